From an optimization exercise on the open Yosys and OpenROAD flow, aimed at small area and a short achievable clock period; shortcuts taken in it are not production practice.
At most, simulation tests tie the RTL to the original design; equivalence was not proved.
The runs stand in the order in which they began. Some may have run side by side, so a run need not build on the results above it, and the first need not be the original design.
Not every run is shown, and edits may drop behaviour that the tests do not exercise.
For runs 2 to 4, only the layout was checked, not whether the RTL still works.
Power and IR drop assume default switching activity.

**flow/constraint.sdc**
```tcl
create_clock -name core_clock -period 8.0 [get_ports {clk}]
set_input_delay 1.6000 -clock core_clock [delete_from_list [all_inputs] [get_ports {clk}]]
set_output_delay 1.6000 -clock core_clock [all_outputs]
set_load 0.01 [all_outputs]
```
**flow/run.sh**
```bash
#!/bin/bash
# synth_recipe.tcl (not shown) runs the flow's synth.tcl, then flattens the netlist and writes it again
# the make line also repeats each setting of config.mk as NAME=value (left out here)
make -C /OpenROAD-flow-scripts/flow DESIGN_CONFIG=/design/flow/config.mk WORK_HOME=/design/flow/orfs CLKGATE_MAP_FILE= SYNTH_SCRIPT=/design/flow/synth_recipe.tcl finish
```
**flow/config.mk**
```make
export PLATFORM = sky130hd
export DESIGN_NAME = p4_core
export DESIGN_NICKNAME = p4_core
export VERILOG_FILES = /design/flow/design.v
export SDC_FILE = /design/flow/constraint.sdc
export NUM_CORES = 4
export LEC_CHECK = 0
export CAP_MARGIN = 20
export CORE_MARGIN = 2
export CORE_UTILIZATION = 40
export SLEW_MARGIN = 20
```
**flow/design.v**
```verilog
module p4_core (
    input  wire        clk,
    input  wire        rst,           
    output wire [14:0] imem_addr,
    input  wire [15:0] imem_rdata,
    output wire [15:0] d_addr,
    output wire [15:0] d_wdata,
    output wire        d_we,
    output wire        d_re,
    input  wire [15:0] d_rdata,
    input  wire [15:0] irq,
    output wire        halted
);
    localparam [15:0] ADDR_IMASK = 16'hFFFA;
    reg [15:0] regs [1:7];
    reg [14:0] pc;
    reg        jp;
    reg [14:0] jt;
    reg        flag_e, flag_z, flag_c, flag_n, flag_o;
    reg [15:0] imask;
    reg [15:0] ipend;
    reg        se;
    reg [14:0] ra_reg;
    reg        rescan;
    reg        run_illegal;
    reg [15:0] held_irq;      
    wire [15:0] w = imem_rdata;
    assign imem_addr = pc;
    wire [1:0] fmt   = w[15:14];
    wire [1:0] c_op  = w[13:12];
    wire [3:0] cond  = w[11:8];
    wire [2:0] rd    = w[13:11];
    wire [2:0] sub   = w[10:8];
    wire [2:0] ra    = w[5:3];
    wire [2:0] rb    = w[2:0];
    wire [4:0] code  = w[10:6];
    wire [7:0] imm8  = w[7:0];
    wire is_nop  = (fmt == 2'b00) && (c_op == 2'd0);
    wire is_br   = (fmt == 2'b00) && (c_op == 2'd1);
    wire is_jmp  = (fmt == 2'b00) && (c_op == 2'd2);
    wire is_jal  = (fmt == 2'b00) && (c_op == 2'd3);
    wire cond_ok = (cond >= 4'd1) && (cond <= 4'd11);
    wire is_mov  = (fmt == 2'b01) && (sub == 3'd0);
    wire is_load = (fmt == 2'b01) && (sub == 3'd2);
    wire is_stor = (fmt == 2'b01) && (sub == 3'd3);
    wire is_eni  = (fmt == 2'b01) && (sub == 3'd4);
    wire is_dsi  = (fmt == 2'b01) && (sub == 3'd5);
    wire is_rti  = (fmt == 2'b01) && (sub == 3'd6);
    wire is_int  = (fmt == 2'b01) && (sub == 3'd7);
    wire is_alu  = (fmt == 2'b10);
    wire alu_ok  = (code <= 5'd5) || ((code >= 5'd8) && (code <= 5'd11)) ||
                   ((code >= 5'd16) && (code <= 5'd23));
    wire is_mvi  = (fmt == 2'b11) && (sub == 3'd0);
    wire is_mvih = (fmt == 2'b11) && (sub == 3'd2);
    wire is_mvil = (fmt == 2'b11) && (sub == 3'd3);
    wire is_clc  = (fmt == 2'b11) && (sub == 3'd4);
    wire is_stc  = (fmt == 2'b11) && (sub == 3'd5);
    wire is_cmc  = (fmt == 2'b11) && (sub == 3'd6);
    reg legal;
    always @(*) begin
        case (fmt)
            2'b00:   legal = is_nop || cond_ok;
            2'b01:   legal = (sub != 3'd1);
            2'b10:   legal = alu_ok;
            default: legal = (sub != 3'd1) && (sub != 3'd7);
        endcase
    end
    wire step = !run_illegal;
    wire exec = step && legal;
    function [15:0] read_reg(input [2:0] idx);
        begin
            if (idx == 3'd0)
                read_reg = 16'h0000;
            else
                read_reg = regs[idx];
        end
    endfunction
    wire [15:0] a_val  = read_reg(ra);
    wire [15:0] b_val  = read_reg(rb);
    wire [15:0] d_val  = read_reg(rd);
    reg cond_base;
    always @(*) begin
        case (cond[3:1])
            3'd0:    cond_base = 1'b0;
            3'd1:    cond_base = flag_z;
            3'd2:    cond_base = flag_c;
            3'd3:    cond_base = flag_n;
            3'd4:    cond_base = flag_o;
            3'd5:    cond_base = ~(flag_n | flag_z);
            default: cond_base = 1'b0;
        endcase
    end
    wire cond_true = cond_base ^ cond[0];
    reg [16:0] raw;
    reg [15:0] alu_r;
    reg        alu_c, alu_o;
    reg        alu_wc, alu_wo;    
    always @(*) begin
        raw    = 17'd0;
        alu_r  = 16'h0000;
        alu_c  = flag_c;
        alu_o  = flag_o;
        alu_wc = 1'b0;
        alu_wo = 1'b0;
        case (code)
            5'd0: begin  
                raw    = {1'b0, a_val} + {1'b0, b_val};
                alu_r  = raw[15:0];
                alu_c  = raw[16];
                alu_o  = (a_val[15] == b_val[15]) && (alu_r[15] != a_val[15]);
                alu_wc = 1'b1; alu_wo = 1'b1;
            end
            5'd1: begin  
                raw    = {1'b0, a_val} - {1'b0, b_val};
                alu_r  = raw[15:0];
                alu_c  = raw[16];
                alu_o  = (a_val[15] != b_val[15]) && (alu_r[15] != a_val[15]);
                alu_wc = 1'b1; alu_wo = 1'b1;
            end
            5'd2: begin  
                raw    = {1'b0, a_val} + {1'b0, b_val} + {16'd0, flag_c};
                alu_r  = raw[15:0];
                alu_c  = raw[16];
                alu_o  = (a_val[15] == b_val[15]) && (alu_r[15] != a_val[15]);
                alu_wc = 1'b1; alu_wo = 1'b1;
            end
            5'd3: begin  
                raw    = {1'b0, a_val} - {1'b0, b_val} - {16'd0, flag_c};
                alu_r  = raw[15:0];
                alu_c  = raw[16];
                alu_o  = (a_val[15] != b_val[15]) && (alu_r[15] != a_val[15]);
                alu_wc = 1'b1; alu_wo = 1'b1;
            end
            5'd4: begin  
                raw    = {1'b0, a_val} - 17'd1;
                alu_r  = raw[15:0];
                alu_c  = raw[16];
                alu_o  = a_val[15] && !alu_r[15];
                alu_wc = 1'b1; alu_wo = 1'b1;
            end
            5'd5: begin  
                raw    = {1'b0, a_val} + 17'd1;
                alu_r  = raw[15:0];
                alu_c  = raw[16];
                alu_o  = !a_val[15] && alu_r[15];
                alu_wc = 1'b1; alu_wo = 1'b1;
            end
            5'd8:  alu_r = ~a_val;           
            5'd9:  alu_r = a_val & b_val;    
            5'd10: alu_r = a_val | b_val;    
            5'd11: alu_r = a_val ^ b_val;    
            5'd16: begin  
                alu_r  = {1'b0, a_val[15:1]};
                alu_c  = a_val[0];
                alu_wc = 1'b1;
            end
            5'd17: begin  
                alu_r  = {a_val[14:0], 1'b0};
                alu_c  = a_val[15];
                alu_wc = 1'b1;
            end
            5'd18: begin  
                alu_r  = {a_val[15], a_val[15:1]};
                alu_c  = a_val[0];
                alu_wc = 1'b1;
            end
            5'd19: begin  
                alu_r  = {a_val[14:0], 1'b0};
                alu_c  = a_val[15];
                alu_o  = a_val[15] != alu_r[15];
                alu_wc = 1'b1; alu_wo = 1'b1;
            end
            5'd20: begin  
                alu_r  = {a_val[0], a_val[15:1]};
                alu_c  = a_val[0];
                alu_wc = 1'b1;
            end
            5'd21: begin  
                alu_r  = {a_val[14:0], a_val[15]};
                alu_c  = a_val[15];
                alu_wc = 1'b1;
            end
            5'd22: begin  
                alu_r  = {flag_c, a_val[15:1]};
                alu_c  = a_val[0];
                alu_wc = 1'b1;
            end
            5'd23: begin  
                alu_r  = {a_val[14:0], flag_c};
                alu_c  = a_val[15];
                alu_wc = 1'b1;
            end
            default: ;
        endcase
    end
    wire addr_is_imask = (a_val == ADDR_IMASK);
    assign d_addr  = a_val;
    assign d_wdata = b_val;
    assign d_we    = exec && is_stor && !addr_is_imask;
    assign d_re    = exec && is_load && !addr_is_imask;
    wire [15:0] load_val = addr_is_imask ? imask : d_rdata;
    reg        wr_en;
    reg [2:0]  wr_idx;
    reg [15:0] wr_val;
    wire [14:0] link_val = pc + 15'd2;
    always @(*) begin
        wr_en  = 1'b0;
        wr_idx = rd;
        wr_val = 16'h0000;
        if (is_jal && cond_true) begin
            wr_en  = 1'b1;
            wr_idx = 3'd7;
            wr_val = {1'b0, link_val};
        end else if (is_mov) begin
            wr_en  = 1'b1;
            wr_val = a_val;
        end else if (is_load) begin
            wr_en  = 1'b1;
            wr_val = load_val;
        end else if (is_alu) begin
            wr_en  = 1'b1;
            wr_val = alu_r;
        end else if (is_mvi) begin
            wr_en  = 1'b1;
            wr_val = {{8{imm8[7]}}, imm8};
        end else if (is_mvih) begin
            wr_en  = 1'b1;
            wr_val = {imm8, d_val[7:0]};
        end else if (is_mvil) begin
            wr_en  = 1'b1;
            wr_val = {d_val[15:8], imm8};
        end
    end
    reg        e_exec, z_exec, c_exec, n_exec, o_exec;
    reg        rescan_exec;
    reg [15:0] imask_exec;
    always @(*) begin
        e_exec      = flag_e;
        z_exec      = flag_z;
        c_exec      = flag_c;
        n_exec      = flag_n;
        o_exec      = flag_o;
        rescan_exec = rescan;
        imask_exec  = imask;
        if (is_alu) begin
            z_exec = (alu_r == 16'h0000);
            n_exec = alu_r[15];
            if (alu_wc) c_exec = alu_c;
            if (alu_wo) o_exec = alu_o;
        end
        if (is_clc) c_exec = 1'b0;
        if (is_stc) c_exec = 1'b1;
        if (is_cmc) c_exec = ~flag_c;
        if (is_eni) begin
            e_exec      = 1'b1;
            rescan_exec = 1'b1;
        end
        if (is_dsi) e_exec = 1'b0;
        if (is_rti) begin
            e_exec      = se;
            rescan_exec = 1'b1;
        end
        if (is_stor && addr_is_imask) imask_exec = b_val;
    end
    reg        take;
    reg [14:0] take_target;
    always @(*) begin
        take        = 1'b0;
        take_target = 15'd0;
        if (is_br && cond_true) begin
            take        = 1'b1;
            take_target = pc + {{7{imm8[7]}}, imm8};
        end else if ((is_jmp || is_jal) && cond_true) begin
            take        = 1'b1;
            take_target = b_val[14:0];
        end else if (is_rti) begin
            take        = 1'b1;
            take_target = ra_reg;
        end
    end
    wire [14:0] pc_seq = jp ? jt : (pc + 15'd1);
    wire [15:0] raises = irq | held_irq;
    function [15:0] lowest_onehot(input [15:0] v);
        integer k;
        reg found;
        begin
            lowest_onehot = 16'h0000;
            found = 1'b0;
            for (k = 0; k < 16; k = k + 1) begin
                if (v[k] && !found) begin
                    lowest_onehot[k] = 1'b1;
                    found = 1'b1;
                end
            end
        end
    endfunction
    function [3:0] onehot_index(input [15:0] v);
        integer k;
        begin
            onehot_index = 4'd0;
            for (k = 0; k < 16; k = k + 1)
                if (v[k]) onehot_index = k[3:0];
        end
    endfunction
    wire [15:0] rescan_hits   = ipend & imask_exec;
    wire [15:0] rescan_pick   = lowest_onehot(rescan_hits);
    wire [15:0] raise_ok      = e_exec ? (raises & (imask_exec | 16'h8000)) : 16'h0000;
    wire [15:0] raise_pick    = lowest_onehot(raise_ok);
    reg        svc;            
    reg [14:0] svc_vector;
    reg [15:0] svc_clear;      
    reg [15:0] svc_taken;      
    reg        rescan_next;
    always @(*) begin
        svc         = 1'b0;
        svc_vector  = 15'd0;
        svc_clear   = 16'h0000;
        svc_taken   = 16'h0000;
        rescan_next = rescan_exec;
        if (is_int) begin
            svc        = 1'b1;
            svc_vector = {7'h7F, imm8};
        end else begin
            if (rescan_exec) begin
                rescan_next = 1'b0;
                if (rescan_hits != 16'h0000) begin
                    svc        = 1'b1;
                    svc_clear  = rescan_pick;
                    svc_vector = {7'h7F, onehot_index(rescan_pick), 4'h0};
                end
            end
            if (!svc && (raise_ok != 16'h0000)) begin
                svc        = 1'b1;
                svc_taken  = raise_pick;
                svc_vector = {7'h7F, onehot_index(raise_pick), 4'h0};
            end
        end
    end
    integer i;
    always @(posedge clk) begin
        if (rst) begin
            for (i = 1; i < 8; i = i + 1)
                regs[i] <= 16'h0000;
            pc          <= 15'd0;
            jp          <= 1'b0;
            jt          <= 15'd0;
            flag_e      <= 1'b0;
            flag_z      <= 1'b0;
            flag_c      <= 1'b0;
            flag_n      <= 1'b0;
            flag_o      <= 1'b0;
            imask       <= 16'h0000;
            ipend       <= 16'h0000;
            se          <= 1'b0;
            ra_reg      <= 15'd0;
            rescan      <= 1'b0;
            run_illegal <= 1'b0;
            held_irq    <= 16'h0000;
        end else if (step && !legal) begin
            run_illegal <= 1'b1;
        end else if (exec) begin
            if (wr_en && wr_idx != 3'd0)
                regs[wr_idx] <= wr_val;
            flag_z <= z_exec;
            flag_c <= c_exec;
            flag_n <= n_exec;
            flag_o <= o_exec;
            imask  <= imask_exec;
            jt     <= take ? take_target : jt;
            if (take) begin
                jp       <= 1'b1;
                pc       <= pc_seq;
                flag_e   <= e_exec;
                rescan   <= rescan_exec;
                held_irq <= raises;
            end else begin
                jp       <= 1'b0;
                held_irq <= 16'h0000;
                rescan   <= rescan_next;
                ipend    <= (ipend & ~svc_clear) | (raises & ~svc_taken);
                if (svc) begin
                    se     <= e_exec;
                    flag_e <= 1'b0;
                    ra_reg <= pc_seq;
                    pc     <= svc_vector;
                end else begin
                    flag_e <= e_exec;
                    pc     <= pc_seq;
                end
            end
        end
    end
    assign halted = run_illegal;
endmodule
```
==> results.sh, run 1 <==
export IMPL_status="no timing/DRC/antenna violations"
export IMPL_synthFlopType="edfxtp_1"
export IMPL_initial_core_util_pct=40.49
export IMPL_synth_top_area_cell="edfxtp_1"
export IMPL_maxCapViolCount=0
export IMPL_crit_path_max_fanout=8
export IMPL_setup_worst_path_class="in -> out"
export IMPL_grt_usage_pct=33.42
export IMPL_pwr_share_seq_pct=33.8
export IMPL_finalWeightedCongestion=1.022
export IMPL_synth_seq_area_share_pct=28.49
export IMPL_layout_nets=2525
export IMPL_max_flop_register="regs"
export IMPL_grt_pass1_vias=18860
export IMPL_grt_max_degree=63
export IMPL_fin_crit_sh_pct=92.11
export IMPL_cts_tree="built"
export IMPL_worstPathRequired_ns=6.40
export IMPL_cts_htree_levels=1
export IMPL_syn_area_um2=19290
export IMPL_fin_cells=3032
export IMPL_worstSetupEndpointType="output pin"
export IMPL_setup_violations=0
export IMPL_route_final_wire_length_mm=85.48
export IMPL_synthCells=2303
export IMPL_antenna_found_initial=2
export IMPL_p_switching_w=0.001436
export IMPL_fp_coreArea_um2=47650
export IMPL_wire_per_inst_um=28.19
export IMPL_vias=19900
export IMPL_cp_top_family="simple AND/OR/NAND/NOR gates"
export IMPL_comb_power_share_pct=35.5
export IMPL_synth_edf_count=115
export IMPL_timing_fmax_ghz=0.1357
export IMPL_cts_sinks=217
export IMPL_slowest_delay_ns=0.73
export IMPL_power_density_nw_per_um2=174.5
export IMPL_clkLatencyLatePin_ns=0.57
export IMPL_viasPerCell=6.562
export IMPL_power_total_w=0.003864
export IMPL_relSlewSlack_pct=18.03
export IMPL_p_sw_share_pct=37.15
export IMPL_ctsLongestPathBuffers=3
export IMPL_leakagePower_nw=8.187
export IMPL_cts_resized=0
export IMPL_dp_hpwl_mm=64.00
export IMPL_period_minus_slack_ns=7.369
export IMPL_yosys_area_top_type_share_pct=17.90
export IMPL_drive_above_1_share_pct=13.66
export IMPL_dp_cells=2985
export IMPL_die_h_um=223.6
export IMPL_report_final_slew_viol_count=0
export IMPL_root_buffer="clkbuf_16"
export IMPL_yosysWarnings=1
export IMPL_worst_ep_arrival_time_ns=5.77
export IMPL_synthTopCellsByArea="edfxtp_1 (18%), dfxtp_1 (11%), nor2_1 (6.2%)"
export IMPL_rsz0062_at_grt="no"
export IMPL_dr_pass1_iters=7
export IMPL_grt_overflow_total=0
export IMPL_finClkSkew_ns=0.01173
export IMPL_vdd_drop_max_mv=0.1688
export IMPL_yosys_cell_types_count=96
export IMPL_grt_pass1_wl_mm=124.7
export IMPL_worst_pin_slew_ns=1.229
export IMPL_min_path_type="reg -> reg"
export IMPL_cts_hold_buf=0
export IMPL_numPortBuffers=99
export IMPL_syn_area_per_cell_um2=8.376
export IMPL_die_w_um=223.6
export IMPL_mostFrequentLayoutCells="nor2_1 (317), nand2_1 (203), a21oi_1 (137)"
export IMPL_die_area_um2=50000
export IMPL_hold_viol_final=0
export IMPL_timing_critical_path_slowest_stage_cell="nor2b_1"
export IMPL_final_common_cell="nor2_1"
export IMPL_largest_reg_flops=115
export IMPL_clkTransAtPathRegs_ns=0.06
export IMPL_cts_setup_buffers=0
export IMPL_finish_utilization_pct=46.49
export IMPL_cts_buffers=25
export IMPL_final_setup_tns_ns=0
export IMPL_initialDrtViolationCount=2567
export IMPL_critPathLaunchType="input port"
export IMPL_pwr_share_clk_pct=30.7
export IMPL_syn_to_final_growth_pct=14.83
export IMPL_drc=0
export IMPL_async_reset_ff_share_pct=0
export IMPL_rows=80
export IMPL_synth_seq_cells=217
export IMPL_io_pins=100
export IMPL_crit_buf_inv=3
export IMPL_crit_chain="clkdlybuf4s50_1 > nor2b_1 > a22oi_1 > nand2_1 > inv_1 > and4_1 > nand2_1 > nor3_1 > nor3_1 > clkdlybuf4s50_1"
export IMPL_intPower_w=0.002429
export IMPL_route_antenna_remaining_nets=0
worst min-delay path, delay by kind of cell (launching register included):
kind             cells  cell delay, ns
AO/OA/AOI/OAI        1            0.04
flip-flops           1            0.32
AND/OR/NAND/NOR      1            0.06
stage by stage:
| stage | hold WS, ns | cell area (µm²) | setup WS, ns |
|---|---|---|---|
| global route | 0.4762 | 22150 | 0.4889 |
| floorplan | 0.4293 | 19300 | 0.4346 |
| detailed placement | 0.4469 | 21320 | 0.4177 |
| global placement | 0.4412 | 21300 | 0.4135 |
| CTS | 0.4621 | 22140 | 0.7567 |
| finish | 0.4571 | 22150 | 0.6310 |
cell families (layout without fill, tap and decap cells):
group,after synthesis,in the layout,synth area share (%)
and+or+nand+nor,877,877,21.64
AOI/OAI and AO/OA,616,616,22.25
buffers and inverters,242,353,5.247
DFF,217,217,28.49
muxes,181,181,13.05
xor gates and xnor gates,91,91,4.132
adders and majority gates,78,78,5.176
other,1,4,0.01944
power groups by stage:
stage / clock network [W] / logic, W / registers, W
2_1_floorplan: 0 / 0.000838 / 0.00130
3_5_place_dp: 0 / 0.00133 / 0.00133
5_1_grt: 0.00123 / 0.00146 / 0.00131
4_1_cts: 0.00119 / 0.00134 / 0.00130
6_report: 0.00119 / 0.00137 / 0.00131
3_3_place_gp: 0 / 0.00132 / 0.00132
final timing paths:
check	endpoint	slack [ns]	startpoint	cells past startpoint
max	d_re	0.63	imem_rdata[5]	10
min	held_irq[12]	0.46	held_irq[12]	2
max reg2reg	regs[7][12]	2.16	regs[4][0]	19
min reg2reg	held_irq[12]	0.46	held_irq[12]	2
layout make-up:
class / count / area, µm²
diodes: 1 / 2.502
clock buffers: 28 / 646.9
clock inverters: 18 / 181.4
fillers: 4690 / 25490
inverters: 80 / 300.3
multi-input cells: 1846 / 12810
flip-flops and latches: 217 / 5495
well taps: 615 / 769.5
repair buffers: 227 / 1947
synth_stat cells (9+ instances only):
library cell and count:
a2111oi_0 11, a211o_1 13, a211oi_1 53, a21o_1 15, a21oi_1 137, a221o_1 10, a221oi_1 31, a222oi_1 10
a22oi_1 50, a311oi_1 9, a31oi_1 14, and2_1 21, and3_1 24, buf_1 13, clkbuf_1 132, dfxtp_1 102
edfxtp_1 115, ha_1 75, inv_1 76, mux2_2 63, mux2i_1 67, mux4_2 50, nand2_1 203, nand2b_1 33
nand3_1 56, nand4_1 31, nor2_1 318, nor2b_1 27, nor3_1 62, nor4_1 18, o211ai_1 21, o21ai_0 94
o21ai_1 10, o221ai_1 16, o22ai_1 16, o31ai_1 21, or2_2 16, or3_1 20, xnor2_1 62, xor2_1 29
layer usage:
layer,track usage (%),part of all wire (%),up-vias
li1,-,-,8818
met1,45.42,41,9750
met2,51.60,44,1136
met3,6.558,10,193
met4,14.86,5.0,0
met5,0,0,-
==> inputs of run 2 (changes only) <==
==> flow/design.v (replaced) <==
module p4_core (
    input  wire        clk,
    input  wire        rst,           
    output wire [14:0] imem_addr,
    input  wire [15:0] imem_rdata,
    output wire [15:0] d_addr,
    output wire [15:0] d_wdata,
    output wire        d_we,
    output wire        d_re,
    input  wire [15:0] d_rdata,
    input  wire [15:0] irq,
    output wire        halted
);
    reg [15:0] regs [1:7];
    reg [14:0] pc;
    reg        jp;
    reg [14:0] jt;            
    reg        flag_e, flag_z, flag_c, flag_n, flag_o;
    reg [15:0] imask;
    reg [15:0] ipend;
    reg        se;
    reg [14:0] ra_reg;
    reg        rescan;
    reg        run_illegal;
    reg [15:0] held_irq;
    wire [15:0] w = imem_rdata;
    assign imem_addr = pc;
    wire [1:0] fmt   = w[15:14];
    wire [1:0] c_op  = w[13:12];
    wire [3:0] cond  = w[11:8];
    wire [2:0] rd    = w[13:11];
    wire [2:0] sub   = w[10:8];
    wire [2:0] ra    = w[5:3];
    wire [2:0] rb    = w[2:0];
    wire [4:0] code  = w[10:6];
    wire [7:0] imm8  = w[7:0];
    wire f0 = (fmt == 2'b00);
    wire f1 = (fmt == 2'b01);
    wire f2 = (fmt == 2'b10);
    wire f3 = (fmt == 2'b11);
    wire is_br   = f0 && (c_op == 2'd1);
    wire is_jmp  = f0 && (c_op == 2'd2);
    wire is_jal  = f0 && (c_op == 2'd3);
    wire is_mov  = f1 && (sub == 3'd0);
    wire is_load = f1 && (sub == 3'd2);
    wire is_stor = f1 && (sub == 3'd3);
    wire is_eni  = f1 && (sub == 3'd4);
    wire is_dsi  = f1 && (sub == 3'd5);
    wire is_rti  = f1 && (sub == 3'd6);
    wire is_int  = f1 && (sub == 3'd7);
    wire is_imm  = f3 && (sub[2:1] == 2'b00 || sub[2:1] == 2'b01) && (sub != 3'd1);
    wire is_mvih = f3 && (sub == 3'd2);
    wire is_mvil = f3 && (sub == 3'd3);
    wire is_clc  = f3 && (sub == 3'd4);
    wire is_stc  = f3 && (sub == 3'd5);
    wire is_cmc  = f3 && (sub == 3'd6);
    wire cond_ok = (cond != 4'd0) && (cond <= 4'd11);
    wire alu_ok  = code[4] ? (code[3] == 1'b0)
                           : (code[3] ? (code[2] == 1'b0) : (code[2:1] != 2'b11));
    reg legal;
    always @(*) begin
        case (fmt)
            2'b00:   legal = (c_op == 2'd0) || cond_ok;
            2'b01:   legal = (sub != 3'd1);
            2'b10:   legal = alu_ok;
            default: legal = (sub != 3'd1) && (sub != 3'd7);
        endcase
    end
    wire exec = !run_illegal && legal;
    wire [15:0] a_val = (ra == 3'd0) ? 16'h0000 : regs[ra];
    wire [15:0] b_val = (rb == 3'd0) ? 16'h0000 : regs[rb];
    reg cond_base;
    always @(*) begin
        case (cond[3:1])
            3'd1:    cond_base = flag_z;
            3'd2:    cond_base = flag_c;
            3'd3:    cond_base = flag_n;
            3'd4:    cond_base = flag_o;
            3'd5:    cond_base = ~(flag_n | flag_z);
            default: cond_base = 1'b0;
        endcase
    end
    wire cond_true = cond_base ^ cond[0];
    wire        unary  = code[2];
    wire        sub_op = unary ? ~code[0] : code[0];    
    wire [15:0] b_op   = unary ? {16{~code[0]}} : (b_val ^ {16{code[0]}});
    wire        cin    = unary ? code[0] : (code[1] ? (flag_c ^ code[0]) : code[0]);
    wire [16:0] sum    = {1'b0, a_val} + {1'b0, b_op} + {16'd0, cin};
    wire        add_c  = sum[16] ^ sub_op;
    wire        add_o  = (a_val[15] == b_op[15]) && (sum[15] != a_val[15]);
    reg [15:0] logic_r;
    always @(*) begin
        case (code[1:0])
            2'd0: logic_r = ~a_val;
            2'd1: logic_r = a_val & b_val;
            2'd2: logic_r = a_val | b_val;
            default: logic_r = a_val ^ b_val;
        endcase
    end
    reg in_bit;
    always @(*) begin
        case (code[2:1])
            2'd0: in_bit = 1'b0;
            2'd1: in_bit = code[0] ? 1'b0 : a_val[15];
            2'd2: in_bit = code[0] ? a_val[15] : a_val[0];
            default: in_bit = flag_c;
        endcase
    end
    wire [15:0] shift_r = code[0] ? {a_val[14:0], in_bit} : {in_bit, a_val[15:1]};
    wire        shift_c = code[0] ? a_val[15] : a_val[0];
    wire        shla_o  = a_val[15] ^ a_val[14];
    wire [15:0] alu_r = code[4] ? shift_r : (code[3] ? logic_r : sum[15:0]);
    wire addr_is_imask = (a_val == 16'hFFFA);
    assign d_addr  = a_val;
    assign d_wdata = b_val;
    assign d_we    = !run_illegal && is_stor && !addr_is_imask;
    assign d_re    = !run_illegal && is_load && !addr_is_imask;
    wire [15:0] load_val = addr_is_imask ? imask : d_rdata;
    wire        take = (cond_true && (is_br || is_jmp || is_jal)) || is_rti;
    wire [14:0] pc_add = pc + (is_br ? {{7{imm8[7]}}, imm8} : 15'd2);
    wire [14:0] take_target = is_rti ? ra_reg : (is_br ? pc_add : b_val[14:0]);
    wire [14:0] pc_seq = jp ? jt : (pc + 15'd1);
    wire wr_link = is_jal && cond_true;
    wire wr_full = wr_link || is_mov || is_load || f2 || (is_imm && !is_mvih && !is_mvil);
    wire wr_hi   = wr_full || is_mvih;
    wire wr_lo   = wr_full || is_mvil;
    wire [2:0] wr_idx = wr_link ? 3'd7 : rd;
    wire [15:0] imm_val = {is_mvih ? imm8 : {8{imm8[7]}}, imm8};
    wire [15:0] wr_val =
        wr_link ? {1'b0, pc_add} :
        is_mov  ? a_val :
        is_load ? load_val :
        f2      ? alu_r :
                  imm_val;
    wire arith = f2 && !code[4] && !code[3];
    wire z_n = f2 ? (alu_r == 16'h0000) : flag_z;
    wire n_n = f2 ? alu_r[15] : flag_n;
    wire c_n = f2 ? (code[4] ? shift_c : (code[3] ? flag_c : add_c)) :
               is_clc ? 1'b0 : is_stc ? 1'b1 : is_cmc ? ~flag_c : flag_c;
    wire o_n = f2 ? (code[4] ? ((code[2:0] == 3'd3) ? shla_o : flag_o)
                             : (code[3] ? flag_o : add_o)) : flag_o;
    wire e_exec = is_eni ? 1'b1 : is_dsi ? 1'b0 : is_rti ? se : flag_e;
    wire        stor_imask  = is_stor && addr_is_imask;
    wire [15:0] imask_exec  = stor_imask ? b_val : imask;
    wire [15:0] raises      = irq | held_irq;
    wire        rescan_exec = rescan || is_eni;      
    wire [15:0] rescan_hits = ipend & imask_exec;
    wire        rescan_hit  = rescan_exec && (rescan_hits != 16'h0000);
    wire [15:0] raise_ok    = e_exec ? (raises & (imask_exec | 16'h8000)) : 16'h0000;
    wire        raise_hit   = (raise_ok != 16'h0000);
    wire [15:0] cand        = rescan_hit ? rescan_hits : raise_ok;
    wire [15:0] pick = cand & (~cand + 16'd1);
    wire [3:0]  pick_idx;
    assign pick_idx[0] = |(pick & 16'hAAAA);
    assign pick_idx[1] = |(pick & 16'hCCCC);
    assign pick_idx[2] = |(pick & 16'hF0F0);
    assign pick_idx[3] = |(pick & 16'hFF00);
    wire        svc        = is_int || rescan_hit || raise_hit;
    wire [14:0] svc_vector = {7'h7F, is_int ? imm8 : {pick_idx, 4'h0}};
    wire [15:0] svc_clear  = (!is_int && rescan_hit) ? pick : 16'h0000;
    wire [15:0] svc_taken  = (!is_int && !rescan_hit) ? pick : 16'h0000;
    wire [15:0] wr_val_r = wr_val & {16{~rst}};
    integer i;
    always @(posedge clk) begin
        for (i = 1; i < 8; i = i + 1) begin
            if (rst || (exec && wr_hi && wr_idx == i))
                regs[i][15:8] <= wr_val_r[15:8];
            if (rst || (exec && wr_lo && wr_idx == i))
                regs[i][7:0] <= wr_val_r[7:0];
        end
    end
    always @(posedge clk) begin
        jt <= take_target;
        if (rst) begin
            pc          <= 15'd0;
            jp          <= 1'b0;
            flag_e      <= 1'b0;
            flag_z      <= 1'b0;
            flag_c      <= 1'b0;
            flag_n      <= 1'b0;
            flag_o      <= 1'b0;
            imask       <= 16'h0000;
            ipend       <= 16'h0000;
            se          <= 1'b0;
            ra_reg      <= 15'd0;
            rescan      <= 1'b0;
            run_illegal <= 1'b0;
            held_irq    <= 16'h0000;
        end else if (!run_illegal && !legal) begin
            run_illegal <= 1'b1;
        end else if (exec) begin
            flag_z <= z_n;
            flag_c <= c_n;
            flag_n <= n_n;
            flag_o <= o_n;
            imask  <= imask_exec;
            if (take) begin
                jp       <= 1'b1;
                pc       <= pc_seq;
                flag_e   <= e_exec;
                rescan   <= rescan || is_rti;
                held_irq <= raises;
            end else begin
                jp       <= 1'b0;
                held_irq <= 16'h0000;
                rescan   <= is_int && rescan;
                ipend    <= (ipend & ~svc_clear) | (raises & ~svc_taken);
                if (svc) begin
                    se     <= e_exec;
                    flag_e <= 1'b0;
                    ra_reg <= pc_seq;
                    pc     <= svc_vector;
                end else begin
                    flag_e <= e_exec;
                    pc     <= pc_seq;
                end
            end
        end
    end
    assign halted = run_illegal;
endmodule
==> results.sh, run 2 <==
export IMPL_status="no timing/DRC/antenna violations"
export IMPL_initialDrtViolationCount=2064
export IMPL_worstSetupEndpointType="flop"
export IMPL_fin_cells=2482
export IMPL_synthCells=1851
export IMPL_ctsLongestPathBuffers=3
export IMPL_cts_htree_levels=1
export IMPL_critPathLaunchType="input port"
export IMPL_rows=72
export IMPL_numPortBuffers=99
export IMPL_cts_sinks=214
export IMPL_yosysWarnings=18
export IMPL_die_h_um=202.0
export IMPL_leakagePower_nw=6.882
export IMPL_dr_pass1_iters=6
export IMPL_grt_usage_pct=30.59
export IMPL_grt_pass1_vias=14710
export IMPL_viasPerCell=6.307
export IMPL_drive_above_1_share_pct=10.55
export IMPL_route_antenna_remaining_nets=0
export IMPL_max_flop_register="regs"
export IMPL_yosys_area_top_type_share_pct=21.44
export IMPL_period_minus_slack_ns=7.447
export IMPL_die_w_um=202.0
export IMPL_synth_seq_cells=214
export IMPL_finish_utilization_pct=47.15
export IMPL_synth_edf_count=112
export IMPL_cts_setup_buffers=0
export IMPL_relSlewSlack_pct=28.20
export IMPL_layout_nets=2063
export IMPL_initial_core_util_pct=40.59
export IMPL_ys_top_cells_by_count="nor2_1 (210), nand2_1 (193), a21oi_1 (154)"
export IMPL_clkLatencyLatePin_ns=0.57
export IMPL_final_setup_tns_ns=0
export IMPL_setup_worst_path_class="in -> reg"
export IMPL_power_density_nw_per_um2=190.0
export IMPL_largest_reg_flops=112
export IMPL_hold_viol_final=0
export IMPL_die_area_um2=40820
export IMPL_fin_crit_sh_pct=93.08
export IMPL_timing_fmax_ghz=0.1343
export IMPL_crit_chain="buf_2 > buf_4 > nor2b_1 > nor2b_1 > a221oi_1 > a21oi_1 > nor2_1 > xnor2_1 > ha_1 > nor2b_1 > o21ai_0 > a21boi_0 > o21ai_0 > a21boi_0 > o2111ai_1 > a31oi_1 > a31oi_1 > xnor2_1 > a211oi_1 > a21oi_1 > o221ai_1 > a311oi_1"
export IMPL_grt_pass1_wl_mm=94.37
export IMPL_timing_critical_path_slowest_stage_cell="a311oi_1"
export IMPL_worst_pin_slew_ns=1.070
export IMPL_crit_path_max_fanout=27
export IMPL_yosysMostFrequentCell="nor2_1"
export IMPL_syn_area_um2=15690
export IMPL_cts_resized=0
export IMPL_report_final_slew_viol_count=0
export IMPL_cts_buffers=25
export IMPL_vdd_drop_max_mv=0.1377
export IMPL_async_reset_ff_share_pct=0
export IMPL_grt_overflow_total=0
export IMPL_worstPathRequired_ns=8.23
export IMPL_placed_cell_area_um2=17450
export IMPL_root_buffer="clkbuf_16"
export IMPL_synth_top_area_cell="edfxtp_1"
export IMPL_mostFrequentLayoutCells="nor2_1 (209), nand2_1 (193), a21oi_1 (154)"
export IMPL_clkTransAtPathRegs_ns=0.06
export IMPL_grt_met3_usage_pct=5.708
export IMPL_synth_seq_area_share_pct=34.46
export IMPL_syn_area_per_cell_um2=8.475
export IMPL_setup_violations=0
export IMPL_finClkSkew_ns=0.02605
export IMPL_grtUsageMet1_pct=42.12
export IMPL_reg2reg_from="regs[6][0]"
export IMPL_rsz0062_at_grt="no"
export IMPL_route_final_wire_length_mm=63.95
export IMPL_finalWeightedCongestion=1.065
export IMPL_final_common_cell="nor2_1"
export IMPL_worst_ep_arrival_time_ns=7.68
export IMPL_min_from="ra_reg[5]"
export IMPL_maxCapViolCount=0
export IMPL_min_path_type="reg -> reg"
export IMPL_worst_path_most_repeated_cell="nor2b_1"
export IMPL_drc=0
export IMPL_yosys_cell_types_count=100
export IMPL_dp_cells=2436
export IMPL_crit_start="imem_rdata[1]"
export IMPL_vias=15660
export IMPL_syn_to_final_growth_pct=16.17
export IMPL_nFillCells=3750
export IMPL_top_usage_layer="met2"
export IMPL_io_pins=100
export IMPL_antenna_found_initial=0
export IMPL_cts_tree="built"
export IMPL_synthTopCellsByArea="edfxtp_1 (21%), dfxtp_1 (13%), ha_1 (5.2%)"
export IMPL_fp_coreArea_um2=38650
export IMPL_grt_max_degree=63
export IMPL_synthFlopType="edfxtp_1"
export IMPL_slowest_delay_ns=0.86
export IMPL_cts_hold_buf=0
export IMPL_wire_per_inst_um=25.77
export IMPL_final_cell_area_um2=18220
export IMPL_dp_hpwl_mm=47.76
export IMPL_grtUsageMet2_pct=46.31
-- run 2: cell type report --
cell class	count	area (µm²)	share of cell area, %
multi-input combinational	1446	9509	52.18
sequential	214	5405	29.66
timing repair buffer	188	1624	8.912
clock buffer	33	675.6	3.708
tap	518	648.1	3.556
inverter	70	262.8	1.442
clock inverter	12	96.34	0.5287
antenna	1	2.502	0.01373
-- run 2: metrics by stage --
| step | power, W | hold WS, ns | worst slack, ns |
|---|---|---|---|
| finish | 0.003462 | 0.4532 | 0.5535 |
| global route | 0.003592 | 0.4867 | 0.2108 |
| CTS | 0.003449 | 0.4594 | 0.6599 |
| detailed placement | 0.002350 | 0.4397 | 0.1871 |
| global placement | 0.002340 | 0.4438 | 0.2029 |
| floorplan | 0.001926 | 0.4199 | 1.252 |
-- run 2: critical path, delay by kind of cell --
| kind | cells | cell delay, ns |
|---|---|---|
| AOI/OAI and AO/OA | 13 | 3.59 |
| xor gates and xnor gates | 2 | 0.32 |
| adders and majority gates | 1 | 0.33 |
| buffers and inverters | 2 | 0.68 |
| and+or+nand+nor | 4 | 1.12 |
-- run 2: power by group --
| group | switching (W) | total, W | internal [W] | leakage [nW] |
|---|---|---|---|---|
| registers | 0.0000778 | 0.00134 | 0.00126 | 1.98 |
| logic | 0.000628 | 0.00102 | 0.000388 | 4.53 |
| clock network | 0.000479 | 0.00111 | 0.000627 | 0.379 |
-- run 2: kinds of logic after synthesis --
logic type / after synthesis / synth area share (%)
compound gates: 576 / 24.64
xor+xnor: 52 / 2.903
fa+ha+maj: 68 / 5.567
buf+inv: 191 / 5.025
flops: 214 / 34.46
mux: 117 / 8.606
simple gates: 633 / 18.81
-- run 2: layer usage --
layer  routed length (µm)  share of wire, %
met4                 3062               4.8
met5                    0                 0
met3                 6288               9.8
met2                27620                43
met1                26980                42
-- run 2: worst paths after layout --
kind	depth (start not counted)	slack, ns	endpoint
max reg2reg	22	1.82	regs[7][14]
min	2	0.45	jt[5]
min reg2reg	2	0.45	jt[5]
max	22	0.55	regs[7][14]
==> inputs of run 3 (changes only) <==
--- a/flow/design.v
+++ b/flow/design.v
@@ -81,22 +81,39 @@
         endcase
     end
     wire cond_true = cond_base ^ cond[0];
-    wire        unary  = code[2];
-    wire        sub_op = unary ? ~code[0] : code[0];    
-    wire [15:0] b_op   = unary ? {16{~code[0]}} : (b_val ^ {16{code[0]}});
-    wire        cin    = unary ? code[0] : (code[1] ? (flag_c ^ code[0]) : code[0]);
-    wire [16:0] sum    = {1'b0, a_val} + {1'b0, b_op} + {16'd0, cin};
-    wire        add_c  = sum[16] ^ sub_op;
-    wire        add_o  = (a_val[15] == b_op[15]) && (sum[15] != a_val[15]);
-    reg [15:0] logic_r;
-    always @(*) begin
-        case (code[1:0])
-            2'd0: logic_r = ~a_val;
-            2'd1: logic_r = a_val & b_val;
-            2'd2: logic_r = a_val | b_val;
-            default: logic_r = a_val ^ b_val;
-        endcase
-    end
+    wire arith  = f2 && (code[4:3] == 2'b00);
+    wire logic_op = f2 && (code[4:3] == 2'b01);
+    wire use_b  = f2 && (code[3] ? (code[1:0] != 2'b00) : !code[2]);
+    wire inv_b  = f2 && (code[3] ? (code[1:0] == 2'b00) : (code[2] ^ code[0]));
+    wire cin    = code[2] ? code[0] : (code[1] ? (flag_c ^ code[0]) : code[0]);
+    wire [15:0] b_op = (b_val & {16{use_b}}) ^ {16{inv_b}};
+    wire [15:0] p    = a_val ^ b_op;
+    wire [15:0] g    = a_val & b_op;
+    wire [15:0] t    = a_val | b_op;
+    wire [15:0] kg [0:4];
+    wire [15:0] kp [0:4];
+    assign kg[0] = {g[15:1], g[0] | (p[0] & cin)};
+    assign kp[0] = p;
+    genvar lv, bt;
+    generate
+        for (lv = 0; lv < 4; lv = lv + 1) begin : ks_level
+            for (bt = 0; bt < 16; bt = bt + 1) begin : ks_bit
+                if (bt >= (1 << lv)) begin : ks_node
+                    assign kg[lv+1][bt] = kg[lv][bt] | (kp[lv][bt] & kg[lv][bt-(1<<lv)]);
+                    assign kp[lv+1][bt] = kp[lv][bt] & kp[lv][bt-(1<<lv)];
+                end else begin : ks_pass
+                    assign kg[lv+1][bt] = kg[lv][bt];
+                    assign kp[lv+1][bt] = kp[lv][bt];
+                end
+            end
+        end
+    endgenerate
+    wire [16:0] carry = {kg[4], cin};
+    wire [16:0] sum   = {carry[16], p ^ carry[15:0]};
+    wire        add_c = sum[16] ^ inv_b;
+    wire        add_o = (a_val[15] == b_op[15]) && (sum[15] != a_val[15]);
+    wire [15:0] zbits = {~(p[15:1] ^ t[14:0]), ~(p[0] ^ cin)};
+    wire        sum_zero = &zbits;
     reg in_bit;
     always @(*) begin
         case (code[2:1])
@@ -106,11 +123,25 @@
             default: in_bit = flag_c;
         endcase
     end
-    wire [15:0] shift_r = code[0] ? {a_val[14:0], in_bit} : {in_bit, a_val[15:1]};
-    wire        shift_c = code[0] ? a_val[15] : a_val[0];
-    wire        shla_o  = a_val[15] ^ a_val[14];
-    wire [15:0] alu_r = code[4] ? shift_r : (code[3] ? logic_r : sum[15:0]);
-    wire addr_is_imask = (a_val == 16'hFFFA);
+    wire        shift_op = f2 && code[4];
+    wire        sel_shl  = shift_op && code[0];
+    wire        sel_shr  = shift_op && !code[0];
+    wire [15:0] shl_r    = {a_val[14:0], in_bit};
+    wire [15:0] shr_r    = {in_bit, a_val[15:1]};
+    wire        shift_c  = code[0] ? a_val[15] : a_val[0];
+    wire        shla_o   = a_val[15] ^ a_val[14];
+    wire sel_p = (logic_op && (code[1:0] != 2'b01)) || is_mov;
+    wire sel_g1 = logic_op && (code[1:0] != 2'b00) && (code[1:0] != 2'b11);
+    wire [15:0] other_r = (p & {16{sel_p}}) | (g & {16{sel_g1}}) |
+                          (shl_r & {16{sel_shl}}) | (shr_r & {16{sel_shr}});
+    wire [15:0] alu_r   = arith ? sum[15:0] : other_r;
+    wire        alu_zero = arith ? sum_zero : (other_r == 16'h0000);
+    reg [7:1] reg_is_imask;
+    integer ci;
+    always @(*)
+        for (ci = 1; ci < 8; ci = ci + 1)
+            reg_is_imask[ci] = (regs[ci] == 16'hFFFA);
+    wire addr_is_imask = (ra != 3'd0) && reg_is_imask[ra];
     assign d_addr  = a_val;
     assign d_wdata = b_val;
     assign d_we    = !run_illegal && is_stor && !addr_is_imask;
@@ -126,14 +157,15 @@
     wire wr_lo   = wr_full || is_mvil;
     wire [2:0] wr_idx = wr_link ? 3'd7 : rd;
     wire [15:0] imm_val = {is_mvih ? imm8 : {8{imm8[7]}}, imm8};
+    wire        sel_sum = arith;
+    wire        sel_oth = (f2 && !arith) || is_mov;
     wire [15:0] wr_val =
-        wr_link ? {1'b0, pc_add} :
-        is_mov  ? a_val :
-        is_load ? load_val :
-        f2      ? alu_r :
-                  imm_val;
-    wire arith = f2 && !code[4] && !code[3];
-    wire z_n = f2 ? (alu_r == 16'h0000) : flag_z;
+        ({16{wr_link}} & {1'b0, pc_add}) |
+        ({16{sel_sum}} & sum[15:0]) |
+        ({16{sel_oth}} & other_r) |
+        ({16{is_load}} & load_val) |
+        ({16{is_imm}}  & imm_val);
+    wire z_n = f2 ? alu_zero : flag_z;
     wire n_n = f2 ? alu_r[15] : flag_n;
     wire c_n = f2 ? (code[4] ? shift_c : (code[3] ? flag_c : add_c)) :
                is_clc ? 1'b0 : is_stc ? 1'b1 : is_cmc ? ~flag_c : flag_c;
==> results.sh, run 3 <==
export IMPL_synth_edf_count=112
export IMPL_relSlewSlack_pct=23.09
export IMPL_mostFrequentLayoutCells="nor2_1 (190), nand2_1 (180), a21oi_1 (119)"
export IMPL_setup_violations=0
export IMPL_die_h_um=199.7
export IMPL_cts_sinks=214
export IMPL_cts_hold_buf=0
export IMPL_min_path_type="reg -> reg"
export IMPL_final_common_cell="nor2_1"
export IMPL_vias=15190
export IMPL_cts_resized=0
export IMPL_yosys_cell_types_count=91
export IMPL_cts_htree_levels=1
export IMPL_viasPerCell=6.432
export IMPL_worst_pin_slew_ns=1.149
export IMPL_drc=0
export IMPL_status="no timing/DRC/antenna violations"
export IMPL_ctsLongestPathBuffers=3
export IMPL_fp_coreArea_um2=37670
export IMPL_root_buffer="clkbuf_16"
export IMPL_report_final_slew_viol_count=0
export IMPL_synth_top_area_cell="edfxtp_1"
export IMPL_placed_cell_area_um2=16910
export IMPL_async_reset_ff_share_pct=0
export IMPL_cts_setup_buffers=0
export IMPL_syn_area_per_cell_um2=8.668
export IMPL_synth_xor_area_share_pct=4.115
export IMPL_final_cell_area_um2=17730
export IMPL_grt_usage_pct=31.39
export IMPL_synthTopCellsByArea="edfxtp_1 (22%), dfxtp_1 (13%), nor2_1 (4.7%)"
export IMPL_finish_utilization_pct=47.08
export IMPL_yosys_area_share_simple_pct=19.57
export IMPL_clkLatencyLatePin_ns=0.57
export IMPL_rows=71
export IMPL_syn_to_final_growth_pct=15.71
export IMPL_initial_core_util_pct=40.69
export IMPL_critPathLaunchType="input port"
export IMPL_die_area_um2=39890
export IMPL_hold_ws_ns=0.4547
export IMPL_nFillCells=3663
export IMPL_ys_top_cells_by_count="nor2_1 (191), nand2_1 (180), a21oi_1 (119)"
export IMPL_synth_comb_area_leader="compound AO/OA/AOI/OAI gates"
export IMPL_hold_viol_final=0
export IMPL_power_density_nw_per_um2=191.3
export IMPL_worst_ep_arrival_time_ns=7.17
export IMPL_setup_worst_path_class="in -> reg"
export IMPL_worst_slack_ns=1.117
export IMPL_die_w_um=199.7
export IMPL_maxCapViolCount=0
export IMPL_cts_buffers=26
export IMPL_route_met3_wl_mm=7.159
export IMPL_largest_reg_flops=112
export IMPL_crit_path_max_fanout=15
export IMPL_leakagePower_nw=6.539
export IMPL_clkTransAtPathRegs_ns=0.06
export IMPL_drive_above_1_share_pct=9.951
export IMPL_syn_area_um2=15320
export IMPL_numPortBuffers=99
export IMPL_synthCells=1768
export IMPL_synth_seq_area_share_pct=35.27
export IMPL_grt_pass1_wl_mm=92.73
export IMPL_finalWeightedCongestion=1.022
export IMPL_dr_pass1_iters=8
export IMPL_cts_tree="built"
export IMPL_yosysWarnings=18
export IMPL_maxUsedRoutingLayer="met4"
export IMPL_antenna_found_initial=0
export IMPL_worstSetupEndpointType="flop"
export IMPL_grt_max_degree=49
export IMPL_final_setup_tns_ns=0
export IMPL_route_antenna_remaining_nets=0
export IMPL_synth_fa_ha_area_share_pct=4.556
export IMPL_synthFlopType="edfxtp_1"
export IMPL_route_final_wire_length_mm=63.27
export IMPL_wl_met2_mm=26.83
export IMPL_timing_fmax_ghz=0.1453
export IMPL_initialDrtViolationCount=2275
export IMPL_worstPathRequired_ns=8.29
export IMPL_rsz0062_at_grt="no"
export IMPL_vdd_drop_max_mv=0.1544
export IMPL_wire_per_inst_um=26.80
export IMPL_muxShareOfSynthArea_pct=8.434
export IMPL_yosys_area_top_type_share_pct=21.95
export IMPL_io_pins=100
export IMPL_finClkSkew_ns=0.02411
export IMPL_grt_pass1_vias=14010
export IMPL_wl_met1_mm=26.10
export IMPL_dp_hpwl_mm=47.20
export IMPL_synth_compound_area_share_pct=23.20
export IMPL_max_flop_register="regs"
export IMPL_fin_crit_sh_pct=86.04
export IMPL_post_place_ws_ns=0.7340
export IMPL_period_minus_slack_ns=6.883
export IMPL_grt_overflow_total=0
export IMPL_synth_seq_cells=214
export IMPL_yosysMostFrequentCell="nor2_1"
export IMPL_layout_nets=1939
==> run 3: cell count changes in the layout (fill, tap and decap cells not counted), moves of 20 or more <==
cell | before | now
a211oi_1 | 39 | 11
a21oi_1 | 154 | 119
a222oi_1 | 2 | 30
a22oi_1 | 11 | 39
and2_1 | 9 | 29
buf_4 | 89 | 61
nand4_1 | 7 | 29
o21ai_0 | 116 | 76
xor2_1 | 12 | 39
==> run 3: cell type report <==
cell class | instances | area [µm²] | area share [%]
antenna | 1 | 2.502 | 0.01411
clock buffer | 35 | 715.7 | 4.036
clock inverter | 7 | 92.59 | 0.5222
inverter | 59 | 221.5 | 1.249
multi-input combinational | 1373 | 9206 | 51.92
sequential | 214 | 5405 | 30.48
tap | 511 | 639.4 | 3.606
timing repair buffer | 161 | 1449 | 8.171
==> run 3: kinds of logic (layout without fill, tap and decap cells) <==
group,count (synthesis),after routing
DFF,214,214
xor gates and xnor gates,72,72
adders and majority gates,54,54
muxes,119,119
other,0,1
and+or+nand+nor,628,628
AOI/OAI and AO/OA,500,500
buffers and inverters,181,262
==> run 3: routing by layer <==
layer  up-vias  track usage (%)
met5         -                0
met4         0            14.18
met3       162            6.754
met2       936            46.98
met1      7329            43.42
li1       6759                -
==> run 3: power by group <==
part / switching [W] / internal, W / total (W) / leakage, nW
sequential: 0.000101 / 0.00125 / 0.00135 / 1.99
combinational: 0.000539 / 0.000331 / 0.000870 / 4.16
clock: 0.000484 / 0.000685 / 0.00117 / 0.389
==> run 3: metrics by stage <==
| stage | total power, W | std cells |
|---|---|---|
| after global placement | 0.002215 | 2318 |
| after detailed placement | 0.002215 | 2318 |
| final | 0.003393 | 2361 |
| after CTS | 0.003379 | 2360 |
| after floorplan | 0.001835 | 1768 |
| after global routing | 0.003514 | 2360 |
==> run 3: critical path, stage by stage <==
cell and delay [ns]:
clkdlybuf4s50_1 0.78, nand2_1 0.28, or3_1 0.52, nor4_1 0.39, xnor2_1 0.20, fa_1 0.46
fa_1 0.45, a21o_1 0.19, a21oi_1 0.24, o21bai_1 0.10, a21oi_1 0.23, o21bai_1 0.10
a21oi_1 0.32, o311a_1 0.26, a21oi_1 0.11, a21oi_1 0.21, xnor2_1 0.14, a2bb2oi_1 0.09
a21oi_1 0.48
==> run 3: worst paths after layout <==
check / startpoint / to / slack [ns] / cells after the start
setup / recovery: imem_rdata[15] / regs[6][14] / 1.12 / 19
hold / removal: held_irq[0] / held_irq[0] / 0.45 / 2
setup reg to reg: regs[1][2] / regs[5][15] / 2.80 / 18
hold reg to reg: held_irq[0] / held_irq[0] / 0.45 / 2
==> inputs of run 4 (changes only) <==
--- a/flow/config.mk
+++ b/flow/config.mk
@@ -8,4 +8,5 @@
 export CAP_MARGIN = 20
 export CORE_MARGIN = 2
 export CORE_UTILIZATION = 40
+export SETUP_SLACK_MARGIN = 2.0
 export SLEW_MARGIN = 20
==> results.sh, run 4 <==
export IMPL_status="no timing/DRC/antenna violations"
export IMPL_grt_overflow_total=0
export IMPL_wire_per_inst_um=27.23
export IMPL_yosys_area_top_type_share_pct=21.95
export IMPL_crit_path_max_fanout=24
export IMPL_async_reset_ff_share_pct=0
export IMPL_fp_coreArea_um2=37670
export IMPL_antenna_found_initial=2
export IMPL_root_buffer="clkbuf_16"
export IMPL_period_minus_slack_ns=5.989
export IMPL_timing_fmax_ghz=0.1670
export IMPL_syn_to_final_growth_pct=18.48
export IMPL_yosys_cell_types_count=91
export IMPL_finalWeightedCongestion=1.015
export IMPL_largest_reg_flops=112
export IMPL_route_met3_wl_mm=7.046
export IMPL_cts_htree_levels=1
export IMPL_synthTopCellsByArea="edfxtp_1 (22%), dfxtp_1 (13%), nor2_1 (4.7%)"
export IMPL_max_flop_register="regs"
export IMPL_cts_tree="built"
export IMPL_yosysWarnings=18
export IMPL_syn_area_um2=15320
export IMPL_timing_rr_end="pc[4]"
export IMPL_cts_hold_buf=0
export IMPL_cts_buffers=26
export IMPL_hold_viol_final=0
export IMPL_clkLatencyLatePin_ns=0.58
export IMPL_grt_max_degree=51
export IMPL_synth_edf_count=112
export IMPL_relSlewSlack_pct=26.62
export IMPL_worstPathRequired_ns=6.40
export IMPL_synth_top_area_cell="edfxtp_1"
export IMPL_grt_usage_pct=32.20
export IMPL_final_common_cell="nor2_1"
export IMPL_power_density_nw_per_um2=194.1
export IMPL_grt_pass1_vias=14220
export IMPL_ctsLongestPathBuffers=3
export IMPL_drc=0
export IMPL_reg2reg_from="regs[2][0]"
export IMPL_wl_met2_mm=27.44
export IMPL_synthCells=1768
export IMPL_worst_pin_slew_ns=1.097
export IMPL_die_h_um=199.7
export IMPL_dr_pass1_iters=9
export IMPL_final_setup_tns_ns=0
export IMPL_crit_start="imem_rdata[1]"
export IMPL_maxCapViolCount=0
export IMPL_worstSetupEndpointType="output pin"
export IMPL_vias=15410
export IMPL_finClkSkew_ns=0.03084
export IMPL_clkTransAtPathRegs_ns=0.05
export IMPL_initial_core_util_pct=40.69
export IMPL_drive_above_1_share_pct=13.57
export IMPL_report_final_slew_viol_count=0
export IMPL_die_area_um2=39890
export IMPL_crit_path_end="d_wdata[13]"
export IMPL_viasPerCell=6.474
export IMPL_maxUsedRoutingLayer="met5"
export IMPL_synth_seq_cells=214
export IMPL_synth_seq_area_share_pct=35.27
export IMPL_grt_pass1_wl_mm=94.53
export IMPL_route_final_wire_length_mm=64.81
export IMPL_setup_violations=0
export IMPL_syn_area_per_cell_um2=8.668
export IMPL_critPathLaunchType="input port"
export IMPL_worst_ep_arrival_time_ns=4.39
export IMPL_reg2reg_depth=13
export IMPL_fin_crit_sh_pct=74.86
export IMPL_finish_utilization_pct=48.21
export IMPL_mostFrequentLayoutCells="nor2_1 (189), nand2_1 (179), edfxtp_1 (112)"
export IMPL_initialDrtViolationCount=2267
export IMPL_synthFlopType="edfxtp_1"
export IMPL_ys_top_cells_by_count="nor2_1 (191), nand2_1 (180), a21oi_1 (119)"
export IMPL_setup_worst_path_class="in -> out"
export IMPL_leakagePower_nw=6.761
export IMPL_vdd_drop_max_mv=0.1549
export IMPL_layout_nets=1950
export IMPL_route_antenna_remaining_nets=0
export IMPL_dp_hpwl_mm=47.98
export IMPL_rrSetupSlack_ns=3.04
export IMPL_cts_sinks=214
export IMPL_numPortBuffers=99
export IMPL_die_w_um=199.7
export IMPL_rows=71
export IMPL_rsz0062_at_grt="no"
export IMPL_wl_met1_mm=26.74
export IMPL_min_path_type="reg -> reg"
export IMPL_yosysMostFrequentCell="nor2_1"
export IMPL_io_pins=100
==> run 4: cell types whose count changed in the layout (fill, tap and decap cells not counted), sizes merged <==
cell,previous run,this run
buf,66,79
clkdlybuf4s50,95,86
clkinv,2,7
clkbuf,35,38
diode,1,4
dlygate4sd2,0,2
dlymetal6s2s,0,2
bufinv,2,3
inv,61,60
==> run 4: kinds of logic (layout without fill, tap and decap cells) <==
| kind of cell | Yosys count | in the layout | synth area share, % |
|---|---|---|---|
| AND/OR/NAND/NOR | 628 | 628 | 19.57 |
| AO/OA/AOI/OAI | 500 | 500 | 23.20 |
| flip-flops | 214 | 214 | 35.27 |
| buffers and inverters | 181 | 278 | 4.858 |
| multiplexers | 119 | 119 | 8.434 |
| XOR/XNOR | 72 | 72 | 4.115 |
| adder cells (fa/ha/maj) | 54 | 54 | 4.556 |
| other | 0 | 4 | 0 |
==> run 4: layout make-up <==
cell class	instances	area, µm²
multi-input cells	1373	9444
well taps	511	639.4
diodes	4	10.01
clock buffers	35	745.7
flip-flops and latches	214	5405
fillers	3656	19510
clock inverters	12	171.4
repair buffers	172	1516
inverters	59	225.2
==> run 4: where the power goes <==
part	total (W)	internal [W]	switching (W)
Sequential	0.00135	0.00125	0.0000990
Clock	0.00127	0.000756	0.000513
Combinational	0.000904	0.000342	0.000562
==> run 4: worst min path at each step <==
| stage | startpoint | end | slack (ns) | depth (start not counted) |
|---|---|---|---|---|
| floorplan | ra_reg[1] | jt[1] | 0.42 | 2 |
| global placement | held_irq[13] | held_irq[13] | 0.44 | 2 |
| detailed placement | ra_reg[14] | jt[14] | 0.45 | 1 |
| CTS | held_irq[12] | held_irq[12] | 0.46 | 2 |
| global route | ra_reg[14] | jt[14] | 0.49 | 1 |
| finish | held_irq[12] | held_irq[12] | 0.46 | 2 |
==> run 4: metal layers <==
metal	vias to the layer above	track usage, %
met5	-	0
met2	1041	48.19
met4	2	14.60
met1	7401	44.84
met3	191	6.435
li1	6774	-
==> run 4: critical path: stages <==
cell and delay (ns):
buf_4 0.28, buf_6 0.30, nor3b_1 0.65, a22oi_1 0.21, a21oi_1 0.45, buf_4 0.31
clkdlybuf4s50_1 0.57
==> run 4: timing repair <==
action,in CTS,in global routing
resized for setup,29,49
pin swaps,2,7
setup buffers,2,5
endpoints found under the setup margin,145,121
==> run 4: through the flow <==
step	instances	area (µm²)	total power, W	hold WS, ns	setup slack (ns)
floorplan	1768	15380	0.001841	0.4248	2.017
global placement	2322	16970	0.002229	0.4405	0.8707
detailed placement	2322	16970	0.002229	0.4494	0.6923
CTS	2371	17960	0.003502	0.4650	1.984
global route	2376	18150	0.003651	0.4860	2.004
finish	2380	18160	0.003525	0.4585	2.011
==> inputs of run 5 (changes only) <==
--- a/flow/design.v
+++ b/flow/design.v
@@ -90,25 +90,8 @@
     wire [15:0] p    = a_val ^ b_op;
     wire [15:0] g    = a_val & b_op;
     wire [15:0] t    = a_val | b_op;
-    wire [15:0] kg [0:4];
-    wire [15:0] kp [0:4];
-    assign kg[0] = {g[15:1], g[0] | (p[0] & cin)};
-    assign kp[0] = p;
-    genvar lv, bt;
-    generate
-        for (lv = 0; lv < 4; lv = lv + 1) begin : ks_level
-            for (bt = 0; bt < 16; bt = bt + 1) begin : ks_bit
-                if (bt >= (1 << lv)) begin : ks_node
-                    assign kg[lv+1][bt] = kg[lv][bt] | (kp[lv][bt] & kg[lv][bt-(1<<lv)]);
-                    assign kp[lv+1][bt] = kp[lv][bt] & kp[lv][bt-(1<<lv)];
-                end else begin : ks_pass
-                    assign kg[lv+1][bt] = kg[lv][bt];
-                    assign kp[lv+1][bt] = kp[lv][bt];
-                end
-            end
-        end
-    endgenerate
-    wire [16:0] carry = {kg[4], cin};
+    wire [16:0] carry;
+    p4_carry16 u_carry (.p(p), .g(g), .cin(cin), .carry(carry));
     wire [16:0] sum   = {carry[16], p ^ carry[15:0]};
     wire        add_c = sum[16] ^ inv_b;
     wire        add_o = (a_val[15] == b_op[15]) && (sum[15] != a_val[15]);
@@ -251,3 +234,29 @@
     end
     assign halted = run_illegal;
 endmodule
+module p4_carry16 (
+    input  wire [15:0] p,
+    input  wire [15:0] g,
+    input  wire        cin,
+    output wire [16:0] carry
+);
+    wire [15:0] kg [0:4];
+    wire [15:0] kp [0:4];
+    assign kg[0] = {g[15:1], g[0] | (p[0] & cin)};
+    assign kp[0] = p;
+    genvar lv, bt;
+    generate
+        for (lv = 0; lv < 4; lv = lv + 1) begin : ks_level
+            for (bt = 0; bt < 16; bt = bt + 1) begin : ks_bit
+                if (bt >= (1 << lv)) begin : ks_node
+                    assign kg[lv+1][bt] = kg[lv][bt] | (kp[lv][bt] & kg[lv][bt-(1<<lv)]);
+                    assign kp[lv+1][bt] = kp[lv][bt] & kp[lv][bt-(1<<lv)];
+                end else begin : ks_pass
+                    assign kg[lv+1][bt] = kg[lv][bt];
+                    assign kp[lv+1][bt] = kp[lv][bt];
+                end
+            end
+        end
+    endgenerate
+    assign carry = {kg[4], cin};
+endmodule
--- a/flow/config.mk
+++ b/flow/config.mk
@@ -8,5 +8,7 @@
 export CAP_MARGIN = 20
 export CORE_MARGIN = 2
 export CORE_UTILIZATION = 40
-export SETUP_SLACK_MARGIN = 2.0
+export CTS_BUF_LIST = sky130_fd_sc_hd__clkbuf_4 sky130_fd_sc_hd__clkbuf_8
 export SLEW_MARGIN = 20
+export SYNTH_HIERARCHICAL = 1
+export SYNTH_MINIMUM_KEEP_SIZE = 0
==> results.sh, run 5 <==
export IMPL_cts_resized=0
export IMPL_pwr_share_seq_pct=40.6
export IMPL_grt_overflow_total=0
export IMPL_dr_pass1_iters=6
export IMPL_p_switching_w=0.001155
export IMPL_intPower_w=0.002180
export IMPL_drive_above_1_share_pct=11.78
export IMPL_initialDrtViolationCount=2343
export IMPL_ys_top_cells_by_count="nor2_1 (195), nand2_1 (143), a21oi_1 (127)"
export IMPL_viasPerCell=6.411
export IMPL_fp_coreArea_um2=37400
export IMPL_synth_top_area_cell="edfxtp_1"
export IMPL_wire_per_inst_um=26.89
export IMPL_die_area_um2=39280
export IMPL_clkTransAtPathRegs_ns=0.06
export IMPL_maxCapViolCount=0
export IMPL_clkLatencyLatePin_ns=0.62
export IMPL_nFillCells=3668
export IMPL_seq_area_um2=5405
export IMPL_fin_cells=2380
export IMPL_syn_area_um2=15080
export IMPL_io_pins=100
export IMPL_dp_hpwl_mm=47.65
export IMPL_dp_cells=2309
export IMPL_cts_htree_levels=2
export IMPL_max_flop_register="regs"
export IMPL_die_h_um=198.2
export IMPL_finClkSkew_ns=0.03255
export IMPL_worstPathRequired_ns=6.40
export IMPL_synth_seq_area_share_pct=35.84
export IMPL_grt_usage_pct=32.35
export IMPL_yosys_area_top_type_share_pct=22.30
export IMPL_crit_chain="clkdlybuf4s50_1 > inv_1 > ha_1 > o21ai_0 > and2_1 > a221o_1 > nand2b_1 > a21oi_1 > buf_4 > inv_1 > clkdlybuf4s50_1"
export IMPL_slowest_delay_ns=0.66
export IMPL_synthCells=1735
export IMPL_numPortBuffers=99
export IMPL_status="no timing/DRC/antenna violations"
export IMPL_relSlewSlack_pct=25.29
export IMPL_rrSetupSlack_ns=2.84
export IMPL_period_minus_slack_ns=6.986
export IMPL_grt_pass1_wl_mm=93.14
export IMPL_vdd_drop_max_mv=0.1388
export IMPL_cts_setup_buffers=0
export IMPL_final_setup_tns_ns=0
export IMPL_finalWeightedCongestion=0.9911
export IMPL_multi_input_area_um2=9011
export IMPL_yosysMostFrequentCell="nor2_1"
export IMPL_timing_critical_path_slowest_stage_cell="clkdlybuf4s50_1"
export IMPL_cts_sinks=214
export IMPL_route_antenna_remaining_nets=0
export IMPL_pwr_share_clk_pct=32.4
export IMPL_worstSetupEndpointType="output pin"
export IMPL_min_path_type="reg -> reg"
export IMPL_syn_to_final_growth_pct=16.52
export IMPL_rsz0062_at_grt="no"
export IMPL_worst_ep_arrival_time_ns=5.39
export IMPL_ctsLongestPathBuffers=3
export IMPL_route_final_wire_length_mm=63.99
export IMPL_yosys_cell_types_count=96
export IMPL_power_density_nw_per_um2=189.7
export IMPL_crit_path_max_fanout=20
export IMPL_antenna_found_initial=0
export IMPL_layout_nets=1942
export IMPL_report_final_slew_viol_count=0
export IMPL_cts_buffers=40
export IMPL_synth_edf_count=112
export IMPL_cts_tree="built"
export IMPL_p_sw_share_pct=34.63
export IMPL_setup_violations=0
export IMPL_fin_crit_sh_pct=87.32
export IMPL_synthTopCellsByArea="edfxtp_1 (22%), dfxtp_1 (14%), nor2_1 (4.9%)"
export IMPL_setup_worst_path_class="in -> out"
export IMPL_timing_fmax_ghz=0.1431
export IMPL_synthFlopType="edfxtp_1"
export IMPL_worst_pin_slew_ns=1.117
export IMPL_async_reset_ff_share_pct=0
export IMPL_leakagePower_nw=6.468
export IMPL_cp_top_family="buffers and inverters"
export IMPL_initial_core_util_pct=40.33
export IMPL_yosysWarnings=25
export IMPL_vias=15260
export IMPL_hold_viol_final=0
export IMPL_final_common_cell="nor2_1"
export IMPL_synth_seq_cells=214
export IMPL_grt_pass1_vias=13920
export IMPL_syn_area_per_cell_um2=8.693
export IMPL_mostFrequentLayoutCells="nor2_1 (195), nand2_1 (143), a21oi_1 (126)"
export IMPL_comb_power_share_pct=27.0
export IMPL_rows=71
export IMPL_drc=0
export IMPL_cts_hold_buf=0
export IMPL_critPathLaunchType="input port"
export IMPL_crit_buf_inv=5
export IMPL_grt_max_degree=78
export IMPL_largest_reg_flops=112
export IMPL_root_buffer="clkbuf_8"
export IMPL_die_w_um=198.2
==> run 5: per-module statistics from Yosys (local to each module, per instance) <==
module / cell area [µm²] / times used
p4_core: 14680 / 1
p4_carry16: 405.4 / 1
==> run 5: routing by layer <==
metal | up-vias | share of wire (%) | global-route usage, %
met5 | - | 0 | 0
met4 | 0 | 2.6 | 9.663
met3 | 113 | 11 | 7.035
met2 | 989 | 43 | 48.15
met1 | 7417 | 44 | 46.69
li1 | 6739 | - | -
==> run 5: cells by family (layout without fill, tap and decap cells) <==
logic type               count (synthesis)  in the layout  share of synthesized area, %
multiplexers                            97             97                         6.960
XOR/XNOR                                80             80                         4.645
buffers and inverters                  166            299                         4.662
AO/OA/AOI/OAI                          527            527                         24.08
AND/OR/NAND/NOR                        599            599                         19.45
adder cells (fa/ha/maj)                 52             52                         4.363
flip-flops                             214            214                         35.84
other                                    0              1                             0
==> run 5: worst paths after layout <==
check | from | end | cells past startpoint
hold reg to reg | ra_reg[4] | jt[4] | 2
setup reg to reg | regs[4][2] | pc[4] | 15
hold / removal | ra_reg[4] | jt[4] | 2
setup / recovery | imem_rdata[3] | d_addr[6] | 11
==> run 5: power groups by stage <==
stage | combinational (W) | clock (W) | sequential [W]
floorplan | 0.000521 | 0 | 0.00133
global placement | 0.000877 | 0 | 0.00137
detailed placement | 0.000878 | 0 | 0.00137
CTS | 0.000882 | 0.00110 | 0.00135
global route | 0.000957 | 0.00115 | 0.00136
finish | 0.000901 | 0.00108 | 0.00135
==> run 5: worst register-to-register path: stages (launching register included) <==
cell	delay, ns
edfxtp_1	0.50
nand4b_1	0.28
nor4_1	0.50
nand2_1	0.15
a41oi_1	0.26
a2111o_2	0.44
buf_4	0.35
or3_1	0.17
a21oi_1	0.10
a21oi_2	0.48
buf_4	0.38
mux2_2	0.41
nand3_1	0.17
nand2_1	0.08
nor4b_1	0.59
o22ai_1	0.16
==> run 5: layout make-up <==
| cell class | count | share of cell area (%) |
|---|---|---|
| sequential | 214 | 30.76 |
| multi-input combinational | 1355 | 51.27 |
| tap | 511 | 3.638 |
| clock inverter | 16 | 0.6194 |
| antenna | 1 | 0.01424 |
| clock buffer | 54 | 3.837 |
| timing repair buffer | 170 | 8.600 |
| inverter | 59 | 1.260 |
==> run 5: per-stage QoR <==
step / instance area, µm² / hold slack, ns / total power (W) / worst slack (ns) / util, %
2_1_floorplan: 15080 / 0.4249 / 0.001852 / 2.350 / -
3_3_place_gp: 16790 / 0.4346 / 0.002248 / 0.6762 / 44.89
3_5_place_dp: 16790 / 0.4408 / 0.002247 / 0.6681 / 44.89
4_1_cts: 17570 / 0.4528 / 0.003331 / 1.148 / 46.98
5_1_grt: 17570 / 0.4778 / 0.003468 / 0.8906 / 46.98
6_report: 17570 / 0.4534 / 0.003334 / 1.014 / 46.99
==> inputs of run 6 (changes only) <==
--- a/flow/config.mk
+++ b/flow/config.mk
@@ -9,6 +9,7 @@
 export CORE_MARGIN = 2
 export CORE_UTILIZATION = 40
 export CTS_BUF_LIST = sky130_fd_sc_hd__clkbuf_4 sky130_fd_sc_hd__clkbuf_8
+export SETUP_SLACK_MARGIN = 3.0
 export SLEW_MARGIN = 20
 export SYNTH_HIERARCHICAL = 1
 export SYNTH_MINIMUM_KEEP_SIZE = 0
==> results.sh, run 6 <==
export IMPL_status="no timing/DRC/antenna violations"
export IMPL_die_h_um=198.2
export IMPL_worstSetupEndpointType="flop"
export IMPL_hold_viol_final=0
export IMPL_grt_usage_pct=33.31
export IMPL_yosysMostFrequentCell="nor2_1"
export IMPL_async_reset_ff_share_pct=0
export IMPL_drive_above_1_share_pct=28.09
export IMPL_synth_edf_count=112
export IMPL_clkLatencyLatePin_ns=0.59
export IMPL_io_pins=100
export IMPL_worstPathRequired_ns=8.27
export IMPL_die_w_um=198.2
export IMPL_wl_met1_mm=27.02
export IMPL_critPathLaunchType="input port"
export IMPL_layout_nets=2085
export IMPL_crit_path_max_fanout=8
export IMPL_drc=0
export IMPL_viasPerCell=6.460
export IMPL_worst_path_most_repeated_cell="buf_12"
export IMPL_crit_buf_inv=8
export IMPL_setup_worst_path_class="in -> reg"
export IMPL_finalWeightedCongestion=1.010
export IMPL_route_final_wire_length_mm=67.48
export IMPL_maxUsedRoutingLayer="met5"
export IMPL_synthFlopType="edfxtp_1"
export IMPL_power_total_w=0.003509
export IMPL_largest_reg_flops=112
export IMPL_fp_coreArea_um2=37400
export IMPL_initialDrtViolationCount=2367
export IMPL_cts_tree="built"
export IMPL_relSlewSlack_pct=36.15
export IMPL_yosys_area_top_type_share_pct=22.30
export IMPL_vias=16250
export IMPL_leakagePower_nw=7.719
export IMPL_route_met3_wl_mm=8.722
export IMPL_report_final_slew_viol_count=0
export IMPL_slowest_delay_ns=0.28
export IMPL_cts_htree_levels=2
export IMPL_synthCells=1735
export IMPL_final_common_cell="nor2_1"
export IMPL_vdd_drop_max_mv=0.09338
export IMPL_yosys_cell_types_count=96
export IMPL_setup_violations=0
export IMPL_finClkSkew_ns=0.05849
export IMPL_maxCapViolCount=0
export IMPL_die_area_um2=39280
export IMPL_antenna_found_initial=4
export IMPL_cts_buffers=38
export IMPL_power_density_nw_per_um2=172.1
export IMPL_ctsLongestPathBuffers=3
export IMPL_wl_met2_mm=28.78
export IMPL_syn_area_per_cell_um2=8.693
export IMPL_min_path_cells=2
export IMPL_route_antenna_remaining_nets=0
export IMPL_worst_ep_arrival_time_ns=5.49
export IMPL_numPortBuffers=99
export IMPL_clkTransAtPathRegs_ns=0.05
export IMPL_dp_hpwl_mm=46.56
export IMPL_initial_core_util_pct=40.33
export IMPL_timing_critical_path_slowest_stage_cell="o311ai_4"
export IMPL_rsz0062_at_grt="yes"
export IMPL_grt_max_degree=72
export IMPL_final_setup_tns_ns=0
export IMPL_ys_top_cells_by_count="nor2_1 (195), nand2_1 (143), a21oi_1 (127)"
export IMPL_grt_pass1_vias=14880
export IMPL_cp_top_family="compound AO/OA/AOI/OAI gates"
export IMPL_synthTopCellsByArea="edfxtp_1 (22%), dfxtp_1 (14%), nor2_1 (4.9%)"
export IMPL_path_depth=24
export IMPL_mostFrequentLayoutCells="nor2_1 (178), buf_4 (159), nand2_1 (138)"
export IMPL_rows=71
export IMPL_period_minus_slack_ns=5.215
export IMPL_reg2reg_depth=16
export IMPL_root_buffer="clkbuf_8"
export IMPL_dr_pass1_iters=9
export IMPL_syn_to_final_growth_pct=35.16
export IMPL_synth_top_area_cell="edfxtp_1"
export IMPL_nFillCells=3399
export IMPL_crit_chain="buf_12 > buf_8 > ha_4 > buf_12 > buf_12 > buf_6 > a22oi_2 > nor2_1 > a221o_1 > nand2b_4 > a21oi_4 > buf_6 > buf_4 > ha_4 > and3_2 > and4_1 > a21oi_4 > buf_4 > o311ai_4 > xnor2_1 > o22ai_1 > nor2_1 > o221ai_2 > nor2b_4"
export IMPL_max_flop_register="regs"
export IMPL_synth_seq_cells=214
export IMPL_yosysWarnings=25
export IMPL_fin_crit_sh_pct=65.18
export IMPL_worst_pin_slew_ns=0.9564
export IMPL_timing_fmax_ghz=0.1918
export IMPL_cts_sinks=214
export IMPL_min_path_type="reg -> reg"
export IMPL_syn_area_um2=15080
export IMPL_synth_seq_area_share_pct=35.84
export IMPL_grt_overflow_total=0
export IMPL_wire_per_inst_um=26.83
export IMPL_grt_pass1_wl_mm=96.14
-- run 6: cell types whose count changed in the layout (fill, tap and decap cells not counted), moves of 13 or more --
cell and delta:
buf_6 +35, a21oi_1 -21, buf_12 +17, buf_4 +87, nor2_1 -17, a21oi_4 +14, clkdlybuf4s50_1 -37, ha_1 -21
ha_4 +13
-- run 6: final timing paths --
kind	start	to	slack (ns)
max	imem_rdata[3]	regs[5][14]	2.79
min	held_irq[11]	held_irq[11]	0.46
max reg2reg	regs[5][4]	ra_reg[12]	3.43
min reg2reg	held_irq[11]	held_irq[11]	0.46
-- run 6: kinds of logic (layout without fill, tap and decap cells) --
logic type	Yosys count	count (layout)	synth area share, %
AO/OA/AOI/OAI	527	530	24.08
XOR/XNOR	80	80	4.645
adder cells (fa/ha/maj)	52	52	4.363
buffers and inverters	166	425	4.662
flip-flops	214	214	35.84
multiplexers	97	98	6.960
other	0	3	0
AND/OR/NAND/NOR	599	602	19.45
-- run 6: repair_timing --
item | 4_1_cts | 5_1_grt
cloned | 11 | 0
pin swaps | 74 | 74
endpoints found under the setup margin | 203 | 163
hold buffers | 0 | 0
setup buffers | 93 | 56
resized for setup | 283 | 131
-- run 6: worst min-delay path, delay by kind of cell (launching register included) --
family	cells	cell delay (ns)
and+or+nand+nor	1	0.07
AOI/OAI and AO/OA	1	0.04
DFF	1	0.32
-- run 6: cell type report --
type | instances | area (µm²) | area share, %
Antenna cell | 3 | 7.507 | 0.03682
Timing Repair Buffer | 308 | 2959 | 14.51
Sequential cell | 214 | 5405 | 26.51
Inverter | 59 | 252.7 | 1.240
Clock buffer | 46 | 583.1 | 2.860
Multi-Input combinational cell | 1362 | 10420 | 51.13
Clock inverter | 12 | 116.4 | 0.5708
Tap cell | 511 | 639.4 | 3.136
-- run 6: per-module statistics from Yosys (local to each module, per instance) --
module | cell area (µm²) | cells | flops+latches | times used
p4_carry16 | 405.4 | 61 | 0 | 1
p4_core | 14680 | 1674 | 214 | 1
-- run 6: per-layer routing --
| layer | vias to the layer above | global-route usage (%) |
|---|---|---|
| li1 | 7035 | - |
| met1 | 7849 | 44.32 |
| met2 | 1155 | 49.77 |
| met3 | 205 | 10.76 |
| met4 | 4 | 13.53 |
| met5 | - | 0 |
-- run 6: power breakdown --
group / switching [W] / internal [W] / leakage (nW)
sequential: 0.000102 / 0.00125 / 1.99
clock: 0.000473 / 0.000543 / 0.373
combinational: 0.000657 / 0.000478 / 5.35
-- run 6: stage by stage --
step,cell area [µm²],hold slack [ns],util [%],cells,setup slack (ns)
global placement,16950,0.4401,45.33,2294,0.9637
global route,20380,0.4727,54.50,2513,2.726
finish,20390,0.4577,54.51,2515,2.785
CTS,19550,0.4562,52.26,2456,2.865
floorplan,15490,0.4249,-,1735,2.971
detailed placement,16950,0.4433,45.33,2294,0.8648
==> inputs of run 7 (changes only) <==
==> flow/flow/run.sh (new file) <==
#!/bin/bash
# Layout: the standard flow (standard.sh, all steps) with one change:
# the port buffers that global placement inserts are buf_2 cells instead of
# the buffer the flow picks by default (a clkdlybuf4s50 delay cell).
# make's output, with every tool's output, goes to standard.log here; ORFS
# also keeps each step's log under orfs/logs/.
set -euo pipefail
export BUFFER_PORTS_ARGS="-buffer_cell sky130_fd_sc_hd__buf_2"
bash standard.sh > standard.log 2>&1
==> flow/standard.sh (new file) <==
#!/bin/bash
# synth_recipe.tcl (not shown) runs the flow's synth.tcl, then flattens the netlist and writes it again
# the make line also repeats each setting of config.mk as NAME=value (left out here)
make -C /OpenROAD-flow-scripts/flow DESIGN_CONFIG=/design/flow/config.mk WORK_HOME=/design/flow/orfs CLKGATE_MAP_FILE= SYNTH_SCRIPT=/design/flow/synth_recipe.tcl "${@:-finish}"
--- a/flow/config.mk
+++ b/flow/config.mk
@@ -9,7 +9,7 @@
 export CORE_MARGIN = 2
 export CORE_UTILIZATION = 40
 export CTS_BUF_LIST = sky130_fd_sc_hd__clkbuf_4 sky130_fd_sc_hd__clkbuf_8
-export SETUP_SLACK_MARGIN = 3.0
+export SETUP_SLACK_MARGIN = 2.0
 export SLEW_MARGIN = 20
 export SYNTH_HIERARCHICAL = 1
 export SYNTH_MINIMUM_KEEP_SIZE = 0
removed: flow/run.sh
==> results.sh, run 7 <==
export IMPL_status="no timing/DRC/antenna violations"
export IMPL_fp_coreArea_um2=37400
export IMPL_power_density_nw_per_um2=194.3
export IMPL_synth_edf_count=112
export IMPL_seq_area_um2=5405
export IMPL_vdd_drop_max_mv=0.1194
export IMPL_wire_per_inst_um=26.91
export IMPL_synth_comb_area_leader="compound AO/OA/AOI/OAI gates"
export IMPL_yosys_area_top_type_share_pct=22.30
export IMPL_max_flop_register="regs"
export IMPL_worst_pin_slew_ns=1.210
export IMPL_synth_seq_cells=214
export IMPL_yosys_area_share_simple_pct=19.45
export IMPL_maxUsedRoutingLayer="met5"
export IMPL_layout_nets=1928
export IMPL_muxShareOfSynthArea_pct=6.960
export IMPL_setup_worst_path_class="in -> reg"
export IMPL_grt_pass1_wl_mm=93.76
export IMPL_setup_violations=0
export IMPL_cts_sinks=214
export IMPL_rrSetupSlack_ns=3.41
export IMPL_die_area_um2=39280
export IMPL_largest_reg_flops=112
export IMPL_cts_htree_levels=2
export IMPL_period_minus_slack_ns=5.914
export IMPL_syn_area_per_cell_um2=8.693
export IMPL_synthFlopType="edfxtp_1"
export IMPL_critPathLaunchType="input port"
export IMPL_synth_top_area_cell="edfxtp_1"
export IMPL_worst_ep_arrival_time_ns=6.38
export IMPL_synth_compound_area_share_pct=24.08
export IMPL_synth_seq_area_share_pct=35.84
export IMPL_initialDrtViolationCount=2027
export IMPL_cts_tree="built"
export IMPL_rsz0062_at_grt="yes"
export IMPL_grt_overflow_total=0
export IMPL_mostFrequentLayoutCells="nor2_1 (190), nand2_1 (143), a21oi_1 (124)"
export IMPL_leakagePower_nw=6.487
export IMPL_synthTopCellsByArea="edfxtp_1 (22%), dfxtp_1 (14%), nor2_1 (4.9%)"
export IMPL_synth_fa_ha_area_share_pct=4.363
export IMPL_timing_fmax_ghz=0.1691
export IMPL_root_buffer="clkbuf_8"
export IMPL_wl_met1_mm=27.86
export IMPL_die_w_um=198.2
export IMPL_rows=71
export IMPL_final_setup_tns_ns=0
export IMPL_antenna_found_initial=3
export IMPL_yosysMostFrequentCell="nor2_1"
export IMPL_drc=0
export IMPL_vias=15100
export IMPL_crit_path_max_fanout=29
export IMPL_fin_crit_sh_pct=73.93
export IMPL_die_h_um=198.2
export IMPL_maxCapViolCount=0
export IMPL_viasPerCell=6.389
export IMPL_dp_hpwl_mm=47.66
export IMPL_cts_hold_buf=0
export IMPL_yosys_cell_types_count=96
export IMPL_grt_max_degree=61
export IMPL_ys_top_cells_by_count="nor2_1 (195), nand2_1 (143), a21oi_1 (127)"
export IMPL_drive_above_1_share_pct=17.40
export IMPL_yosysWarnings=25
export IMPL_synth_xor_area_share_pct=4.645
export IMPL_clkTransAtPathRegs_ns=0.06
export IMPL_route_met3_wl_mm=6.604
export IMPL_worstSetupEndpointType="flop"
export IMPL_io_pins=100
export IMPL_hold_viol_final=0
export IMPL_numPortBuffers=99
export IMPL_final_common_cell="nor2_1"
export IMPL_dp_cells=2286
export IMPL_report_final_slew_viol_count=0
export IMPL_finClkSkew_ns=0.02993
export IMPL_wl_met2_mm=26.85
export IMPL_syn_to_final_growth_pct=13.56
export IMPL_grt_usage_pct=32.37
export IMPL_dr_pass1_iters=7
export IMPL_synthCells=1735
export IMPL_worstPathRequired_ns=8.47
export IMPL_nFillCells=3726
export IMPL_min_path_type="reg -> reg"
export IMPL_multi_input_area_um2=9119
export IMPL_fin_cells=2363
export IMPL_syn_area_um2=15080
export IMPL_finalWeightedCongestion=1.043
export IMPL_initial_core_util_pct=40.33
export IMPL_route_final_wire_length_mm=63.59
export IMPL_clkLatencyLatePin_ns=0.64
export IMPL_relSlewSlack_pct=18.74
export IMPL_ctsLongestPathBuffers=3
export IMPL_async_reset_ff_share_pct=0
export IMPL_route_antenna_remaining_nets=0
export IMPL_grt_pass1_vias=14230
export IMPL_cts_buffers=41
[run 7: worst paths after layout]
check                                   start    end  cells after the start
worst max-delay path            imem_rdata[4]  pc[4]                     17
worst min-delay path                ra_reg[1]  jt[1]                      2
worst max register to register     regs[4][2]  pc[4]                     14
worst min register to register      ra_reg[1]  jt[1]                      2
[run 7: power by group]
group          internal (W)  switching (W)  total [W]
Combinational      0.000297       0.000548   0.000845
Sequential          0.00126       0.000105    0.00136
Clock              0.000617       0.000507    0.00112
[run 7: kinds of logic (layout without fill, tap and decap cells)]
logic type,Yosys count,count (layout)
flip-flops,214,214
other,0,1
multiplexers,97,97
adder cells (fa/ha/maj),52,52
AO/OA/AOI/OAI,527,527
AND/OR/NAND/NOR,599,599
XOR/XNOR,80,80
buffers and inverters,166,282
[run 7: critical path: stages]
cell and delay, ns:
buf_2 0.17, inv_1 0.25, ha_2 0.41, or2_1 0.41, or3_1 0.17, a41oi_1 0.05
a2111o_2 0.59, buf_4 0.26, or3_1 0.40, a21oi_1 0.23, a21oi_2 0.11, buf_4 0.27
and3_1 0.21, a31oi_1 0.32, o2111ai_1 0.25, nor4b_2 0.48, o22ai_1 0.16
[run 7: per-stage QoR]
stage	power, W	instance area (µm²)	hold slack [ns]	utilization, %	setup WS (ns)
4_1_cts	0.003313	16990	0.4574	45.44	2.024
2_1_floorplan	0.001852	15080	0.4249	-	2.350
3_3_place_gp	0.002190	16140	0.4409	43.15	0.8218
5_1_grt	0.003450	17130	0.4871	45.79	1.855
6_report	0.003328	17130	0.4539	45.80	2.086
3_5_place_dp	0.002187	16140	0.4409	43.15	0.8708
[run 7: cell type report]
type	count	area share [%]
Clock buffer	54	3.937
Multi-Input combinational cell	1355	53.24
Timing Repair Buffer	155	5.405
Clock inverter	14	0.8254
Antenna cell	1	0.01461
Sequential cell	214	31.56
Inverter	59	1.293
Tap cell	511	3.733
[run 7: metal layers]
layer | vias up | track usage, %
met5 | - | 0
met3 | 155 | 6.745
met1 | 7326 | 46.48
li1 | 6710 | -
met2 | 903 | 47.55
met4 | 4 | 12.09
[run 7: per-module statistics from Yosys (local to each module, per instance)]
module	flip-flops and latches	times used	area [µm²]	cells inside
p4_core	214	1	14680	1674
p4_carry16	0	1	405.4	61
[run 7: timing repair]
action / CTS / global route
pin swaps: 0 / 3
setup buffers: 0 / 8
resized for setup: 12 / 16
setup endpoints to repair: 82 / 112
==> inputs of run 8 (changes only) <==
--- a/flow/config.mk
+++ b/flow/config.mk
@@ -9,7 +9,7 @@
 export CORE_MARGIN = 2
 export CORE_UTILIZATION = 40
 export CTS_BUF_LIST = sky130_fd_sc_hd__clkbuf_4 sky130_fd_sc_hd__clkbuf_8
-export SETUP_SLACK_MARGIN = 2.0
+export SETUP_SLACK_MARGIN = 3.0
 export SLEW_MARGIN = 20
 export SYNTH_HIERARCHICAL = 1
 export SYNTH_MINIMUM_KEEP_SIZE = 0
==> results.sh, run 8 <==
export IMPL_status="no timing/DRC/antenna violations"
export IMPL_antenna_found_initial=1
export IMPL_period_minus_slack_ns=5.028
export IMPL_route_final_wire_length_mm=67.70
export IMPL_setup_worst_path_class="in -> out"
export IMPL_cts_sinks=214
export IMPL_layout_nets=2001
export IMPL_finClkSkew_ns=0.05853
export IMPL_synthFlopType="edfxtp_1"
export IMPL_min_path_type="reg -> reg"
export IMPL_root_buffer="clkbuf_8"
export IMPL_numPortBuffers=99
export IMPL_report_final_slew_viol_count=0
export IMPL_rows=71
export IMPL_grt_pass1_vias=14550
export IMPL_synth_edf_count=112
export IMPL_p_switching_w=0.001237
export IMPL_clkLatencyLatePin_ns=0.64
export IMPL_pwr_share_seq_pct=38.5
export IMPL_power_density_nw_per_um2=184.6
export IMPL_leakagePower_nw=7.245
export IMPL_die_area_um2=39280
export IMPL_mostFrequentLayoutCells="nor2_1 (178), nand2_1 (137), edfxtp_1 (112)"
export IMPL_critPathLaunchType="input port"
export IMPL_synth_seq_area_share_pct=35.84
export IMPL_ys_top_cells_by_count="nor2_1 (195), nand2_1 (143), a21oi_1 (127)"
export IMPL_drive_above_1_share_pct=27.93
export IMPL_grt_max_degree=54
export IMPL_final_setup_tns_ns=0
export IMPL_syn_area_per_cell_um2=8.693
export IMPL_worstSetupEndpointType="output pin"
export IMPL_yosys_area_top_type_share_pct=22.30
export IMPL_fp_coreArea_um2=37400
export IMPL_die_w_um=198.2
export IMPL_synth_seq_cells=214
export IMPL_vias=15920
export IMPL_io_pins=100
export IMPL_worst_slack_ns=2.972
export IMPL_grt_usage_pct=33.30
export IMPL_nFillCells=3529
export IMPL_yosysWarnings=25
export IMPL_grt_pass1_wl_mm=96.10
export IMPL_drc=0
export IMPL_yosysMostFrequentCell="nor2_1"
export IMPL_worstPathRequired_ns=6.40
export IMPL_intPower_w=0.002292
export IMPL_final_common_cell="nor2_1"
export IMPL_worst_pin_slew_ns=0.9883
export IMPL_synthCells=1735
export IMPL_synth_top_area_cell="edfxtp_1"
export IMPL_ctsLongestPathBuffers=3
export IMPL_rsz0062_at_grt="yes"
export IMPL_multi_input_area_um2=10150
export IMPL_dp_hpwl_mm=47.16
export IMPL_synthTopCellsByArea="edfxtp_1 (22%), dfxtp_1 (14%), nor2_1 (4.9%)"
export IMPL_die_h_um=198.2
export IMPL_worst_ep_arrival_time_ns=3.43
export IMPL_pwr_share_clk_pct=32.5
export IMPL_dr_pass1_iters=6
export IMPL_p_sw_share_pct=35.06
export IMPL_vdd_drop_max_mv=0.1063
export IMPL_seq_area_um2=5405
export IMPL_viasPerCell=6.527
export IMPL_wire_per_inst_um=27.76
export IMPL_post_place_ws_ns=1.288
export IMPL_maxCapViolCount=0
export IMPL_hold_viol_final=0
export IMPL_async_reset_ff_share_pct=0
export IMPL_setup_violations=0
export IMPL_cts_buffers=41
export IMPL_relSlewSlack_pct=34.02
export IMPL_yosys_cell_types_count=96
export IMPL_initialDrtViolationCount=2194
export IMPL_cts_hold_buf=0
export IMPL_crit_path_max_fanout=6
export IMPL_finalWeightedCongestion=1.025
export IMPL_grt_overflow_total=0
export IMPL_finish_utilization_pct=51.12
export IMPL_comb_power_share_pct=29.0
export IMPL_cts_tree="built"
export IMPL_cts_htree_levels=2
export IMPL_syn_area_um2=15080
export IMPL_fin_cells=2439
export IMPL_clkTransAtPathRegs_ns=0.05
export IMPL_max_flop_register="regs"
export IMPL_largest_reg_flops=112
export IMPL_initial_core_util_pct=40.33
export IMPL_dp_cells=2276
export IMPL_timing_fmax_ghz=0.1989
export IMPL_syn_to_final_growth_pct=26.76
export IMPL_route_antenna_remaining_nets=0
export IMPL_fin_crit_sh_pct=62.84
-- run 8: cell counts after synthesis --
Identical to the previous run, type by type.
-- run 8: final timing paths --
check / from / end / slack, ns / cells after the start
worst min-delay path: ra_reg[7] / ra_reg[7] / 0.46 / 2
worst min register to register: ra_reg[7] / ra_reg[7] / 0.46 / 2
worst max register to register: regs[6][0] / pc[4] / 3.48 / 14
worst max-delay path: imem_rdata[4] / d_addr[10] / 2.97 / 11
-- run 8: critical path, stage by stage --
cell	delay (ns)
buf_12	0.13
inv_16	0.07
ha_4	0.16
o21ai_4	0.08
and2_4	0.22
buf_12	0.14
a221o_1	0.34
nand2b_1	0.18
a21oi_4	0.27
inv_2	0.07
buf_2	0.14
-- run 8: layout make-up --
| class | instances | share of cell area, % |
|---|---|---|
| Sequential cell | 214 | 28.27 |
| Tap cell | 511 | 3.344 |
| Clock inverter | 12 | 0.6217 |
| Multi-Input combinational cell | 1359 | 53.11 |
| Antenna cell | 2 | 0.02618 |
| Timing Repair Buffer | 224 | 9.587 |
| Inverter | 59 | 1.322 |
| Clock buffer | 58 | 3.717 |
-- run 8: power by group through the flow --
stage | registers (W) | logic [W] | clock network (W)
2_1_floorplan | 0.00133 | 0.000556 | 0
3_3_place_gp | 0.00137 | 0.000845 | 0
3_5_place_dp | 0.00137 | 0.000846 | 0
4_1_cts | 0.00135 | 0.000906 | 0.00116
5_1_grt | 0.00136 | 0.00107 | 0.00120
6_report | 0.00136 | 0.00102 | 0.00115
-- run 8: Yosys stat by module, one instance, submodules excluded --
module	copies in the design	cells	flops+latches
p4_core	1	1674	214
p4_carry16	1	61	0
-- run 8: kinds of logic (layout without fill, tap and decap cells) --
kind of cell / Yosys count / after routing / synth area share, %
AOI/OAI and AO/OA: 527 / 529 / 24.08
xor gates and xnor gates: 80 / 80 / 4.645
adders and majority gates: 52 / 52 / 4.363
buffers and inverters: 166 / 353 / 4.662
DFF: 214 / 214 / 35.84
muxes: 97 / 97 / 6.960
other: 0 / 2 / 0
and+or+nand+nor: 599 / 601 / 19.45
-- run 8: repair_timing --
action	in CTS	in global routing
pin swaps	29	62
gates resized for setup	108	139
gates cloned	4	3
endpoints found under the setup margin	191	143
setup buffers	34	50
-- run 8: stage by stage --
stage          hold slack [ns]  instance area, µm²  power, W
3_3_place_gp            0.4358               16330  0.002217
2_1_floorplan           0.4249               15490  0.001887
6_report                0.4571               19120  0.003529
5_1_grt                 0.4720               19120  0.003639
3_5_place_dp            0.4465               16330  0.002217
4_1_cts                 0.4591               17980  0.003416
-- run 8: per-layer routing --
metal  routed length [µm]  track usage (%)
met1                27350            46.04
met2                28360            48.04
met3                 8443            8.380
met4                 3551            16.57
met5                    0                0
==> inputs of run 9 (changes only) <==
--- a/flow/config.mk
+++ b/flow/config.mk
@@ -9,7 +9,7 @@
 export CORE_MARGIN = 2
 export CORE_UTILIZATION = 40
 export CTS_BUF_LIST = sky130_fd_sc_hd__clkbuf_4 sky130_fd_sc_hd__clkbuf_8
-export SETUP_SLACK_MARGIN = 3.0
+export SETUP_SLACK_MARGIN = 2.5
 export SLEW_MARGIN = 20
 export SYNTH_HIERARCHICAL = 1
 export SYNTH_MINIMUM_KEEP_SIZE = 0
==> results.sh, run 9 <==
export IMPL_root_buffer="clkbuf_8"
export IMPL_p_sw_share_pct=34.26
export IMPL_worstSetupEndpointType="output pin"
export IMPL_cts_sinks=214
export IMPL_setup_violations=0
export IMPL_muxShareOfSynthArea_pct=6.960
export IMPL_setup_worst_path_class="in -> out"
export IMPL_synthTopCellsByArea="edfxtp_1 (22%), dfxtp_1 (14%), nor2_1 (4.9%)"
export IMPL_yosys_area_top_type_share_pct=22.30
export IMPL_synth_xor_area_share_pct=4.645
export IMPL_comb_power_share_pct=26.0
export IMPL_dp_cells=2284
export IMPL_largest_reg_flops=112
export IMPL_synth_comb_area_leader="compound AO/OA/AOI/OAI gates"
export IMPL_mostFrequentLayoutCells="nor2_1 (187), nand2_1 (141), a21oi_1 (116)"
export IMPL_synth_fa_ha_area_share_pct=4.363
export IMPL_final_common_cell="nor2_1"
export IMPL_synth_edf_count=112
export IMPL_grt_max_degree=81
export IMPL_period_minus_slack_ns=5.421
export IMPL_finalWeightedCongestion=0.9705
export IMPL_antenna_found_initial=5
export IMPL_syn_area_per_cell_um2=8.693
export IMPL_ctsLongestPathBuffers=3
export IMPL_rrSetupSlack_ns=3.23
export IMPL_synth_seq_cells=214
export IMPL_hold_viol_final=0
export IMPL_synth_top_area_cell="edfxtp_1"
export IMPL_power_total_w=0.003380
export IMPL_synthFlopType="edfxtp_1"
export IMPL_crit_chain="buf_2 > buf_4 > o21bai_1 > nor3_1 > nand2_1 > nand4_1 > mux2i_1 > o22ai_2 > buf_6 > nor3_1 > buf_2"
export IMPL_dp_hpwl_mm=46.44
export IMPL_reg2reg_depth=15
export IMPL_crit_path_end="d_re"
export IMPL_fin_crit_sh_pct=67.76
export IMPL_worst_pin_slew_ns=1.043
export IMPL_ys_top_cells_by_count="nor2_1 (195), nand2_1 (143), a21oi_1 (127)"
export IMPL_status="no timing/DRC/antenna violations"
export IMPL_yosys_cell_types_count=96
export IMPL_initial_core_util_pct=40.33
export IMPL_die_w_um=198.2
export IMPL_die_area_um2=39280
export IMPL_syn_area_um2=15080
export IMPL_max_flop_register="regs"
export IMPL_clkLatencyLatePin_ns=0.58
export IMPL_timing_fmax_ghz=0.1845
export IMPL_power_density_nw_per_um2=190.8
export IMPL_worst_slack_ns=2.579
export IMPL_vias=15170
export IMPL_grt_pass1_wl_mm=92.96
export IMPL_layout_nets=1943
export IMPL_maxCapViolCount=0
export IMPL_slowest_delay_ns=0.39
export IMPL_crit_buf_inv=4
export IMPL_p_switching_w=0.001158
export IMPL_cts_hold_buf=0
export IMPL_worst_ep_arrival_time_ns=3.82
export IMPL_min_path_type="reg -> reg"
export IMPL_crit_start="imem_rdata[5]"
export IMPL_post_place_ws_ns=1.003
export IMPL_initialDrtViolationCount=1991
export IMPL_grt_overflow_total=0
export IMPL_yosys_area_share_simple_pct=19.45
export IMPL_synth_seq_area_share_pct=35.84
export IMPL_syn_to_final_growth_pct=17.46
export IMPL_hold_ws_ns=0.4550
export IMPL_intPower_w=0.002222
export IMPL_cts_htree_levels=2
export IMPL_worstPathRequired_ns=6.40
export IMPL_report_final_slew_viol_count=0
export IMPL_rsz0062_at_grt="yes"
export IMPL_async_reset_ff_share_pct=0
export IMPL_yosysMostFrequentCell="nor2_1"
export IMPL_grt_pass1_vias=14260
export IMPL_drc=0
export IMPL_timing_rr_end="pc[7]"
export IMPL_synthCells=1735
export IMPL_grt_usage_pct=31.92
export IMPL_route_antenna_remaining_nets=0
export IMPL_io_pins=100
export IMPL_viasPerCell=6.360
export IMPL_numPortBuffers=99
export IMPL_yosysWarnings=25
export IMPL_rows=71
export IMPL_dr_pass1_iters=8
export IMPL_route_final_wire_length_mm=63.63
export IMPL_final_setup_tns_ns=0
export IMPL_timing_critical_path_slowest_stage_cell="buf_4"
export IMPL_min_from="held_irq[7]"
export IMPL_crit_path_max_fanout=26
export IMPL_synth_compound_area_share_pct=24.08
export IMPL_cp_top_family="buffers and inverters"
export IMPL_finClkSkew_ns=0.02737
export IMPL_reg2reg_from="regs[5][0]"
export IMPL_nFillCells=3670
export IMPL_path_depth=11
export IMPL_clkTransAtPathRegs_ns=0.05
export IMPL_fin_cells=2386
export IMPL_fp_coreArea_um2=37400
export IMPL_relSlewSlack_pct=30.45
export IMPL_wire_per_inst_um=26.67
export IMPL_cts_tree="built"
export IMPL_pwr_share_clk_pct=33.9
export IMPL_vdd_drop_max_mv=0.1050
export IMPL_critPathLaunchType="input port"
export IMPL_pwr_share_seq_pct=40.1
export IMPL_drive_above_1_share_pct=20.48
export IMPL_leakagePower_nw=6.678
export IMPL_die_h_um=198.2
export IMPL_cts_buffers=38
==> run 9: cell types whose count changed in the layout (fill, tap and decap cells not counted), sizes merged <==
cell / delta
buf: -52
inv: -1
clkinv: +2
nor2: -1
clkinvlp: +5
bufinv: +2
clkbuf: -11
diode: +3
==> run 9: final cells by class <==
type	instances	area (µm²)	share of cell area, %
diodes	5	12.51	0.07062
well taps	511	639.4	3.609
clock inverters	20	209.0	1.179
inverters	59	225.2	1.271
repair buffers	170	1150	6.490
clock buffers	49	630.6	3.559
flip-flops and latches	214	5405	30.51
multi-input cells	1358	9445	53.31
==> run 9: cells by family after synthesis <==
logic type	after synthesis
and+or+nand+nor	599
AOI/OAI and AO/OA	527
muxes	97
xor gates and xnor gates	80
DFF	214
adders and majority gates	52
buffers and inverters	166
==> run 9: timing repair <==
item | 4_1_cts | 5_1_grt
endpoints found under the setup margin | 160 | 127
setup buffers | 7 | 18
resized for setup | 48 | 60
pin swaps | 6 | 17
gates cloned | 1 | 2
==> run 9: worst min-delay path by stage <==
stage | slack, ns | cells past startpoint | endpoint
floorplan | 0.42 | 2 | jt[3]
global placement | 0.44 | 2 | held_irq[11]
detailed placement | 0.44 | 2 | jt[3]
CTS | 0.46 | 2 | jt[3]
global route | 0.48 | 2 | ra_reg[2]
finish | 0.45 | 2 | held_irq[7]
==> run 9: routing by layer <==
metal | track usage [%] | part of all wire (%) | vias up
li1 | - | - | 6757
met1 | 44.32 | 43 | 7352
met2 | 48.49 | 43 | 922
met3 | 7.494 | 11 | 139
met4 | 11.08 | 3.4 | 4
met5 | 0 | 0.024 | -
==> run 9: modules after synthesis, one instance, submodules excluded <==
module      area [µm²]  cells
p4_carry16       405.4     61
p4_core          14680   1674
==> run 9: power groups by stage <==
stage / Clock (W) / Sequential [W] / Combinational, W
floorplan: 0 / 0.00133 / 0.000522
global placement: 0 / 0.00137 / 0.000813
detailed placement: 0 / 0.00137 / 0.000812
CTS: 0.00116 / 0.00135 / 0.000830
global route: 0.00121 / 0.00136 / 0.000938
finish: 0.00114 / 0.00135 / 0.000880
==> run 9: worst reg2reg max path, stage by stage, from the launching register on <==
cell       delay, ns
edfxtp_1        0.47
nand4b_1        0.23
nor3_1          0.38
nand4_1         0.33
a31oi_1         0.54
a2111o_2        0.25
buf_4           0.13
buf_8           0.16
mux2_2          0.40
o211ai_2        0.15
nand3b_4        0.15
or4b_4          0.58
o31a_4          0.45
o2111ai_2       0.21
nor3_1          0.07
a211oi_1        0.19
==> run 9: through the flow <==
stage	util, %	cell area (µm²)
after floorplan	-	15100
after global placement	43.11	16120
after detailed placement	43.12	16130
after CTS	46.20	17280
after global routing	47.35	17710
final	47.37	17720
==> inputs of run 10 (changes only) <==
==> flow/flow/run.sh (replaced) <==
#!/bin/bash
# Layout: the standard flow (standard.sh, all steps) with two changes:
#  - the port buffers that global placement inserts are buf_2 cells instead
#    of the buffer the flow picks by default (a clkdlybuf4s50 delay cell);
#  - synthesis leaves adders to ABC (no ADDER_MAP_FILE, so no extract_fa
#    full/half-adder cells), which keeps the ALU's carry network fast.
#    Registers are unchanged: same names and cell types as the standard
#    synthesis.
# make's output, with every tool's output, goes to standard.log here; ORFS
# also keeps each step's log under orfs/logs/.
set -euo pipefail
export BUFFER_PORTS_ARGS="-buffer_cell sky130_fd_sc_hd__buf_2"
export ADDER_MAP_FILE=
bash standard.sh > standard.log 2>&1
==> flow/config.mk (replaced) <==
export PLATFORM = sky130hd
export DESIGN_NAME = p4_core
export DESIGN_NICKNAME = p4_core
export VERILOG_FILES = /design/flow/design.v
export SDC_FILE = /design/flow/constraint.sdc
export NUM_CORES = 4
export LEC_CHECK = 0
export ABC_AREA = 1
export CAP_MARGIN = 20
export CORE_MARGIN = 2
export CORE_UTILIZATION = 55
export CTS_BUF_LIST = sky130_fd_sc_hd__clkbuf_4 sky130_fd_sc_hd__clkbuf_8
export SETUP_SLACK_MARGIN = 3.0
export SLEW_MARGIN = 20
==> results.sh, run 10 <==
export IMPL_worstPathRequired_ns=8.23
export IMPL_grt_pass1_vias=15380
export IMPL_die_h_um=167.4
export IMPL_min_from="ra_reg[4]"
export IMPL_min_path_type="reg -> reg"
export IMPL_synth_seq_cells=214
export IMPL_cts_tree="built"
export IMPL_synth_top_area_cell="edfxtp_1"
export IMPL_muxShareOfSynthArea_pct=0
export IMPL_initial_core_util_pct=56.18
export IMPL_yosys_area_top_type_share_pct=22.91
export IMPL_worst_pin_slew_ns=1.170
export IMPL_max_flop_register="regs"
export IMPL_crit_path_max_fanout=15
export IMPL_seq_area_um2=5405
export IMPL_power_density_nw_per_um2=197.7
export IMPL_finish_utilization_pct=64.43
export IMPL_fin_cells=2584
export IMPL_slowest_delay_ns=0.71
export IMPL_yosysWarnings=19
export IMPL_finClkSkew_ns=0.04336
export IMPL_wire_per_inst_um=23.72
export IMPL_syn_to_final_growth_pct=14.69
export IMPL_mostFrequentLayoutCells="nand2_1 (398), inv_1 (316), nor2_1 (195)"
export IMPL_reg2reg_from="regs[2][15]"
export IMPL_rsz0062_at_grt="yes"
export IMPL_cts_hold_buf=0
export IMPL_dr_pass1_iters=21
export IMPL_worst_path_most_repeated_cell="nand2_1"
export IMPL_io_pins=100
export IMPL_syn_area_um2=14680
export IMPL_timing_critical_path_slowest_stage_cell="a2111oi_1"
export IMPL_synthTopCellsByArea="edfxtp_1 (23%), dfxtp_1 (14%), nand2_1 (10%)"
export IMPL_fin_crit_sh_pct=63.80
export IMPL_report_final_slew_viol_count=0
export IMPL_clkTransAtPathRegs_ns=0.06
export IMPL_synth_seq_area_share_pct=36.82
export IMPL_ys_top_cells_by_count="nand2_1 (410), inv_1 (321), nor2_1 (203)"
export IMPL_setup_violations=0
export IMPL_numPortBuffers=99
export IMPL_status="no timing/DRC/antenna violations"
export IMPL_nFillCells=2378
export IMPL_route_final_wire_length_mm=61.30
export IMPL_grt_max_degree=69
export IMPL_hold_viol_final=0
export IMPL_worstSetupEndpointType="flop"
export IMPL_drc=0
export IMPL_maxCapViolCount=0
export IMPL_critPathLaunchType="input port"
export IMPL_grt_usage_pct=42.04
export IMPL_cts_sinks=214
export IMPL_fp_coreArea_um2=26130
export IMPL_relSlewSlack_pct=21.46
export IMPL_dp_cells=2478
export IMPL_grt_overflow_total=0
export IMPL_crit_chain="clkbuf_4 > inv_6 > nand3_4 > o22ai_1 > nor2_1 > nand3_1 > nand2_1 > inv_1 > nand2_1 > xor2_1 > nand2_1 > nand2_1 > nor2_1 > nor3_1 > inv_1 > a2111oi_1 > a21oi_2"
export IMPL_dp_hpwl_mm=45.92
export IMPL_rows=59
export IMPL_timing_fmax_ghz=0.1959
export IMPL_clkLatencyLatePin_ns=0.60
export IMPL_die_w_um=167.4
export IMPL_synth_compound_area_share_pct=20.69
export IMPL_ctsLongestPathBuffers=3
export IMPL_final_common_cell="nand2_1"
export IMPL_crit_buf_inv=4
export IMPL_synthFlopType="edfxtp_1"
export IMPL_crit_start="imem_rdata[0]"
export IMPL_root_buffer="clkbuf_8"
export IMPL_largest_reg_flops=112
export IMPL_cts_htree_levels=2
export IMPL_cp_top_family="simple AND/OR/NAND/NOR gates"
export IMPL_cts_buffers=40
export IMPL_final_setup_tns_ns=0
export IMPL_yosys_cell_types_count=61
export IMPL_layout_nets=2266
export IMPL_synthCells=2113
export IMPL_synth_edf_count=112
export IMPL_initialDrtViolationCount=2990
export IMPL_yosysMostFrequentCell="nand2_1"
export IMPL_period_minus_slack_ns=5.104
export IMPL_synth_comb_area_leader="simple AND/OR/NAND/NOR gates"
export IMPL_syn_area_per_cell_um2=6.948
export IMPL_vias=16940
export IMPL_grt_pass1_wl_mm=90.53
export IMPL_leakagePower_nw=7.477
export IMPL_async_reset_ff_share_pct=0
export IMPL_synth_xor_area_share_pct=2.088
export IMPL_synth_fa_ha_area_share_pct=0
export IMPL_antenna_found_initial=2
export IMPL_multi_input_area_um2=7983
export IMPL_setup_worst_path_class="in -> reg"
export IMPL_die_area_um2=28010
export IMPL_viasPerCell=6.556
export IMPL_yosys_area_share_simple_pct=28.67
export IMPL_vdd_drop_max_mv=0.1593
export IMPL_route_antenna_remaining_nets=0
export IMPL_finalWeightedCongestion=1.063
export IMPL_worst_ep_arrival_time_ns=5.34
export IMPL_drive_above_1_share_pct=15.84
## run 10: metal layers
metal	vias up	track usage, %	share of wire, %
met4	0	19.36	5.5
met3	262	12.17	15
li1	7453	-	-
met2	1446	62.44	42
met1	7779	56.79	38
met5	-	0	0
## run 10: timing repair
action	CTS	global route
hold endpoints to repair	0	0
gates resized for setup	52	54
setup buffers	9	16
setup endpoints to repair	136	133
pin swaps	4	8
cloned	3	2
## run 10: cell families (layout without fill, tap and decap cells)
logic type / Yosys count / in the layout
AOI/OAI and AO/OA: 496 / 496
xor gates and xnor gates: 35 / 35
buffers and inverters: 429 / 559
DFF: 214 / 214
other: 0 / 2
and+or+nand+nor: 939 / 943
## run 10: final cells by class
type                    count  area share, %
repair buffers            139          4.897
clock buffers              56          4.317
well taps                 335          2.489
repair inverters            1        0.04459
diodes                      2        0.02972
clock inverters            17         0.7654
inverters                 346          7.944
flip-flops and latches    214          32.10
multi-input cells        1474          47.41
## run 10: final timing paths
| kind | endpoint | slack, ns | cells past startpoint |
|---|---|---|---|
| min reg2reg | ra_reg[4] | 0.45 | 2 |
| max reg2reg | pc[6] | 3.80 | 25 |
| max | regs[1][5] | 2.90 | 17 |
| min | ra_reg[4] | 0.45 | 2 |
## run 10: worst min-delay path: cells and delay by family (launching register included)
family          cells  cell delay [ns]
compound gates      1             0.05
buf+inv             1             0.05
flops               1             0.29
## run 10: power by group
part | switching [W] | internal, W
registers | 0.0000749 | 0.00126
logic | 0.000619 | 0.000229
clock network | 0.000518 | 0.000626
## run 10: stage by stage
stage	hold WS [ns]	area [µm²]	power (W)	worst slack [ns]
floorplan	0.4216	14680	0.001810	3.481
global route	0.4851	16830	0.003422	2.848
global placement	0.4325	15280	0.002102	1.459
finish	0.4464	16840	0.003329	2.896
CTS	0.4471	16450	0.003245	2.987
detailed placement	0.4405	15290	0.002106	1.374
==> inputs of run 11 (changes only) <==
==> flow/config.mk (replaced) <==
export PLATFORM = sky130hd
export DESIGN_NAME = p4_core
export DESIGN_NICKNAME = p4_core
export VERILOG_FILES = /design/flow/design.v
export SDC_FILE = /design/flow/constraint.sdc
export NUM_CORES = 4
export LEC_CHECK = 0
export CAP_MARGIN = 20
export CORE_MARGIN = 2
export CORE_UTILIZATION = 65
export CTS_BUF_LIST = sky130_fd_sc_hd__clkbuf_4 sky130_fd_sc_hd__clkbuf_8
export SETUP_SLACK_MARGIN = 2.5
export SLEW_MARGIN = 20
==> results.sh, run 11 <==
export IMPL_synthTopCellsByArea="edfxtp_1 (23%), dfxtp_1 (14%), mux2i_1 (8.0%)"
export IMPL_largest_reg_flops=112
export IMPL_power_density_nw_per_um2=190.0
export IMPL_rrSetupSlack_ns=3.13
export IMPL_finClkSkew_ns=0.01695
export IMPL_cts_buffers=36
export IMPL_synth_seq_cells=214
export IMPL_cts_htree_levels=2
export IMPL_root_buffer="clkbuf_8"
export IMPL_initial_core_util_pct=66.18
export IMPL_cts_hold_buf=0
export IMPL_grt_pass1_wl_mm=87.37
export IMPL_worstSetupEndpointType="flop"
export IMPL_cts_sinks=214
export IMPL_vdd_drop_max_mv=0.2452
export IMPL_period_minus_slack_ns=5.503
export IMPL_leakagePower_nw=6.305
export IMPL_route_final_wire_length_mm=59.57
export IMPL_die_area_um2=24210
export IMPL_yosys_cell_types_count=91
export IMPL_relSlewSlack_pct=15.21
export IMPL_syn_area_per_cell_um2=8.425
export IMPL_vias=15670
export IMPL_maxCapViolCount=0
export IMPL_clkTransAtPathRegs_ns=0.06
export IMPL_mostFrequentLayoutCells="nand2_1 (234), nor2_1 (186), a21oi_1 (130)"
export IMPL_fin_cells=2159
export IMPL_syn_area_um2=14940
export IMPL_synth_seq_area_share_pct=36.19
export IMPL_status="no timing/DRC/antenna violations"
export IMPL_final_setup_tns_ns=0
export IMPL_worst_pin_slew_ns=1.272
export IMPL_grt_pass1_vias=14340
export IMPL_clkLatencyLatePin_ns=0.55
export IMPL_grt_max_degree=69
export IMPL_fp_coreArea_um2=22570
export IMPL_wire_per_inst_um=27.59
export IMPL_num_antenna_cells=0
export IMPL_ctsLongestPathBuffers=3
export IMPL_synth_edf_count=112
export IMPL_final_common_cell="nand2_1"
export IMPL_ys_top_cells_by_count="nand2_1 (235), nor2_1 (193), a21oi_1 (136)"
export IMPL_grt_usage_pct=47.90
export IMPL_synth_top_area_cell="edfxtp_1"
export IMPL_crit_path_max_fanout=12
export IMPL_async_reset_ff_share_pct=0
export IMPL_rsz0062_at_grt="yes"
export IMPL_initialDrtViolationCount=2387
export IMPL_worst_ep_arrival_time_ns=5.75
export IMPL_critPathLaunchType="input port"
export IMPL_finalWeightedCongestion=1.078
export IMPL_post_place_ws_ns=1.040
export IMPL_dp_hpwl_mm=43.16
export IMPL_io_pins=100
export IMPL_cts_tree="built"
export IMPL_dp_cells=2080
export IMPL_antenna_found_initial=1
export IMPL_report_final_slew_viol_count=0
export IMPL_yosys_area_top_type_share_pct=22.52
export IMPL_fin_crit_sh_pct=68.79
export IMPL_worst_slack_ns=2.497
export IMPL_synthFlopType="edfxtp_1"
export IMPL_setup_worst_path_class="in -> reg"
export IMPL_die_w_um=155.6
export IMPL_route_antenna_remaining_nets=0
export IMPL_drive_above_1_share_pct=18.52
export IMPL_hold_viol_final=0
export IMPL_setup_violations=0
export IMPL_rows=55
export IMPL_layout_nets=1898
export IMPL_max_flop_register="regs"
export IMPL_yosysMostFrequentCell="nand2_1"
export IMPL_numPortBuffers=99
export IMPL_drc=0
export IMPL_dr_pass1_iters=6
export IMPL_timing_fmax_ghz=0.1817
export IMPL_synthCells=1773
export IMPL_grt_overflow_total=0
export IMPL_yosysWarnings=19
export IMPL_syn_to_final_growth_pct=13.39
export IMPL_reg2reg_depth=17
export IMPL_worstPathRequired_ns=8.25
export IMPL_min_path_type="reg -> reg"
export IMPL_min_path_cells=2
export IMPL_die_h_um=155.6
export IMPL_viasPerCell=7.260
-- run 11: changes by cell type in the layout (fill, tap and decap cells not counted), moves of 24 or more --
cell     before  now
nand2_1     398  234
inv_1       316   31
xnor2_1       3   60
mux2_2        0   24
o22ai_1      91   14
mux2i_1       0  118
o21ai_0     133  105
nand3_1     148   38
-- run 11: area by class of cell --
class / instances / area [µm²]
Clock buffer: 46 / 583.1
Clock inverter: 18 / 127.6
Tap cell: 285 / 356.6
Sequential cell: 214 / 5405
Fill cell: 1694 / 5634
Timing Repair Buffer: 156 / 1045
Inverter: 37 / 138.9
Multi-Input combinational cell: 1403 / 9281
-- run 11: logic make-up (layout without fill, tap and decap cells) --
| kind of cell | count (synthesis) | after routing | synth area share (%) |
|---|---|---|---|
| DFF | 214 | 214 | 36.19 |
| muxes | 159 | 159 | 11.58 |
| and+or+nand+nor | 663 | 663 | 20.58 |
| adders and majority gates | 8 | 8 | 0.5529 |
| AOI/OAI and AO/OA | 489 | 489 | 21.49 |
| xor gates and xnor gates | 84 | 84 | 4.976 |
| buffers and inverters | 156 | 257 | 4.632 |
-- run 11: report_power, final --
part           internal, W  leakage (nW)  switching [W]  total (W)
logic             0.000295          3.94       0.000558   0.000853
clock network     0.000518         0.373       0.000480   0.000998
registers          0.00126          1.99       0.000112    0.00137
total              0.00207          6.31        0.00115    0.00322
-- run 11: worst paths after layout --
path / startpoint / end
setup / recovery: imem_rdata[14] / regs[6][14]
setup reg to reg: regs[1][2] / pc[5]
hold reg to reg: ra_reg[7] / jt[7]
hold / removal: ra_reg[7] / jt[7]
-- run 11: what timing repair did --
action / in CTS / in global routing
gates resized for setup: 60 / 49
setup buffers: 3 / 11
endpoints found under the setup margin: 127 / 75
pin swaps: 3 / 14
-- run 11: layer usage --
metal	routed length, µm	global-route usage (%)
met4	4253	28.09
met5	13	0
met2	24030	66.75
met3	9762	17.67
met1	21510	63.72
-- run 11: worst max-delay path, stage by stage --
cell      delay, ns
clkbuf_4       0.19
or4b_4         0.61
o21ai_4        0.17
o21ai_2        0.12
and2_4         0.18
maj3_2         0.36
a211oi_4       0.26
o211ai_2       0.15
maj3_2         0.36
nor4_4         0.20
or4b_4         0.52
or3_1          0.34
o21ai_2        0.09
xor2_2         0.13
a221oi_2       0.36
nor2_4         0.09
-- run 11: per-stage QoR --
step | utilization [%] | hold slack (ns) | total power, W | area, µm²
CTS | 73.56 | 0.4507 | 0.003136 | 16600
global route | 75.04 | 0.4802 | 0.003298 | 16940
global placement | 69.16 | 0.4346 | 0.002131 | 15610
floorplan | - | 0.4244 | 0.001850 | 14960
detailed placement | 69.21 | 0.4403 | 0.002147 | 15620
finish | 75.04 | 0.4616 | 0.003218 | 16940
==> inputs of run 12 (changes only) <==
--- a/flow/config.mk
+++ b/flow/config.mk
@@ -5,9 +5,10 @@
 export SDC_FILE = /design/flow/constraint.sdc
 export NUM_CORES = 4
 export LEC_CHECK = 0
+export ABC_AREA = 1
 export CAP_MARGIN = 20
 export CORE_MARGIN = 2
-export CORE_UTILIZATION = 65
+export CORE_UTILIZATION = 45
 export CTS_BUF_LIST = sky130_fd_sc_hd__clkbuf_4 sky130_fd_sc_hd__clkbuf_8
-export SETUP_SLACK_MARGIN = 2.5
+export SETUP_SLACK_MARGIN = 3.0
 export SLEW_MARGIN = 20
==> results.sh, run 12 <==
export IMPL_status="no timing/DRC/antenna violations"
export IMPL_cts_buffers=40
export IMPL_synth_top_area_cell="edfxtp_1"
export IMPL_drc=0
export IMPL_hold_viol_final=0
export IMPL_rows=66
export IMPL_cts_tree="built"
export IMPL_layout_nets=2282
export IMPL_seq_area_um2=5405
export IMPL_syn_area_per_cell_um2=6.948
export IMPL_ys_top_cells_by_count="nand2_1 (410), inv_1 (321), nor2_1 (203)"
export IMPL_cts_hold_buf=0
export IMPL_synthFlopType="edfxtp_1"
export IMPL_grt_pass1_wl_mm=93.09
export IMPL_min_from="ra_reg[5]"
export IMPL_period_minus_slack_ns=5.046
export IMPL_finalWeightedCongestion=1.031
export IMPL_grt_overflow_total=0
export IMPL_multi_input_area_um2=7993
export IMPL_final_setup_tns_ns=0
export IMPL_wl_met1_mm=26.27
export IMPL_rsz0062_at_grt="yes"
export IMPL_dr_pass1_iters=8
export IMPL_grt_pass1_vias=14960
export IMPL_mostFrequentLayoutCells="nand2_1 (398), inv_1 (310), nor2_1 (198)"
export IMPL_synth_edf_count=112
export IMPL_fin_cells=2706
export IMPL_rrSetupSlack_ns=3.77
export IMPL_dp_hpwl_mm=48.18
export IMPL_synthCells=2113
export IMPL_synth_seq_cells=214
export IMPL_cts_sinks=214
export IMPL_grt_usage_pct=36.55
export IMPL_syn_area_um2=14680
export IMPL_yosys_cell_types_count=61
export IMPL_yosysMostFrequentCell="nand2_1"
export IMPL_viasPerCell=6.060
export IMPL_wl_met2_mm=27.83
export IMPL_fp_coreArea_um2=32370
export IMPL_ctsLongestPathBuffers=3
export IMPL_syn_to_final_growth_pct=16.99
export IMPL_vdd_drop_max_mv=0.1450
export IMPL_maxCapViolCount=0
export IMPL_reg2reg_depth=25
export IMPL_yosys_area_top_type_share_pct=22.91
export IMPL_min_path_type="reg -> reg"
export IMPL_worst_ep_arrival_time_ns=5.43
export IMPL_timing_rr_end="pc[7]"
export IMPL_wire_per_inst_um=23.44
export IMPL_maxUsedRoutingLayer="met4"
export IMPL_clkLatencyLatePin_ns=0.60
export IMPL_max_flop_register="regs"
export IMPL_fin_crit_sh_pct=63.08
export IMPL_placed_cell_area_um2=15500
export IMPL_yosysWarnings=19
export IMPL_synthTopCellsByArea="edfxtp_1 (23%), dfxtp_1 (14%), nand2_1 (10%)"
export IMPL_cts_htree_levels=2
export IMPL_reg2reg_from="regs[7][10]"
export IMPL_leakagePower_nw=7.582
export IMPL_timing_fmax_ghz=0.1982
export IMPL_io_pins=100
export IMPL_initial_core_util_pct=45.35
export IMPL_setup_violations=0
export IMPL_finClkSkew_ns=0.03373
export IMPL_worstSetupEndpointType="flop"
export IMPL_nFillCells=3263
export IMPL_vias=16400
export IMPL_numPortBuffers=99
export IMPL_final_cell_area_um2=17180
export IMPL_route_final_wire_length_mm=63.42
export IMPL_min_to="ra_reg[5]"
export IMPL_power_density_nw_per_um2=195.5
export IMPL_synth_seq_area_share_pct=36.82
export IMPL_relSlewSlack_pct=25.24
export IMPL_worst_pin_slew_ns=1.107
export IMPL_dp_cells=2596
export IMPL_root_buffer="clkbuf_8"
export IMPL_crit_path_max_fanout=15
export IMPL_critPathLaunchType="input port"
export IMPL_die_area_um2=34080
export IMPL_final_common_cell="nand2_1"
export IMPL_worstPathRequired_ns=8.39
export IMPL_async_reset_ff_share_pct=0
export IMPL_largest_reg_flops=112
export IMPL_report_final_slew_viol_count=0
export IMPL_initialDrtViolationCount=2074
export IMPL_grt_max_degree=69
export IMPL_setup_worst_path_class="in -> reg"
export IMPL_antenna_found_initial=0
export IMPL_finish_utilization_pct=53.06
export IMPL_route_antenna_remaining_nets=0
export IMPL_die_w_um=184.6
export IMPL_clkTransAtPathRegs_ns=0.06
export IMPL_drive_above_1_share_pct=17.23
export IMPL_route_met3_wl_mm=6.635
export IMPL_die_h_um=184.6
export IMPL_min_path_cells=2
## run 12: cell types whose count changed after synthesis, sizes merged, moves of 31 or more
cell | previous run | this run
o22ai | 14 | 92
nand2 | 235 | 423
o21ai | 119 | 153
mux2i | 120 | 0
inv | 35 | 342
xnor2 | 62 | 3
mux2 | 31 | 0
nand3 | 40 | 173
## run 12: how the worst max path moves through the flow
stage	start	slack [ns]	end
global placement	imem_rdata[4]	1.51	ra_reg[1]
finish	imem_rdata[0]	2.95	regs[2][13]
CTS	imem_rdata[2]	2.87	regs[4][15]
global route	imem_rdata[2]	2.90	pc[4]
floorplan	imem_rdata[5]	3.48	d_addr[15]
detailed placement	imem_rdata[4]	1.49	ra_reg[6]
## run 12: repair_timing
| action | CTS | global route |
|---|---|---|
| hold endpoints to repair | 0 | 0 |
| endpoints found under the setup margin | 158 | 192 |
| resized for setup | 46 | 78 |
| pin swaps | 3 | 11 |
| setup buffers | 11 | 20 |
| cloned | 1 | 3 |
## run 12: cell type report
cell class	count	area share, %
Multi-Input combinational cell	1473	46.54
Sequential cell	214	31.47
Inverter	346	7.897
Timing Repair Buffer	156	5.719
Clock buffer	62	4.568
Tap cell	442	3.220
Clock inverter	11	0.5318
Timing Repair inverter	1	0.04371
Antenna cell	1	0.01457
## run 12: worst max-delay path, stage by stage
cell,delay [ns]
buf_2,0.31
inv_6,0.14
nand3_4,0.25
o22ai_1,0.11
nor3_1,0.35
nand2_1,0.11
nand2_1,0.18
inv_1,0.18
nand2_1,0.12
xor2_1,0.30
nor2_1,0.15
inv_1,0.13
nand2_1,0.16
o21ai_0,0.58
nor2_1,0.13
o21ai_0,0.19
inv_1,0.13
a21oi_4,0.28
## run 12: cell families after synthesis
logic type             Yosys count  synth area share, %
AND/OR/NAND/NOR                939                28.67
buffers and inverters          429                11.73
AO/OA/AOI/OAI                  496                20.69
flip-flops                     214                36.82
XOR/XNOR                        35                2.088
## run 12: per-stage QoR
step / setup WS [ns] / total power [W] / hold WS [ns]
floorplan: 3.481 / 0.001810 / 0.4216
global placement: 1.512 / 0.002131 / 0.4313
detailed placement: 1.487 / 0.002128 / 0.4389
CTS: 2.874 / 0.003306 / 0.4444
global route: 2.903 / 0.003486 / 0.4640
finish: 2.954 / 0.003358 / 0.4419
## run 12: where the power goes
group          switching, W  internal [W]  total (W)
logic              0.000618      0.000238   0.000856
clock network      0.000505      0.000660    0.00116
registers         0.0000762       0.00126    0.00134
total               0.00120       0.00216    0.00336
## run 12: metal layers
metal | vias to the layer above | track usage, %
met2 | 933 | 56.71
met4 | 0 | 13.97
met1 | 7814 | 50.75
met5 | - | 0
met3 | 166 | 6.362
li1 | 7485 | -
==> inputs of run 13 (changes only) <==
--- a/flow/config.mk
+++ b/flow/config.mk
@@ -8,7 +8,7 @@
 export ABC_AREA = 1
 export CAP_MARGIN = 20
 export CORE_MARGIN = 2
-export CORE_UTILIZATION = 45
-export CTS_BUF_LIST = sky130_fd_sc_hd__clkbuf_4 sky130_fd_sc_hd__clkbuf_8
+export CORE_UTILIZATION = 55
+export CTS_BUF_LIST = sky130_fd_sc_hd__clkbuf_4
 export SETUP_SLACK_MARGIN = 3.0
 export SLEW_MARGIN = 20
==> results.sh, run 13 <==
export IMPL_worstPathRequired_ns=6.40
export IMPL_io_pins=100
export IMPL_die_w_um=167.4
export IMPL_critPathLaunchType="input port"
export IMPL_cts_sinks=214
export IMPL_status="no timing/DRC/antenna violations"
export IMPL_yosysWarnings=19
export IMPL_async_reset_ff_share_pct=0
export IMPL_synth_seq_cells=214
export IMPL_p_switching_w=0.001185
export IMPL_rrSetupSlack_ns=3.77
export IMPL_comb_power_share_pct=26.2
export IMPL_min_path_type="reg -> reg"
export IMPL_grt_overflow_total=0
export IMPL_timing_fmax_ghz=0.1996
export IMPL_antenna_found_initial=3
export IMPL_p_sw_share_pct=37.15
export IMPL_clkTransAtPathRegs_ns=0.08
export IMPL_worst_ep_arrival_time_ns=3.41
export IMPL_ctsLongestPathBuffers=3
export IMPL_worst_slack_ns=2.990
export IMPL_finalWeightedCongestion=1.063
export IMPL_grt_pass1_vias=15500
export IMPL_slowest_delay_ns=0.26
export IMPL_crit_buf_inv=5
export IMPL_setup_worst_path_class="in -> out"
export IMPL_intPower_w=0.002005
export IMPL_crit_chain="clkbuf_4 > clkinv_8 > nor2_2 > nand2_2 > buf_4 > o22ai_1 > nor3_1 > nand2_1 > nand3_2 > inv_2 > buf_2"
export IMPL_relSlewSlack_pct=18.62
export IMPL_route_final_wire_length_mm=60.48
export IMPL_maxCapViolCount=0
export IMPL_min_from="ra_reg[0]"
export IMPL_fin_crit_sh_pct=62.62
export IMPL_initial_core_util_pct=56.18
export IMPL_numPortBuffers=99
export IMPL_grt_max_degree=69
export IMPL_initialDrtViolationCount=2914
export IMPL_dr_pass1_iters=19
export IMPL_rows=59
export IMPL_route_antenna_remaining_nets=0
export IMPL_synth_seq_area_share_pct=36.82
export IMPL_yosys_cell_types_count=61
export IMPL_pwr_share_seq_pct=41.9
export IMPL_cts_tree="built"
export IMPL_layout_nets=2274
export IMPL_worstSetupEndpointType="output pin"
export IMPL_setup_violations=0
export IMPL_drc=0
export IMPL_grt_usage_pct=41.87
export IMPL_reg2reg_from="regs[2][13]"
export IMPL_vias=16820
export IMPL_wire_per_inst_um=23.21
export IMPL_min_path_cells=2
export IMPL_crit_path_max_fanout=10
export IMPL_syn_area_um2=14680
export IMPL_syn_to_final_growth_pct=13.27
export IMPL_largest_reg_flops=112
export IMPL_synth_edf_count=112
export IMPL_die_area_um2=28010
export IMPL_fp_coreArea_um2=26130
export IMPL_report_final_slew_viol_count=0
export IMPL_cts_htree_levels=2
export IMPL_power_density_nw_per_um2=191.9
export IMPL_period_minus_slack_ns=5.010
export IMPL_viasPerCell=6.456
export IMPL_timing_rr_end="pc[6]"
export IMPL_mostFrequentLayoutCells="nand2_1 (399), inv_1 (316), nor2_1 (199)"
export IMPL_worst_pin_slew_ns=1.213
export IMPL_pwr_share_clk_pct=31.9
export IMPL_min_to="jt[0]"
export IMPL_root_buffer="clkbuf_4"
export IMPL_reg2reg_depth=25
export IMPL_rsz0062_at_grt="yes"
export IMPL_cts_hold_buf=0
export IMPL_post_place_ws_ns=1.374
export IMPL_syn_area_per_cell_um2=6.948
export IMPL_grt_pass1_wl_mm=90.25
export IMPL_synthCells=2113
export IMPL_synthTopCellsByArea="edfxtp_1 (23%), dfxtp_1 (14%), nand2_1 (10%)"
export IMPL_synthFlopType="edfxtp_1"
export IMPL_nFillCells=2402
export IMPL_timing_critical_path_slowest_stage_cell="clkbuf_4"
export IMPL_vdd_drop_max_mv=0.1200
export IMPL_cts_buffers=57
export IMPL_yosys_area_top_type_share_pct=22.91
export IMPL_die_h_um=167.4
export IMPL_clkLatencyLatePin_ns=0.76
export IMPL_max_flop_register="regs"
export IMPL_dp_hpwl_mm=45.92
export IMPL_ys_top_cells_by_count="nand2_1 (410), inv_1 (321), nor2_1 (203)"
export IMPL_finClkSkew_ns=0.07292
export IMPL_final_common_cell="nand2_1"
export IMPL_cp_top_family="buffers and inverters"
export IMPL_leakagePower_nw=7.415
export IMPL_hold_viol_final=0
export IMPL_drive_above_1_share_pct=16.06
export IMPL_final_setup_tns_ns=0
export IMPL_yosysMostFrequentCell="nand2_1"
export IMPL_power_total_w=0.003190
export IMPL_synth_top_area_cell="edfxtp_1"
[run 13: changes by cell type in the layout (fill, tap and decap cells not counted), moves of 6 or more]
cell,before,now
clkinv_1,7,19
clkinvlp_4,9,3
clkbuf_4,13,82
inv_1,310,316
buf_4,53,30
clkbuf_8,51,0
[run 13: worst max-delay path by stage]
stage	end	slack [ns]	cells past startpoint	startpoint
finish	d_addr[15]	2.99	11	imem_rdata[4]
global route	pc[4]	2.93	29	imem_rdata[4]
CTS	d_addr[7]	2.92	11	imem_rdata[4]
detailed placement	ra_reg[3]	1.37	21	imem_rdata[1]
global placement	ra_reg[6]	1.46	21	imem_rdata[1]
floorplan	d_addr[15]	3.48	10	imem_rdata[5]
[run 13: tightest hold or removal path, cell delays in order, from the launching register on]
cell	delay (ns)
dfxtp_1	0.31
nor2_1	0.10
a31oi_1	0.04
[run 13: area by class of cell]
cell class / instances / area (µm²) / area share, %
Multi-Input combinational cell: 1472 / 7934 / 47.71
Clock buffer: 78 / 585.6 / 3.521
Inverter: 346 / 1330 / 7.999
Antenna cell: 3 / 7.507 / 0.04515
Clock inverter: 24 / 153.9 / 0.9255
Sequential cell: 214 / 5405 / 32.51
Timing Repair Buffer: 133 / 793.3 / 4.771
Tap cell: 335 / 419.2 / 2.521
[run 13: cell families (layout without fill, tap and decap cells)]
kind of cell / count (synthesis) / count (layout) / synth area share (%)
flip-flops: 214 / 214 / 36.82
XOR/XNOR: 35 / 35 / 2.088
other: 0 / 3 / 0
buffers and inverters: 429 / 581 / 11.73
AO/OA/AOI/OAI: 496 / 496 / 20.69
AND/OR/NAND/NOR: 939 / 941 / 28.67
[run 13: power groups by stage]
stage | Clock [W] | Sequential (W) | Combinational (W)
CTS | 0.00102 | 0.00133 | 0.000770
detailed placement | 0 | 0.00135 | 0.000753
global route | 0.00107 | 0.00134 | 0.000883
global placement | 0 | 0.00135 | 0.000748
floorplan | 0 | 0.00133 | 0.000481
finish | 0.00102 | 0.00134 | 0.000837
[run 13: per-stage QoR]
stage / cell area (µm²) / util, % / instances / hold WS [ns]
6_report: 16630 / 63.63 / 2605 / 0.4506
3_3_place_gp: 15280 / 58.48 / 2478 / 0.4325
3_5_place_dp: 15290 / 58.49 / 2478 / 0.4405
4_1_cts: 16250 / 62.19 / 2585 / 0.4476
2_1_floorplan: 14680 / - / 2113 / 0.4216
5_1_grt: 16620 / 63.61 / 2603 / 0.4764
[run 13: metal layers]
| metal | routed length [µm] | share of wire, % | vias up | GRT usage [%] |
|---|---|---|---|---|
| li1 | - | - | 7496 | - |
| met5 | 0 | 0 | - | 0 |
| met4 | 3331 | 5.5 | 0 | 20.23 |
| met1 | 23200 | 38 | 7700 | 57.07 |
| met3 | 8686 | 14 | 259 | 10.90 |
| met2 | 25260 | 42 | 1364 | 62.06 |
[run 13: repair_timing]
action	4_1_cts	5_1_grt
endpoints found under the hold margin	0	0
setup buffers	3	16
resized for setup	41	51
gates cloned	2	0
setup endpoints to repair	117	116
pin swaps	2	8
==> inputs of run 14 (changes only) <==
==> flow/flow/run.sh (replaced) <==
#!/bin/bash
# Layout: the standard flow (standard.sh, all steps) with these changes:
#  - the port buffers that global placement inserts are buf_2 cells instead
#    of the buffer the flow picks by default (a clkdlybuf4s50 delay cell);
#  - synthesis leaves adders to ABC (no ADDER_MAP_FILE, so no extract_fa
#    full/half-adder cells), which keeps the ALU's carry network fast.
#    Registers are unchanged: same names and cell types as the standard
#    synthesis;
#  - clock tree synthesis builds the tree from clkbuf_4 cells only and
#    inserts no dummy loads (the standard arguments otherwise).
# make's output, with every tool's output, goes to standard.log here; ORFS
# also keeps each step's log under orfs/logs/.
set -euo pipefail
export BUFFER_PORTS_ARGS="-buffer_cell sky130_fd_sc_hd__buf_2"
export ADDER_MAP_FILE=
export CTS_ARGS="-sink_clustering_enable -repair_clock_nets -buf_list sky130_fd_sc_hd__clkbuf_4 -dont_use_dummy_load"
bash standard.sh > standard.log 2>&1
==> results.sh, run 14 <==
export IMPL_status="no timing/DRC/antenna violations"
export IMPL_min_path_type="reg -> reg"
export IMPL_synth_seq_cells=214
export IMPL_relSlewSlack_pct=20.43
export IMPL_rrSetupSlack_ns=3.70
export IMPL_power_density_nw_per_um2=178.6
export IMPL_rsz0062_at_grt="yes"
export IMPL_syn_to_final_growth_pct=11.49
export IMPL_cts_sinks=214
export IMPL_cts_htree_levels=2
export IMPL_maxCapViolCount=0
export IMPL_wire_per_inst_um=23.65
export IMPL_max_flop_register="regs"
export IMPL_layout_nets=2276
export IMPL_cts_buffers=57
export IMPL_worst_ep_arrival_time_ns=5.42
export IMPL_die_h_um=167.4
export IMPL_ys_top_cells_by_count="nand2_1 (410), inv_1 (321), nor2_1 (203)"
export IMPL_synth_top_area_cell="edfxtp_1"
export IMPL_yosysMostFrequentCell="nand2_1"
export IMPL_leakagePower_nw=7.254
export IMPL_syn_area_per_cell_um2=6.948
export IMPL_synthFlopType="edfxtp_1"
export IMPL_critPathLaunchType="input port"
export IMPL_crit_path_max_fanout=13
export IMPL_synthCells=2113
export IMPL_grt_pass1_vias=15350
export IMPL_drc=0
export IMPL_numPortBuffers=99
export IMPL_yosysWarnings=19
export IMPL_clkTransAtPathRegs_ns=0.07
export IMPL_p_switching_w=0.001115
export IMPL_nFillCells=2436
export IMPL_mostFrequentLayoutCells="nand2_1 (400), inv_1 (316), nor2_1 (198)"
export IMPL_fin_crit_sh_pct=63.22
export IMPL_route_final_wire_length_mm=60.64
export IMPL_final_setup_tns_ns=0
export IMPL_synthTopCellsByArea="edfxtp_1 (23%), dfxtp_1 (14%), nand2_1 (10%)"
export IMPL_report_final_slew_viol_count=0
export IMPL_intPower_w=0.001809
export IMPL_synth_edf_count=112
export IMPL_vias=16770
export IMPL_period_minus_slack_ns=5.058
export IMPL_min_path_cells=2
export IMPL_clkLatencyLatePin_ns=0.73
export IMPL_dr_pass1_iters=19
export IMPL_async_reset_ff_share_pct=0
export IMPL_drive_above_1_share_pct=15.29
export IMPL_timing_rr_end="pc[6]"
export IMPL_grt_max_degree=69
export IMPL_worstSetupEndpointType="flop"
export IMPL_synth_seq_area_share_pct=36.82
export IMPL_grt_pass1_wl_mm=89.95
export IMPL_min_to="ra_reg[4]"
export IMPL_finClkSkew_ns=0.1210
export IMPL_p_sw_share_pct=38.13
export IMPL_syn_area_um2=14680
export IMPL_reg2reg_depth=25
export IMPL_pwr_share_clk_pct=25.6
export IMPL_finalWeightedCongestion=1.063
export IMPL_root_buffer="clkbuf_4"
export IMPL_fp_coreArea_um2=26130
export IMPL_yosys_cell_types_count=61
export IMPL_min_from="ra_reg[4]"
export IMPL_cts_tree="built"
export IMPL_vdd_drop_max_mv=0.1120
export IMPL_worstPathRequired_ns=8.36
export IMPL_initial_core_util_pct=56.18
export IMPL_route_antenna_remaining_nets=0
export IMPL_antenna_found_initial=4
export IMPL_io_pins=100
export IMPL_power_total_w=0.002924
export IMPL_yosys_area_top_type_share_pct=22.91
export IMPL_viasPerCell=6.540
export IMPL_final_common_cell="nand2_1"
export IMPL_comb_power_share_pct=28.7
export IMPL_setup_violations=0
export IMPL_initialDrtViolationCount=2995
export IMPL_die_area_um2=28010
export IMPL_worst_pin_slew_ns=1.186
export IMPL_hold_viol_final=0
export IMPL_ctsLongestPathBuffers=3
export IMPL_reg2reg_from="regs[2][13]"
export IMPL_dp_hpwl_mm=45.92
export IMPL_pwr_share_seq_pct=45.7
export IMPL_grt_overflow_total=0
export IMPL_timing_fmax_ghz=0.1977
export IMPL_die_w_um=167.4
export IMPL_rows=59
export IMPL_largest_reg_flops=112
export IMPL_grt_usage_pct=41.79
export IMPL_setup_worst_path_class="in -> reg"
## run 14: cell counts after synthesis
No cell type changed its count.
## run 14: worst max-delay path, stage by stage
cell and delay [ns]:
clkbuf_4 0.21, inv_4 0.19, nand3_2 0.22, inv_4 0.24, a22oi_1 0.10, nand3_1 0.14
nand3_2 0.27, inv_1 0.20, nand2_1 0.10, xor2_2 0.18, or2_2 0.31, nand2_1 0.19
nor2_1 0.13, a21oi_1 0.17, nand2_1 0.17, nand3_1 0.13, nand2_1 0.06, nand2_1 0.06
nand3_1 0.19, a21oi_2 0.53
## run 14: worst max path at each step
| stage | start | cells past startpoint | to |
|---|---|---|---|
| global placement | imem_rdata[1] | 21 | ra_reg[6] |
| detailed placement | imem_rdata[1] | 21 | ra_reg[3] |
| CTS | imem_rdata[4] | 11 | d_addr[7] |
| floorplan | imem_rdata[5] | 10 | d_addr[15] |
| finish | imem_rdata[0] | 20 | regs[1][11] |
| global route | imem_rdata[4] | 26 | pc[6] |
## run 14: final cells by class
| class | count | area [µm²] | area share, % |
|---|---|---|---|
| multi-input combinational | 1472 | 7949 | 48.57 |
| clock buffer | 57 | 427.9 | 2.614 |
| antenna | 5 | 12.51 | 0.07645 |
| inverter | 346 | 1333 | 8.142 |
| timing repair buffer | 135 | 820.8 | 5.015 |
| sequential | 214 | 5405 | 33.03 |
| tap | 335 | 419.2 | 2.561 |
## run 14: power by group through the flow
stage,clock (W),sequential (W),combinational [W]
final,0.000748,0.00134,0.000839
after global routing,0.000792,0.00134,0.000884
after CTS,0.000745,0.00133,0.000770
after detailed placement,0,0.00135,0.000753
after global placement,0,0.00135,0.000748
after floorplan,0,0.00133,0.000481
## run 14: stage by stage
step / setup slack (ns) / util, % / instance area [µm²] / cells / hold WS (ns)
after detailed placement: 1.374 / 58.49 / 15290 / 2478 / 0.4405
after global placement: 1.459 / 58.48 / 15280 / 2478 / 0.4325
after global routing: 2.909 / 62.61 / 16360 / 2562 / 0.4858
final: 2.942 / 62.63 / 16370 / 2564 / 0.4498
after CTS: 2.918 / 61.01 / 15940 / 2540 / 0.4490
after floorplan: 3.481 / - / 14680 / 2113 / 0.4216
## run 14: layer usage
layer | vias up | global-route usage, % | share of wire [%]
li1 | 7452 | - | -
met1 | 7670 | 57.37 | 39
met2 | 1383 | 62.42 | 42
met3 | 262 | 10.33 | 14
met4 | 2 | 19.02 | 5.4
met5 | - | 0 | 0.073
## run 14: cells by family after synthesis
kind of cell	share of synthesized area, %
xor+xnor	2.088
compound gates	20.69
flops	36.82
buf+inv	11.73
simple gates	28.67
## run 14: repair_timing
| item | CTS | global route |
|---|---|---|
| pin swaps | 2 | 9 |
| cloned | 2 | 0 |
| hold buffers | 0 | 0 |
| resized for setup | 42 | 55 |
| endpoints found under the setup margin | 120 | 113 |
| setup buffers | 3 | 18 |

[separate check: timing with driven ports]
No port has a modelled driver above. Below, the same layouts with a new extraction and two added sets of constraints.
Step 1 sets driving cells, clkbuf_16 on the clock port and buf_2 on the other inputs (assumed; they add their load-dependent delay and slew).
Step 2 also shifts input and output timing later by t, the mid clock arrival at the registers, as if the neighbouring blocks saw the same clock.
Slacks: ideal ports / drivers / drivers and shift; pairs: ideal ports / drivers.
run | shift t [ns] | slack for setup (ns) | latest minus earliest clock arrival (ns)
run 1 | 0.617 | 0.631 / 0.607 / 0.244 | 0.011 / 0.012
run 2 | 0.608 | 0.553 / 0.549 / -0.024 | 0.026 / 0.026
run 3 | 0.607 | 1.117 / 1.145 / 0.538 | 0.024 / 0.024
run 4 | 0.619 | 2.011 / 1.989 / 1.550 | 0.031 / 0.031
run 5 | 0.652 | 1.014 / 0.991 / 0.453 | 0.033 / 0.032
run 6 | 0.613 | 2.785 / 2.781 / 2.176 | 0.058 / 0.059
run 7 | 0.670 | 2.086 / 2.110 / 1.440 | 0.030 / 0.030
run 8 | 0.664 | 2.972 / 2.847 / 2.221 | 0.059 / 0.058
run 9 | 0.620 | 2.579 / 2.553 / 1.987 | 0.027 / 0.028
run 10 | 0.625 | 2.896 / 2.881 / 2.256 | 0.044 / 0.043
run 11 | 0.591 | 2.497 / 2.519 / 1.929 | 0.017 / 0.017
run 12 | 0.633 | 2.954 / 2.954 / 2.355 | 0.033 / 0.034
run 13 | 0.774 | 2.990 / 2.927 / 2.296 | 0.073 / 0.073
run 14 | 0.728 | 2.942 / 2.908 / 2.217 | 0.121 / 0.121
With both steps, setup timing fails in run 2, where it was met with ideal ports. The setup slack of run 8, which loses most, moves by -0.125 ns with the drivers and by -0.751 ns with both steps.
